From an optimization exercise on the open Yosys and OpenROAD flow, aimed at small area; shortcuts taken in it are not production practice.
At most, simulation tests tie the RTL to the original design; equivalence was not proved.
Runs are listed by start time; runs that overlapped did not see each other's results, and the first one shown may already differ from the original design.
The series may have gaps, and a smaller design here may also do less where the tests do not look.
Only the layout flow was run in run 23; the RTL was not checked for function there.
Power is estimated from default activity; no workload was simulated.

===== flow/config.mk =====
export PLATFORM = sky130hd
export DESIGN_NAME = cp_slot_engine
export DESIGN_NICKNAME = cp_slot_engine
export VERILOG_FILES = /design/flow/design.v
export SDC_FILE = /design/flow/constraint.sdc
export NUM_CORES = 4
export LEC_CHECK = 0
export CAP_MARGIN = 20
export CORE_MARGIN = 2
export CORE_UTILIZATION = 40
export SLEW_MARGIN = 20

===== flow/constraint.sdc =====
create_clock -name core_clock -period 10.0 [get_ports {clk}]
set_input_delay 2.0000 -clock core_clock [delete_from_list [all_inputs] [get_ports {clk}]]
set_output_delay 2.0000 -clock core_clock [all_outputs]
set_load 0.01 [all_outputs]

===== flow/design.v =====
module cp_ledmode (
    input  wire       presence,
    input  wire [1:0] size_match,
    input  wire [2:0] last_op,
    input  wire       ctx_gerr,
    input  wire       ctx_act,
    output reg  [2:0] led_mode
);
    localparam M_OFF  = 3'd0, M_ON = 3'd1, M_SLOW = 3'd2, M_FAST = 3'd3, M_DATA = 3'd4;
    localparam SM_MATCH = 2'd1, SM_MISMATCH = 2'd2;
    localparam R_SUCCESS = 3'd1, R_VERIFY = 3'd2, R_READ = 3'd3, R_WRITE = 3'd4;
    always @* begin
        if (ctx_gerr)
            led_mode = M_FAST;
        else if (ctx_act)
            led_mode = M_DATA;
        else if (last_op == R_SUCCESS)
            led_mode = M_ON;
        else if (last_op == R_VERIFY || last_op == R_READ || last_op == R_WRITE)
            led_mode = M_FAST;
        else if (!presence)
            led_mode = M_OFF;
        else if (size_match == SM_MATCH)
            led_mode = M_SLOW;
        else if (size_match == SM_MISMATCH)
            led_mode = M_FAST;
        else
            led_mode = M_OFF;
    end
endmodule
module cp_debounce #(
    parameter D    = 3,
    parameter DB_W = 4
) (
    input  wire clk,
    input  wire rst,
    input  wire en,       
    input  wire level,    
    output wire press     
);
    localparam S_IDLE = 2'd0, S_PEND = 2'd1, S_CONF = 2'd2, S_REL = 2'd3;
    reg [1:0]      state, state_n;
    reg [DB_W-1:0] cnt, cnt_n;
    reg            e;
    wire [DB_W:0]  cnt_inc = {1'b0, cnt} + 1'b1;
    always @* begin
        state_n = state;
        cnt_n   = cnt;
        e       = 1'b0;
        case (state)
            S_IDLE: begin
                if (level) begin state_n = S_PEND; cnt_n = 1; end
                else       begin state_n = S_IDLE; cnt_n = 0; end
            end
            S_PEND: begin
                if (!level) begin
                    state_n = S_IDLE; cnt_n = 0;
                end else if (cnt_inc >= D) begin
                    state_n = S_CONF; cnt_n = 0; e = 1'b1;
                end else begin
                    cnt_n = cnt_inc[DB_W-1:0];
                end
            end
            S_CONF: begin
                if (level) begin state_n = S_CONF; cnt_n = 0; end
                else       begin state_n = S_REL;  cnt_n = 1; end
            end
            default: begin  
                if (level) begin
                    state_n = S_CONF; cnt_n = 0;
                end else if (cnt_inc >= D) begin
                    state_n = S_IDLE; cnt_n = 0;
                end else begin
                    cnt_n = cnt_inc[DB_W-1:0];
                end
            end
        endcase
    end
    always @(posedge clk) begin
        if (rst) begin
            state <= S_IDLE;
            cnt   <= 0;
        end else if (en) begin
            state <= state_n;
            cnt   <= cnt_n;
        end
    end
    assign press = en & e;
endmodule
module cp_blink #(
    parameter N_SLOW   = 25,
    parameter M_FAST   = 5,
    parameter CNT_W    = 8,
    parameter BOOT_LEN = 16
) (
    input  wire        clk,
    input  wire        rst,
    input  wire        tick,
    input  wire        fatal,
    input  wire [47:0] led_modes,    
    output reg  [15:0] led_visible,
    output reg         boot_done
);
    localparam MD_OFF = 3'd0, MD_ON = 3'd1, MD_SLOW = 3'd2, MD_FAST = 3'd3, MD_DATA = 3'd4;
    reg [CNT_W-1:0] cnt [0:15];
    reg [15:0]      lvl;
    reg [4:0]       boot_ctr;
    reg [CNT_W-1:0] cnt_n [0:15];
    reg [15:0]      lvl_n;
    reg [CNT_W:0]   inc;
    integer i;
    always @* begin
        for (i = 0; i < 16; i = i + 1) begin
            inc      = {1'b0, cnt[i]} + 1'b1;
            cnt_n[i] = cnt[i];
            lvl_n[i] = lvl[i];
            case (led_modes[3*i +: 3])
                MD_OFF:  begin cnt_n[i] = 0; lvl_n[i] = 1'b0; end
                MD_ON:   begin cnt_n[i] = 0; lvl_n[i] = 1'b1; end
                MD_SLOW: begin
                    if (inc >= N_SLOW) begin cnt_n[i] = 0; lvl_n[i] = ~lvl[i]; end
                    else                     cnt_n[i] = inc[CNT_W-1:0];
                end
                MD_FAST: begin
                    if (inc >= M_FAST) begin cnt_n[i] = 0; lvl_n[i] = ~lvl[i]; end
                    else                     cnt_n[i] = inc[CNT_W-1:0];
                end
                MD_DATA: begin cnt_n[i] = 0; lvl_n[i] = ~lvl[i]; end
                default: ;
            endcase
        end
    end
    always @(posedge clk) begin
        if (rst) begin
            for (i = 0; i < 16; i = i + 1) cnt[i] <= 0;
            lvl         <= 16'h0000;
            boot_ctr    <= 5'd0;
            boot_done   <= 1'b0;
            led_visible <= 16'h0000;
        end else if (tick && !fatal) begin
            if (!boot_done) begin
                if (boot_ctr < BOOT_LEN) begin
                    led_visible <= 16'h0001 << boot_ctr;
                    boot_ctr    <= boot_ctr + 1'b1;
                end else begin
                    led_visible <= 16'h0000;
                    boot_done   <= 1'b1;
                end
            end else begin
                for (i = 0; i < 16; i = i + 1) cnt[i] <= cnt_n[i];
                lvl         <= lvl_n;
                led_visible <= lvl_n;
            end
        end
    end
endmodule
module cp_controller #(
    parameter T_SETTLE = 2,
    parameter SETTLE_W = 16,
    parameter SIZE_W   = 32
) (
    input  wire              clk,
    input  wire              rst,
    input  wire              res_ok,
    input  wire              boot_done,
    input  wire [1:0]        evt,         
    input  wire              fa_rsp,
    input  wire [2:0]        fa_status,
    input  wire              fa_flag,
    input  wire [SIZE_W-1:0] fa_size,
    output reg  [3:0]        phase,
    output reg  [3:0]        mux_addr,
    output reg               fa_req,
    output reg  [2:0]        fa_cmd,
    output reg               arch_req,
    output reg               gerr,
    output reg  [2:0]        run_err,
    output reg  [2:0]        fatal_code,
    output wire [143:0]      records      
);
    localparam PH_BOOT = 4'd0, PH_IDLE = 4'd1, PH_START = 4'd2, PH_SELECT = 4'd3,
               PH_SETTLE = 4'd4, PH_DETECT = 4'd5, PH_READ = 4'd6, PH_ARCHIVE = 4'd7,
               PH_WRITE = 4'd8, PH_VERIFY = 4'd9, PH_NEXT = 4'd10, PH_FATAL = 4'd11;
    localparam WF_NONE = 2'd0, WF_CHECK = 2'd1, WF_WRITE = 2'd2;
    localparam SM_UNKNOWN = 2'd0, SM_MATCH = 2'd1, SM_MISMATCH = 2'd2;
    localparam R_NONE = 3'd0, R_SUCCESS = 3'd1, R_VERIFY = 3'd2, R_READ = 3'd3, R_WRITE = 3'd4;
    localparam E_OK = 3'd0, E_NOCHIP = 3'd1, E_READ = 3'd3, E_WRITE = 3'd4, E_VERIFY = 3'd5,
               E_BUSY = 3'd6, E_RANGE = 3'd7;
    localparam C_NONE = 3'd0, C_DETECT = 3'd1, C_READ = 3'd2, C_WRITE = 3'd3, C_VERIFY = 3'd4;
    reg [15:0] pres;
    reg [1:0]  sm  [0:15];
    reg [2:0]  res [0:15];
    reg [2:0]  led [0:15];
    reg [1:0]          wf;
    reg [4:0]          cur;
    reg [SETTLE_W-1:0] settle_ctr;
    reg                act;
    reg                ref_valid;
    reg [SIZE_W-1:0]   ref_size;
    reg [15:0]         pres_n;
    reg [1:0]          sm_n  [0:15];
    reg [2:0]          res_n [0:15];
    reg [3:0]          phase_n;
    reg [1:0]          wf_n;
    reg [4:0]          cur_n;
    reg [SETTLE_W-1:0] settle_n;
    reg                gerr_n, act_n, ref_valid_n;
    reg [SIZE_W-1:0]   ref_size_n;
    reg [2:0]          run_err_n, fatal_code_n;
    reg [3:0]          mux_n;
    reg                rederive;
    reg [4:0]          nxt;
    integer i;
    wire cls_pres = (fa_status == E_OK) && fa_flag;
    wire cls_abs  = (fa_status == E_NOCHIP) || ((fa_status == E_OK) && !fa_flag);
    always @* begin
        pres_n = pres;
        for (i = 0; i < 16; i = i + 1) begin
            sm_n[i]  = sm[i];
            res_n[i] = res[i];
        end
        phase_n      = phase;
        wf_n         = wf;
        cur_n        = cur;
        settle_n     = settle_ctr;
        gerr_n       = gerr;
        act_n        = act;
        ref_valid_n  = ref_valid;
        ref_size_n   = ref_size;
        run_err_n    = run_err;
        fatal_code_n = fatal_code;
        mux_n        = mux_addr;
        rederive     = 1'b0;
        fa_req       = 1'b0;
        fa_cmd       = C_NONE;
        arch_req     = 1'b0;
        nxt          = cur + 1'b1;
        if (fa_rsp) begin
            case (phase)
                PH_DETECT: begin
                    if (cur == 0) begin
                        if (cls_pres) begin
                            pres_n[0]   = 1'b1;
                            sm_n[0]     = SM_MATCH;
                            ref_size_n  = fa_size;
                            ref_valid_n = 1'b1;
                            rederive    = 1'b1;
                            if (wf == WF_WRITE) begin
                                act_n   = 1'b1;
                                fa_req  = 1'b1;
                                fa_cmd  = C_READ;
                                phase_n = PH_READ;
                            end else begin
                                phase_n = PH_NEXT;
                            end
                        end else begin
                            pres_n[0] = 1'b0;
                            gerr_n    = 1'b1;
                            run_err_n = E_NOCHIP;
                            act_n     = 1'b0;
                            wf_n      = WF_NONE;
                            phase_n   = PH_IDLE;
                            rederive  = 1'b1;
                        end
                    end else begin
                        if (cls_pres) begin
                            pres_n[cur[3:0]] = 1'b1;
                            sm_n[cur[3:0]]   = (fa_size == ref_size) ? SM_MATCH : SM_MISMATCH;
                        end else if (cls_abs) begin
                            pres_n[cur[3:0]] = 1'b0;
                            sm_n[cur[3:0]]   = SM_UNKNOWN;
                        end else begin
                            pres_n[cur[3:0]] = 1'b1;
                            sm_n[cur[3:0]]   = SM_MISMATCH;
                        end
                        rederive = 1'b1;
                        phase_n  = PH_NEXT;
                    end
                end
                PH_READ: begin
                    if (fa_status == E_OK) begin
                        res_n[0] = R_SUCCESS;
                        act_n    = 1'b0;
                        rederive = 1'b1;
                        phase_n  = PH_ARCHIVE;
                    end else begin
                        res_n[0]  = R_READ;
                        gerr_n    = 1'b1;
                        run_err_n = E_READ;
                        act_n     = 1'b0;
                        wf_n      = WF_NONE;
                        phase_n   = PH_IDLE;
                        rederive  = 1'b1;
                    end
                end
                PH_WRITE: begin
                    if (fa_status == E_OK) begin
                        fa_req  = 1'b1;
                        fa_cmd  = C_VERIFY;
                        phase_n = PH_VERIFY;
                    end else begin
                        case (fa_status)
                            E_READ:   res_n[cur[3:0]] = R_READ;
                            E_VERIFY: res_n[cur[3:0]] = R_VERIFY;
                            default:  res_n[cur[3:0]] = R_WRITE;
                        endcase
                        act_n    = 1'b0;
                        rederive = 1'b1;
                        phase_n  = PH_NEXT;
                    end
                end
                PH_VERIFY: begin
                    if (fa_status == E_OK)
                        res_n[cur[3:0]] = fa_flag ? R_SUCCESS : R_VERIFY;
                    else if (fa_status == E_READ)
                        res_n[cur[3:0]] = R_READ;
                    else if (fa_status == E_WRITE)
                        res_n[cur[3:0]] = R_WRITE;
                    else
                        res_n[cur[3:0]] = R_VERIFY;
                    act_n    = 1'b0;
                    rederive = 1'b1;
                    phase_n  = PH_NEXT;
                end
                default: ;
            endcase
        end else begin
            case (phase)
                PH_BOOT: if (boot_done) phase_n = PH_IDLE;
                PH_START: begin
                    gerr_n      = 1'b0;
                    run_err_n   = E_OK;
                    act_n       = 1'b0;
                    ref_valid_n = 1'b0;
                    cur_n       = 5'd0;
                    if (wf == WF_CHECK) begin
                        for (i = 0; i < 16; i = i + 1) begin
                            pres_n[i] = 1'b0;
                            sm_n[i]   = SM_UNKNOWN;
                            res_n[i]  = R_NONE;
                        end
                    end else begin
                        pres_n[0] = 1'b0;
                        sm_n[0]   = SM_UNKNOWN;
                        res_n[0]  = R_NONE;
                    end
                    rederive = 1'b1;
                    phase_n  = PH_SELECT;
                end
                PH_SELECT: begin
                    if (cur > 5'd15) begin
                        phase_n      = PH_FATAL;
                        fatal_code_n = E_RANGE;
                    end else begin
                        mux_n    = cur[3:0];
                        settle_n = T_SETTLE;
                        if (wf == WF_WRITE && cur != 0) begin
                            act_n    = 1'b1;
                            rederive = 1'b1;
                        end
                        phase_n = PH_SETTLE;
                    end
                end
                PH_SETTLE: begin
                    if (settle_ctr != 0) begin
                        settle_n = settle_ctr - 1'b1;
                    end else if (cur == 0 || wf == WF_CHECK) begin
                        fa_req  = 1'b1;
                        fa_cmd  = C_DETECT;
                        phase_n = PH_DETECT;
                    end else begin
                        fa_req  = 1'b1;
                        fa_cmd  = C_WRITE;
                        phase_n = PH_WRITE;
                    end
                end
                PH_ARCHIVE: begin
                    arch_req = 1'b1;
                    phase_n  = PH_NEXT;
                end
                PH_NEXT: begin
                    if (nxt == 5'd16) begin
                        wf_n    = WF_NONE;
                        phase_n = PH_IDLE;
                    end else begin
                        cur_n = nxt;
                        if (wf == WF_CHECK || sm[nxt[3:0]] == SM_MATCH)
                            phase_n = PH_SELECT;
                        else
                            phase_n = PH_NEXT;
                    end
                end
                default: ;  
            endcase
        end
        if (phase == PH_IDLE) begin
            if (evt[0]) begin
                wf_n    = WF_CHECK;
                phase_n = PH_START;
            end else if (evt[1]) begin
                wf_n    = WF_WRITE;
                phase_n = PH_START;
            end
        end
        if (rst) begin
            fa_req   = 1'b0;
            fa_cmd   = C_NONE;
            arch_req = 1'b0;
        end
    end
    wire [47:0] mode_new;
    genvar g;
    generate
        for (g = 0; g < 16; g = g + 1) begin : g_mode
            cp_ledmode u_mode (
                .presence  (pres_n[g]),
                .size_match(sm_n[g]),
                .last_op   (res_n[g]),
                .ctx_gerr  (gerr_n),
                .ctx_act   (act_n && (cur_n == g)),
                .led_mode  (mode_new[3*g +: 3])
            );
            assign records[9*g +: 9] = {pres[g], sm[g], res[g], led[g]};
        end
    endgenerate
    always @(posedge clk) begin
        if (rst) begin
            pres <= 16'h0000;
            for (i = 0; i < 16; i = i + 1) begin
                sm[i]  <= SM_UNKNOWN;
                res[i] <= R_NONE;
                led[i] <= 3'd0;
            end
            phase      <= res_ok ? PH_BOOT : PH_FATAL;
            fatal_code <= res_ok ? E_OK : E_BUSY;
            wf         <= WF_NONE;
            cur        <= 5'd0;
            settle_ctr <= 0;
            gerr       <= 1'b0;
            act        <= 1'b0;
            ref_valid  <= 1'b0;
            ref_size   <= 0;
            run_err    <= E_OK;
            mux_addr   <= 4'd0;
        end else begin
            pres <= pres_n;
            for (i = 0; i < 16; i = i + 1) begin
                sm[i]  <= sm_n[i];
                res[i] <= res_n[i];
                if (rederive) led[i] <= mode_new[3*i +: 3];
            end
            phase      <= phase_n;
            fatal_code <= fatal_code_n;
            wf         <= wf_n;
            cur        <= cur_n;
            settle_ctr <= settle_n;
            gerr       <= gerr_n;
            act        <= act_n;
            ref_valid  <= ref_valid_n;
            ref_size   <= ref_size_n;
            run_err    <= run_err_n;
            mux_addr   <= mux_n;
        end
    end
endmodule
module cp_slot_engine (
    input  wire        clk,
    input  wire        rst,
    input  wire [3:0]  dip,
    input  wire        res_ok,
    input  wire        tick,
    input  wire        sample,
    input  wire        btn_check,
    input  wire        btn_write,
    input  wire        fa_rsp,
    input  wire [2:0]  fa_status,
    input  wire        fa_flag,
    input  wire [31:0] fa_size,
    input  wire [3:0]  st_idx,
    output wire [3:0]  mux_addr,
    output wire [15:0] led,
    output wire        fa_req,
    output wire [2:0]  fa_cmd,
    output wire [3:0]  fa_speed,
    output wire        arch_req,
    output wire        busy,
    output wire        ready,
    output wire        gerr,
    output wire        fatal,
    output wire [2:0]  run_err,
    output wire [2:0]  fatal_code,
    output wire [1:0]  evt,
    output wire [8:0]  st_data
);
    localparam PH_BOOT = 4'd0, PH_IDLE = 4'd1, PH_FATAL = 4'd11;
    wire [3:0]   phase;
    wire         boot_done;
    wire [143:0] records;
    reg  [3:0]   speed_cfg;
    always @(posedge clk)
        if (rst) speed_cfg <= dip;
    wire sample_en = sample && !rst && (phase != PH_FATAL);
    cp_debounce u_db_check (
        .clk(clk), .rst(rst), .en(sample_en), .level(btn_check), .press(evt[0])
    );
    cp_debounce u_db_write (
        .clk(clk), .rst(rst), .en(sample_en), .level(btn_write), .press(evt[1])
    );
    wire [47:0] led_modes;
    genvar g;
    generate
        for (g = 0; g < 16; g = g + 1) begin : g_modes
            assign led_modes[3*g +: 3] = records[9*g +: 3];
        end
    endgenerate
    cp_blink u_blink (
        .clk        (clk),
        .rst        (rst),
        .tick       (tick),
        .fatal      (phase == PH_FATAL),
        .led_modes  (led_modes),
        .led_visible(led),
        .boot_done  (boot_done)
    );
    cp_controller u_ctl (
        .clk       (clk),
        .rst       (rst),
        .res_ok    (res_ok),
        .boot_done (boot_done),
        .evt       (evt),
        .fa_rsp    (fa_rsp),
        .fa_status (fa_status),
        .fa_flag   (fa_flag),
        .fa_size   (fa_size),
        .phase     (phase),
        .mux_addr  (mux_addr),
        .fa_req    (fa_req),
        .fa_cmd    (fa_cmd),
        .arch_req  (arch_req),
        .gerr      (gerr),
        .run_err   (run_err),
        .fatal_code(fatal_code),
        .records   (records)
    );
    assign fa_speed = speed_cfg;
    assign busy     = (phase != PH_IDLE);
    assign ready    = (phase != PH_BOOT) && (phase != PH_FATAL);
    assign fatal    = (phase == PH_FATAL);
    assign st_data  = records[9*st_idx +: 9];
endmodule

===== flow/run.sh =====
#!/bin/bash
# synth_recipe.tcl (not shown) runs the flow's synth.tcl, then flattens the netlist and writes it again
# the make line also repeats each setting of config.mk as NAME=value (left out here)
make -C /OpenROAD-flow-scripts/flow DESIGN_CONFIG=/design/flow/config.mk WORK_HOME=/design/flow/orfs CLKGATE_MAP_FILE= SYNTH_SCRIPT=/design/flow/synth_recipe.tcl finish

==> results of run 1 <==
==> power breakdown <==
part,total (uW),switching [uW],internal [uW],leakage [uW]
clock network,1940,766,1180,0.000859
registers,1690,73.1,1620,0.00320
logic,549,353,195,0.00651
==> placed cells by master, fill, tap and decap left out, types with 17 or more instances in the layout <==
cell type / n
inv_1: 107
a21o_1: 29
o31ai_1: 29
mux2i_1: 56
a31oi_1: 43
mux4_2: 45
xor2_1: 41
a211oi_1: 30
or2_2: 18
o21a_1: 17
o211a_1: 17
dfxtp_1: 389
a22oi_1: 46
nand2_1: 344
or3_1: 17
o22ai_1: 26
nor3_1: 88
and2_1: 47
nand2b_1: 45
ha_1: 76
clkdlybuf4s50_1: 96
nor4_1: 18
a311oi_1: 21
clkbuf_16: 51
nor2b_1: 35
o21ai_0: 178
xnor2_1: 72
nand3b_1: 25
nor3b_1: 20
mux2_2: 18
and3_1: 91
a21oi_1: 240
nand3_1: 124
nor2_1: 301
nand4_1: 18
o211ai_1: 35
buf_4: 35
==> worst register-to-register path, cell delays in order (launching register included) <==
cell and delay (ns):
dfxtp_1 0.73, ha_1 0.25, buf_4 0.31, nand3_1 0.38, inv_1 0.39, ha_1 0.26
o21ai_0 0.19, nor3_1 0.47, o221ai_2 0.44, a221oi_2 0.81, a21oi_1 0.23, o21ai_0 0.16
a31oi_1 0.06
==> per-stage QoR <==
| stage | util, % | hold slack (ns) | setup WS (ns) | instances | instance area, um^2 |
|---|---|---|---|---|---|
| after floorplan | - | 0.428 | 3.98 | 3227 | 25600 |
| after global placement | 42.9 | 0.436 | 3.33 | 3991 | 27100 |
| after detailed placement | 42.9 | 0.442 | 3.34 | 3991 | 27100 |
| after CTS | 45.6 | 0.451 | 3.33 | 4083 | 28800 |
| after global routing | 45.6 | 0.461 | 3.18 | 4083 | 28800 |
| final | 45.6 | 0.448 | 3.31 | 4084 | 28800 |
==> per-layer routing <==
metal	wire (um)	part of all wire (%)
met5	12	0.014
met1	37200	42
met4	4310	4.9
met2	39800	45
met3	6860	7.8
==> path summary, 6_finish.rpt <==
path	cells after the start	to	slack (ns)	from
max	8	fa_req	3.31	fa_status[0]
min	1	u_blink.cnt[7][6]	0.45	u_blink.cnt[7][6]
min reg2reg	1	u_blink.cnt[7][6]	0.45	u_blink.cnt[7][6]
max reg2reg	12	u_ctl.led[11][0]	5.17	u_ctl.cur[0]
==> area by class of cell <==
class	instances	share of cell area, %
Multi-Input combinational cell	2506	56.8
Antenna cell	1	0.00868
Timing Repair Buffer	135	4.40
Clock inverter	23	1.12
Clock buffer	69	4.94
Tap cell	846	3.67
Inverter	109	1.42
Sequential cell	395	27.6
==> registers in the layout (all words and copies together) (netlist names), 2 cells and up, named ones only <==
| register | flops |
|---|---|
| u_blink.cnt | 128 |
| u_ctl.led | 48 |
| u_ctl.res | 48 |
| u_ctl.ref_size | 32 |
| u_ctl.sm | 32 |
| u_blink.led_visible | 16 |
| u_blink.lvl | 16 |
| u_ctl.pres | 16 |
| u_ctl.settle_ctr | 16 |
| u_blink.boot_ctr | 5 |
| u_ctl.cur | 5 |
| speed_cfg | 4 |
| u_ctl.mux_addr | 4 |
| u_ctl.phase | 4 |
| u_db_check.cnt | 4 |
| u_db_write.cnt | 4 |
| u_ctl.fatal_code | 2 |
| u_ctl.run_err | 2 |
| u_ctl.wf | 2 |
==> cells by family after synthesis <==
logic type / Yosys count / share of synthesized area [%]
other: 1 / 0.0146
adder cells (fa/ha/maj): 89 / 4.22
buffers and inverters: 326 / 5.05
XOR/XNOR: 113 / 3.86
flip-flops: 395 / 31.1
multiplexers: 119 / 6.93
AO/OA/AOI/OAI: 902 / 23.5
AND/OR/NAND/NOR: 1282 / 25.4
==> results.yml, run 1 <==
outcome:
  status: "timing/DRC/antenna clean"
setup_path:
  critPathSlowestCell: "clkdlybuf4s50_1"
  critPathCaptureType: "output port"
  crit_fanout: 16
  max_stage_delay_ns: 0.70
  crit_family: "buffers and inverters"
  worst_path_most_repeated_cell: "clkdlybuf4s50_1"
  cp.buffers_inverters: 3
  cp_data_required_time_ns: 8.00
  path_cells: "clkdlybuf4s50_1 > nor4b_2 > buf_4 > nand2_1 > nor2_1 > nor3_1 > a211oi_1 > clkdlybuf4s50_1"
  cp.arrival_ns: 4.69
  path_class: "primary input to output port"
  critPathLaunchType: "primary input"
logic_synthesis:
  async_flop_share_pct: 0
  yosysMostFrequentCell: "dfxtp_1"
  synth-main-ff-cell: "dfxtp_1"
  synth_area_per_cell_um2: 7.94
  synthTopCellsByArea: "dfxtp_1, nand2_1, a21oi_1"
  synth_top_area_cell: "dfxtp_1"
  syn_area_um2: 25600
  yosysTopAreaCellShare_pct: 30.4
  seq_area_frac_synth_pct: 31.1
  ys_seq_elements: 395
  synth-edff-count: 6
  ys_top_cells_by_count: "dfxtp_1, nand2_1, nor2_1, a21oi_1, o21ai_0"
  synth.distinct_cells: 108
  yosysWarnings: 17
  synth_cells: 3227
hold_path:
  hold_path_class: "register to register"
global_route:
  use_met2_pct: 41.1
  track_usage_pct: 25.6
  gr-usage-met3_pct: 4.92
  grtUsageMet1_pct: 33.2
  grt-ovfl-total: 0
  antenna_found_initial: 1
  grt_max_degree: 156
  grt_pass1_wl_um: 135000
  grt-busiest-layer: "met2"
  grt_pass1_vias: 23400
route:
  vias: 25300
  drc_errors: 0
  drt_iter0_markers: 2493
  wirelength_um: 88200
  vias_per_cell: 6.19
  avgRoutedWirePerCell_um: 21.6
  first_pass_iters: 8
  antenna_left: 0
sta:
  max_freq_mhz: 150
  slew_violations: 0
  skew_ns: 0.0183
  rsz0062_at_grt: "false"
  worst_pin_slew_ns: 1.19
  setup_tns_ns: 0
  maxSlewHeadroom_pct: 19.8
  post-route-period-util_pct: 66.9
  fin_crit_ns: 6.69
  final_hold_viol_count: 0
  setup_violations: 0
clock_tree:
  cts_setup_buffers: 0
  clock-sinks: 395
  cts-resized-gates: 0
  cts_root_buf: "clkbuf_16"
  cts_htree_levels: 2
  clk_transition_reported_paths_ns: 0.06
  cts_buffers: 50
  cts_hold_buf: 0
  tritoncts: "done"
  cts.path.max_buffers: 3
  clk_latency_ns: 0.61
finish:
  multiInputGateArea_um2: 16400
  fill_cells: 6074
  finalNetCount: 3325
  drive_above_1_share_pct: 8.43
  syn_to_final_growth_pct: 12.5
  layout.area.seq_um2: 7970
floorplanning:
  fp.dieW_um: 257
  die_h_um: 257
  rows: 92
  ioPinCount: 102
  dieArea_um2: 66100
  initial_utilization_pct: 40.6
  core_um2: 63200
pwr:
  vdd_drop_max_v: 0.000115
  power_leakage_uw: 0.0106
  total_power_uw: 4180
  p_per_area_nw_per_um2: 145
placement:
  place.gp.congestion: 1.00
  hpwl_um: 62900
  numPortBuffers: 100
flow_run:
  drv_cap: 0
==> run 2: changes to the inputs <==
==> flow/design.v (replaced) <==
module cp_ledmode (
    input  wire [2:0] rec,
    input  wire       ctx_gerr,
    input  wire       ctx_act,
    output reg  [2:0] led_mode
);
    localparam M_OFF  = 3'd0, M_ON = 3'd1, M_SLOW = 3'd2, M_FAST = 3'd3, M_DATA = 3'd4;
    always @* begin
        if (ctx_gerr)
            led_mode = M_FAST;
        else if (ctx_act)
            led_mode = M_DATA;
        else case (rec)
            3'b000:  led_mode = M_OFF;
            3'b001:  led_mode = M_SLOW;
            3'b100:  led_mode = M_ON;
            default: led_mode = M_FAST;
        endcase
    end
endmodule
module cp_debounce (
    input  wire clk,
    input  wire rst,
    input  wire en,       
    input  wire level,    
    output wire press     
);
    localparam S_IDLE = 3'd0, S_P1 = 3'd1, S_P2 = 3'd3, S_CONF = 3'd4, S_R1 = 3'd6, S_R2 = 3'd5;
    reg [2:0] state, state_n;
    always @* begin
        case (state)
            S_IDLE:  state_n = level ? S_P1 : S_IDLE;
            S_P1:    state_n = level ? S_P2 : S_IDLE;
            S_P2:    state_n = level ? S_CONF : S_IDLE;
            S_CONF:  state_n = level ? S_CONF : S_R1;
            S_R1:    state_n = level ? S_CONF : S_R2;
            S_R2:    state_n = level ? S_CONF : S_IDLE;
            default: state_n = S_IDLE;
        endcase
    end
    always @(posedge clk) begin
        if (rst)     state <= S_IDLE;
        else if (en) state <= state_n;
    end
    assign press = en & level & (state == S_P2);
endmodule
module cp_blink (
    input  wire        clk,
    input  wire        rst,
    input  wire        tick,
    input  wire        fatal,
    input  wire        boot_run,     
    input  wire [47:0] led_modes,    
    output reg  [15:0] led_visible,
    output wire        boot_end      
);
    localparam MD_OFF = 3'd0, MD_ON = 3'd1, MD_SLOW = 3'd2, MD_FAST = 3'd3, MD_DATA = 3'd4;
    reg [4:0]  cnt   [0:15];
    reg [4:0]  cnt_n [0:15];
    reg [15:0] lvl_n;
    integer i;
    always @* begin
        for (i = 0; i < 16; i = i + 1) begin
            cnt_n[i] = cnt[i] + 1'b1;
            lvl_n[i] = led_visible[i];
            case (led_modes[3*i +: 3])
                MD_SLOW: begin
                    if (cnt[i][4] & cnt[i][3]) begin cnt_n[i] = 0; lvl_n[i] = ~led_visible[i]; end
                end
                MD_FAST: begin
                    if (cnt[i][4] | cnt[i][3] | cnt[i][2]) begin cnt_n[i] = 0; lvl_n[i] = ~led_visible[i]; end
                end
                MD_ON:   begin cnt_n[i] = 0; lvl_n[i] = 1'b1; end
                MD_DATA: begin cnt_n[i] = 0; lvl_n[i] = ~led_visible[i]; end
                default: begin cnt_n[i] = 0; lvl_n[i] = 1'b0; end
            endcase
        end
    end
    assign boot_end = tick & led_visible[15];
    always @(posedge clk)
        if (tick)
            for (i = 0; i < 16; i = i + 1) cnt[i] <= cnt_n[i];
    always @(posedge clk) begin
        if (rst)
            led_visible <= 16'h0000;
        else if (tick && !fatal) begin
            if (boot_run)
                led_visible <= {led_visible[14:0], ~|led_visible};
            else
                led_visible <= lvl_n;
        end
    end
endmodule
module cp_controller (
    input  wire        clk,
    input  wire        rst,
    input  wire        res_ok,
    input  wire        boot_end,    
    input  wire [1:0]  evt,         
    input  wire        fa_rsp,
    input  wire [2:0]  fa_status,
    input  wire        fa_flag,
    input  wire [31:0] fa_size,
    input  wire [3:0]  st_idx,
    output wire        boot_run,
    output wire        busy,
    output wire        ready,
    output wire        fatal,
    output reg  [3:0]  mux_addr,
    output reg         fa_req,
    output reg  [2:0]  fa_cmd,
    output reg         arch_req,
    output reg         gerr,
    output wire [2:0]  run_err,
    output wire [47:0] led_modes,
    output wire [8:0]  st_data
);
    localparam PH_IDLE   = 4'd0,  PH_START  = 4'd1,  PH_SELECT = 4'd2,  PH_S2     = 4'd3,
               PH_S1     = 4'd4,  PH_S0     = 4'd5,  PH_DETECT = 4'd6,  PH_READ   = 4'd7,
               PH_ARCHIVE= 4'd8,  PH_WRITE  = 4'd9,  PH_VERIFY = 4'd10, PH_NEXT   = 4'd11,
               PH_BOOTD  = 4'd13, PH_BOOTR  = 4'd14, PH_FATAL  = 4'd15;
    localparam RC_ABS = 3'b000, RC_MATCH = 3'b001, RC_MISM = 3'b010,
               RC_OK  = 3'b100, RC_VFY   = 3'b101, RC_RD   = 3'b110, RC_WR = 3'b111;
    localparam E_OK = 3'd0, E_NOCHIP = 3'd1, E_READ = 3'd3, E_WRITE = 3'd4, E_VERIFY = 3'd5;
    localparam C_NONE = 3'd0, C_DETECT = 3'd1, C_READ = 3'd2, C_WRITE = 3'd3, C_VERIFY = 3'd4;
    reg [3:0]  phase, phase_n;
    reg        wfw, wfw_n;           
    reg [3:0]  cur, cur_n;
    reg        rf, rf_n;             
    reg        gerr_n;
    reg [3:0]  mux_n;
    reg [31:0] ref_size;
    reg [1:0]  rec0, rec0_n;         
    reg [2:0]  rec  [1:15];
    reg [2:0]  rec_n [1:15];
    reg [2:0]  wr_code, vf_code;
    integer i;
    wire [2:0] rec_all [0:15];
    assign rec_all[0] = {rec0[1], rec0[1] & rec0[0], ~rec0[1] & rec0[0]};
    genvar g;
    generate
        for (g = 1; g < 16; g = g + 1) begin : g_rec
            assign rec_all[g] = rec[g];
        end
    endgenerate
    wire cls_pres = (fa_status == E_OK) && fa_flag;
    wire cls_abs  = (fa_status == E_NOCHIP) || ((fa_status == E_OK) && !fa_flag);
    wire st_ok    = (fa_status == E_OK);
    wire in_settle = (phase == PH_S2) || (phase == PH_S1) || (phase == PH_S0);
    wire act = (phase == PH_READ) || (phase == PH_WRITE) || (phase == PH_VERIFY) ||
               (in_settle && wfw && cur != 4'd0);
    assign boot_run = (phase == PH_BOOTR);
    assign fatal    = (phase == PH_FATAL);
    assign busy     = (phase != PH_IDLE);
    assign ready    = !fatal && (phase != PH_BOOTR) && (phase != PH_BOOTD);
    assign run_err  = {1'b0, rf, gerr};
    wire [3:0] nxt = cur + 1'b1;
    wire       nxt_match = (rec_all[nxt][2] | rec_all[nxt][0]);
    always @* begin
        phase_n = phase;
        wfw_n   = wfw;
        cur_n   = cur;
        rf_n    = rf;
        gerr_n  = gerr;
        mux_n   = mux_addr;
        rec0_n  = rec0;
        for (i = 1; i < 16; i = i + 1) rec_n[i] = rec[i];
        fa_req   = 1'b0;
        fa_cmd   = C_NONE;
        arch_req = 1'b0;
        case (fa_status)
            E_READ:   wr_code = RC_RD;
            E_VERIFY: wr_code = RC_VFY;
            default:  wr_code = RC_WR;
        endcase
        case (fa_status)
            E_READ:   vf_code = RC_RD;
            E_WRITE:  vf_code = RC_WR;
            default:  vf_code = RC_VFY;
        endcase
        if (fa_rsp) begin
            case (phase)
                PH_DETECT: begin
                    if (cur == 4'd0) begin
                        if (cls_pres) begin
                            rec0_n = 2'b01;
                            if (wfw) begin
                                fa_req  = 1'b1;
                                fa_cmd  = C_READ;
                                phase_n = PH_READ;
                            end else begin
                                phase_n = PH_NEXT;
                            end
                        end else begin
                            rec0_n  = 2'b00;
                            gerr_n  = 1'b1;
                            rf_n    = 1'b0;
                            phase_n = PH_IDLE;
                        end
                    end else begin
                        for (i = 1; i < 16; i = i + 1)
                            if (cur == i) begin
                                if (cls_pres)
                                    rec_n[i] = (fa_size == ref_size) ? RC_MATCH : RC_MISM;
                                else if (cls_abs)
                                    rec_n[i] = RC_ABS;
                                else
                                    rec_n[i] = RC_MISM;
                            end
                        phase_n = PH_NEXT;
                    end
                end
                PH_READ: begin
                    if (st_ok) begin
                        rec0_n  = 2'b10;
                        phase_n = PH_ARCHIVE;
                    end else begin
                        rec0_n  = 2'b11;
                        gerr_n  = 1'b1;
                        rf_n    = 1'b1;
                        phase_n = PH_IDLE;
                    end
                end
                PH_WRITE: begin
                    if (st_ok) begin
                        fa_req  = 1'b1;
                        fa_cmd  = C_VERIFY;
                        phase_n = PH_VERIFY;
                    end else begin
                        for (i = 1; i < 16; i = i + 1)
                            if (cur == i) rec_n[i] = wr_code;
                        phase_n = PH_NEXT;
                    end
                end
                PH_VERIFY: begin
                    for (i = 1; i < 16; i = i + 1)
                        if (cur == i) rec_n[i] = (st_ok && fa_flag) ? RC_OK : vf_code;
                    phase_n = PH_NEXT;
                end
                default: ;
            endcase
        end else begin
            case (phase)
                PH_BOOTD: phase_n = PH_IDLE;
                PH_START: begin
                    gerr_n = 1'b0;
                    rf_n   = 1'b0;
                    cur_n  = 4'd0;
                    rec0_n = 2'b00;
                    if (!wfw)
                        for (i = 1; i < 16; i = i + 1) rec_n[i] = RC_ABS;
                    phase_n = PH_SELECT;
                end
                PH_SELECT: begin
                    mux_n   = cur;
                    phase_n = PH_S2;
                end
                PH_S2: phase_n = PH_S1;
                PH_S1: phase_n = PH_S0;
                PH_S0: begin
                    fa_req = 1'b1;
                    if (cur == 4'd0 || !wfw) begin
                        fa_cmd  = C_DETECT;
                        phase_n = PH_DETECT;
                    end else begin
                        fa_cmd  = C_WRITE;
                        phase_n = PH_WRITE;
                    end
                end
                PH_ARCHIVE: begin
                    arch_req = 1'b1;
                    phase_n  = PH_NEXT;
                end
                PH_NEXT: begin
                    if (cur == 4'd15) begin
                        phase_n = PH_IDLE;
                    end else begin
                        cur_n = nxt;
                        if (!wfw || nxt_match)
                            phase_n = PH_SELECT;
                    end
                end
                default: ;
            endcase
        end
        if (phase == PH_BOOTR && boot_end)
            phase_n = PH_BOOTD;
        if (phase == PH_IDLE) begin
            if (evt[0]) begin
                wfw_n   = 1'b0;
                phase_n = PH_START;
            end else if (evt[1]) begin
                wfw_n   = 1'b1;
                phase_n = PH_START;
            end
        end
        if (rst) begin
            fa_req   = 1'b0;
            fa_cmd   = C_NONE;
            arch_req = 1'b0;
        end
    end
    generate
        for (g = 0; g < 16; g = g + 1) begin : g_mode
            cp_ledmode u_mode (
                .rec      (rec_all[g]),
                .ctx_gerr (gerr),
                .ctx_act  (act && (cur == g)),
                .led_mode (led_modes[3*g +: 3])
            );
        end
    endgenerate
    wire [2:0] st_rec = rec_all[st_idx];
    wire [2:0] st_mode;
    cp_ledmode u_st_mode (
        .rec      (st_rec),
        .ctx_gerr (gerr),
        .ctx_act  (act && (cur == st_idx)),
        .led_mode (st_mode)
    );
    assign st_data = {
        |st_rec,
        st_rec[2] | (st_rec[1:0] == 2'b01) ? 2'b01 : (st_rec[1:0] == 2'b10 ? 2'b10 : 2'b00),
        st_rec[2] ? {1'b0, st_rec[1:0]} + 3'd1 : 3'd0,
        st_mode
    };
    always @(posedge clk)
        if (phase == PH_DETECT && cur == 4'd0)
            ref_size <= fa_size;
    always @(posedge clk) begin
        wfw <= wfw_n;
        cur <= cur_n;
    end
    always @(posedge clk) begin
        if (rst) begin
            phase    <= res_ok ? PH_BOOTR : PH_FATAL;
            gerr     <= 1'b0;
            rf       <= 1'b0;
            mux_addr <= 4'd0;
            rec0     <= 2'b00;
            for (i = 1; i < 16; i = i + 1) rec[i] <= RC_ABS;
        end else begin
            phase    <= phase_n;
            gerr     <= gerr_n;
            rf       <= rf_n;
            mux_addr <= mux_n;
            rec0     <= rec0_n;
            for (i = 1; i < 16; i = i + 1) rec[i] <= rec_n[i];
        end
    end
endmodule
module cp_slot_engine (
    input  wire        clk,
    input  wire        rst,
    input  wire [3:0]  dip,
    input  wire        res_ok,
    input  wire        tick,
    input  wire        sample,
    input  wire        btn_check,
    input  wire        btn_write,
    input  wire        fa_rsp,
    input  wire [2:0]  fa_status,
    input  wire        fa_flag,
    input  wire [31:0] fa_size,
    input  wire [3:0]  st_idx,
    output wire [3:0]  mux_addr,
    output wire [15:0] led,
    output wire        fa_req,
    output wire [2:0]  fa_cmd,
    output wire [3:0]  fa_speed,
    output wire        arch_req,
    output wire        busy,
    output wire        ready,
    output wire        gerr,
    output wire        fatal,
    output wire [2:0]  run_err,
    output wire [2:0]  fatal_code,
    output wire [1:0]  evt,
    output wire [8:0]  st_data
);
    wire        boot_run, boot_end;
    wire [47:0] led_modes;
    reg  [3:0]  speed_cfg;
    always @(posedge clk)
        if (rst) speed_cfg <= dip;
    wire sample_en = sample && !rst && !fatal;
    cp_debounce u_db_check (
        .clk(clk), .rst(rst), .en(sample_en), .level(btn_check), .press(evt[0])
    );
    cp_debounce u_db_write (
        .clk(clk), .rst(rst), .en(sample_en), .level(btn_write), .press(evt[1])
    );
    cp_blink u_blink (
        .clk        (clk),
        .rst        (rst),
        .tick       (tick),
        .fatal      (fatal),
        .boot_run   (boot_run),
        .led_modes  (led_modes),
        .led_visible(led),
        .boot_end   (boot_end)
    );
    cp_controller u_ctl (
        .clk       (clk),
        .rst       (rst),
        .res_ok    (res_ok),
        .boot_end  (boot_end),
        .evt       (evt),
        .fa_rsp    (fa_rsp),
        .fa_status (fa_status),
        .fa_flag   (fa_flag),
        .fa_size   (fa_size),
        .st_idx    (st_idx),
        .boot_run  (boot_run),
        .busy      (busy),
        .ready     (ready),
        .fatal     (fatal),
        .mux_addr  (mux_addr),
        .fa_req    (fa_req),
        .fa_cmd    (fa_cmd),
        .arch_req  (arch_req),
        .gerr      (gerr),
        .run_err   (run_err),
        .led_modes (led_modes),
        .st_data   (st_data)
    );
    assign fa_speed   = speed_cfg;
    assign fatal_code = {fatal, fatal, 1'b0};
endmodule
==> run 2 against run 1 <==
Effect of this change: critical path type unchanged; register-to-register slack better by 1.1 ns; sequential power is 46% lower; largest power group is now sequential cells; clock skew is 0.0078 ns lower; synthesized cell count is 61% lower; critical path depth is 5 higher; fmax is 14% lower; sequential cell count is 195 lower.
==> results.yml, run 2 <==
outcome:
  status: "timing/DRC/antenna clean"
setup_path:
  critPathLaunchType: "primary input"
  cp_data_required_time_ns: 8.00
  r2r_slack_ns: 6.26
  startpoint: "st_idx[2]"
  r2r-end: "u_blink.led_visible[4]"
  path_class: "primary input to output port"
  reg2regPathDepth: 10
  crit_fanout: 23
  critPathCaptureType: "output port"
  cp.arrival_ns: 5.78
  r2r_start: "u_ctl.cur[0]"
global_route:
  track_usage_pct: 22.0
  grtUsageMet1_pct: 30.0
  grt_pass1_wl_um: 52300
  grt_max_degree: 59
  gr-usage-met3_pct: 4.85
  grt-ovfl-total: 0
  use_met2_pct: 34.2
  antenna_found_initial: 0
  grt_pass1_vias: 9280
  grt-busiest-layer: "met2"
clock_tree:
  tritoncts: "done"
  cts.path.max_buffers: 2
  cts_buffers: 17
  cts-resized-gates: 0
  cts_root_buf: "clkbuf_16"
  cts_setup_buffers: 0
  clk_transition_reported_paths_ns: 0.07
  clk_latency_ns: 0.45
  clock-sinks: 200
  cts_htree_levels: 4
  cts_hold_buf: 0
logic_synthesis:
  yosysMostFrequentCell: "nor2_1"
  synthTopCellsByArea: "edfxtp_1, dfxtp_1, nor2_1"
  ys_top_cells_by_count: "nor2_1, edfxtp_1, nand2_1, a21oi_1, dfxtp_1"
  ys_seq_elements: 200
  synth_cells: 1260
  synth-main-ff-cell: "edfxtp_1"
  syn_area_um2: 11500
  yosysTopAreaCellShare_pct: 31.5
  synth_top_area_cell: "edfxtp_1"
  seq_area_frac_synth_pct: 45.2
  async_flop_share_pct: 0
  synth.distinct_cells: 83
  synth_area_per_cell_um2: 9.15
  synth-edff-count: 121
  yosysWarnings: 11
finish:
  finalInstanceArea_um2: 13400
  final_cell_mix: "nor2_1, edfxtp_1, nand2_1"
  final_core_util_pct: 46.9
  drive_above_1_share_pct: 5.84
  reg.largest.list: "u_blink.cnt: 80 flops, u_ctl.rec: 45 flops, u_ctl.ref_size: 32 flops"
  finalNetCount: 1400
  layout.cells.non_filler: 1719
  diodes: 0
  final_common_cell: "nor2_1"
  syn_to_final_growth_pct: 16.0
  largest_register_ffs: 80
  top_register: "u_blink.cnt"
floorplanning:
  dieArea_um2: 30200
  core_um2: 28500
  initial_utilization_pct: 40.4
  ioPinCount: 102
  die_h_um: 174
  fp.dieW_um: 174
  rows: 62
sta:
  setup_violations: 0
  setup_tns_ns: 0
  slew_violations: 0
  rsz0062_at_grt: "false"
  post-route-period-util_pct: 77.8
  post-route-worst-setup-slack_ns: 2.22
  fin_crit_ns: 7.78
  final_hold_viol_count: 0
  worst_pin_slew_ns: 1.08
  maxSlewHeadroom_pct: 27.9
  skew_ns: 0.0104
  max_freq_mhz: 128
route:
  first_pass_iters: 5
  drc_errors: 0
  vias: 9924
  antenna_left: 0
  wirelength_um: 33200
  avgRoutedWirePerCell_um: 19.3
  vias_per_cell: 5.77
  drt_iter0_markers: 837
hold_path:
  hold_path_class: "register to register"
  holdCritStartpoint: "u_db_check.state[2]"
  min_to: "u_db_check.state[2]"
  hold-path-cell-count: 2
pwr:
  switchingPower_uw: 469
  p_per_area_nw_per_um2: 134
  vdd_drop_max_v: 0.000108
  combPwrFrac_pct: 10.2
  pwr-share-clk_pct: 38.7
  p_int_uw: 1330
  power_leakage_uw: 0.00460
  p_seq_share_pct: 51.1
  swShare_pct: 26.1
placement:
  hpwl_um: 23200
  place_inst: 1687
  numPortBuffers: 99
  place_area_um2: 12800
  place.gp.congestion: 0.971
  dp_slack_ns: 2.22
flow_run:
  drv_cap: 0
run 2: kinds of logic after synthesis:
family,synth area share (%)
and+or+nand+nor,22.0
AOI/OAI and AO/OA,16.7
DFF,45.2
buffers and inverters,3.70
xor gates and xnor gates,5.54
muxes,4.01
adders and majority gates,2.82
other,0.0325
run 2: cell type report:
cell class,instances,area [um^2]
Clock buffer,19,443
Clock inverter,13,139
Fill cell,2780,15200
Inverter,34,128
Multi-Input combinational cell,961,5930
Sequential cell,200,5220
Tap cell,384,480
Timing Repair Buffer,108,1050
run 2: worst max-delay path by stage:
stage / endpoint / slack (ns) / depth (start not counted)
2_1_floorplan: st_data[0] / 3.79 / 13
3_3_place_gp: st_data[0] / 2.31 / 13
3_5_place_dp: st_data[0] / 2.22 / 13
4_1_cts: st_data[0] / 2.20 / 13
5_1_grt: st_data[0] / 1.86 / 13
6_report: st_data[0] / 2.22 / 13
run 2: worst max-delay path: stages:
cell	delay (ns)
clkdlybuf4s50_1	1.02
mux4_2	0.59
nand2_1	0.08
o21ai_0	0.11
a21oi_1	0.19
o21ai_0	0.16
a21oi_1	0.41
inv_1	0.12
ha_1	0.23
nor2_1	0.10
nor2_1	0.04
a21oi_1	0.16
clkdlybuf4s50_1	0.55
run 2: per-layer routing:
layer | routed length [um] | vias up | part of all wire [%]
met1 | 15300 | 4771 | 46
met5 | 0 | - | 0
li1 | - | 4768 | -
met2 | 14900 | 331 | 45
met4 | 940 | 0 | 2.8
met3 | 2080 | 54 | 6.3
run 2: through the flow:
step           power (uW)  hold WS [ns]
5_1_grt              1860         0.506
2_1_floorplan        1030         0.440
6_report             1800         0.466
4_1_cts              1810         0.475
3_3_place_gp         1120         0.456
3_5_place_dp         1120         0.464
run 2: power by group through the flow:
stage          clock [uW]  sequential [uW]  combinational, uW
3_3_place_gp            0              935                180
4_1_cts               711              917                183
3_5_place_dp            0              936                182
2_1_floorplan           0              926                104
5_1_grt               739              921                200
6_report              695              917                183
==> run 3: changes to the inputs <==
--- a/flow/design.v
+++ b/flow/design.v
@@ -2,21 +2,15 @@
     input  wire [2:0] rec,
     input  wire       ctx_gerr,
     input  wire       ctx_act,
-    output reg  [2:0] led_mode
+    output wire       m_fast,
+    output wire       m_slow,
+    output wire       m_on,
+    output wire       m_data
 );
-    localparam M_OFF  = 3'd0, M_ON = 3'd1, M_SLOW = 3'd2, M_FAST = 3'd3, M_DATA = 3'd4;
-    always @* begin
-        if (ctx_gerr)
-            led_mode = M_FAST;
-        else if (ctx_act)
-            led_mode = M_DATA;
-        else case (rec)
-            3'b000:  led_mode = M_OFF;
-            3'b001:  led_mode = M_SLOW;
-            3'b100:  led_mode = M_ON;
-            default: led_mode = M_FAST;
-        endcase
-    end
+    assign m_data = ctx_act;
+    assign m_fast = ctx_gerr | (rec[2] & ~ctx_act);
+    assign m_slow = ~ctx_gerr & ~ctx_act & ~rec[2] & rec[0];
+    assign m_on   = ~ctx_gerr & ~ctx_act & ~rec[2] & rec[1];
 endmodule
 module cp_debounce (
     input  wire clk,
@@ -50,30 +44,29 @@
     input  wire        tick,
     input  wire        fatal,
     input  wire        boot_run,     
-    input  wire [47:0] led_modes,    
+    input  wire [15:0] m_fast,
+    input  wire [15:0] m_slow,
+    input  wire [15:0] m_on,
+    input  wire [15:0] m_data,
     output reg  [15:0] led_visible,
     output wire        boot_end      
 );
-    localparam MD_OFF = 3'd0, MD_ON = 3'd1, MD_SLOW = 3'd2, MD_FAST = 3'd3, MD_DATA = 3'd4;
+    localparam [4:0] S0 = 5'b11101;
     reg [4:0]  cnt   [0:15];
     reg [4:0]  cnt_n [0:15];
     reg [15:0] lvl_n;
+    reg [4:0]  c;
+    reg        w, clr;
     integer i;
     always @* begin
         for (i = 0; i < 16; i = i + 1) begin
-            cnt_n[i] = cnt[i] + 1'b1;
-            lvl_n[i] = led_visible[i];
-            case (led_modes[3*i +: 3])
-                MD_SLOW: begin
-                    if (cnt[i][4] & cnt[i][3]) begin cnt_n[i] = 0; lvl_n[i] = ~led_visible[i]; end
-                end
-                MD_FAST: begin
-                    if (cnt[i][4] | cnt[i][3] | cnt[i][2]) begin cnt_n[i] = 0; lvl_n[i] = ~led_visible[i]; end
-                end
-                MD_ON:   begin cnt_n[i] = 0; lvl_n[i] = 1'b1; end
-                MD_DATA: begin cnt_n[i] = 0; lvl_n[i] = ~led_visible[i]; end
-                default: begin cnt_n[i] = 0; lvl_n[i] = 1'b0; end
-            endcase
+            c = cnt[i];
+            w = (m_fast[i] & ~((c[3] & c[2] & c[0]) | (c[4] & c[2] & c[1]))) |
+                (m_slow[i] & c[4] & ~c[2] & c[1] & c[0]);
+            clr = w | m_data[i] | ~(m_fast[i] | m_slow[i]);
+            cnt_n[i] = clr ? S0 : {~(c[0] ^ c[3]), c[4:1]};
+            lvl_n[i] = (w | m_data[i]) ? ~led_visible[i] :
+                       (m_fast[i] | m_slow[i]) ? led_visible[i] : m_on[i];
         end
     end
     assign boot_end = tick & led_visible[15];
@@ -112,15 +105,18 @@
     output reg         arch_req,
     output reg         gerr,
     output wire [2:0]  run_err,
-    output wire [47:0] led_modes,
+    output wire [15:0] m_fast,
+    output wire [15:0] m_slow,
+    output wire [15:0] m_on,
+    output wire [15:0] m_data,
     output wire [8:0]  st_data
 );
     localparam PH_IDLE   = 4'd0,  PH_START  = 4'd1,  PH_SELECT = 4'd2,  PH_S2     = 4'd3,
                PH_S1     = 4'd4,  PH_S0     = 4'd5,  PH_DETECT = 4'd6,  PH_READ   = 4'd7,
                PH_ARCHIVE= 4'd8,  PH_WRITE  = 4'd9,  PH_VERIFY = 4'd10, PH_NEXT   = 4'd11,
                PH_BOOTD  = 4'd13, PH_BOOTR  = 4'd14, PH_FATAL  = 4'd15;
-    localparam RC_ABS = 3'b000, RC_MATCH = 3'b001, RC_MISM = 3'b010,
-               RC_OK  = 3'b100, RC_VFY   = 3'b101, RC_RD   = 3'b110, RC_WR = 3'b111;
+    localparam RC_ABS = 3'b000, RC_MATCH = 3'b001, RC_OK = 3'b010, RC_MISM = 3'b100,
+               RC_VFY = 3'b101, RC_RD    = 3'b110, RC_WR = 3'b111;
     localparam E_OK = 3'd0, E_NOCHIP = 3'd1, E_READ = 3'd3, E_WRITE = 3'd4, E_VERIFY = 3'd5;
     localparam C_NONE = 3'd0, C_DETECT = 3'd1, C_READ = 3'd2, C_WRITE = 3'd3, C_VERIFY = 3'd4;
     reg [3:0]  phase, phase_n;
@@ -128,15 +124,14 @@
     reg [3:0]  cur, cur_n;
     reg        rf, rf_n;             
     reg        gerr_n;
-    reg [3:0]  mux_n;
     reg [31:0] ref_size;
     reg [1:0]  rec0, rec0_n;         
-    reg [2:0]  rec  [1:15];
-    reg [2:0]  rec_n [1:15];
-    reg [2:0]  wr_code, vf_code;
-    integer i;
+    reg [2:0]  rec [1:15];
+    reg        rec_upd;              
+    reg [2:0]  rec_code;             
+    reg        rec_clr;              
     wire [2:0] rec_all [0:15];
-    assign rec_all[0] = {rec0[1], rec0[1] & rec0[0], ~rec0[1] & rec0[0]};
+    assign rec_all[0] = {rec0[1] & rec0[0], rec0[1], rec0[0] & ~rec0[1]};
     genvar g;
     generate
         for (g = 1; g < 16; g = g + 1) begin : g_rec
@@ -146,38 +141,29 @@
     wire cls_pres = (fa_status == E_OK) && fa_flag;
     wire cls_abs  = (fa_status == E_NOCHIP) || ((fa_status == E_OK) && !fa_flag);
     wire st_ok    = (fa_status == E_OK);
-    wire in_settle = (phase == PH_S2) || (phase == PH_S1) || (phase == PH_S0);
     wire act = (phase == PH_READ) || (phase == PH_WRITE) || (phase == PH_VERIFY) ||
-               (in_settle && wfw && cur != 4'd0);
+               (((phase == PH_S2) || (phase == PH_S1) || (phase == PH_S0)) && wfw && cur != 4'd0);
     assign boot_run = (phase == PH_BOOTR);
     assign fatal    = (phase == PH_FATAL);
     assign busy     = (phase != PH_IDLE);
     assign ready    = !fatal && (phase != PH_BOOTR) && (phase != PH_BOOTD);
     assign run_err  = {1'b0, rf, gerr};
     wire [3:0] nxt = cur + 1'b1;
-    wire       nxt_match = (rec_all[nxt][2] | rec_all[nxt][0]);
+    wire [2:0] nxt_rec = rec_all[nxt];
+    wire       nxt_match = nxt_rec[0] | nxt_rec[1] | (nxt_rec[2] & (nxt_rec[1] | nxt_rec[0]));
     always @* begin
-        phase_n = phase;
-        wfw_n   = wfw;
-        cur_n   = cur;
-        rf_n    = rf;
-        gerr_n  = gerr;
-        mux_n   = mux_addr;
-        rec0_n  = rec0;
-        for (i = 1; i < 16; i = i + 1) rec_n[i] = rec[i];
+        phase_n  = phase;
+        wfw_n    = wfw;
+        cur_n    = cur;
+        rf_n     = rf;
+        gerr_n   = gerr;
+        rec0_n   = rec0;
+        rec_upd  = 1'b0;
+        rec_clr  = 1'b0;
+        rec_code = RC_ABS;
         fa_req   = 1'b0;
         fa_cmd   = C_NONE;
         arch_req = 1'b0;
-        case (fa_status)
-            E_READ:   wr_code = RC_RD;
-            E_VERIFY: wr_code = RC_VFY;
-            default:  wr_code = RC_WR;
-        endcase
-        case (fa_status)
-            E_READ:   vf_code = RC_RD;
-            E_WRITE:  vf_code = RC_WR;
-            default:  vf_code = RC_VFY;
-        endcase
         if (fa_rsp) begin
             case (phase)
                 PH_DETECT: begin
@@ -198,15 +184,13 @@
                             phase_n = PH_IDLE;
                         end
                     end else begin
-                        for (i = 1; i < 16; i = i + 1)
-                            if (cur == i) begin
-                                if (cls_pres)
-                                    rec_n[i] = (fa_size == ref_size) ? RC_MATCH : RC_MISM;
-                                else if (cls_abs)
-                                    rec_n[i] = RC_ABS;
-                                else
-                                    rec_n[i] = RC_MISM;
-                            end
+                        rec_upd = 1'b1;
+                        if (cls_pres)
+                            rec_code = (fa_size == ref_size) ? RC_MATCH : RC_MISM;
+                        else if (cls_abs)
+                            rec_code = RC_ABS;
+                        else
+                            rec_code = RC_MISM;
                         phase_n = PH_NEXT;
                     end
                 end
@@ -227,14 +211,23 @@
                         fa_cmd  = C_VERIFY;
                         phase_n = PH_VERIFY;
                     end else begin
-                        for (i = 1; i < 16; i = i + 1)
-                            if (cur == i) rec_n[i] = wr_code;
+                        rec_upd = 1'b1;
+                        case (fa_status)
+                            E_READ:   rec_code = RC_RD;
+                            E_VERIFY: rec_code = RC_VFY;
+                            default:  rec_code = RC_WR;
+                        endcase
                         phase_n = PH_NEXT;
                     end
                 end
                 PH_VERIFY: begin
-                    for (i = 1; i < 16; i = i + 1)
-                        if (cur == i) rec_n[i] = (st_ok && fa_flag) ? RC_OK : vf_code;
+                    rec_upd = 1'b1;
+                    case (fa_status)
+                        E_OK:    rec_code = fa_flag ? RC_OK : RC_VFY;
+                        E_READ:  rec_code = RC_RD;
+                        E_WRITE: rec_code = RC_WR;
+                        default: rec_code = RC_VFY;
+                    endcase
                     phase_n = PH_NEXT;
                 end
                 default: ;
@@ -243,20 +236,16 @@
             case (phase)
                 PH_BOOTD: phase_n = PH_IDLE;
                 PH_START: begin
-                    gerr_n = 1'b0;
-                    rf_n   = 1'b0;
-                    cur_n  = 4'd0;
-                    rec0_n = 2'b00;
-                    if (!wfw)
-                        for (i = 1; i < 16; i = i + 1) rec_n[i] = RC_ABS;
+                    gerr_n  = 1'b0;
+                    rf_n    = 1'b0;
+                    cur_n   = 4'd0;
+                    rec0_n  = 2'b00;
+                    rec_clr = !wfw;
                     phase_n = PH_SELECT;
                 end
-                PH_SELECT: begin
-                    mux_n   = cur;
-                    phase_n = PH_S2;
-                end
-                PH_S2: phase_n = PH_S1;
-                PH_S1: phase_n = PH_S0;
+                PH_SELECT: phase_n = PH_S2;
+                PH_S2:     phase_n = PH_S1;
+                PH_S1:     phase_n = PH_S0;
                 PH_S0: begin
                     fa_req = 1'b1;
                     if (cur == 4'd0 || !wfw) begin
@@ -300,29 +289,40 @@
             arch_req = 1'b0;
         end
     end
+    wire [15:0] cur_oh = 16'd1 << cur;
     generate
         for (g = 0; g < 16; g = g + 1) begin : g_mode
             cp_ledmode u_mode (
                 .rec      (rec_all[g]),
                 .ctx_gerr (gerr),
-                .ctx_act  (act && (cur == g)),
-                .led_mode (led_modes[3*g +: 3])
+                .ctx_act  (act & cur_oh[g]),
+                .m_fast   (m_fast[g]),
+                .m_slow   (m_slow[g]),
+                .m_on     (m_on[g]),
+                .m_data   (m_data[g])
             );
         end
     endgenerate
     wire [2:0] st_rec = rec_all[st_idx];
-    wire [2:0] st_mode;
+    wire       st_fast, st_slow, st_on, st_data_m;
     cp_ledmode u_st_mode (
         .rec      (st_rec),
         .ctx_gerr (gerr),
         .ctx_act  (act && (cur == st_idx)),
-        .led_mode (st_mode)
+        .m_fast   (st_fast),
+        .m_slow   (st_slow),
+        .m_on     (st_on),
+        .m_data   (st_data_m)
     );
+    wire       st_mism = (st_rec == RC_MISM);
+    wire       st_pres = |st_rec;
     assign st_data = {
-        |st_rec,
-        st_rec[2] | (st_rec[1:0] == 2'b01) ? 2'b01 : (st_rec[1:0] == 2'b10 ? 2'b10 : 2'b00),
-        st_rec[2] ? {1'b0, st_rec[1:0]} + 3'd1 : 3'd0,
-        st_mode
+        st_pres,
+        st_mism, st_pres & ~st_mism,
+        st_rec[2] & st_rec[1] & st_rec[0],
+        (st_rec[2] & (st_rec[1] ^ st_rec[0])),
+        st_rec[1] & ~(st_rec[2] & st_rec[0]),
+        st_data_m, st_slow | st_fast, st_on | st_fast
     };
     always @(posedge clk)
         if (phase == PH_DETECT && cur == 4'd0)
@@ -331,21 +331,31 @@
         wfw <= wfw_n;
         cur <= cur_n;
     end
+    always @(posedge clk)
+        if (rst)
+            mux_addr <= 4'd0;
+        else if (phase == PH_SELECT && !fa_rsp)
+            mux_addr <= cur;
+    wire       rec_wipe = rst | rec_clr;
+    wire [2:0] rec_wd   = rec_wipe ? RC_ABS : rec_code;
+    generate
+        for (g = 1; g < 16; g = g + 1) begin : g_recw
+            always @(posedge clk)
+                if (rec_wipe | (rec_upd & cur_oh[g]))
+                    rec[g] <= rec_wd;
+        end
+    endgenerate
     always @(posedge clk) begin
         if (rst) begin
-            phase    <= res_ok ? PH_BOOTR : PH_FATAL;
-            gerr     <= 1'b0;
-            rf       <= 1'b0;
-            mux_addr <= 4'd0;
-            rec0     <= 2'b00;
-            for (i = 1; i < 16; i = i + 1) rec[i] <= RC_ABS;
+            phase <= res_ok ? PH_BOOTR : PH_FATAL;
+            gerr  <= 1'b0;
+            rf    <= 1'b0;
+            rec0  <= 2'b00;
         end else begin
-            phase    <= phase_n;
-            gerr     <= gerr_n;
-            rf       <= rf_n;
-            mux_addr <= mux_n;
-            rec0     <= rec0_n;
-            for (i = 1; i < 16; i = i + 1) rec[i] <= rec_n[i];
+            phase <= phase_n;
+            gerr  <= gerr_n;
+            rf    <= rf_n;
+            rec0  <= rec0_n;
         end
     end
 endmodule
@@ -379,7 +389,7 @@
     output wire [8:0]  st_data
 );
     wire        boot_run, boot_end;
-    wire [47:0] led_modes;
+    wire [15:0] m_fast, m_slow, m_on, m_data;
     reg  [3:0]  speed_cfg;
     always @(posedge clk)
         if (rst) speed_cfg <= dip;
@@ -396,7 +406,10 @@
         .tick       (tick),
         .fatal      (fatal),
         .boot_run   (boot_run),
-        .led_modes  (led_modes),
+        .m_fast     (m_fast),
+        .m_slow     (m_slow),
+        .m_on       (m_on),
+        .m_data     (m_data),
         .led_visible(led),
         .boot_end   (boot_end)
     );
@@ -421,7 +434,10 @@
         .arch_req  (arch_req),
         .gerr      (gerr),
         .run_err   (run_err),
-        .led_modes (led_modes),
+        .m_fast    (m_fast),
+        .m_slow    (m_slow),
+        .m_on      (m_on),
+        .m_data    (m_data),
         .st_data   (st_data)
     );
     assign fa_speed   = speed_cfg;
==> run 3 against run 2 <==
Effect of this change: still clean; first-iteration DRC count grew 12%; critical path depth down 3; setup slack better by 0.72 ns; core utilization up 0.73 points; clock skew up 0.0094 ns; count of clock-buffer cells in the layout fell by 2; critical path type unchanged; largest cell class is now sequential cells.
==> results.yml, run 3 <==
setup_path:
  critPathLaunchType: "primary input"
  worst_path_most_repeated_cell: "clkdlybuf4s50_1"
  cp_data_required_time_ns: 8.00
  cp.arrival_ns: 5.07
  critPathSlowestCell: "clkdlybuf4s50_1"
  r2r_slack_ns: 6.57
  crit_fanout: 23
  path_class: "primary input to output port"
  crit_family: "buffers and inverters"
  critPathCaptureType: "output port"
  r2r_start: "u_ctl.cur[0]"
  reg2regPathDepth: 8
  r2r-end: "u_blink.led_visible[7]"
  cp.buffers_inverters: 3
  max_stage_delay_ns: 1.04
  path_cells: "clkdlybuf4s50_1 > nor2b_1 > a22oi_1 > a21oi_1 > o21ai_0 > a31oi_1 > inv_1 > ha_1 > and2_1 > clkdlybuf4s50_1"
finish:
  final_core_util_pct: 47.6
  reg.largest.list: "u_blink.cnt: 80 flops, u_ctl.rec: 45 flops, u_ctl.ref_size: 32 flops"
  final_cell_mix: "edfxtp_1, clkdlybuf4s50_1, nor2_1"
  drive_above_1_share_pct: 9.09
  top_register: "u_blink.cnt"
  final_common_cell: "edfxtp_1"
  fill_cells: 2520
  finalNetCount: 1169
  layout.area.seq_um2: 5670
  largest_register_ffs: 80
  finalInstanceArea_um2: 12800
  multiInputGateArea_um2: 4880
  syn_to_final_growth_pct: 17.1
  diodes: 0
logic_synthesis:
  ys_seq_elements: 200
  seq_area_frac_synth_pct: 51.9
  synthTopCellsByArea: "edfxtp_1, dfxtp_1, nor2_1"
  synth_top_area_cell: "edfxtp_1"
  synth-edff-count: 166
  async_flop_share_pct: 0
  synth-main-ff-cell: "edfxtp_1"
  syn_area_um2: 10900
  yosysMostFrequentCell: "edfxtp_1"
  synth.distinct_cells: 87
  yosysWarnings: 8
  synth_area_per_cell_um2: 10.5
  synth_cells: 1038
  ys_top_cells_by_count: "edfxtp_1, nor2_1, a21oi_1, nand2_1, o21ai_0"
  yosysTopAreaCellShare_pct: 45.6
placement:
  place_area_um2: 12100
  dp_slack_ns: 2.97
  hpwl_um: 21800
  place.gp.congestion: 0.947
  numPortBuffers: 99
global_route:
  grt_max_degree: 61
  track_usage_pct: 21.6
  antenna_found_initial: 0
  grt-ovfl-total: 0
  grt_pass1_vias: 8290
  grt_pass1_wl_um: 47700
sta:
  setup_tns_ns: 0
  maxSlewHeadroom_pct: 41.8
  rsz0062_at_grt: "false"
  setup_violations: 0
  holdWs_ns: 0.481
  fin_crit_ns: 7.07
  post-route-period-util_pct: 70.7
  skew_ns: 0.0198
  slew_violations: 0
  worst_pin_slew_ns: 0.871
  max_freq_mhz: 141
  final_hold_viol_count: 0
  post-route-worst-setup-slack_ns: 2.93
floorplanning:
  fp.dieW_um: 169
  initial_utilization_pct: 40.6
  die_h_um: 169
  core_um2: 26900
  rows: 60
  ioPinCount: 102
  dieArea_um2: 28600
route:
  avgRoutedWirePerCell_um: 21.0
  drc_errors: 0
  antenna_left: 0
  vias: 8834
  wirelength_um: 30800
  vias_per_cell: 6.04
  first_pass_iters: 7
  drt_iter0_markers: 934
clock_tree:
  cts.path.max_buffers: 2
  cts_htree_levels: 4
  cts_root_buf: "clkbuf_16"
  cts_hold_buf: 0
  cts_buffers: 17
  clk_transition_reported_paths_ns: 0.07
  clk_latency_ns: 0.46
  cts-resized-gates: 0
  tritoncts: "done"
  clock-sinks: 200
  cts_setup_buffers: 0
pwr:
  power_leakage_uw: 0.00423
  p_per_area_nw_per_um2: 162
  vdd_drop_max_v: 0.000105
hold_path:
  hold-path-cell-count: 2
  hold_path_class: "register to register"
  min_to: "u_db_check.state[2]"
  holdCritStartpoint: "u_db_check.state[2]"
outcome:
  status: "timing/DRC/antenna clean"
flow_run:
  drv_cap: 0
[run 3: logic make-up (layout without fill, tap and decap cells)]
kind of cell | count (synthesis) | after routing | share of synthesized area (%)
AO/OA/AOI/OAI | 277 | 277 | 17.5
XOR/XNOR | 54 | 54 | 4.40
adder cells (fa/ha/maj) | 8 | 8 | 0.916
buffers and inverters | 86 | 169 | 3.53
flip-flops | 200 | 200 | 51.9
multiplexers | 19 | 19 | 1.90
other | 1 | 2 | 0.0343
AND/OR/NAND/NOR | 393 | 393 | 19.8
[run 3: metal layers]
layer,vias up,GRT usage [%],wire length [um]
met5,-,0,0
met4,0,6.65,709
met3,57,4.71,2630
met2,406,33.9,13600
met1,4266,30.0,13800
li1,4105,-,-
[run 3: worst max-delay path by stage]
stage,start,to,slack [ns],cells past startpoint
detailed placement,st_idx[0],st_data[4],2.97,10
global placement,st_idx[0],st_data[4],2.97,10
global route,st_idx[0],st_data[4],2.68,10
floorplan,st_idx[1],st_data[7],4.35,10
CTS,st_idx[0],st_data[4],2.97,10
finish,st_idx[0],st_data[4],2.93,10
[run 3: worst reg2reg max path: stages, from the launching register on]
cell      delay [ns]
edfxtp_1        0.52
inv_1           0.20
ha_1            0.45
nor3b_4         0.30
or4b_4          0.62
a21o_2          0.38
o21ai_2         0.26
mux2_2          0.36
a221oi_1        0.26
[run 3: layout make-up]
| class | count | share of cell area [%] |
|---|---|---|
| multi-input combinational | 753 | 38.2 |
| sequential | 200 | 44.3 |
| timing repair buffer | 110 | 8.33 |
| inverter | 27 | 0.792 |
| tap | 341 | 3.33 |
| clock buffer | 17 | 3.32 |
| clock inverter | 15 | 1.78 |
[run 3: through the flow]
stage / power [uW] / instances
2_1_floorplan: 1190 / 1039
3_3_place_gp: 1320 / 1431
3_5_place_dp: 1320 / 1431
4_1_cts: 2080 / 1463
5_1_grt: 2150 / 1463
6_report: 2070 / 1463
[run 3: where the power goes]
part | leakage (uW) | switching, uW | internal (uW) | total, uW
logic | 0.00211 | 172 | 137 | 309
registers | 0.00180 | 54.3 | 944 | 998
clock network | 0.000319 | 357 | 411 | 768
total | 0.00423 | 583 | 1490 | 2070
==> run 4: changes to the inputs <==
==> flow/design.v: back to that of run 2 <==
==> flow/flow/run.sh (new file) <==
#!/bin/bash
# Standard layout, with the smallest buffer on the ports instead of ORFS's default.
set -euo pipefail
bash standard.sh BUFFER_PORTS_ARGS="-buffer_cell sky130_fd_sc_hd__buf_1" finish > standard.log 2>&1
==> flow/standard.sh (new file) <==
#!/bin/bash
# synth_recipe.tcl (not shown) runs the flow's synth.tcl, then flattens the netlist and writes it again
# the make line also repeats each setting of config.mk as NAME=value (left out here)
make -C /OpenROAD-flow-scripts/flow DESIGN_CONFIG=/design/flow/config.mk WORK_HOME=/design/flow/orfs CLKGATE_MAP_FILE= SYNTH_SCRIPT=/design/flow/synth_recipe.tcl "${@:-finish}"
--- a/flow/config.mk
+++ b/flow/config.mk
@@ -8,4 +8,5 @@
 export CAP_MARGIN = 20
 export CORE_MARGIN = 2
 export CORE_UTILIZATION = 40
+export CTS_BUF_LIST = sky130_fd_sc_hd__clkbuf_4 sky130_fd_sc_hd__clkbuf_8 sky130_fd_sc_hd__clkbuf_16
 export SLEW_MARGIN = 20
removed: flow/run.sh
==> run 4 against run 3 <==
Effect of this change: via count is 12% higher; wire length is 6.1% higher; sequential share of layout area is 3.5 points lower; final cell count is 18% higher; combinational power is 49% lower; setup slack better by 0.12 ns; sequential power is 8.1% lower; first-iteration DRC count is 1.7% lower; sequential cell count stayed put; synthesized cell count is 21% higher.
==> results.yml, run 4 <==
logic_synthesis:
  yosysMostFrequentCell: "nor2_1"
  async_flop_share_pct: 0
  synthTopCellsByArea: "edfxtp_1, dfxtp_1, nor2_1"
  ys_seq_elements: 200
  synth_area_per_cell_um2: 9.15
  yosysWarnings: 11
  syn_area_um2: 11500
  synth-main-ff-cell: "edfxtp_1"
  synth.distinct_cells: 83
  seq_area_frac_synth_pct: 45.2
  synth-edff-count: 121
  synth_top_area_cell: "edfxtp_1"
  yosysTopAreaCellShare_pct: 31.5
  synth_cells: 1260
  ys_top_cells_by_count: "nor2_1, edfxtp_1, nand2_1, a21oi_1, dfxtp_1"
setup_path:
  crit_fanout: 21
  path_class: "primary input to output port"
  cp-endpoint: "st_data[0]"
  r2r-end: "u_ctl.rec[14][2]"
  r2r_start: "u_ctl.phase[1]"
  startpoint: "st_idx[3]"
  reg2regPathDepth: 8
  cp.arrival_ns: 4.95
  critPathLaunchType: "primary input"
  r2r_slack_ns: 6.35
  cp_data_required_time_ns: 8.00
  critPathCaptureType: "output port"
route:
  drt_iter0_markers: 918
  first_pass_iters: 5
  antenna_left: 0
  vias: 9890
  avgRoutedWirePerCell_um: 19.0
  wirelength_um: 32600
  drc_errors: 0
  vias_per_cell: 5.75
clock_tree:
  tritoncts: "done"
  clk_latency_ns: 0.45
  cts_root_buf: "clkbuf_16"
  cts_hold_buf: 0
  clk_transition_reported_paths_ns: 0.07
  cts_htree_levels: 4
  cts_buffers: 17
  cts_setup_buffers: 0
  cts.path.max_buffers: 2
  cts-resized-gates: 0
  clock-sinks: 200
pwr:
  combPwrFrac_pct: 9.0
  vdd_drop_max_v: 0.000104
  power_leakage_uw: 0.00436
  p_seq_share_pct: 51.9
  swShare_pct: 26.6
  total_power_uw: 1770
  pwr-share-clk_pct: 39.1
  p_int_uw: 1300
  switchingPower_uw: 470
  p_per_area_nw_per_um2: 138
finish:
  top_register: "u_blink.cnt"
  fill_cells: 2831
  multiInputGateArea_um2: 5920
  reg.largest.list: "u_blink.cnt: 80 flops, u_ctl.rec: 45 flops, u_ctl.ref_size: 32 flops"
  syn_to_final_growth_pct: 10.8
  drive_above_1_share_pct: 5.98
  finalInstanceArea_um2: 12800
  final_cell_mix: "nor2_1, edfxtp_1, nand2_1"
  diodes: 0
  finalNetCount: 1402
  final_common_cell: "nor2_1"
  layout.area.seq_um2: 5220
  largest_register_ffs: 80
sta:
  worst_pin_slew_ns: 1.19
  holdWs_ns: 0.475
  max_freq_mhz: 144
  setup_tns_ns: 0
  final_hold_viol_count: 0
  skew_ns: 0.0147
  post-route-worst-setup-slack_ns: 3.05
  rsz0062_at_grt: "false"
  post-route-period-util_pct: 69.5
  slew_violations: 0
  fin_crit_ns: 6.95
  maxSlewHeadroom_pct: 20.5
  setup_violations: 0
outcome:
  status: "timing/DRC/antenna clean"
floorplanning:
  core_um2: 28500
  initial_utilization_pct: 40.4
  ioPinCount: 102
  die_h_um: 174
  rows: 62
  fp.dieW_um: 174
  dieArea_um2: 30200
global_route:
  track_usage_pct: 21.7
  grt-ovfl-total: 0
  antenna_found_initial: 0
  grt_max_degree: 59
  grt_pass1_vias: 9298
  grt_pass1_wl_um: 52000
flow_run:
  drv_cap: 0
placement:
  place_area_um2: 12200
  dp_slack_ns: 3.16
  numPortBuffers: 99
  hpwl_um: 23000
  place.gp.congestion: 0.936
hold_path:
  hold-path-cell-count: 2
  hold_path_class: "register to register"
==> run 4: worst min path at each step <==
stage / from / to / slack [ns]
after CTS: u_db_check.state[2] / u_db_check.state[2] / 0.48
after global routing: u_ctl.mux_addr[0] / u_ctl.mux_addr[0] / 0.52
after floorplan: u_db_check.state[2] / u_db_check.state[2] / 0.44
final: u_db_check.state[2] / u_db_check.state[2] / 0.48
after global placement: u_db_check.state[2] / u_db_check.state[2] / 0.45
after detailed placement: u_db_check.state[2] / u_db_check.state[2] / 0.47
==> run 4: per-stage QoR <==
stage                     util (%)  instances
after global placement        42.8       1689
final                         44.8       1721
after detailed placement      42.8       1689
after floorplan                  -       1261
after CTS                     44.8       1721
after global routing          44.8       1721
==> run 4: critical path, stage by stage <==
cell and delay, ns:
buf_1 0.72, nor2b_1 0.20, a221oi_1 0.38, a21oi_1 0.08
a21oi_1 0.12, o21ai_0 0.16, a21oi_1 0.42, inv_1 0.12
ha_1 0.24, nor2_1 0.10, nor2_1 0.04, a21oi_1 0.17
buf_1 0.16
==> run 4: cell families (layout without fill, tap and decap cells) <==
logic type / count (synthesis) / in the layout / synth area share [%]
adder cells (fa/ha/maj): 26 / 26 / 2.82
buffers and inverters: 100 / 176 / 3.70
AND/OR/NAND/NOR: 527 / 527 / 22.0
XOR/XNOR: 73 / 73 / 5.54
multiplexers: 44 / 44 / 4.01
AO/OA/AOI/OAI: 289 / 289 / 16.7
flip-flops: 200 / 200 / 45.2
other: 1 / 2 / 0.0325
==> run 4: layout make-up <==
| cell class | instances | area share (%) |
|---|---|---|
| inverter | 34 | 0.998 |
| multi-input combinational | 961 | 46.3 |
| clock buffer | 18 | 3.39 |
| tap | 384 | 3.76 |
| sequential | 200 | 40.8 |
| clock inverter | 14 | 1.11 |
| timing repair buffer | 110 | 3.61 |
==> run 4: power groups by stage <==
| stage | clock [uW] | sequential [uW] | combinational [uW] |
|---|---|---|---|
| CTS | 705 | 916 | 159 |
| global route | 734 | 920 | 176 |
| finish | 691 | 917 | 159 |
| detailed placement | 0 | 935 | 158 |
| floorplan | 0 | 926 | 104 |
| global placement | 0 | 935 | 156 |
==> run 4: layer usage <==
layer	GRT usage, %	vias to the layer above	part of all wire, %
li1	-	4770	-
met1	29.6	4751	45
met2	34.2	316	46
met3	4.43	53	6.5
met4	8.12	0	2.8
met5	0	-	0
==> run 5: changes to the inputs <==
--- a/flow/config.mk
+++ b/flow/config.mk
@@ -8,5 +8,5 @@
 export CAP_MARGIN = 20
 export CORE_MARGIN = 2
 export CORE_UTILIZATION = 40
-export CTS_BUF_LIST = sky130_fd_sc_hd__clkbuf_4 sky130_fd_sc_hd__clkbuf_8 sky130_fd_sc_hd__clkbuf_16
+export CTS_BUF_LIST = sky130_fd_sc_hd__clkbuf_8
 export SLEW_MARGIN = 20
==> run 5 against run 4 <==
Effect of this change: non-clock buffer count stayed put; final cell count stayed put; highest routed layer unchanged; clock power is 25% lower; largest cell class unchanged; synthesized cell count stayed put; largest power group unchanged; sequential cell count stayed put; fmax is 0.43% higher; first-iteration DRC count is 2.5% higher; combinational power hardly changed.
==> results.yml, run 5 <==
outcome:
  status: "timing/DRC/antenna clean"
finish:
  final_cell_mix: "nor2_1, edfxtp_1, nand2_1"
  syn_to_final_growth_pct: 9.13
  finalInstanceArea_um2: 12600
  final_core_util_pct: 44.1
  drive_above_1_share_pct: 5.91
  final_common_cell: "nor2_1"
  reg.largest.list: "u_blink.cnt: 80 flops, u_ctl.rec: 45 flops, u_ctl.ref_size: 32 flops"
  diodes: 0
  largest_register_ffs: 80
  finalNetCount: 1402
  top_register: "u_blink.cnt"
setup_path:
  critPathCaptureType: "output port"
  startpoint: "st_idx[3]"
  crit_family: "compound AO/OA/AOI/OAI gates"
  worst_path_most_repeated_cell: "a21oi_1"
  cp.arrival_ns: 4.92
  r2r-end: "u_ctl.rec[14][2]"
  reg2regPathDepth: 8
  r2r_slack_ns: 6.37
  max_stage_delay_ns: 0.69
  crit_fanout: 21
  path_cells: "buf_1 > nor2b_1 > a221oi_1 > a21oi_1 > a21oi_1 > o21ai_0 > a21oi_1 > inv_1 > ha_1 > nor2_1 > nor2_1 > a21oi_1 > buf_1"
  critPathSlowestCell: "buf_1"
  cp.buffers_inverters: 3
  r2r_start: "u_ctl.phase[1]"
  path_class: "primary input to output port"
  critPathLaunchType: "primary input"
  cp_data_required_time_ns: 8.00
route:
  first_pass_iters: 6
  antenna_left: 0
  avgRoutedWirePerCell_um: 19.0
  vias: 9876
  vias_per_cell: 5.74
  wirelength_um: 32600
  drt_iter0_markers: 941
  drc_errors: 0
logic_synthesis:
  seq_area_frac_synth_pct: 45.2
  synth-adder-area-share_pct: 2.82
  synth-main-ff-cell: "edfxtp_1"
  syn_area_um2: 11500
  synth_area_per_cell_um2: 9.15
  synth_cells: 1260
  yosysWarnings: 11
  ys_seq_elements: 200
  async_flop_share_pct: 0
  yosysTopAreaCellShare_pct: 31.5
  ys_top_cells_by_count: "nor2_1, edfxtp_1, nand2_1, a21oi_1, dfxtp_1"
  synth-edff-count: 121
  synth_xor_area_share_pct: 5.54
  synthSimpleGateAreaFrac_pct: 22.0
  synth.distinct_cells: 83
  synth_comb_area_leader: "simple AND/OR/NAND/NOR gates"
  synthTopCellsByArea: "edfxtp_1, dfxtp_1, nor2_1"
  synth_compound_area_share_pct: 16.7
  synth.area.mux_share_pct: 4.01
  synth_top_area_cell: "edfxtp_1"
  yosysMostFrequentCell: "nor2_1"
floorplanning:
  fp.dieW_um: 174
  initial_utilization_pct: 40.4
  rows: 62
  ioPinCount: 102
  dieArea_um2: 30200
  die_h_um: 174
  core_um2: 28500
global_route:
  track_usage_pct: 21.6
  antenna_found_initial: 0
  grt_max_degree: 59
  grt_pass1_vias: 9214
  grt-ovfl-total: 0
  grt_pass1_wl_um: 51600
clock_tree:
  cts_hold_buf: 0
  cts_buffers: 17
  cts_htree_levels: 4
  tritoncts: "done"
  clk_latency_ns: 0.50
  cts-resized-gates: 0
  cts_setup_buffers: 0
  clock-sinks: 200
  cts_root_buf: "clkbuf_8"
  clk_transition_reported_paths_ns: 0.10
  cts.path.max_buffers: 2
hold_path:
  holdCritStartpoint: "u_db_check.state[2]"
  min_to: "u_db_check.state[2]"
  hold-path-cell-count: 2
  hold_path_class: "register to register"
sta:
  final_hold_viol_count: 0
  holdWs_ns: 0.479
  maxSlewHeadroom_pct: 22.8
  setup_violations: 0
  fin_crit_ns: 6.92
  skew_ns: 0.0197
  max_freq_mhz: 145
  setup_tns_ns: 0
  rsz0062_at_grt: "false"
  slew_violations: 0
  worst_pin_slew_ns: 1.15
  post-route-period-util_pct: 69.2
pwr:
  p_per_area_nw_per_um2: 127
  vdd_drop_max_v: 0.0000643
  power_leakage_uw: 0.00427
  total_power_uw: 1600
flow_run:
  drv_cap: 0
placement:
  place.gp.congestion: 0.936
  numPortBuffers: 99
  hpwl_um: 23000
  place_area_um2: 12200
run 5: cell counts after synthesis:
No cell type changed its count.
run 5: cells by family (layout without fill, tap and decap cells):
group / count (synthesis) / count (layout)
flops: 200 / 200
buf+inv: 100 / 176
simple gates: 527 / 527
xor+xnor: 73 / 73
other cells: 1 / 2
mux: 44 / 44
compound gates: 289 / 289
fa+ha+maj: 26 / 26
run 5: metal layers:
| metal | part of all wire [%] | global-route usage [%] | vias to the layer above |
|---|---|---|---|
| li1 | - | - | 4764 |
| met1 | 46 | 29.5 | 4769 |
| met2 | 46 | 34.1 | 304 |
| met3 | 5.8 | 4.54 | 39 |
| met4 | 2.6 | 7.32 | 0 |
| met5 | 0 | 0 | - |
run 5: worst reg2reg max path: stages (launching register included):
cell	delay, ns
dfxtp_1	0.82
nor2b_1	0.51
nand2_1	0.22
nor2_4	0.82
o32ai_4	0.20
buf_4	0.32
o21ai_0	0.31
mux2i_1	0.26
nor2_1	0.06
run 5: where the power goes:
group / total, uW / internal [uW] / switching (uW) / leakage, uW
clock network: 520 / 203 / 317 / 0.000189
logic: 159 / 54.1 / 105 / 0.00224
registers: 917 / 890 / 27.4 / 0.00184
run 5: worst max-delay path by stage:
stage,endpoint,slack [ns],depth (start not counted)
floorplan,st_data[0],3.79,13
global placement,st_data[0],3.27,13
detailed placement,st_data[0],3.16,13
CTS,st_data[0],3.15,13
global route,st_data[0],2.73,13
finish,st_data[0],3.08,13
run 5: layout make-up:
type | count | area (um^2)
clock buffers | 17 | 234
clock inverters | 15 | 145
fillers | 2857 | 16000
inverters | 34 | 128
multi-input cells | 961 | 5920
flip-flops and latches | 200 | 5220
well taps | 384 | 480
repair buffers | 110 | 462
run 5: stage by stage:
step,instances,setup WS (ns)
after floorplan,1261,3.79
after global placement,1689,3.27
after detailed placement,1689,3.16
after CTS,1721,3.15
after global routing,1721,2.73
final,1721,3.08
==> run 6: changes to the inputs <==
--- a/flow/design.v
+++ b/flow/design.v
@@ -2,21 +2,15 @@
     input  wire [2:0] rec,
     input  wire       ctx_gerr,
     input  wire       ctx_act,
-    output reg  [2:0] led_mode
+    output wire       m_fast,
+    output wire       m_slow,
+    output wire       m_on,
+    output wire       m_data
 );
-    localparam M_OFF  = 3'd0, M_ON = 3'd1, M_SLOW = 3'd2, M_FAST = 3'd3, M_DATA = 3'd4;
-    always @* begin
-        if (ctx_gerr)
-            led_mode = M_FAST;
-        else if (ctx_act)
-            led_mode = M_DATA;
-        else case (rec)
-            3'b000:  led_mode = M_OFF;
-            3'b001:  led_mode = M_SLOW;
-            3'b100:  led_mode = M_ON;
-            default: led_mode = M_FAST;
-        endcase
-    end
+    assign m_data = ctx_act;
+    assign m_fast = ctx_gerr | (rec[2] & ~ctx_act);
+    assign m_slow = ~ctx_gerr & ~ctx_act & ~rec[2] & rec[0];
+    assign m_on   = ~ctx_gerr & ~ctx_act & ~rec[2] & rec[1];
 endmodule
 module cp_debounce (
     input  wire clk,
@@ -50,30 +44,29 @@
     input  wire        tick,
     input  wire        fatal,
     input  wire        boot_run,     
-    input  wire [47:0] led_modes,    
+    input  wire [15:0] m_fast,
+    input  wire [15:0] m_slow,
+    input  wire [15:0] m_on,
+    input  wire [15:0] m_data,
     output reg  [15:0] led_visible,
     output wire        boot_end      
 );
-    localparam MD_OFF = 3'd0, MD_ON = 3'd1, MD_SLOW = 3'd2, MD_FAST = 3'd3, MD_DATA = 3'd4;
+    localparam [4:0] S0 = 5'b11101;
     reg [4:0]  cnt   [0:15];
     reg [4:0]  cnt_n [0:15];
     reg [15:0] lvl_n;
+    reg [4:0]  c;
+    reg        w, clr;
     integer i;
     always @* begin
         for (i = 0; i < 16; i = i + 1) begin
-            cnt_n[i] = cnt[i] + 1'b1;
-            lvl_n[i] = led_visible[i];
-            case (led_modes[3*i +: 3])
-                MD_SLOW: begin
-                    if (cnt[i][4] & cnt[i][3]) begin cnt_n[i] = 0; lvl_n[i] = ~led_visible[i]; end
-                end
-                MD_FAST: begin
-                    if (cnt[i][4] | cnt[i][3] | cnt[i][2]) begin cnt_n[i] = 0; lvl_n[i] = ~led_visible[i]; end
-                end
-                MD_ON:   begin cnt_n[i] = 0; lvl_n[i] = 1'b1; end
-                MD_DATA: begin cnt_n[i] = 0; lvl_n[i] = ~led_visible[i]; end
-                default: begin cnt_n[i] = 0; lvl_n[i] = 1'b0; end
-            endcase
+            c = cnt[i];
+            w = (m_fast[i] & ~((c[3] & c[2] & c[0]) | (c[4] & c[2] & c[1]))) |
+                (m_slow[i] & c[4] & ~c[2] & c[1] & c[0]);
+            clr = w | m_data[i] | ~(m_fast[i] | m_slow[i]);
+            cnt_n[i] = clr ? S0 : {~(c[0] ^ c[3]), c[4:1]};
+            lvl_n[i] = (w | m_data[i]) ? ~led_visible[i] :
+                       (m_fast[i] | m_slow[i]) ? led_visible[i] : m_on[i];
         end
     end
     assign boot_end = tick & led_visible[15];
@@ -112,15 +105,18 @@
     output reg         arch_req,
     output reg         gerr,
     output wire [2:0]  run_err,
-    output wire [47:0] led_modes,
+    output wire [15:0] m_fast,
+    output wire [15:0] m_slow,
+    output wire [15:0] m_on,
+    output wire [15:0] m_data,
     output wire [8:0]  st_data
 );
     localparam PH_IDLE   = 4'd0,  PH_START  = 4'd1,  PH_SELECT = 4'd2,  PH_S2     = 4'd3,
                PH_S1     = 4'd4,  PH_S0     = 4'd5,  PH_DETECT = 4'd6,  PH_READ   = 4'd7,
                PH_ARCHIVE= 4'd8,  PH_WRITE  = 4'd9,  PH_VERIFY = 4'd10, PH_NEXT   = 4'd11,
                PH_BOOTD  = 4'd13, PH_BOOTR  = 4'd14, PH_FATAL  = 4'd15;
-    localparam RC_ABS = 3'b000, RC_MATCH = 3'b001, RC_MISM = 3'b010,
-               RC_OK  = 3'b100, RC_VFY   = 3'b101, RC_RD   = 3'b110, RC_WR = 3'b111;
+    localparam RC_ABS = 3'b000, RC_MATCH = 3'b001, RC_OK = 3'b010, RC_MISM = 3'b100,
+               RC_VFY = 3'b101, RC_RD    = 3'b110, RC_WR = 3'b111;
     localparam E_OK = 3'd0, E_NOCHIP = 3'd1, E_READ = 3'd3, E_WRITE = 3'd4, E_VERIFY = 3'd5;
     localparam C_NONE = 3'd0, C_DETECT = 3'd1, C_READ = 3'd2, C_WRITE = 3'd3, C_VERIFY = 3'd4;
     reg [3:0]  phase, phase_n;
@@ -128,15 +124,14 @@
     reg [3:0]  cur, cur_n;
     reg        rf, rf_n;             
     reg        gerr_n;
-    reg [3:0]  mux_n;
     reg [31:0] ref_size;
     reg [1:0]  rec0, rec0_n;         
-    reg [2:0]  rec  [1:15];
-    reg [2:0]  rec_n [1:15];
-    reg [2:0]  wr_code, vf_code;
-    integer i;
+    reg [2:0]  rec [1:15];
+    reg        rec_upd;              
+    reg [2:0]  rec_code;             
+    reg        rec_clr;              
     wire [2:0] rec_all [0:15];
-    assign rec_all[0] = {rec0[1], rec0[1] & rec0[0], ~rec0[1] & rec0[0]};
+    assign rec_all[0] = {rec0[1] & rec0[0], rec0[1], rec0[0] & ~rec0[1]};
     genvar g;
     generate
         for (g = 1; g < 16; g = g + 1) begin : g_rec
@@ -146,38 +141,35 @@
     wire cls_pres = (fa_status == E_OK) && fa_flag;
     wire cls_abs  = (fa_status == E_NOCHIP) || ((fa_status == E_OK) && !fa_flag);
     wire st_ok    = (fa_status == E_OK);
-    wire in_settle = (phase == PH_S2) || (phase == PH_S1) || (phase == PH_S0);
     wire act = (phase == PH_READ) || (phase == PH_WRITE) || (phase == PH_VERIFY) ||
-               (in_settle && wfw && cur != 4'd0);
+               (((phase == PH_S2) || (phase == PH_S1) || (phase == PH_S0)) && wfw && cur != 4'd0);
     assign boot_run = (phase == PH_BOOTR);
     assign fatal    = (phase == PH_FATAL);
     assign busy     = (phase != PH_IDLE);
     assign ready    = !fatal && (phase != PH_BOOTR) && (phase != PH_BOOTD);
     assign run_err  = {1'b0, rf, gerr};
     wire [3:0] nxt = cur + 1'b1;
-    wire       nxt_match = (rec_all[nxt][2] | rec_all[nxt][0]);
+    wire [15:0] match;
+    assign match[0] = 1'b0;
+    generate
+        for (g = 1; g < 16; g = g + 1) begin : g_match
+            assign match[g] = rec[g][1] | rec[g][0];
+        end
+    endgenerate
+    wire       nxt_match = match[nxt];
     always @* begin
-        phase_n = phase;
-        wfw_n   = wfw;
-        cur_n   = cur;
-        rf_n    = rf;
-        gerr_n  = gerr;
-        mux_n   = mux_addr;
-        rec0_n  = rec0;
-        for (i = 1; i < 16; i = i + 1) rec_n[i] = rec[i];
+        phase_n  = phase;
+        wfw_n    = wfw;
+        cur_n    = cur;
+        rf_n     = rf;
+        gerr_n   = gerr;
+        rec0_n   = rec0;
+        rec_upd  = 1'b0;
+        rec_clr  = 1'b0;
+        rec_code = RC_ABS;
         fa_req   = 1'b0;
         fa_cmd   = C_NONE;
         arch_req = 1'b0;
-        case (fa_status)
-            E_READ:   wr_code = RC_RD;
-            E_VERIFY: wr_code = RC_VFY;
-            default:  wr_code = RC_WR;
-        endcase
-        case (fa_status)
-            E_READ:   vf_code = RC_RD;
-            E_WRITE:  vf_code = RC_WR;
-            default:  vf_code = RC_VFY;
-        endcase
         if (fa_rsp) begin
             case (phase)
                 PH_DETECT: begin
@@ -198,15 +190,13 @@
                             phase_n = PH_IDLE;
                         end
                     end else begin
-                        for (i = 1; i < 16; i = i + 1)
-                            if (cur == i) begin
-                                if (cls_pres)
-                                    rec_n[i] = (fa_size == ref_size) ? RC_MATCH : RC_MISM;
-                                else if (cls_abs)
-                                    rec_n[i] = RC_ABS;
-                                else
-                                    rec_n[i] = RC_MISM;
-                            end
+                        rec_upd = 1'b1;
+                        if (cls_pres)
+                            rec_code = (fa_size == ref_size) ? RC_MATCH : RC_MISM;
+                        else if (cls_abs)
+                            rec_code = RC_ABS;
+                        else
+                            rec_code = RC_MISM;
                         phase_n = PH_NEXT;
                     end
                 end
@@ -227,14 +217,23 @@
                         fa_cmd  = C_VERIFY;
                         phase_n = PH_VERIFY;
                     end else begin
-                        for (i = 1; i < 16; i = i + 1)
-                            if (cur == i) rec_n[i] = wr_code;
+                        rec_upd = 1'b1;
+                        case (fa_status)
+                            E_READ:   rec_code = RC_RD;
+                            E_VERIFY: rec_code = RC_VFY;
+                            default:  rec_code = RC_WR;
+                        endcase
                         phase_n = PH_NEXT;
                     end
                 end
                 PH_VERIFY: begin
-                    for (i = 1; i < 16; i = i + 1)
-                        if (cur == i) rec_n[i] = (st_ok && fa_flag) ? RC_OK : vf_code;
+                    rec_upd = 1'b1;
+                    case (fa_status)
+                        E_OK:    rec_code = fa_flag ? RC_OK : RC_VFY;
+                        E_READ:  rec_code = RC_RD;
+                        E_WRITE: rec_code = RC_WR;
+                        default: rec_code = RC_VFY;
+                    endcase
                     phase_n = PH_NEXT;
                 end
                 default: ;
@@ -243,20 +242,16 @@
             case (phase)
                 PH_BOOTD: phase_n = PH_IDLE;
                 PH_START: begin
-                    gerr_n = 1'b0;
-                    rf_n   = 1'b0;
-                    cur_n  = 4'd0;
-                    rec0_n = 2'b00;
-                    if (!wfw)
-                        for (i = 1; i < 16; i = i + 1) rec_n[i] = RC_ABS;
+                    gerr_n  = 1'b0;
+                    rf_n    = 1'b0;
+                    cur_n   = 4'd0;
+                    rec0_n  = 2'b00;
+                    rec_clr = !wfw;
                     phase_n = PH_SELECT;
                 end
-                PH_SELECT: begin
-                    mux_n   = cur;
-                    phase_n = PH_S2;
-                end
-                PH_S2: phase_n = PH_S1;
-                PH_S1: phase_n = PH_S0;
+                PH_SELECT: phase_n = PH_S2;
+                PH_S2:     phase_n = PH_S1;
+                PH_S1:     phase_n = PH_S0;
                 PH_S0: begin
                     fa_req = 1'b1;
                     if (cur == 4'd0 || !wfw) begin
@@ -300,29 +295,40 @@
             arch_req = 1'b0;
         end
     end
+    wire [15:0] cur_oh = 16'd1 << cur;
     generate
         for (g = 0; g < 16; g = g + 1) begin : g_mode
             cp_ledmode u_mode (
                 .rec      (rec_all[g]),
                 .ctx_gerr (gerr),
-                .ctx_act  (act && (cur == g)),
-                .led_mode (led_modes[3*g +: 3])
+                .ctx_act  (act & cur_oh[g]),
+                .m_fast   (m_fast[g]),
+                .m_slow   (m_slow[g]),
+                .m_on     (m_on[g]),
+                .m_data   (m_data[g])
             );
         end
     endgenerate
     wire [2:0] st_rec = rec_all[st_idx];
-    wire [2:0] st_mode;
+    wire       st_fast, st_slow, st_on, st_data_m;
     cp_ledmode u_st_mode (
         .rec      (st_rec),
         .ctx_gerr (gerr),
         .ctx_act  (act && (cur == st_idx)),
-        .led_mode (st_mode)
+        .m_fast   (st_fast),
+        .m_slow   (st_slow),
+        .m_on     (st_on),
+        .m_data   (st_data_m)
     );
+    wire       st_mism = (st_rec == RC_MISM);
+    wire       st_pres = |st_rec;
     assign st_data = {
-        |st_rec,
-        st_rec[2] | (st_rec[1:0] == 2'b01) ? 2'b01 : (st_rec[1:0] == 2'b10 ? 2'b10 : 2'b00),
-        st_rec[2] ? {1'b0, st_rec[1:0]} + 3'd1 : 3'd0,
-        st_mode
+        st_pres,
+        st_mism, st_pres & ~st_mism,
+        st_rec[2] & st_rec[1] & st_rec[0],
+        (st_rec[2] & (st_rec[1] ^ st_rec[0])),
+        st_rec[1] & ~(st_rec[2] & st_rec[0]),
+        st_data_m, st_slow | st_fast, st_on | st_fast
     };
     always @(posedge clk)
         if (phase == PH_DETECT && cur == 4'd0)
@@ -331,21 +337,31 @@
         wfw <= wfw_n;
         cur <= cur_n;
     end
+    always @(posedge clk)
+        if (rst)
+            mux_addr <= 4'd0;
+        else if (phase == PH_SELECT && !fa_rsp)
+            mux_addr <= cur;
+    wire       rec_wipe = rst | rec_clr;
+    wire [2:0] rec_wd   = rec_wipe ? RC_ABS : rec_code;
+    generate
+        for (g = 1; g < 16; g = g + 1) begin : g_recw
+            always @(posedge clk)
+                if (rec_wipe | (rec_upd & cur_oh[g]))
+                    rec[g] <= rec_wd;
+        end
+    endgenerate
     always @(posedge clk) begin
         if (rst) begin
-            phase    <= res_ok ? PH_BOOTR : PH_FATAL;
-            gerr     <= 1'b0;
-            rf       <= 1'b0;
-            mux_addr <= 4'd0;
-            rec0     <= 2'b00;
-            for (i = 1; i < 16; i = i + 1) rec[i] <= RC_ABS;
+            phase <= res_ok ? PH_BOOTR : PH_FATAL;
+            gerr  <= 1'b0;
+            rf    <= 1'b0;
+            rec0  <= 2'b00;
         end else begin
-            phase    <= phase_n;
-            gerr     <= gerr_n;
-            rf       <= rf_n;
-            mux_addr <= mux_n;
-            rec0     <= rec0_n;
-            for (i = 1; i < 16; i = i + 1) rec[i] <= rec_n[i];
+            phase <= phase_n;
+            gerr  <= gerr_n;
+            rf    <= rf_n;
+            rec0  <= rec0_n;
         end
     end
 endmodule
@@ -379,7 +395,7 @@
     output wire [8:0]  st_data
 );
     wire        boot_run, boot_end;
-    wire [47:0] led_modes;
+    wire [15:0] m_fast, m_slow, m_on, m_data;
     reg  [3:0]  speed_cfg;
     always @(posedge clk)
         if (rst) speed_cfg <= dip;
@@ -396,7 +412,10 @@
         .tick       (tick),
         .fatal      (fatal),
         .boot_run   (boot_run),
-        .led_modes  (led_modes),
+        .m_fast     (m_fast),
+        .m_slow     (m_slow),
+        .m_on       (m_on),
+        .m_data     (m_data),
         .led_visible(led),
         .boot_end   (boot_end)
     );
@@ -421,7 +440,10 @@
         .arch_req  (arch_req),
         .gerr      (gerr),
         .run_err   (run_err),
-        .led_modes (led_modes),
+        .m_fast    (m_fast),
+        .m_slow    (m_slow),
+        .m_on      (m_on),
+        .m_data    (m_data),
         .st_data   (st_data)
     );
     assign fa_speed   = speed_cfg;
==> flow/flow/run.sh (replaced) <==
#!/bin/bash
set -euo pipefail
here=$PWD
cat flow/abc_override.tcl synth_recipe.tcl > "$here/area_synth.tcl"
export FLOW_ABC_SCRIPT="$here/flow/abc_area.script"
bash standard.sh SYNTH_SCRIPT="$here/area_synth.tcl" \
  BUFFER_PORTS_ARGS="-buffer_cell sky130_fd_sc_hd__buf_1" finish > standard.log 2>&1
==> flow/flow/abc_area.script (new file) <==
&get -n
&st
&dch
&nf -a
&put
mfs2 -W 8
strash
&get -n
&dch -f
&nf -a -R 1000
&put
mfs2 -W 8
strash
&get -n
&dch -f
&nf -a -R 1000
&put
==> flow/flow/abc_override.tcl (new file) <==
# Prepended to synth_recipe.tcl: every abc call runs the area script next to
# this file instead of ORFS's speed script. Registers are untouched.
proc abc {args} {
  set i [lsearch -exact $args -script]
  if {$i >= 0} { set args [lreplace $args [expr {$i+1}] [expr {$i+1}] $::env(FLOW_ABC_SCRIPT)] }
  yosys abc {*}$args
}
==> run 6 against run 5 <==
Effect of this change: still clean; count of clock-buffer cells in the layout did not move; global-route usage fell by 1.7 points; clock skew rose by 0.0028 ns; area after synthesis fell by 16%; synthesized cell count fell by 29%; fmax rose by 12%; sequential share of layout area rose by 11 points; critical endpoint is now st_data[4]; sequential power rose by 19%; register-to-register slack improved by 0.12 ns; setup slack improved by 0.76 ns; die area fell by 15%; highest routed layer is now met5.
==> results.yml, run 6 <==
outcome:
  status: "timing/DRC/antenna clean"
pwr:
  p_int_uw: 1350
  combPwrFrac_pct: 22.6
  pwr-share-clk_pct: 24.8
  vdd_drop_max_v: 0.0000835
  power_leakage_uw: 0.00345
  switchingPower_uw: 730
  p_seq_share_pct: 52.6
  p_per_area_nw_per_um2: 190
  total_power_uw: 2080
  swShare_pct: 35.2
setup_path:
  critPathLaunchType: "primary input"
  critPathCaptureType: "output port"
  critPathSlowestCell: "a21oi_1"
  cp.arrival_ns: 4.16
  crit_fanout: 8
  max_stage_delay_ns: 0.31
  worst_path_most_repeated_cell: "buf_1"
  path_cells: "buf_1 > nand2b_1 > nor2_1 > a22oi_1 > nand3_1 > a221oi_1 > nand4_1 > a21oi_1 > ha_1 > and2_0 > buf_1"
  path_class: "primary input to output port"
  cp_data_required_time_ns: 8.00
route:
  avgRoutedWirePerCell_um: 18.9
  drt_iter0_markers: 778
  vias_per_cell: 5.73
  vias: 7731
  drc_errors: 0
  antenna_left: 0
  first_pass_iters: 5
  wirelength_um: 25500
sta:
  post-route-period-util_pct: 61.6
  fin_crit_ns: 6.16
  rsz0062_at_grt: "false"
  slew_violations: 0
  maxSlewHeadroom_pct: 33.3
  final_hold_viol_count: 0
  max_freq_mhz: 162
  worst_pin_slew_ns: 1.00
  skew_ns: 0.0225
  setup_tns_ns: 0
  setup_violations: 0
logic_synthesis:
  synth.distinct_cells: 43
  yosysTopAreaCellShare_pct: 51.2
  yosysMostFrequentCell: "edfxtp_1"
  async_flop_share_pct: 0
  ys_seq_elements: 200
  syn_area_um2: 9730
  synth_top_area_cell: "edfxtp_1"
  synth-main-ff-cell: "edfxtp_1"
  yosysWarnings: 8
  seq_area_frac_synth_pct: 58.2
  ys_top_cells_by_count: "edfxtp_1, nor2_1, nand2_1, a21oi_1, nand2b_1"
  synth_cells: 894
  synthTopCellsByArea: "edfxtp_1, dfxtp_1, nor2_1"
  synth-edff-count: 166
  synth_area_per_cell_um2: 10.9
clock_tree:
  cts_htree_levels: 4
  clk_transition_reported_paths_ns: 0.12
  clk_latency_ns: 0.49
  tritoncts: "done"
  cts_root_buf: "clkbuf_8"
  cts.path.max_buffers: 2
  cts_hold_buf: 0
  clock-sinks: 200
  cts_setup_buffers: 0
  cts_buffers: 17
  cts-resized-gates: 0
floorplanning:
  die_h_um: 160
  dieArea_um2: 25600
  core_um2: 24100
  ioPinCount: 102
  initial_utilization_pct: 40.4
  fp.dieW_um: 160
  rows: 57
finish:
  finalNetCount: 1072
  multiInputGateArea_um2: 3930
  fill_cells: 2397
  largest_register_ffs: 80
  final_cell_mix: "edfxtp_1, nor2_1, buf_1"
  layout.area.seq_um2: 5670
  diodes: 0
  top_register: "u_blink.cnt"
  drive_above_1_share_pct: 4.58
  syn_to_final_growth_pct: 12.1
  reg.largest.list: "u_blink.cnt: 80 flops, u_ctl.rec: 45 flops, u_ctl.ref_size: 32 flops"
  final_common_cell: "edfxtp_1"
global_route:
  grt_max_degree: 49
  grt-ovfl-total: 0
  grt_pass1_wl_um: 39900
  antenna_found_initial: 1
  track_usage_pct: 19.9
  grt_pass1_vias: 7232
placement:
  numPortBuffers: 99
  hpwl_um: 18100
  place.gp.congestion: 0.938
flow_run:
  drv_cap: 0
hold_path:
  hold_path_class: "register to register"
-- run 6: kinds of logic after synthesis --
kind of cell	synth area share, %
compound gates	15.2
xor+xnor	4.77
fa+ha+maj	0.900
buf+inv	1.47
flops	58.2
mux	0.309
other cells	0.0385
simple gates	19.1
-- run 6: layout make-up --
type,instances,area share [%]
Clock inverter,15,1.37
Sequential cell,200,51.9
Clock buffer,17,2.15
Inverter,16,0.551
Tap cell,324,3.72
Timing Repair Buffer,110,4.21
Multi-Input combinational cell,668,36.1
-- run 6: metal layers --
metal  track usage (%)  routed length (um)  vias up
met5                 0                  15        -
li1                  -                   -     3623
met4              5.94                 417        2
met1              28.6               11500     3703
met2              30.3               11400      366
met3              4.55                2220       37
-- run 6: final timing paths --
check,startpoint,endpoint,slack (ns),depth (start not counted)
setup reg to reg,u_ctl.cur[0],u_blink.led_visible[8],6.49,12
setup / recovery,st_idx[0],st_data[4],3.84,11
hold / removal,u_ctl.rf,u_ctl.rf,0.50,2
hold reg to reg,u_ctl.rf,u_ctl.rf,0.50,2
-- run 6: power groups by stage --
stage	clock network [uW]	logic, uW	registers, uW
6_report	514	470	1090
4_1_cts	531	467	1090
2_1_floorplan	0	312	1080
3_5_place_dp	0	465	1110
5_1_grt	557	525	1100
3_3_place_gp	0	459	1110
-- run 6: critical path: cells and delay by family --
family	cells	cell delay [ns]
buffers and inverters	2	0.39
and+or+nand+nor	5	0.73
adders and majority gates	1	0.29
AOI/OAI and AO/OA	3	0.73
-- run 6: metrics by stage --
step	worst slack (ns)	utilization, %	cell area, um^2	cells	hold slack, ns
2_1_floorplan	3.89	-	9730	895	0.457
3_3_place_gp	3.93	43.7	10500	1318	0.485
3_5_place_dp	3.88	43.7	10500	1318	0.481
4_1_cts	3.88	45.2	10900	1350	0.511
5_1_grt	3.57	45.2	10900	1350	0.539
6_report	3.84	45.2	10900	1350	0.503
==> run 7: changes to the inputs <==
--- a/flow/config.mk
+++ b/flow/config.mk
@@ -5,8 +5,8 @@
 export SDC_FILE = /design/flow/constraint.sdc
 export NUM_CORES = 4
 export LEC_CHECK = 0
-export CAP_MARGIN = 20
+export CAP_MARGIN = 0
 export CORE_MARGIN = 2
-export CORE_UTILIZATION = 40
+export CORE_UTILIZATION = 65
 export CTS_BUF_LIST = sky130_fd_sc_hd__clkbuf_8
-export SLEW_MARGIN = 20
+export SLEW_MARGIN = 0
==> run 7 against run 6 <==
Effect of this change: clock skew fell by 0.0044 ns; sequential share of layout area up 0.65 points; global-route usage rose by 13 points; setup slack worse by 0.29 ns; clock power is 6.6% higher; via count rose by 3.4%; final cell count down 10%.
==> results.yml, run 7 <==
outcome:
  status: "timing/DRC/antenna clean"
logic_synthesis:
  yosysTopAreaCellShare_pct: 51.2
  synth_top_area_cell: "edfxtp_1"
  synthTopCellsByArea: "edfxtp_1, dfxtp_1, nor2_1"
  yosysWarnings: 8
  seq_area_frac_synth_pct: 58.2
  syn_area_um2: 9730
  ys_seq_elements: 200
  synth.distinct_cells: 43
  synth_area_per_cell_um2: 10.9
  async_flop_share_pct: 0
  synth_cells: 894
  synth-main-ff-cell: "edfxtp_1"
  yosysMostFrequentCell: "edfxtp_1"
  synth-edff-count: 166
  ys_top_cells_by_count: "edfxtp_1, nor2_1, nand2_1, a21oi_1, nand2b_1"
route:
  first_pass_iters: 6
  avgRoutedWirePerCell_um: 21.6
  vias: 7997
  vias_per_cell: 6.61
  drt_iter0_markers: 898
  antenna_left: 0
  wirelength_um: 26100
  drc_errors: 0
setup_path:
  r2r_slack_ns: 6.24
  cp_data_required_time_ns: 8.00
  critPathCaptureType: "output port"
  r2r-end: "u_blink.led_visible[11]"
  startpoint: "st_idx[3]"
  path_class: "primary input to output port"
  cp.arrival_ns: 4.45
  reg2regPathDepth: 12
  crit_fanout: 8
  cp-endpoint: "st_data[7]"
  critPathLaunchType: "primary input"
  r2r_start: "u_ctl.cur[0]"
floorplanning:
  ioPinCount: 102
  fp.dieW_um: 126
  dieArea_um2: 16000
  initial_utilization_pct: 66.7
  die_h_um: 126
  rows: 44
  core_um2: 14600
sta:
  worst_pin_slew_ns: 1.36
  holdWs_ns: 0.530
  slew_violations: 0
  skew_ns: 0.0181
  maxSlewHeadroom_pct: 9.28
  setup_tns_ns: 0
  final_hold_viol_count: 0
  fin_crit_ns: 6.45
  max_freq_mhz: 155
  rsz0062_at_grt: "false"
  post-route-period-util_pct: 64.5
  setup_violations: 0
global_route:
  grt_max_degree: 82
  grt_pass1_vias: 7779
  track_usage_pct: 33.1
  grt_pass1_wl_um: 41300
  antenna_found_initial: 0
  grt-ovfl-total: 0
finish:
  fill_cells: 1014
  reg.largest.list: "u_blink.cnt: 80 flops, u_ctl.rec: 45 flops, u_ctl.ref_size: 32 flops"
  final_common_cell: "edfxtp_1"
  drive_above_1_share_pct: 4.39
  diodes: 0
  finalNetCount: 1071
  largest_register_ffs: 80
  final_cell_mix: "edfxtp_1, nor2_1, buf_1"
  syn_to_final_growth_pct: 10.7
  multiInputGateArea_um2: 3930
  top_register: "u_blink.cnt"
  layout.area.seq_um2: 5670
clock_tree:
  clk_transition_reported_paths_ns: 0.12
  cts_hold_buf: 0
  clock-sinks: 200
  clk_latency_ns: 0.50
  cts.path.max_buffers: 2
  cts_setup_buffers: 0
  cts_buffers: 17
  cts-resized-gates: 0
  tritoncts: "done"
  cts_root_buf: "clkbuf_8"
  cts_htree_levels: 4
flow_run:
  drv_cap: 0
placement:
  numPortBuffers: 99
  hpwl_um: 18600
  place.gp.congestion: 0.959
hold_path:
  hold_path_class: "register to register"
pwr:
  p_per_area_nw_per_um2: 197
  vdd_drop_max_v: 0.000141
  power_leakage_uw: 0.00347
  total_power_uw: 2130
run 7: cell count changes in the layout (fill, tap and decap cells not counted):
cell and delta:
buf_4 -1, a21oi_2 -1, inv_12 +3, inv_8 +4
a21oi_1 +1, inv_6 -7, clkinv_8 +2, clkinv_2 -1
clkinvlp_4 -1
run 7: area by class of cell:
type | count | share of cell area (%)
flip-flops and latches | 200 | 52.6
inverters | 16 | 0.557
multi-input cells | 668 | 36.5
clock buffers | 17 | 2.17
clock inverters | 15 | 1.87
well taps | 184 | 2.14
repair buffers | 109 | 4.19
run 7: worst min path at each step:
stage	endpoint	depth (start not counted)	start	slack, ns
global route	u_db_check.state[2]	2	u_db_check.state[2]	0.55
global placement	u_db_check.state[2]	2	u_db_check.state[2]	0.50
finish	u_ctl.mux_addr[0]	2	u_ctl.mux_addr[0]	0.53
CTS	u_db_check.state[0]	2	u_db_check.state[0]	0.53
floorplan	u_ctl.rec0[0]	2	u_ctl.rec0[0]	0.46
detailed placement	u_db_check.state[0]	2	u_db_check.state[0]	0.51
run 7: layer usage:
layer / routed length [um] / GRT usage [%]
met5: 0 / 0
met4: 910 / 12.7
met3: 2500 / 6.75
met2: 12300 / 53.8
met1: 10500 / 44.5
run 7: worst max-delay path, stage by stage:
cell and delay (ns):
buf_1 0.25, nand2b_1 0.23, nor3_1 0.11, a22oi_1 0.23
nand3_1 0.10, a221oi_1 0.30, nand4_1 0.14, a31oi_1 0.43
ha_1 0.34, and2_0 0.15, buf_1 0.15
run 7: logic make-up after synthesis:
| kind of cell | after synthesis | share of synthesized area, % |
|---|---|---|
| AND/OR/NAND/NOR | 380 | 19.1 |
| AO/OA/AOI/OAI | 223 | 15.2 |
| flip-flops | 200 | 58.2 |
| XOR/XNOR | 53 | 4.77 |
| buffers and inverters | 27 | 1.47 |
| adder cells (fa/ha/maj) | 7 | 0.900 |
| multiplexers | 3 | 0.309 |
| other | 1 | 0.0385 |
run 7: through the flow:
stage                     util [%]  instances  area, um^2  setup slack, ns
final                         73.8       1209       10800             3.55
after global routing          73.8       1209       10800             3.35
after CTS                     73.8       1209       10800             3.59
after detailed placement      70.9       1177       10300             3.60
after global placement        70.9       1177       10300             3.62
after floorplan                  -        895        9730             3.89
run 7: power by group:
part | internal (uW) | switching [uW] | total [uW]
sequential | 990 | 101 | 1090
clock | 202 | 346 | 548
combinational | 169 | 317 | 487
==> run 8: changes to the inputs <==
--- a/flow/config.mk
+++ b/flow/config.mk
@@ -9,4 +9,6 @@
 export CORE_MARGIN = 2
 export CORE_UTILIZATION = 65
 export CTS_BUF_LIST = sky130_fd_sc_hd__clkbuf_8
+export CTS_CLUSTER_DIAMETER = 60
+export CTS_CLUSTER_SIZE = 24
 export SLEW_MARGIN = 0
==> run 8 against run 7 <==
Effect of this change: core utilization is the same; count of clock-buffer cells in the layout is the same; cell area is the same; largest cell class unchanged; non-clock buffer count is the same; clock skew is the same; synthesized cell count is the same; wire length is the same; still clean; setup slack is the same.
==> results.yml, run 8 <==
setup_path:
  critPathSlowestCell: "a31oi_1"
  critPathCaptureType: "output port"
  cp_data_required_time_ns: 8.00
  worst_path_most_repeated_cell: "buf_1"
  r2r_slack_ns: 6.24
  max_stage_delay_ns: 0.43
  critPathLaunchType: "primary input"
  cp.arrival_ns: 4.45
  path_cells: "buf_1 > nand2b_1 > nor3_1 > a22oi_1 > nand3_1 > a221oi_1 > nand4_1 > a31oi_1 > ha_1 > and2_0 > buf_1"
  crit_fanout: 8
  path_class: "primary input to output port"
logic_synthesis:
  yosysWarnings: 8
  synth.distinct_cells: 43
  synth-edff-count: 166
  synth-adder-area-share_pct: 0.900
  synthSimpleGateAreaFrac_pct: 19.1
  synth-main-ff-cell: "edfxtp_1"
  yosysTopAreaCellShare_pct: 51.2
  synth_area_per_cell_um2: 10.9
  syn_area_um2: 9730
  synth_top_area_cell: "edfxtp_1"
  seq_area_frac_synth_pct: 58.2
  synth_xor_area_share_pct: 4.77
  ys_seq_elements: 200
  async_flop_share_pct: 0
  synth.area.mux_share_pct: 0.309
  synthTopCellsByArea: "edfxtp_1, dfxtp_1, nor2_1"
  ys_top_cells_by_count: "edfxtp_1, nor2_1, nand2_1, a21oi_1, nand2b_1"
  synth_compound_area_share_pct: 15.2
  synth_cells: 894
  yosysMostFrequentCell: "edfxtp_1"
  synth_comb_area_leader: "simple AND/OR/NAND/NOR gates"
route:
  vias_per_cell: 6.61
  drt_iter0_markers: 898
  antenna_left: 0
  drc_errors: 0
  first_pass_iters: 6
  avgRoutedWirePerCell_um: 21.6
  vias: 7997
  wirelength_um: 26100
finish:
  final_cell_mix: "edfxtp_1, nor2_1, buf_1"
  finalNetCount: 1071
  reg.largest.list: "u_blink.cnt: 80 flops, u_ctl.rec: 45 flops, u_ctl.ref_size: 32 flops"
  top_register: "u_blink.cnt"
  diodes: 0
  drive_above_1_share_pct: 4.39
  syn_to_final_growth_pct: 10.7
  finalInstanceArea_um2: 10800
  final_common_cell: "edfxtp_1"
  largest_register_ffs: 80
pwr:
  p_int_uw: 1360
  pwr-share-clk_pct: 25.8
  combPwrFrac_pct: 22.9
  power_leakage_uw: 0.00347
  switchingPower_uw: 765
  p_per_area_nw_per_um2: 197
  swShare_pct: 36.0
  p_seq_share_pct: 51.3
  total_power_uw: 2130
  vdd_drop_max_v: 0.000141
floorplanning:
  die_h_um: 126
  dieArea_um2: 16000
  initial_utilization_pct: 66.7
  fp.dieW_um: 126
  core_um2: 14600
  ioPinCount: 102
  rows: 44
clock_tree:
  cts_buffers: 17
  cts_setup_buffers: 0
  clock-sinks: 200
  cts_root_buf: "clkbuf_8"
  cts.path.max_buffers: 2
  cts_hold_buf: 0
  clk_transition_reported_paths_ns: 0.12
  cts_htree_levels: 4
  clk_latency_ns: 0.50
  tritoncts: "done"
  cts-resized-gates: 0
sta:
  maxSlewHeadroom_pct: 9.28
  final_hold_viol_count: 0
  fin_crit_ns: 6.45
  max_freq_mhz: 155
  skew_ns: 0.0181
  worst_pin_slew_ns: 1.36
  post-route-worst-setup-slack_ns: 3.55
  setup_violations: 0
  slew_violations: 0
  setup_tns_ns: 0
  post-route-period-util_pct: 64.5
  rsz0062_at_grt: "false"
global_route:
  grt_max_degree: 82
  grt_pass1_vias: 7779
  grt_pass1_wl_um: 41300
  grt-ovfl-total: 0
  track_usage_pct: 33.1
  antenna_found_initial: 0
placement:
  place_area_um2: 10300
  place.gp.congestion: 0.959
  numPortBuffers: 99
  dp_slack_ns: 3.60
  hpwl_um: 18600
hold_path:
  hold_path_class: "register to register"
outcome:
  status: "timing/DRC/antenna clean"
flow_run:
  drv_cap: 0
## run 8: cell type report
type | count | area, um^2
flip-flops and latches | 200 | 5670
multi-input cells | 668 | 3930
fillers | 1014 | 3820
repair buffers | 109 | 452
clock buffers | 17 | 234
well taps | 184 | 230
clock inverters | 15 | 201
inverters | 16 | 60.1
## run 8: final timing paths
check	start	endpoint	depth (start not counted)
setup reg to reg	u_ctl.cur[0]	u_blink.led_visible[11]	12
setup / recovery	st_idx[3]	st_data[7]	11
hold reg to reg	u_ctl.mux_addr[0]	u_ctl.mux_addr[0]	2
hold / removal	u_ctl.mux_addr[0]	u_ctl.mux_addr[0]	2
## run 8: logic make-up (layout without fill, tap and decap cells)
group | after synthesis | after routing
DFF | 200 | 200
muxes | 3 | 3
buffers and inverters | 27 | 157
adders and majority gates | 7 | 7
other | 1 | 2
and+or+nand+nor | 380 | 380
AOI/OAI and AO/OA | 223 | 223
xor gates and xnor gates | 53 | 53
## run 8: metal layers
layer	share of wire, %	up-vias	track usage (%)
li1	-	3627	-
met1	40	3816	44.5
met3	9.6	77	6.75
met4	3.5	0	12.7
met2	47	477	53.8
met5	0	-	0
## run 8: critical path, delay by kind of cell
kind            cells  cell delay, ns
compound gates      3            0.96
simple gates        5            0.73
buf+inv             2            0.40
fa+ha+maj           1            0.34
## run 8: per-stage QoR
step           utilization [%]  hold slack [ns]  std cells
2_1_floorplan                -            0.457        895
5_1_grt                   73.8            0.552       1209
6_report                  73.8            0.530       1209
3_5_place_dp              70.9            0.511       1177
4_1_cts                   73.8            0.530       1209
3_3_place_gp              70.9            0.496       1177
## run 8: power groups by stage
stage / sequential [uW] / clock [uW] / combinational [uW]
CTS: 1090 / 551 / 478
floorplan: 1080 / 0 / 312
global placement: 1100 / 0 / 453
detailed placement: 1100 / 0 / 472
finish: 1090 / 548 / 487
global route: 1100 / 579 / 536
==> run 9: changes to the inputs <==
==> flow/flow/run.sh (replaced) <==
#!/bin/bash
set -euo pipefail
here=$PWD
cat flow/abc_override.tcl synth_recipe.tcl > "$here/area_synth.tcl"
export FLOW_ABC_SCRIPT="$here/flow/abc_area.script"
bash standard.sh SYNTH_SCRIPT="$here/area_synth.tcl" \
  BUFFER_PORTS_ARGS="-buffer_cell sky130_fd_sc_hd__buf_1" \
  CTS_ARGS="-sink_clustering_enable -repair_clock_nets -buf_list sky130_fd_sc_hd__clkbuf_8 -dont_use_dummy_load" finish > standard.log 2>&1
==> flow/config.mk (replaced) <==
export PLATFORM = sky130hd
export DESIGN_NAME = cp_slot_engine
export DESIGN_NICKNAME = cp_slot_engine
export VERILOG_FILES = /design/flow/design.v
export SDC_FILE = /design/flow/constraint.sdc
export NUM_CORES = 4
export LEC_CHECK = 0
export CAP_MARGIN = 20
export CORE_MARGIN = 2
export CORE_UTILIZATION = 40
export CTS_BUF_LIST = sky130_fd_sc_hd__clkbuf_8
export GPL_TIMING_DRIVEN = 0
export SLEW_MARGIN = 20
==> run 9 against run 8 <==
Effect of this change: still clean; global-route usage decreased by 13 points; combinational power decreased by 1%; core utilization decreased by 29 points; register-to-register slack got worse by 0.12 ns; count of clock-buffer cells in the layout unchanged; power decreased by 7.1%; hold slack got worse by 0.013 ns; clock power decreased by 27%; sequential cell count unchanged; first-iteration DRC count decreased by 27%; critical endpoint unchanged; largest power group unchanged.
==> results.yml, run 9 <==
finish:
  diodes: 0
  multiInputGateArea_um2: 3960
  layout.area.seq_um2: 5670
  finalInstanceArea_um2: 10900
  final_common_cell: "edfxtp_1"
  syn_to_final_growth_pct: 12.2
  fill_cells: 2324
  finalNetCount: 1081
  top_register: "u_blink.cnt"
  final_cell_mix: "edfxtp_1, nor2_1, buf_1"
  drive_above_1_share_pct: 4.71
  largest_register_ffs: 80
  reg.largest.list: "u_blink.cnt: 80 flops, u_ctl.rec: 45 flops, u_ctl.ref_size: 32 flops"
sta:
  worst_pin_slew_ns: 0.891
  setup_violations: 0
  rsz0062_at_grt: "false"
  setup_tns_ns: 0
  final_hold_viol_count: 0
  maxSlewHeadroom_pct: 40.5
  fin_crit_ns: 6.50
  max_freq_mhz: 154
  slew_violations: 0
  post-route-period-util_pct: 65.0
  skew_ns: 0.0475
route:
  drc_errors: 0
  avgRoutedWirePerCell_um: 18.5
  vias: 7583
  wirelength_um: 24800
  first_pass_iters: 6
  antenna_left: 0
  drt_iter0_markers: 654
  vias_per_cell: 5.64
logic_synthesis:
  seq_area_frac_synth_pct: 58.2
  yosysMostFrequentCell: "edfxtp_1"
  syn_area_um2: 9730
  ys_top_cells_by_count: "edfxtp_1, nor2_1, nand2_1, a21oi_1, nand2b_1"
  synth_area_per_cell_um2: 10.9
  synth-main-ff-cell: "edfxtp_1"
  synth_top_area_cell: "edfxtp_1"
  synth-edff-count: 166
  synth_cells: 894
  synth.distinct_cells: 43
  synthTopCellsByArea: "edfxtp_1, dfxtp_1, nor2_1"
  yosysWarnings: 8
  ys_seq_elements: 200
  yosysTopAreaCellShare_pct: 51.2
  async_flop_share_pct: 0
setup_path:
  crit_fanout: 8
  r2r-end: "u_blink.led_visible[5]"
  critPathLaunchType: "primary input"
  cp.arrival_ns: 4.50
  reg2regPathDepth: 12
  path_class: "primary input to output port"
  r2r_start: "u_ctl.cur[0]"
  cp_data_required_time_ns: 8.00
  critPathCaptureType: "output port"
  r2r_slack_ns: 6.12
floorplanning:
  ioPinCount: 102
  fp.dieW_um: 160
  dieArea_um2: 25600
  core_um2: 24100
  rows: 57
  initial_utilization_pct: 40.4
  die_h_um: 160
clock_tree:
  cts_setup_buffers: 0
  clk_latency_ns: 0.49
  cts-resized-gates: 0
  cts.path.max_buffers: 2
  cts_htree_levels: 4
  cts_root_buf: "clkbuf_8"
  tritoncts: "done"
  cts_buffers: 17
  cts_hold_buf: 0
  clock-sinks: 200
  clk_transition_reported_paths_ns: 0.10
hold_path:
  min_to: "u_ctl.rf"
  hold_path_class: "register to register"
  holdCritStartpoint: "u_ctl.rf"
  hold-path-cell-count: 2
global_route:
  grt_max_degree: 32
  grt_pass1_vias: 7291
  gr-usage-met3_pct: 3.61
  track_usage_pct: 19.6
  antenna_found_initial: 0
  use_met2_pct: 30.5
  grt-busiest-layer: "met2"
  grtUsageMet1_pct: 28.5
  grt-ovfl-total: 0
  grt_pass1_wl_um: 39500
placement:
  place.gp.congestion: 0.946
  hpwl_um: 18000
  place_area_um2: 10700
  numPortBuffers: 99
outcome:
  status: "timing/DRC/antenna clean"
pwr:
  power_leakage_uw: 0.00346
  total_power_uw: 1970
  vdd_drop_max_v: 0.0000880
  p_per_area_nw_per_um2: 181
flow_run:
  drv_cap: 0
-- run 9: metal layers --
metal,vias up,routed length [um]
met3,22,1770
met2,287,11100
met5,-,0
met4,0,323
met1,3636,11600
li1,3638,-
-- run 9: worst max-delay path by stage --
stage                 startpoint                endpoint
finish                 st_idx[3]              st_data[7]
CTS                    st_idx[3]              st_data[7]
detailed placement     st_idx[3]              st_data[7]
global placement            tick  u_blink.led_visible[0]
floorplan           u_ctl.cur[0]                  fa_req
global route           st_idx[0]              st_data[7]
-- run 9: stage by stage --
stage	std cells	setup slack, ns	hold slack [ns]	utilization [%]
after floorplan	895	3.89	0.457	-
after global placement	1318	1.73	0.486	43.6
after detailed placement	1327	3.54	0.499	44.3
after CTS	1344	3.54	0.516	45.3
after global routing	1344	3.33	0.539	45.3
final	1344	3.50	0.517	45.3
-- run 9: worst max-delay path, cell delays in order --
cell      delay (ns)
buf_1           0.33
nand2b_1        0.24
nor3_1          0.11
a22oi_1         0.23
nand3_1         0.09
a221oi_1        0.33
nand4_1         0.15
a31oi_1         0.38
ha_1            0.26
and2_0          0.14
buf_4           0.10
buf_1           0.13
-- run 9: final cells by class --
| class | count | area share, % |
|---|---|---|
| Multi-Input combinational cell | 668 | 36.2 |
| Tap cell | 324 | 3.71 |
| Buffer | 11 | 0.757 |
| Clock buffer | 17 | 2.14 |
| Timing Repair Buffer | 108 | 4.68 |
| Sequential cell | 200 | 51.9 |
| Inverter | 16 | 0.550 |
-- run 9: logic make-up after synthesis --
logic type / Yosys count / synth area share, %
simple gates: 380 / 19.1
buf+inv: 27 / 1.47
fa+ha+maj: 7 / 0.900
compound gates: 223 / 15.2
flops: 200 / 58.2
xor+xnor: 53 / 4.77
other cells: 1 / 0.0385
mux: 3 / 0.309
-- run 9: report_power, final --
part | total (uW) | switching, uW | internal, uW
Combinational | 481 | 302 | 179
Clock | 402 | 251 | 151
Sequential | 1090 | 102 | 990
==> run 10: changes to the inputs <==
==> flow/flow/run.sh (replaced) <==
#!/bin/bash
set -euo pipefail
here=$PWD
cat flow/abc_override.tcl synth_recipe.tcl > "$here/area_synth.tcl"
export FLOW_ABC_SCRIPT="$here/flow/abc_area.script"
bash standard.sh SYNTH_SCRIPT="$here/area_synth.tcl" \
  BUFFER_PORTS_ARGS="-buffer_cell sky130_fd_sc_hd__buf_1" finish > standard.log 2>&1
==> run 10 against run 9 <==
Effect of this change: still clean; core utilization rose by 0.78 points; register-to-register slack got worse by 0.02 ns; sequential cell count did not move; highest routed layer unchanged; largest power group unchanged.
==> results.yml, run 10 <==
outcome:
  status: "timing/DRC/antenna clean"
hold_path:
  hold_path_class: "register to register"
setup_path:
  critPathLaunchType: "primary input"
  path_class: "primary input to output port"
  critPathSlowestCell: "a21oi_1"
  max_stage_delay_ns: 0.38
  crit_family: "compound AO/OA/AOI/OAI gates"
  crit_fanout: 8
  path_cells: "buf_1 > nand2b_1 > nor3_1 > a22oi_1 > nand3_1 > a221oi_1 > nand4_1 > a21oi_1 > ha_1 > and2_0 > buf_4 > buf_1"
  critPathCaptureType: "output port"
  cp.arrival_ns: 4.47
  worst_path_most_repeated_cell: "buf_1"
  r2r_slack_ns: 6.10
  cp_data_required_time_ns: 8.00
  cp.buffers_inverters: 3
finish:
  layout.area.seq_um2: 5670
  diodes: 0
  multiInputGateArea_um2: 3960
  finalNetCount: 1081
  largest_register_ffs: 80
  final_core_util_pct: 46.1
  syn_to_final_growth_pct: 14.1
  reg.largest.list: "u_blink.cnt: 80 flops, u_ctl.rec: 45 flops, u_ctl.ref_size: 32 flops"
  final_cell_mix: "edfxtp_1, nor2_1, buf_1"
  finalInstanceArea_um2: 11100
  top_register: "u_blink.cnt"
  drive_above_1_share_pct: 5.99
  final_common_cell: "edfxtp_1"
  fill_cells: 2306
route:
  drc_errors: 0
  vias: 7617
  first_pass_iters: 7
  drt_iter0_markers: 680
  wirelength_um: 24900
  vias_per_cell: 5.60
  antenna_left: 0
  avgRoutedWirePerCell_um: 18.3
logic_synthesis:
  async_flop_share_pct: 0
  synth-edff-count: 166
  syn_area_um2: 9730
  synthTopCellsByArea: "edfxtp_1, dfxtp_1, nor2_1"
  ys_seq_elements: 200
  synth_cells: 894
  yosysTopAreaCellShare_pct: 51.2
  yosysMostFrequentCell: "edfxtp_1"
  synth_area_per_cell_um2: 10.9
  synth_top_area_cell: "edfxtp_1"
  yosysWarnings: 8
  seq_area_frac_synth_pct: 58.2
  synth.distinct_cells: 43
  ys_top_cells_by_count: "edfxtp_1, nor2_1, nand2_1, a21oi_1, nand2b_1"
  synth-main-ff-cell: "edfxtp_1"
placement:
  numPortBuffers: 99
  hpwl_um: 18000
  place.gp.congestion: 0.946
  place_area_um2: 10700
sta:
  fin_crit_ns: 6.47
  setup_tns_ns: 0
  worst_pin_slew_ns: 0.897
  holdWs_ns: 0.520
  maxSlewHeadroom_pct: 40.2
  slew_violations: 0
  setup_violations: 0
  rsz0062_at_grt: "false"
  final_hold_viol_count: 0
  post-route-period-util_pct: 64.7
  max_freq_mhz: 155
  skew_ns: 0.0183
floorplanning:
  dieArea_um2: 25600
  core_um2: 24100
  ioPinCount: 102
  rows: 57
  initial_utilization_pct: 40.4
  fp.dieW_um: 160
  die_h_um: 160
clock_tree:
  tritoncts: "done"
  cts-resized-gates: 0
  cts_htree_levels: 4
  cts_setup_buffers: 0
  cts_root_buf: "clkbuf_8"
  cts.path.max_buffers: 2
  clock-sinks: 200
  cts_hold_buf: 0
  cts_buffers: 17
  clk_transition_reported_paths_ns: 0.10
  clk_latency_ns: 0.49
pwr:
  pwr-share-clk_pct: 26.2
  total_power_uw: 2130
  p_int_uw: 1400
  p_per_area_nw_per_um2: 192
  switchingPower_uw: 727
  combPwrFrac_pct: 22.6
  vdd_drop_max_v: 0.0000987
  swShare_pct: 34.1
  p_seq_share_pct: 51.2
  power_leakage_uw: 0.00354
global_route:
  grt-ovfl-total: 0
  antenna_found_initial: 0
  track_usage_pct: 19.6
  grt_max_degree: 32
  grt_pass1_vias: 7278
  grt_pass1_wl_um: 39500
flow_run:
  drv_cap: 0
-- run 10: cells by family (layout without fill, tap and decap cells) --
logic type / Yosys count / after routing / share of synthesized area (%)
compound gates: 223 / 223 / 15.2
xor+xnor: 53 / 53 / 4.77
fa+ha+maj: 7 / 7 / 0.900
buf+inv: 27 / 167 / 1.47
flops: 200 / 200 / 58.2
mux: 3 / 3 / 0.309
other cells: 1 / 2 / 0.0385
simple gates: 380 / 380 / 19.1
-- run 10: stage by stage --
| step | worst slack, ns | cells |
|---|---|---|
| 3_3_place_gp | 1.73 | 1318 |
| 3_5_place_dp | 3.54 | 1327 |
| 4_1_cts | 3.54 | 1359 |
| 5_1_grt | 3.33 | 1359 |
| 2_1_floorplan | 3.89 | 895 |
| 6_report | 3.53 | 1359 |
-- run 10: area by class of cell --
| type | count | share of cell area, % |
|---|---|---|
| Sequential cell | 200 | 51.0 |
| Clock inverter | 15 | 1.70 |
| Timing Repair Buffer | 108 | 4.60 |
| Multi-Input combinational cell | 668 | 35.6 |
| Buffer | 11 | 0.744 |
| Tap cell | 324 | 3.65 |
| Clock buffer | 17 | 2.11 |
| Inverter | 16 | 0.541 |
-- run 10: metal layers --
layer  track usage, %  share of wire, %  vias up
met1             28.5                47     3653
li1                 -                 -     3655
met3             3.56               6.7       26
met5                0                 0        -
met4             5.12               1.2        0
met2             30.6                45      283
-- run 10: path summary, 6_finish.rpt --
kind | from | end | depth (start not counted)
setup reg to reg | u_ctl.cur[0] | u_blink.led_visible[5] | 12
hold / removal | u_ctl.mux_addr[1] | u_ctl.mux_addr[1] | 2
setup / recovery | st_idx[2] | st_data[7] | 12
hold reg to reg | u_ctl.mux_addr[1] | u_ctl.mux_addr[1] | 2
-- run 10: worst reg2reg max path: stages, from the launching register on --
cell      delay, ns
edfxtp_1       0.81
clkinv_1       0.42
ha_1           0.47
nand2_1        0.29
nand2_1        0.16
o21ai_2        0.53
buf_6          0.23
nor2b_1        0.16
nor2_1         0.08
o31a_1         0.18
a21oi_1        0.22
nor2_1         0.07
a211oi_1       0.21
-- run 10: power groups by stage --
stage / Combinational (uW) / Clock (uW) / Sequential [uW]
4_1_cts: 480 / 566 / 1090
3_5_place_dp: 478 / 0 / 1110
6_report: 481 / 557 / 1090
3_3_place_gp: 456 / 0 / 1120
2_1_floorplan: 312 / 0 / 1080
5_1_grt: 541 / 594 / 1100
==> run 11: changes to the inputs <==
==> flow/flow/run.sh (replaced) <==
#!/bin/bash
set -euo pipefail
here=$PWD
cat flow/abc_override.tcl synth_recipe.tcl > "$here/area_synth.tcl"
export FLOW_ABC_SCRIPT="$here/flow/abc_area.script"
bash standard.sh SYNTH_SCRIPT="$here/area_synth.tcl" \
  BUFFER_PORTS_ARGS="-buffer_cell sky130_fd_sc_hd__buf_1" \
  CTS_ARGS="-sink_clustering_enable -repair_clock_nets -buf_list sky130_fd_sc_hd__clkbuf_8 -dont_use_dummy_load" finish > standard.log 2>&1
--- a/flow/config.mk
+++ b/flow/config.mk
@@ -9,5 +9,4 @@
 export CORE_MARGIN = 2
 export CORE_UTILIZATION = 40
 export CTS_BUF_LIST = sky130_fd_sc_hd__clkbuf_8
-export GPL_TIMING_DRIVEN = 0
 export SLEW_MARGIN = 20
==> run 11 against run 10 <==
Effect of this change: critical endpoint is now st_data[4]; fmax up 4.8%; largest power group unchanged; core utilization down 1.4 points; die area unchanged.
==> results.yml, run 11 <==
outcome:
  status: "timing/DRC/antenna clean"
placement:
  place.gp.congestion: 0.938
  hpwl_um: 18100
  numPortBuffers: 99
logic_synthesis:
  syn_area_um2: 9730
  synth_comb_area_leader: "simple AND/OR/NAND/NOR gates"
  synth.distinct_cells: 43
  yosysWarnings: 8
  synth-adder-area-share_pct: 0.900
  synth-edff-count: 166
  ys_seq_elements: 200
  yosysTopAreaCellShare_pct: 51.2
  synth_compound_area_share_pct: 15.2
  ys_top_cells_by_count: "edfxtp_1, nor2_1, nand2_1, a21oi_1, nand2b_1"
  yosysMostFrequentCell: "edfxtp_1"
  synth-main-ff-cell: "edfxtp_1"
  synth_area_per_cell_um2: 10.9
  synthTopCellsByArea: "edfxtp_1, dfxtp_1, nor2_1"
  seq_area_frac_synth_pct: 58.2
  async_flop_share_pct: 0
  synthSimpleGateAreaFrac_pct: 19.1
  synth_top_area_cell: "edfxtp_1"
  synth_cells: 894
  synth.area.mux_share_pct: 0.309
  synth_xor_area_share_pct: 4.77
sta:
  setup_tns_ns: 0
  maxSlewHeadroom_pct: 35.3
  fin_crit_ns: 6.17
  slew_violations: 0
  rsz0062_at_grt: "false"
  post-route-period-util_pct: 61.7
  max_freq_mhz: 162
  setup_violations: 0
  worst_pin_slew_ns: 0.971
  final_hold_viol_count: 0
  skew_ns: 0.0518
clock_tree:
  clk_transition_reported_paths_ns: 0.12
  cts_root_buf: "clkbuf_8"
  tritoncts: "done"
  cts-resized-gates: 0
  clock-sinks: 200
  cts_buffers: 17
  clk_latency_ns: 0.48
  cts_hold_buf: 0
  cts_setup_buffers: 0
  cts.path.max_buffers: 2
  cts_htree_levels: 4
route:
  antenna_left: 0
  vias: 7679
  wirelength_um: 25400
  avgRoutedWirePerCell_um: 19.1
  drc_errors: 0
  drt_iter0_markers: 840
  first_pass_iters: 5
  vias_per_cell: 5.75
floorplanning:
  ioPinCount: 102
  rows: 57
  fp.dieW_um: 160
  initial_utilization_pct: 40.4
  die_h_um: 160
  dieArea_um2: 25600
  core_um2: 24100
setup_path:
  max_stage_delay_ns: 0.31
  cp.arrival_ns: 4.17
  cp.buffers_inverters: 2
  reg2regPathDepth: 12
  path_class: "primary input to output port"
  r2r_slack_ns: 6.48
  crit_fanout: 8
  r2r-end: "u_blink.led_visible[8]"
  critPathSlowestCell: "a21oi_1"
  r2r_start: "u_ctl.cur[0]"
  path_cells: "buf_1 > nand2b_1 > nor2_1 > a22oi_1 > nand3_1 > a221oi_1 > nand4_1 > a21oi_1 > ha_1 > and2_0 > buf_1"
  worst_path_most_repeated_cell: "buf_1"
  critPathCaptureType: "output port"
  cp_data_required_time_ns: 8.00
  critPathLaunchType: "primary input"
  crit_family: "compound AO/OA/AOI/OAI gates"
global_route:
  grt_pass1_wl_um: 39600
  grt_pass1_vias: 7204
  track_usage_pct: 19.8
  grt-ovfl-total: 0
  antenna_found_initial: 1
  grt_max_degree: 49
pwr:
  total_power_uw: 1960
  power_leakage_uw: 0.00338
  p_per_area_nw_per_um2: 183
  vdd_drop_max_v: 0.0000833
finish:
  final_common_cell: "edfxtp_1"
  largest_register_ffs: 80
  final_cell_mix: "edfxtp_1, nor2_1, buf_1"
  finalNetCount: 1072
  drive_above_1_share_pct: 3.17
  reg.largest.list: "u_blink.cnt: 80 flops, u_ctl.rec: 45 flops, u_ctl.ref_size: 32 flops"
  diodes: 0
  syn_to_final_growth_pct: 10.6
  top_register: "u_blink.cnt"
hold_path:
  hold-path-cell-count: 2
  hold_path_class: "register to register"
  min_to: "u_ctl.rf"
  holdCritStartpoint: "u_ctl.rf"
flow_run:
  drv_cap: 0
## run 11: cell counts after synthesis
Identical to the previous run, type by type.
## run 11: kinds of logic after synthesis
logic type      after synthesis
fa+ha+maj                     7
xor+xnor                     53
compound gates              223
simple gates                380
other cells                   1
buf+inv                      27
flops                       200
mux                           3
## run 11: final cells by class
type | count | area, um^2
fillers | 2418 | 13300
flip-flops and latches | 200 | 5670
multi-input cells | 668 | 3930
repair buffers | 110 | 459
well taps | 324 | 405
clock buffers | 17 | 234
inverters | 16 | 60.1
## run 11: report_power, final
group          internal (uW)  switching, uW  leakage [uW]
logic                    169            301       0.00145
registers                990            102       0.00181
clock network            151            251      0.000122
## run 11: how the worst max path moves through the flow
stage	slack, ns	to	startpoint	cells past startpoint
floorplan	3.89	fa_req	u_ctl.cur[0]	8
global placement	3.93	st_data[4]	st_idx[0]	11
detailed placement	3.88	st_data[4]	st_idx[3]	11
CTS	3.88	st_data[4]	st_idx[3]	11
global route	3.57	st_data[5]	st_idx[3]	12
finish	3.83	st_data[4]	st_idx[0]	11
## run 11: stage by stage
stage                     area (um^2)  cells  util (%)  hold slack [ns]  worst slack, ns
after floorplan                  9730    895         -            0.457             3.89
after global placement          10500   1318      43.7            0.485             3.93
after detailed placement        10500   1318      43.7            0.481             3.88
after CTS                       10800   1335      44.6            0.511             3.88
after global routing            10800   1335      44.6            0.536             3.57
final                           10800   1335      44.6            0.502             3.83
## run 11: routing by layer
metal / up-vias / global-route usage (%) / part of all wire, %
met5: - / 0 / 0
met4: 0 / 5.53 / 1.6
met3: 36 / 4.18 / 8.6
met2: 348 / 30.1 / 44
met1: 3683 / 28.6 / 46
li1: 3612 / - / -
## run 11: worst register-to-register path, stage by stage, from the launching register on
cell      delay [ns]
edfxtp_1        0.76
clkinv_1        0.40
ha_1            0.46
nand2_1         0.28
nand2_1         0.15
o21ai_1         0.15
buf_4           0.27
a31oi_1         0.17
o31a_1          0.23
a21oi_1         0.20
o21ai_0         0.12
a21oi_1         0.16
nor3_1          0.08
==> run 12: changes to the inputs <==
--- a/flow/design.v
+++ b/flow/design.v
@@ -15,6 +15,7 @@
 module cp_debounce (
     input  wire clk,
     input  wire rst,
+    input  wire step,     
     input  wire en,       
     input  wire level,    
     output wire press     
@@ -34,7 +35,7 @@
     end
     always @(posedge clk) begin
         if (rst)     state <= S_IDLE;
-        else if (en) state <= state_n;
+        else if (step) state <= state_n;
     end
     assign press = en & level & (state == S_P2);
 endmodule
@@ -42,7 +43,7 @@
     input  wire        clk,
     input  wire        rst,
     input  wire        tick,
-    input  wire        fatal,
+    input  wire        boot_first,   
     input  wire        boot_run,     
     input  wire [15:0] m_fast,
     input  wire [15:0] m_slow,
@@ -52,6 +53,7 @@
     output wire        boot_end      
 );
     localparam [4:0] S0 = 5'b11101;
+    localparam [4:0] MASK = 5'd21;
     reg [4:0]  cnt   [0:15];
     reg [4:0]  cnt_n [0:15];
     reg [15:0] lvl_n;
@@ -60,7 +62,7 @@
     integer i;
     always @* begin
         for (i = 0; i < 16; i = i + 1) begin
-            c = cnt[i];
+            c = cnt[i] ^ MASK;
             w = (m_fast[i] & ~((c[3] & c[2] & c[0]) | (c[4] & c[2] & c[1]))) |
                 (m_slow[i] & c[4] & ~c[2] & c[1] & c[0]);
             clr = w | m_data[i] | ~(m_fast[i] | m_slow[i]);
@@ -72,13 +74,15 @@
     assign boot_end = tick & led_visible[15];
     always @(posedge clk)
         if (tick)
-            for (i = 0; i < 16; i = i + 1) cnt[i] <= cnt_n[i];
+            for (i = 0; i < 16; i = i + 1) cnt[i] <= cnt_n[i] ^ MASK;
     always @(posedge clk) begin
         if (rst)
             led_visible <= 16'h0000;
-        else if (tick && !fatal) begin
-            if (boot_run)
-                led_visible <= {led_visible[14:0], ~|led_visible};
+        else if (tick) begin
+            if (boot_first)
+                led_visible <= 16'h0001;
+            else if (boot_run)
+                led_visible <= {led_visible[14:0], 1'b0};
             else
                 led_visible <= lvl_n;
         end
@@ -88,6 +92,7 @@
     input  wire        clk,
     input  wire        rst,
     input  wire        res_ok,
+    input  wire        tick,
     input  wire        boot_end,    
     input  wire [1:0]  evt,         
     input  wire        fa_rsp,
@@ -95,6 +100,7 @@
     input  wire        fa_flag,
     input  wire [31:0] fa_size,
     input  wire [3:0]  st_idx,
+    output wire        boot_first,
     output wire        boot_run,
     output wire        busy,
     output wire        ready,
@@ -114,7 +120,7 @@
     localparam PH_IDLE   = 4'd0,  PH_START  = 4'd1,  PH_SELECT = 4'd2,  PH_S2     = 4'd3,
                PH_S1     = 4'd4,  PH_S0     = 4'd5,  PH_DETECT = 4'd6,  PH_READ   = 4'd7,
                PH_ARCHIVE= 4'd8,  PH_WRITE  = 4'd9,  PH_VERIFY = 4'd10, PH_NEXT   = 4'd11,
-               PH_BOOTD  = 4'd13, PH_BOOTR  = 4'd14, PH_FATAL  = 4'd15;
+               PH_BOOT0  = 4'd12, PH_BOOTD  = 4'd13, PH_BOOTR  = 4'd14, PH_FATAL  = 4'd15;
     localparam RC_ABS = 3'b000, RC_MATCH = 3'b001, RC_OK = 3'b010, RC_MISM = 3'b100,
                RC_VFY = 3'b101, RC_RD    = 3'b110, RC_WR = 3'b111;
     localparam E_OK = 3'd0, E_NOCHIP = 3'd1, E_READ = 3'd3, E_WRITE = 3'd4, E_VERIFY = 3'd5;
@@ -143,12 +149,14 @@
     wire st_ok    = (fa_status == E_OK);
     wire act = (phase == PH_READ) || (phase == PH_WRITE) || (phase == PH_VERIFY) ||
                (((phase == PH_S2) || (phase == PH_S1) || (phase == PH_S0)) && wfw && cur != 4'd0);
-    assign boot_run = (phase == PH_BOOTR);
+    assign boot_first = (phase == PH_BOOT0);
+    assign boot_run   = (phase == PH_BOOTR);
     assign fatal    = (phase == PH_FATAL);
     assign busy     = (phase != PH_IDLE);
-    assign ready    = !fatal && (phase != PH_BOOTR) && (phase != PH_BOOTD);
+    assign ready    = !fatal && !boot_first && !boot_run && (phase != PH_BOOTD);
     assign run_err  = {1'b0, rf, gerr};
     wire [3:0] nxt = cur + 1'b1;
+    wire [15:0] cur_oh = 16'd1 << cur;
     wire [15:0] match;
     assign match[0] = 1'b0;
     generate
@@ -156,7 +164,7 @@
             assign match[g] = rec[g][1] | rec[g][0];
         end
     endgenerate
-    wire       nxt_match = match[nxt];
+    wire       nxt_match = |(match & {cur_oh[14:0], 1'b0});
     always @* begin
         phase_n  = phase;
         wfw_n    = wfw;
@@ -278,6 +286,8 @@
                 default: ;
             endcase
         end
+        if (phase == PH_BOOT0 && tick)
+            phase_n = PH_BOOTR;
         if (phase == PH_BOOTR && boot_end)
             phase_n = PH_BOOTD;
         if (phase == PH_IDLE) begin
@@ -295,7 +305,6 @@
             arch_req = 1'b0;
         end
     end
-    wire [15:0] cur_oh = 16'd1 << cur;
     generate
         for (g = 0; g < 16; g = g + 1) begin : g_mode
             cp_ledmode u_mode (
@@ -353,7 +362,7 @@
     endgenerate
     always @(posedge clk) begin
         if (rst) begin
-            phase <= res_ok ? PH_BOOTR : PH_FATAL;
+            phase <= res_ok ? PH_BOOT0 : PH_FATAL;
             gerr  <= 1'b0;
             rf    <= 1'b0;
             rec0  <= 2'b00;
@@ -394,23 +403,23 @@
     output wire [1:0]  evt,
     output wire [8:0]  st_data
 );
-    wire        boot_run, boot_end;
+    wire        boot_first, boot_run, boot_end;
     wire [15:0] m_fast, m_slow, m_on, m_data;
     reg  [3:0]  speed_cfg;
     always @(posedge clk)
         if (rst) speed_cfg <= dip;
     wire sample_en = sample && !rst && !fatal;
     cp_debounce u_db_check (
-        .clk(clk), .rst(rst), .en(sample_en), .level(btn_check), .press(evt[0])
+        .clk(clk), .rst(rst), .step(sample), .en(sample_en), .level(btn_check), .press(evt[0])
     );
     cp_debounce u_db_write (
-        .clk(clk), .rst(rst), .en(sample_en), .level(btn_write), .press(evt[1])
+        .clk(clk), .rst(rst), .step(sample), .en(sample_en), .level(btn_write), .press(evt[1])
     );
     cp_blink u_blink (
         .clk        (clk),
         .rst        (rst),
         .tick       (tick),
-        .fatal      (fatal),
+        .boot_first (boot_first),
         .boot_run   (boot_run),
         .m_fast     (m_fast),
         .m_slow     (m_slow),
@@ -423,6 +432,7 @@
         .clk       (clk),
         .rst       (rst),
         .res_ok    (res_ok),
+        .tick      (tick),
         .boot_end  (boot_end),
         .evt       (evt),
         .fa_rsp    (fa_rsp),
@@ -430,6 +440,7 @@
         .fa_flag   (fa_flag),
         .fa_size   (fa_size),
         .st_idx    (st_idx),
+        .boot_first(boot_first),
         .boot_run  (boot_run),
         .busy      (busy),
         .ready     (ready),
==> flow/flow/run.sh (replaced) <==
#!/bin/bash
# The standard layout with these changes:
#  - synthesis maps the logic with an area-oriented ABC script (flow/abc_area.script);
#    everything else in synthesis, registers included, is synth_recipe.tcl's;
#  - the port buffers are buf_1 instead of ORFS's default cell;
set -euo pipefail
here=$PWD
cat flow/abc_override.tcl synth_recipe.tcl > "$here/area_synth.tcl"
export FLOW_ABC_SCRIPT="$here/flow/abc_area.script"
bash standard.sh SYNTH_SCRIPT="$here/area_synth.tcl" \
  BUFFER_PORTS_ARGS="-buffer_cell sky130_fd_sc_hd__buf_1" \
  CTS_ARGS="-sink_clustering_enable -repair_clock_nets -buf_list sky130_fd_sc_hd__clkbuf_8 -dont_use_dummy_load" \
  finish > standard.log 2>&1
==> run 12 against run 11 <==
Effect of this change: still clean on timing, DRC and antenna; setup slack got worse by 0.051 ns; clock power decreased by 1%; die area decreased by 0.36%; via count decreased by 0.12%; fmax decreased by 0.81%; count of clock-buffer cells in the layout unchanged; hold slack got worse by 0.014 ns; critical path depth unchanged.
==> results.yml, run 12 <==
route:
  drc_errors: 0
  wirelength_um: 25900
  antenna_left: 0
  vias: 7670
  first_pass_iters: 8
  vias_per_cell: 5.61
  drt_iter0_markers: 629
  avgRoutedWirePerCell_um: 19.0
finish:
  multiInputGateArea_um2: 3790
  layout.area.seq_um2: 5670
  top_register: "u_blink.cnt"
  finalInstanceArea_um2: 10700
  fill_cells: 2329
  reg.largest.list: "u_blink.cnt: 80 flops, u_ctl.rec: 45 flops, u_ctl.ref_size: 32 flops"
  largest_register_ffs: 80
  diodes: 0
  final_common_cell: "edfxtp_1"
  final_cell_mix: "edfxtp_1, nor2_1, buf_1"
  drive_above_1_share_pct: 3.06
  syn_to_final_growth_pct: 10.5
  finalNetCount: 1108
placement:
  place.gp.congestion: 0.910
  numPortBuffers: 99
  place_area_um2: 10500
  hpwl_um: 18700
logic_synthesis:
  synth_cells: 931
  synthTopCellsByArea: "edfxtp_1, dfxtp_1, nor2_1"
  synth-main-ff-cell: "edfxtp_1"
  yosysMostFrequentCell: "edfxtp_1"
  ys_top_cells_by_count: "edfxtp_1, nor2_1, nand2_1, o21ai_0, a21oi_1"
  synth_area_per_cell_um2: 10.4
  synth-edff-count: 166
  synth.distinct_cells: 52
  syn_area_um2: 9690
  async_flop_share_pct: 0
  yosysWarnings: 8
  yosysTopAreaCellShare_pct: 51.4
  synth_top_area_cell: "edfxtp_1"
  ys_seq_elements: 200
  seq_area_frac_synth_pct: 58.4
global_route:
  grt_max_degree: 64
  track_usage_pct: 20.4
  grt_pass1_wl_um: 40600
  grt-ovfl-total: 0
  antenna_found_initial: 1
  grt_pass1_vias: 7431
sta:
  setup_violations: 0
  setup_tns_ns: 0
  rsz0062_at_grt: "false"
  max_freq_mhz: 161
  skew_ns: 0.0379
  final_hold_viol_count: 0
  worst_pin_slew_ns: 0.831
  post-route-period-util_pct: 62.2
  slew_violations: 0
  maxSlewHeadroom_pct: 44.6
  fin_crit_ns: 6.22
hold_path:
  hold_path_class: "register to register"
clock_tree:
  tritoncts: "done"
  cts.path.max_buffers: 2
  cts_buffers: 17
  cts_root_buf: "clkbuf_8"
  cts_hold_buf: 0
  cts_htree_levels: 4
  clk_transition_reported_paths_ns: 0.09
  clock-sinks: 200
  cts_setup_buffers: 0
  clk_latency_ns: 0.47
  cts-resized-gates: 0
pwr:
  p_int_uw: 1240
  switchingPower_uw: 538
  vdd_drop_max_v: 0.0000928
  combPwrFrac_pct: 18.9
  swShare_pct: 30.3
  power_leakage_uw: 0.00349
  p_seq_share_pct: 58.6
  p_per_area_nw_per_um2: 166
  pwr-share-clk_pct: 22.4
setup_path:
  critPathCaptureType: "output port"
  crit_fanout: 8
  cp.arrival_ns: 4.22
  path_class: "primary input to output port"
  cp_data_required_time_ns: 8.00
  critPathLaunchType: "primary input"
floorplanning:
  initial_utilization_pct: 41.1
  fp.dieW_um: 160
  rows: 56
  core_um2: 23600
  dieArea_um2: 25500
  ioPinCount: 102
  die_h_um: 160
outcome:
  status: "timing/DRC/antenna clean"
flow_run:
  drv_cap: 0
run 12: metal layers:
metal,track usage [%],up-vias,wire (um)
li1,-,3641,-
met1,28.4,3648,11800
met2,31.4,336,11300
met3,5.61,43,2270
met4,5.95,2,571
met5,0,-,13
run 12: worst paths after layout:
check	start	end	slack [ns]	cells after the start
min reg2reg	u_blink.led_visible[1]	u_blink.led_visible[1]	0.49	2
min	u_blink.led_visible[1]	u_blink.led_visible[1]	0.49	2
max reg2reg	u_ctl.cur[0]	u_blink.led_visible[14]	6.66	13
max	st_idx[0]	st_data[0]	3.78	11
run 12: final cells by class:
type                       count  area share [%]
sequential                   200            52.9
inverter                      44            1.54
timing repair buffer         109            4.22
clock buffer                  17            2.18
tap                          319            3.73
multi-input combinational    677            35.4
run 12: stage by stage:
stage / setup slack [ns] / cells / utilization (%) / hold WS, ns / power [uW]
floorplan: 4.20 / 932 / - / 0.462 / 1250
finish: 3.78 / 1366 / 45.4 / 0.488 / 1780
CTS: 3.83 / 1366 / 45.4 / 0.488 / 1790
detailed placement: 3.84 / 1349 / 44.4 / 0.473 / 1390
global route: 3.59 / 1366 / 45.4 / 0.510 / 1860
global placement: 3.88 / 1349 / 44.4 / 0.473 / 1390
run 12: critical path, stage by stage:
cell and delay, ns:
buf_1 0.27, nand2b_1 0.22, nor2_1 0.11, a22o_1 0.24
a221oi_1 0.25, nand4_1 0.15, a221oi_1 0.28, a32oi_1 0.25
nor2_1 0.20, a21oi_1 0.10, buf_1 0.15
run 12: power by group through the flow:
stage	logic, uW	registers, uW	clock network (uW)
after global routing	377	1050	437
after detailed placement	334	1060	0
final	336	1040	398
after global placement	330	1060	0
after floorplan	213	1040	0
after CTS	335	1040	411
run 12: cell families (layout without fill, tap and decap cells):
group                      Yosys count  in the layout  synth area share, %
and+or+nand+nor                    370            370                 17.4
muxes                                4              4                0.413
other                                1              2               0.0387
adders and majority gates            7              7                0.904
xor gates and xnor gates            51             51                 4.61
AOI/OAI and AO/OA                  243            243                 15.7
DFF                                200            200                 58.4
buffers and inverters               55            170                 2.56
==> run 13: changes to the inputs <==
--- a/flow/config.mk
+++ b/flow/config.mk
@@ -7,6 +7,6 @@
 export LEC_CHECK = 0
 export CAP_MARGIN = 20
 export CORE_MARGIN = 2
-export CORE_UTILIZATION = 40
+export CORE_UTILIZATION = 55
 export CTS_BUF_LIST = sky130_fd_sc_hd__clkbuf_8
 export SLEW_MARGIN = 20
==> run 13 against run 12 <==
Effect of this change: count of clock-buffer cells in the layout did not move; sequential cell count stayed put; die area is 27% lower; clock skew grew 0.0096 ns; setup slack got worse by 0.029 ns.
==> results.yml, run 13 <==
global_route:
  grt_pass1_wl_um: 38100
  grt_pass1_vias: 7020
  grt_max_degree: 58
  grt-ovfl-total: 0
  track_usage_pct: 27.2
  antenna_found_initial: 0
floorplanning:
  fp.dieW_um: 137
  ioPinCount: 102
  die_h_um: 137
  core_um2: 17200
  dieArea_um2: 18700
  initial_utilization_pct: 56.2
  rows: 48
logic_synthesis:
  synth_area_per_cell_um2: 10.4
  synth_compound_area_share_pct: 15.7
  synth_xor_area_share_pct: 4.61
  async_flop_share_pct: 0
  synth.distinct_cells: 52
  synth_cells: 931
  synth-edff-count: 166
  ys_seq_elements: 200
  synthSimpleGateAreaFrac_pct: 17.4
  seq_area_frac_synth_pct: 58.4
  yosysWarnings: 8
  yosysMostFrequentCell: "edfxtp_1"
  synth_comb_area_leader: "simple AND/OR/NAND/NOR gates"
  syn_area_um2: 9690
  synth-main-ff-cell: "edfxtp_1"
  synth-adder-area-share_pct: 0.904
  synth_top_area_cell: "edfxtp_1"
  synthTopCellsByArea: "edfxtp_1, dfxtp_1, nor2_1"
  ys_top_cells_by_count: "edfxtp_1, nor2_1, nand2_1, o21ai_0, a21oi_1"
  yosysTopAreaCellShare_pct: 51.4
  synth.area.mux_share_pct: 0.413
pwr:
  power_leakage_uw: 0.00349
  vdd_drop_max_v: 0.0000851
  total_power_uw: 1770
  p_per_area_nw_per_um2: 167
setup_path:
  r2r_start: "u_ctl.phase[1]"
  reg2regPathDepth: 12
  critPathSlowestCell: "a32oi_1"
  cp.arrival_ns: 4.25
  critPathLaunchType: "primary input"
  path_class: "primary input to output port"
  critPathCaptureType: "output port"
  crit_fanout: 8
  r2r-end: "u_blink.led_visible[14]"
  r2r_slack_ns: 6.70
  path_cells: "buf_1 > nand2b_1 > nor3_1 > a22o_1 > a21oi_1 > nand4_1 > a221oi_1 > a32oi_1 > nor2_1 > a21oi_1 > buf_1"
  max_stage_delay_ns: 0.45
  cp_data_required_time_ns: 8.00
sta:
  rsz0062_at_grt: "false"
  max_freq_mhz: 160
  setup_tns_ns: 0
  fin_crit_ns: 6.25
  post-route-period-util_pct: 62.5
  setup_violations: 0
  slew_violations: 0
  worst_pin_slew_ns: 1.12
  final_hold_viol_count: 0
  maxSlewHeadroom_pct: 24.8
  skew_ns: 0.0475
clock_tree:
  cts_buffers: 17
  clk_transition_reported_paths_ns: 0.07
  cts.path.max_buffers: 2
  cts_setup_buffers: 0
  cts_hold_buf: 0
  cts_root_buf: "clkbuf_8"
  clk_latency_ns: 0.49
  clock-sinks: 200
  cts_htree_levels: 4
  tritoncts: "done"
  cts-resized-gates: 0
route:
  vias_per_cell: 5.95
  drt_iter0_markers: 804
  wirelength_um: 24800
  vias: 7566
  antenna_left: 0
  first_pass_iters: 7
  drc_errors: 0
  avgRoutedWirePerCell_um: 19.5
hold_path:
  hold_path_class: "register to register"
  min_to: "u_blink.led_visible[15]"
  hold-path-cell-count: 2
  holdCritStartpoint: "u_blink.led_visible[15]"
finish:
  drive_above_1_share_pct: 2.87
  reg.largest.list: "u_blink.cnt: 80 flops, u_ctl.rec: 45 flops, u_ctl.ref_size: 32 flops"
  top_register: "u_blink.cnt"
  layout.cells.non_filler: 1272
  syn_to_final_growth_pct: 9.22
  final_cell_mix: "edfxtp_1, nor2_1, buf_1"
  largest_register_ffs: 80
  final_common_cell: "edfxtp_1"
  diodes: 0
  finalNetCount: 1108
placement:
  place_inst: 1255
  numPortBuffers: 99
  place.gp.congestion: 0.953
  hpwl_um: 18300
flow_run:
  drv_cap: 0
outcome:
  status: "timing/DRC/antenna clean"
run 13: worst max-delay path, delay by kind of cell:
family,cells,cell delay [ns]
simple gates,4,0.85
compound gates,5,0.95
buf+inv,2,0.45
run 13: logic make-up after synthesis:
family,count (synthesis)
muxes,4
xor gates and xnor gates,51
adders and majority gates,7
AOI/OAI and AO/OA,243
other,1
buffers and inverters,55
and+or+nand+nor,370
DFF,200
run 13: where the power goes:
group	switching, uW	internal [uW]	total (uW)	leakage [uW]
clock network	244	151	394	0.000122
registers	67.6	974	1040	0.00191
logic	218	113	331	0.00146
run 13: layer usage:
metal / track usage, % / share of wire [%] / vias up
met3: 5.56 / 6.5 / 33
met5: 0 / 0 / -
met1: 38.3 / 46 / 3583
met4: 7.87 / 1.9 / 0
met2: 42.8 / 46 / 289
li1: - / - / 3661
run 13: worst max path at each step:
| stage | to | cells past startpoint | start | slack (ns) |
|---|---|---|---|---|
| after floorplan | fa_req | 5 | u_ctl.cur[3] | 4.20 |
| after global placement | st_data[1] | 11 | st_idx[0] | 3.78 |
| after detailed placement | st_data[1] | 11 | st_idx[0] | 3.79 |
| after CTS | st_data[5] | 10 | st_idx[0] | 3.79 |
| after global routing | st_data[1] | 11 | st_idx[0] | 3.50 |
| final | st_data[0] | 11 | st_idx[0] | 3.75 |
run 13: cell type report:
type | instances | area (um^2)
multi-input cells | 677 | 3790
well taps | 225 | 282
fillers | 1454 | 6650
inverters | 44 | 165
repair buffers | 109 | 452
clock buffers | 17 | 234
flip-flops and latches | 200 | 5670
run 13: through the flow:
stage	instance area (um^2)	hold slack [ns]	util (%)	setup slack [ns]
after floorplan	9700	0.462	-	4.20
after detailed placement	10400	0.482	60.1	3.79
after global placement	10400	0.474	60.1	3.78
after global routing	10600	0.516	61.4	3.50
final	10600	0.492	61.4	3.75
after CTS	10600	0.496	61.4	3.79
==> run 14: changes to the inputs <==
--- a/flow/config.mk
+++ b/flow/config.mk
@@ -7,6 +7,7 @@
 export LEC_CHECK = 0
 export CAP_MARGIN = 20
 export CORE_MARGIN = 2
-export CORE_UTILIZATION = 55
+export CORE_UTILIZATION = 40
 export CTS_BUF_LIST = sky130_fd_sc_hd__clkbuf_8
+export PLACE_DENSITY = 0.75
 export SLEW_MARGIN = 20
==> run 14 against run 13 <==
Effect of this change: non-clock buffer count decreased by 1; count of clock-buffer cells in the layout did not move; sequential power hardly changed; synthesized cell count is the same; final cell count up 7.3%; area after synthesis unchanged; die area grew 36%; largest cell class unchanged; critical path depth is the same.
==> results.yml, run 14 <==
outcome:
  status: "timing/DRC/antenna clean"
setup_path:
  cp.arrival_ns: 4.23
  max_stage_delay_ns: 0.33
  r2r_slack_ns: 6.71
  crit_fanout: 8
  critPathCaptureType: "output port"
  reg2regPathDepth: 13
  worst_path_most_repeated_cell: "buf_1"
  critPathLaunchType: "primary input"
  cp_data_required_time_ns: 8.00
  path_class: "primary input to output port"
  path_cells: "buf_1 > nand2b_1 > nor3_1 > a22oi_1 > nand2_1 > a221oi_1 > nand4_1 > a21oi_1 > ha_1 > and2_0 > buf_1"
  r2r-end: "u_blink.led_visible[14]"
  critPathSlowestCell: "a221oi_1"
  r2r_start: "u_ctl.cur[0]"
clock_tree:
  cts_buffers: 17
  cts.path.max_buffers: 2
  cts_setup_buffers: 0
  clk_transition_reported_paths_ns: 0.07
  clock-sinks: 200
  cts_hold_buf: 0
  clk_latency_ns: 0.47
  tritoncts: "done"
  cts-resized-gates: 0
  cts_root_buf: "clkbuf_8"
  cts_htree_levels: 4
sta:
  rsz0062_at_grt: "false"
  fin_crit_ns: 6.23
  slew_violations: 0
  setup_violations: 0
  post-route-period-util_pct: 62.3
  final_hold_viol_count: 0
  skew_ns: 0.0346
  max_freq_mhz: 160
  worst_pin_slew_ns: 0.838
  maxSlewHeadroom_pct: 44.1
  setup_tns_ns: 0
route:
  drc_errors: 0
  vias_per_cell: 5.58
  avgRoutedWirePerCell_um: 17.6
  drt_iter0_markers: 759
  vias: 7618
  antenna_left: 0
  first_pass_iters: 7
  wirelength_um: 24100
logic_synthesis:
  synth-edff-count: 166
  async_flop_share_pct: 0
  synth.distinct_cells: 52
  synth_cells: 931
  seq_area_frac_synth_pct: 58.4
  ys_top_cells_by_count: "edfxtp_1, nor2_1, nand2_1, o21ai_0, a21oi_1"
  ys_seq_elements: 200
  yosysMostFrequentCell: "edfxtp_1"
  synth-main-ff-cell: "edfxtp_1"
  yosysWarnings: 8
  synth_top_area_cell: "edfxtp_1"
  synth_area_per_cell_um2: 10.4
  synthTopCellsByArea: "edfxtp_1, dfxtp_1, nor2_1"
  syn_area_um2: 9690
  yosysTopAreaCellShare_pct: 51.4
placement:
  place.gp.congestion: 0.949
  numPortBuffers: 99
  hpwl_um: 17700
  place_inst: 1348
finish:
  final_common_cell: "edfxtp_1"
  final_cell_mix: "edfxtp_1, nor2_1, buf_1"
  diodes: 0
  top_register: "u_blink.cnt"
  reg.largest.list: "u_blink.cnt: 80 flops, u_ctl.rec: 45 flops, u_ctl.ref_size: 32 flops"
  layout.cells.non_filler: 1365
  drive_above_1_share_pct: 2.96
  largest_register_ffs: 80
  syn_to_final_growth_pct: 10.4
  finalNetCount: 1107
global_route:
  grt_max_degree: 58
  track_usage_pct: 19.1
  antenna_found_initial: 1
  grt-ovfl-total: 0
  grt_pass1_wl_um: 38300
  grt_pass1_vias: 7193
floorplanning:
  fp.dieW_um: 160
  die_h_um: 160
  core_um2: 23600
  initial_utilization_pct: 41.1
  dieArea_um2: 25500
  rows: 56
  ioPinCount: 102
hold_path:
  holdCritStartpoint: "u_blink.led_visible[9]"
  min_to: "u_blink.led_visible[9]"
  hold-path-cell-count: 2
  hold_path_class: "register to register"
flow_run:
  drv_cap: 0
pwr:
  power_leakage_uw: 0.00349
  p_per_area_nw_per_um2: 165
  vdd_drop_max_v: 0.0000865
-- run 14: changes by cell type in the layout (fill, tap and decap cells not counted), sizes merged --
cell / change
buf: -1
-- run 14: routing by layer --
metal | vias up | share of wire (%) | GRT usage (%)
li1 | 3643 | - | -
met1 | 3577 | 43 | 26.3
met2 | 360 | 43 | 28.4
met3 | 36 | 12 | 6.52
met4 | 2 | 1.7 | 5.83
met5 | - | 0.054 | 0
-- run 14: kinds of logic after synthesis --
group	Yosys count	synth area share [%]
AND/OR/NAND/NOR	370	17.4
AO/OA/AOI/OAI	243	15.7
flip-flops	200	58.4
buffers and inverters	55	2.56
XOR/XNOR	51	4.61
adder cells (fa/ha/maj)	7	0.904
multiplexers	4	0.413
other	1	0.0387
-- run 14: layout make-up --
| type | instances | area, um^2 |
|---|---|---|
| Sequential cell | 200 | 5670 |
| Fill cell | 2175 | 12900 |
| Multi-Input combinational cell | 677 | 3790 |
| Clock buffer | 17 | 234 |
| Tap cell | 319 | 399 |
| Inverter | 44 | 165 |
| Timing Repair Buffer | 108 | 444 |
-- run 14: critical path, delay by kind of cell --
kind                     cells  cell delay [ns]
AO/OA/AOI/OAI                3             0.85
AND/OR/NAND/NOR              5             0.69
buffers and inverters        2             0.39
adder cells (fa/ha/maj)      1             0.29
-- run 14: stage by stage --
step | cell area, um^2 | setup WS (ns) | power (uW) | hold slack, ns | utilization, %
after detailed placement | 10500 | 3.83 | 1380 | 0.484 | 44.3
after CTS | 10700 | 3.83 | 1770 | 0.494 | 45.3
after floorplan | 9700 | 4.20 | 1250 | 0.462 | -
after global routing | 10700 | 3.46 | 1850 | 0.512 | 45.3
after global placement | 10500 | 3.90 | 1370 | 0.475 | 44.3
final | 10700 | 3.77 | 1760 | 0.497 | 45.3
-- run 14: power by group --
group          internal [uW]  switching [uW]  total (uW)
clock network            151             242         393
logic                    113             219         332
registers                973            63.6        1040
-- run 14: worst max-delay path by stage --
stage | endpoint | slack, ns | cells after the start | startpoint
floorplan | fa_req | 4.20 | 5 | u_ctl.cur[3]
global placement | st_data[4] | 3.90 | 11 | st_idx[2]
detailed placement | st_data[4] | 3.83 | 11 | st_idx[2]
CTS | st_data[4] | 3.83 | 11 | st_idx[2]
global route | st_data[1] | 3.46 | 11 | st_idx[2]
finish | st_data[4] | 3.77 | 11 | st_idx[2]
==> run 15: changes to the inputs <==
--- a/flow/design.v
+++ b/flow/design.v
@@ -8,9 +8,9 @@
     output wire       m_data
 );
     assign m_data = ctx_act;
-    assign m_fast = ctx_gerr | (rec[2] & ~ctx_act);
-    assign m_slow = ~ctx_gerr & ~ctx_act & ~rec[2] & rec[0];
-    assign m_on   = ~ctx_gerr & ~ctx_act & ~rec[2] & rec[1];
+    assign m_fast = ctx_gerr | (((rec[2])) & ~ctx_act);
+    assign m_slow = ~ctx_gerr & ~ctx_act & ((~rec[2]&rec[0]));
+    assign m_on   = ~ctx_gerr & ~ctx_act & ((~rec[2]&rec[1]));
 endmodule
 module cp_debounce (
     input  wire clk,
@@ -20,7 +20,7 @@
     input  wire level,    
     output wire press     
 );
-    localparam S_IDLE = 3'd0, S_P1 = 3'd1, S_P2 = 3'd3, S_CONF = 3'd4, S_R1 = 3'd6, S_R2 = 3'd5;
+    localparam S_IDLE = 3'd0, S_P1 = 3'd2, S_P2 = 3'd3, S_CONF = 3'd4, S_R1 = 3'd6, S_R2 = 3'd7;
     reg [2:0] state, state_n;
     always @* begin
         case (state)
@@ -53,7 +53,7 @@
     output wire        boot_end      
 );
     localparam [4:0] S0 = 5'b11101;
-    localparam [4:0] MASK = 5'd21;
+    localparam [4:0] MASK = 5'd22;
     reg [4:0]  cnt   [0:15];
     reg [4:0]  cnt_n [0:15];
     reg [15:0] lvl_n;
@@ -117,12 +117,12 @@
     output wire [15:0] m_data,
     output wire [8:0]  st_data
 );
-    localparam PH_IDLE   = 4'd0,  PH_START  = 4'd1,  PH_SELECT = 4'd2,  PH_S2     = 4'd3,
-               PH_S1     = 4'd4,  PH_S0     = 4'd5,  PH_DETECT = 4'd6,  PH_READ   = 4'd7,
-               PH_ARCHIVE= 4'd8,  PH_WRITE  = 4'd9,  PH_VERIFY = 4'd10, PH_NEXT   = 4'd11,
-               PH_BOOT0  = 4'd12, PH_BOOTD  = 4'd13, PH_BOOTR  = 4'd14, PH_FATAL  = 4'd15;
-    localparam RC_ABS = 3'b000, RC_MATCH = 3'b001, RC_OK = 3'b010, RC_MISM = 3'b100,
-               RC_VFY = 3'b101, RC_RD    = 3'b110, RC_WR = 3'b111;
+    localparam PH_IDLE   = 4'd4,  PH_START  = 4'd1,  PH_SELECT = 4'd12,  PH_S2     = 4'd14,
+               PH_S1     = 4'd13,  PH_S0     = 4'd6,  PH_DETECT = 4'd8,  PH_READ   = 4'd2,
+               PH_ARCHIVE= 4'd9,  PH_WRITE  = 4'd15,  PH_VERIFY = 4'd11, PH_NEXT   = 4'd7,
+               PH_BOOT0  = 4'd0, PH_BOOTD  = 4'd3, PH_BOOTR  = 4'd5, PH_FATAL  = 4'd10;
+    localparam RC_ABS = 3'd0, RC_MATCH = 3'd1, RC_OK = 3'd2, RC_MISM = 3'd4,
+               RC_VFY = 3'd5, RC_RD  = 3'd6, RC_WR = 3'd7;
     localparam E_OK = 3'd0, E_NOCHIP = 3'd1, E_READ = 3'd3, E_WRITE = 3'd4, E_VERIFY = 3'd5;
     localparam C_NONE = 3'd0, C_DETECT = 3'd1, C_READ = 3'd2, C_WRITE = 3'd3, C_VERIFY = 3'd4;
     reg [3:0]  phase, phase_n;
@@ -137,7 +137,7 @@
     reg [2:0]  rec_code;             
     reg        rec_clr;              
     wire [2:0] rec_all [0:15];
-    assign rec_all[0] = {rec0[1] & rec0[0], rec0[1], rec0[0] & ~rec0[1]};
+    assign rec_all[0] = rec0[1] ? (rec0[0] ? RC_RD : RC_OK) : (rec0[0] ? RC_MATCH : RC_ABS);
     genvar g;
     generate
         for (g = 1; g < 16; g = g + 1) begin : g_rec
@@ -161,7 +161,7 @@
     assign match[0] = 1'b0;
     generate
         for (g = 1; g < 16; g = g + 1) begin : g_match
-            assign match[g] = rec[g][1] | rec[g][0];
+            assign match[g] = ~((~rec[g][1]&~rec[g][0]));
         end
     endgenerate
     wire       nxt_match = |(match & {cur_oh[14:0], 1'b0});
@@ -329,14 +329,12 @@
         .m_on     (st_on),
         .m_data   (st_data_m)
     );
-    wire       st_mism = (st_rec == RC_MISM);
-    wire       st_pres = |st_rec;
     assign st_data = {
-        st_pres,
-        st_mism, st_pres & ~st_mism,
-        st_rec[2] & st_rec[1] & st_rec[0],
-        (st_rec[2] & (st_rec[1] ^ st_rec[0])),
-        st_rec[1] & ~(st_rec[2] & st_rec[0]),
+        ~((~st_rec[2]&~st_rec[1]&~st_rec[0])),
+        (st_rec[2]&~st_rec[1]&~st_rec[0]), ~((~st_rec[1]&~st_rec[0])),
+        (st_rec[1]&st_rec[0]),
+        (st_rec[2]&~st_rec[1]&st_rec[0])|(st_rec[2]&st_rec[1]&~st_rec[0]),
+        (st_rec[1]&~st_rec[0]),
         st_data_m, st_slow | st_fast, st_on | st_fast
     };
     always @(posedge clk)
--- a/flow/config.mk
+++ b/flow/config.mk
@@ -9,5 +9,4 @@
 export CORE_MARGIN = 2
 export CORE_UTILIZATION = 40
 export CTS_BUF_LIST = sky130_fd_sc_hd__clkbuf_8
-export PLACE_DENSITY = 0.75
 export SLEW_MARGIN = 20
==> run 15 against run 14 <==
Effect of this change: sequential cell count is the same; via count grew 0.42%; largest power group unchanged; die area shrank 2.2%; critical path type unchanged; non-clock buffer count is the same; critical endpoint is now fa_req; area after synthesis shrank 2.3%; critical path depth shrank 3; clock power grew 2%.
==> results.yml, run 15 <==
setup_path:
  path_class: "primary input to output port"
  crit_fanout: 21
  path_cells: "buf_1 > nor3_1 > nor2_1 > nand2_1 > nor3_1 > nor2_1 > nand2_1 > buf_1"
  r2r_slack_ns: 6.28
  critPathSlowestCell: "nor2_1"
  cp.arrival_ns: 4.53
  cp_data_required_time_ns: 8.00
  max_stage_delay_ns: 0.80
  critPathCaptureType: "output port"
  critPathLaunchType: "primary input"
clock_tree:
  clk_latency_ns: 0.48
  cts_hold_buf: 0
  cts_root_buf: "clkbuf_8"
  cts_setup_buffers: 0
  clock-sinks: 200
  cts-resized-gates: 0
  clk_transition_reported_paths_ns: 0.12
  cts.path.max_buffers: 2
  cts_buffers: 17
  tritoncts: "done"
  cts_htree_levels: 4
sta:
  final_hold_viol_count: 0
  rsz0062_at_grt: "false"
  post-route-period-util_pct: 65.3
  worst_pin_slew_ns: 1.01
  fin_crit_ns: 6.53
  setup_tns_ns: 0
  maxSlewHeadroom_pct: 32.1
  setup_violations: 0
  skew_ns: 0.0443
  max_freq_mhz: 153
  slew_violations: 0
floorplanning:
  initial_utilization_pct: 40.6
  fp.dieW_um: 158
  dieArea_um2: 24900
  ioPinCount: 102
  core_um2: 23300
  rows: 56
  die_h_um: 158
logic_synthesis:
  yosysMostFrequentCell: "edfxtp_1"
  synth_top_area_cell: "edfxtp_1"
  synthTopCellsByArea: "edfxtp_1, dfxtp_1, nor2_1"
  synth-main-ff-cell: "edfxtp_1"
  synth-edff-count: 166
  yosysTopAreaCellShare_pct: 52.6
  ys_seq_elements: 200
  async_flop_share_pct: 0
  yosysWarnings: 8
  synth.distinct_cells: 48
  synth_cells: 891
  synth_area_per_cell_um2: 10.6
  seq_area_frac_synth_pct: 59.8
  ys_top_cells_by_count: "edfxtp_1, nor2_1, nand2_1, a21oi_1, o21ai_0"
  syn_area_um2: 9470
finish:
  final_core_util_pct: 45.0
  largest_register_ffs: 80
  drive_above_1_share_pct: 3.17
  final_cell_mix: "edfxtp_1, nor2_1, nand2_1"
  top_register: "u_blink.cnt"
  diodes: 0
  reg.largest.list: "u_blink.cnt: 80 flops, u_ctl.rec: 45 flops, u_ctl.ref_size: 32 flops"
  syn_to_final_growth_pct: 10.9
  finalNetCount: 1068
  final_common_cell: "edfxtp_1"
  layout.cells.non_filler: 1327
  finalInstanceArea_um2: 10500
route:
  drc_errors: 0
  wirelength_um: 26200
  vias_per_cell: 5.76
  avgRoutedWirePerCell_um: 19.7
  drt_iter0_markers: 714
  antenna_left: 0
  vias: 7650
  first_pass_iters: 5
pwr:
  p_per_area_nw_per_um2: 180
  power_leakage_uw: 0.00335
  vdd_drop_max_v: 0.0000865
outcome:
  status: "timing/DRC/antenna clean"
hold_path:
  hold_path_class: "register to register"
global_route:
  grt_pass1_vias: 7254
  grt_max_degree: 57
  track_usage_pct: 21.7
  antenna_found_initial: 0
  grt_pass1_wl_um: 41100
  grt-ovfl-total: 0
placement:
  place.gp.congestion: 0.929
  place_inst: 1310
  numPortBuffers: 99
  place_area_um2: 10300
  hpwl_um: 18800
flow_run:
  drv_cap: 0
run 15: final timing paths:
| path | depth (start not counted) | from | endpoint |
|---|---|---|---|
| worst max-delay path | 8 | fa_rsp | fa_req |
| worst max register to register | 13 | u_ctl.cur[3] | u_blink.led_visible[2] |
| worst min-delay path | 2 | u_db_check.state[1] | u_db_check.state[0] |
| worst min register to register | 2 | u_db_check.state[1] | u_db_check.state[0] |
run 15: final cells by class:
| type | instances | area (um^2) |
|---|---|---|
| Timing Repair Buffer | 108 | 444 |
| Tap cell | 319 | 399 |
| Sequential cell | 200 | 5670 |
| Fill cell | 2273 | 12800 |
| Multi-Input combinational cell | 671 | 3710 |
| Inverter | 12 | 45.0 |
| Clock buffer | 17 | 234 |
run 15: worst max-delay path, delay by kind of cell:
kind / cells / cell delay [ns]
buffers and inverters: 2 / 0.77
and+or+nand+nor: 6 / 1.76
run 15: layer usage:
metal | global-route usage [%] | share of wire (%) | vias up | wire (um)
met5 | 0 | 0 | - | 0
met4 | 6.67 | 2.0 | 0 | 521
met3 | 5.20 | 7.9 | 39 | 2080
met2 | 33.6 | 46 | 332 | 11900
met1 | 30.1 | 44 | 3647 | 11600
li1 | - | - | 3632 | -
run 15: kinds of logic after synthesis:
family,Yosys count,synth area share [%]
AO/OA/AOI/OAI,258,17.2
XOR/XNOR,38,3.51
adder cells (fa/ha/maj),6,0.793
buffers and inverters,21,1.19
flip-flops,200,59.8
multiplexers,1,0.106
other,1,0.0396
AND/OR/NAND/NOR,366,17.4
run 15: where the power goes:
group | switching [uW] | internal, uW | leakage (uW) | total, uW
Clock | 250 | 151 | 0.000122 | 401
Sequential | 86.1 | 993 | 0.00187 | 1080
Combinational | 263 | 141 | 0.00136 | 404
run 15: metrics by stage:
stage	hold slack, ns	worst slack [ns]	total power [uW]
2_1_floorplan	0.453	4.39	1340
3_3_place_gp	0.473	3.59	1490
3_5_place_dp	0.484	3.61	1500
4_1_cts	0.485	3.58	1890
5_1_grt	0.509	3.21	1990
6_report	0.488	3.47	1880
==> run 16: changes to the inputs <==
==> flow/design.v: back to that of run 12 <==
--- a/flow/flow/run.sh
+++ b/flow/flow/run.sh
@@ -9,5 +9,5 @@
 export FLOW_ABC_SCRIPT="$here/flow/abc_area.script"
 bash standard.sh SYNTH_SCRIPT="$here/area_synth.tcl" \
   BUFFER_PORTS_ARGS="-buffer_cell sky130_fd_sc_hd__buf_1" \
-  CTS_ARGS="-sink_clustering_enable -repair_clock_nets -buf_list sky130_fd_sc_hd__clkbuf_8 -dont_use_dummy_load" \
+  CTS_ARGS="-sink_clustering_enable -repair_clock_nets -buf_list sky130_fd_sc_hd__clkbuf_16 -dont_use_dummy_load" \
   finish > standard.log 2>&1
==> run 16 against run 15 <==
Effect of this change: still clean on timing, DRC and antenna; non-clock buffer count increased by 1; synthesized cell count increased by 4.5%; first-iteration DRC count decreased by 13%; hold slack got worse by 0.0027 ns; wire length decreased by 0.68%; final cell count increased by 2.9%; critical path depth increased by 3; count of clock-buffer cells in the layout unchanged; setup slack improved by 0.30 ns; cell area increased by 3.8%; critical endpoint is now st_data[0].
==> results.yml, run 16 <==
route:
  vias_per_cell: 5.63
  avgRoutedWirePerCell_um: 19.0
  antenna_left: 0
  vias: 7684
  drt_iter0_markers: 621
  first_pass_iters: 5
  drc_errors: 0
  wirelength_um: 26000
finish:
  layout.cells.non_filler: 1366
  diodes: 0
  top_register: "u_blink.cnt"
  final_cell_mix: "edfxtp_1, nor2_1, buf_1"
  final_common_cell: "edfxtp_1"
  final_core_util_pct: 46.2
  syn_to_final_growth_pct: 12.5
  largest_register_ffs: 80
  reg.largest.list: "u_blink.cnt: 80 flops, u_ctl.rec: 45 flops, u_ctl.ref_size: 32 flops"
  drive_above_1_share_pct: 3.06
  finalNetCount: 1108
logic_synthesis:
  ys_seq_elements: 200
  synth-main-ff-cell: "edfxtp_1"
  synthTopCellsByArea: "edfxtp_1, dfxtp_1, nor2_1"
  yosysMostFrequentCell: "edfxtp_1"
  synth_area_per_cell_um2: 10.4
  seq_area_frac_synth_pct: 58.4
  yosysTopAreaCellShare_pct: 51.4
  synth_top_area_cell: "edfxtp_1"
  ys_top_cells_by_count: "edfxtp_1, nor2_1, nand2_1, o21ai_0, a21oi_1"
  yosysWarnings: 8
  synth.distinct_cells: 52
  synth-edff-count: 166
  synth_cells: 931
  syn_area_um2: 9690
  async_flop_share_pct: 0
floorplanning:
  fp.dieW_um: 160
  ioPinCount: 102
  dieArea_um2: 25500
  die_h_um: 160
  core_um2: 23600
  initial_utilization_pct: 41.1
  rows: 56
setup_path:
  r2r_start: "u_ctl.cur[0]"
  startpoint: "st_idx[0]"
  r2r-end: "u_blink.led_visible[14]"
  reg2regPathDepth: 13
  cp_data_required_time_ns: 8.00
  cp-endpoint: "st_data[0]"
  crit_fanout: 8
  critPathCaptureType: "output port"
  r2r_slack_ns: 6.68
  cp.arrival_ns: 4.23
  path_class: "primary input to output port"
  critPathLaunchType: "primary input"
sta:
  holdWs_ns: 0.486
  max_freq_mhz: 161
  rsz0062_at_grt: "false"
  worst_pin_slew_ns: 0.872
  setup_tns_ns: 0
  skew_ns: 0.0249
  setup_violations: 0
  maxSlewHeadroom_pct: 41.9
  slew_violations: 0
  post-route-period-util_pct: 62.3
  fin_crit_ns: 6.23
  final_hold_viol_count: 0
global_route:
  track_usage_pct: 20.5
  grt-ovfl-total: 0
  grt_pass1_vias: 7450
  antenna_found_initial: 1
  grt_pass1_wl_um: 40800
  grt_max_degree: 64
placement:
  hpwl_um: 18700
  numPortBuffers: 99
  place_inst: 1349
  place.gp.congestion: 0.910
clock_tree:
  cts_hold_buf: 0
  clock-sinks: 200
  cts_htree_levels: 4
  cts.path.max_buffers: 2
  clk_transition_reported_paths_ns: 0.07
  clk_latency_ns: 0.43
  cts_buffers: 17
  tritoncts: "done"
  cts-resized-gates: 0
  cts_root_buf: "clkbuf_16"
  cts_setup_buffers: 0
flow_run:
  drv_cap: 0
pwr:
  vdd_drop_max_v: 0.0000978
  power_leakage_uw: 0.00358
  total_power_uw: 1940
  p_per_area_nw_per_um2: 178
outcome:
  status: "timing/DRC/antenna clean"
hold_path:
  hold_path_class: "register to register"
==> run 16: cell count changes in the layout (fill, tap and decap cells not counted), moves of 14 or more <==
cell,previous run,this run
nor2_1,117,153
clkinv_1,12,44
nand2_1,110,80
a311oi_1,28,4
a21oi_1,81,62
xnor2_1,8,27
clkbuf_16,0,17
clkbuf_8,17,0
nand2b_1,20,36
o211ai_1,16,1
o31ai_1,2,17
a211oi_1,12,26
==> run 16: worst min-delay path by stage <==
stage | slack, ns | from | cells after the start | end
2_1_floorplan | 0.46 | u_ctl.rf | 2 | u_ctl.rf
3_3_place_gp | 0.47 | u_ctl.mux_addr[3] | 2 | u_ctl.mux_addr[3]
3_5_place_dp | 0.47 | u_blink.led_visible[15] | 2 | u_blink.led_visible[15]
4_1_cts | 0.48 | u_blink.led_visible[1] | 2 | u_blink.led_visible[1]
5_1_grt | 0.50 | u_blink.led_visible[15] | 2 | u_blink.led_visible[15]
6_report | 0.49 | u_blink.led_visible[1] | 2 | u_blink.led_visible[1]
==> run 16: area by class of cell <==
type	count	area, um^2
sequential	200	5670
inverter	44	165
timing repair buffer	109	452
tap	319	399
fill	2311	12700
multi-input combinational	677	3790
clock buffer	17	425
==> run 16: per-layer routing <==
metal	GRT usage, %	share of wire [%]	up-vias
met5	0	0.050	-
met4	5.41	2.0	2
met3	5.79	8.1	36
met2	31.7	44	322
met1	28.4	46	3678
li1	-	-	3646
==> run 16: logic make-up after synthesis <==
group / after synthesis / share of synthesized area (%)
flops: 200 / 58.4
xor+xnor: 51 / 4.61
other cells: 1 / 0.0387
fa+ha+maj: 7 / 0.904
simple gates: 370 / 17.4
compound gates: 243 / 15.7
mux: 4 / 0.413
buf+inv: 55 / 2.56
==> run 16: per-stage QoR <==
step / cell area, um^2 / setup slack (ns)
CTS: 10900 / 3.83
finish: 10900 / 3.77
detailed placement: 10500 / 3.84
floorplan: 9700 / 4.20
global route: 10900 / 3.60
global placement: 10500 / 3.88
==> run 16: critical path: stages <==
cell and delay, ns:
buf_1 0.28, nand2b_1 0.22, nor2_1 0.11, a22o_1 0.24, a221oi_1 0.25, nand4_1 0.16, a221oi_1 0.28, a32oi_1 0.25
nor2_1 0.20, a21oi_1 0.10, buf_1 0.15
==> run 16: power breakdown <==
group / internal, uW / switching (uW)
sequential: 975 / 68.0
combinational: 113 / 223
clock: 297 / 266
total: 1380 / 558
==> run 17: changes to the inputs <==
--- a/flow/design.v
+++ b/flow/design.v
@@ -8,9 +8,9 @@
     output wire       m_data
 );
     assign m_data = ctx_act;
-    assign m_fast = ctx_gerr | (rec[2] & ~ctx_act);
-    assign m_slow = ~ctx_gerr & ~ctx_act & ~rec[2] & rec[0];
-    assign m_on   = ~ctx_gerr & ~ctx_act & ~rec[2] & rec[1];
+    assign m_fast = ctx_gerr | (((rec[2])) & ~ctx_act);
+    assign m_slow = ~ctx_gerr & ~ctx_act & ((~rec[2]&rec[0]));
+    assign m_on   = ~ctx_gerr & ~ctx_act & ((~rec[2]&rec[1]));
 endmodule
 module cp_debounce (
     input  wire clk,
@@ -20,7 +20,7 @@
     input  wire level,    
     output wire press     
 );
-    localparam S_IDLE = 3'd0, S_P1 = 3'd1, S_P2 = 3'd3, S_CONF = 3'd4, S_R1 = 3'd6, S_R2 = 3'd5;
+    localparam S_IDLE = 3'd0, S_P1 = 3'd2, S_P2 = 3'd3, S_CONF = 3'd4, S_R1 = 3'd6, S_R2 = 3'd7;
     reg [2:0] state, state_n;
     always @* begin
         case (state)
@@ -53,7 +53,7 @@
     output wire        boot_end      
 );
     localparam [4:0] S0 = 5'b11101;
-    localparam [4:0] MASK = 5'd21;
+    localparam [4:0] MASK = 5'd22;
     reg [4:0]  cnt   [0:15];
     reg [4:0]  cnt_n [0:15];
     reg [15:0] lvl_n;
@@ -79,10 +79,8 @@
         if (rst)
             led_visible <= 16'h0000;
         else if (tick) begin
-            if (boot_first)
-                led_visible <= 16'h0001;
-            else if (boot_run)
-                led_visible <= {led_visible[14:0], 1'b0};
+            if (boot_first || boot_run)
+                led_visible <= {led_visible[14:0], boot_first};
             else
                 led_visible <= lvl_n;
         end
@@ -117,12 +115,12 @@
     output wire [15:0] m_data,
     output wire [8:0]  st_data
 );
-    localparam PH_IDLE   = 4'd0,  PH_START  = 4'd1,  PH_SELECT = 4'd2,  PH_S2     = 4'd3,
-               PH_S1     = 4'd4,  PH_S0     = 4'd5,  PH_DETECT = 4'd6,  PH_READ   = 4'd7,
-               PH_ARCHIVE= 4'd8,  PH_WRITE  = 4'd9,  PH_VERIFY = 4'd10, PH_NEXT   = 4'd11,
-               PH_BOOT0  = 4'd12, PH_BOOTD  = 4'd13, PH_BOOTR  = 4'd14, PH_FATAL  = 4'd15;
-    localparam RC_ABS = 3'b000, RC_MATCH = 3'b001, RC_OK = 3'b010, RC_MISM = 3'b100,
-               RC_VFY = 3'b101, RC_RD    = 3'b110, RC_WR = 3'b111;
+    localparam PH_IDLE   = 4'd3,  PH_START  = 4'd8,  PH_SELECT = 4'd14,  PH_S2     = 4'd1,
+               PH_S1     = 4'd12,  PH_S0     = 4'd0,  PH_DETECT = 4'd15,  PH_READ   = 4'd5,
+               PH_ARCHIVE= 4'd6,  PH_WRITE  = 4'd7,  PH_VERIFY = 4'd2, PH_NEXT   = 4'd10,
+               PH_BOOT0  = 4'd13, PH_BOOTD  = 4'd4, PH_BOOTR  = 4'd9, PH_FATAL  = 4'd11;
+    localparam RC_ABS = 3'd0, RC_MATCH = 3'd1, RC_OK = 3'd2, RC_MISM = 3'd4,
+               RC_VFY = 3'd5, RC_RD  = 3'd6, RC_WR = 3'd7;
     localparam E_OK = 3'd0, E_NOCHIP = 3'd1, E_READ = 3'd3, E_WRITE = 3'd4, E_VERIFY = 3'd5;
     localparam C_NONE = 3'd0, C_DETECT = 3'd1, C_READ = 3'd2, C_WRITE = 3'd3, C_VERIFY = 3'd4;
     reg [3:0]  phase, phase_n;
@@ -137,7 +135,7 @@
     reg [2:0]  rec_code;             
     reg        rec_clr;              
     wire [2:0] rec_all [0:15];
-    assign rec_all[0] = {rec0[1] & rec0[0], rec0[1], rec0[0] & ~rec0[1]};
+    assign rec_all[0] = rec0[1] ? (rec0[0] ? RC_RD : RC_OK) : (rec0[0] ? RC_MATCH : RC_ABS);
     genvar g;
     generate
         for (g = 1; g < 16; g = g + 1) begin : g_rec
@@ -161,7 +159,7 @@
     assign match[0] = 1'b0;
     generate
         for (g = 1; g < 16; g = g + 1) begin : g_match
-            assign match[g] = rec[g][1] | rec[g][0];
+            assign match[g] = ~((~rec[g][1]&~rec[g][0]));
         end
     endgenerate
     wire       nxt_match = |(match & {cur_oh[14:0], 1'b0});
@@ -329,14 +327,12 @@
         .m_on     (st_on),
         .m_data   (st_data_m)
     );
-    wire       st_mism = (st_rec == RC_MISM);
-    wire       st_pres = |st_rec;
     assign st_data = {
-        st_pres,
-        st_mism, st_pres & ~st_mism,
-        st_rec[2] & st_rec[1] & st_rec[0],
-        (st_rec[2] & (st_rec[1] ^ st_rec[0])),
-        st_rec[1] & ~(st_rec[2] & st_rec[0]),
+        ~((~st_rec[2]&~st_rec[1]&~st_rec[0])),
+        (st_rec[2]&~st_rec[1]&~st_rec[0]), ~((~st_rec[1]&~st_rec[0])),
+        (st_rec[1]&st_rec[0]),
+        (st_rec[2]&~st_rec[1]&st_rec[0])|(st_rec[2]&st_rec[1]&~st_rec[0]),
+        (st_rec[1]&~st_rec[0]),
         st_data_m, st_slow | st_fast, st_on | st_fast
     };
     always @(posedge clk)
--- a/flow/flow/run.sh
+++ b/flow/flow/run.sh
@@ -9,5 +9,5 @@
 export FLOW_ABC_SCRIPT="$here/flow/abc_area.script"
 bash standard.sh SYNTH_SCRIPT="$here/area_synth.tcl" \
   BUFFER_PORTS_ARGS="-buffer_cell sky130_fd_sc_hd__buf_1" \
-  CTS_ARGS="-sink_clustering_enable -repair_clock_nets -buf_list sky130_fd_sc_hd__clkbuf_16 -dont_use_dummy_load" \
+  CTS_ARGS="-sink_clustering_enable -repair_clock_nets -buf_list sky130_fd_sc_hd__clkbuf_8 -dont_use_dummy_load" \
   finish > standard.log 2>&1
==> run 17 against run 16 <==
Effect of this change: combinational power down 29%; count of clock-buffer cells in the layout stayed put; final cell count is 3.8% lower; critical endpoint is now st_data[8].
==> results.yml, run 17 <==
outcome:
  status: "timing/DRC/antenna clean"
route:
  avgRoutedWirePerCell_um: 18.6
  wirelength_um: 24500
  vias_per_cell: 5.65
  drc_errors: 0
  first_pass_iters: 7
  vias: 7427
  antenna_left: 0
  drt_iter0_markers: 548
finish:
  finalNetCount: 1061
  fill_cells: 2175
  largest_register_ffs: 80
  top_register: "u_blink.cnt"
  layout.cells.non_filler: 1314
  final_common_cell: "edfxtp_1"
  diodes: 0
  syn_to_final_growth_pct: 11.1
  drive_above_1_share_pct: 3.50
  reg.largest.list: "u_blink.cnt: 80 flops, u_ctl.rec: 45 flops, u_ctl.ref_size: 32 flops"
  final_cell_mix: "edfxtp_1, nor2_1, nand2_1"
floorplanning:
  ioPinCount: 102
  initial_utilization_pct: 41.1
  core_um2: 22800
  dieArea_um2: 24600
  rows: 55
  die_h_um: 157
  fp.dieW_um: 157
pwr:
  combPwrFrac_pct: 14.5
  p_per_area_nw_per_um2: 158
  p_seq_share_pct: 61.3
  vdd_drop_max_v: 0.0000735
  p_int_uw: 1190
  swShare_pct: 27.7
  power_leakage_uw: 0.00330
  total_power_uw: 1640
  pwr-share-clk_pct: 24.1
  switchingPower_uw: 455
logic_synthesis:
  ys_top_cells_by_count: "edfxtp_1, nor2_1, nand2_1, a21oi_1, o21ai_0"
  synth-main-ff-cell: "edfxtp_1"
  yosysMostFrequentCell: "edfxtp_1"
  synth-edff-count: 166
  yosysTopAreaCellShare_pct: 53.3
  syn_area_um2: 9350
  seq_area_frac_synth_pct: 60.6
  synth_top_area_cell: "edfxtp_1"
  async_flop_share_pct: 0
  synth.distinct_cells: 39
  ys_seq_elements: 200
  synth_cells: 883
  synth_area_per_cell_um2: 10.6
  synthTopCellsByArea: "edfxtp_1, dfxtp_1, nor2_1"
  yosysWarnings: 8
global_route:
  grt_pass1_vias: 6976
  track_usage_pct: 20.2
  grt_max_degree: 84
  grt-ovfl-total: 0
  antenna_found_initial: 1
  grt_pass1_wl_um: 38100
clock_tree:
  cts_htree_levels: 4
  clk_transition_reported_paths_ns: 0.08
  cts_setup_buffers: 0
  cts_root_buf: "clkbuf_8"
  tritoncts: "done"
  clk_latency_ns: 0.49
  cts.path.max_buffers: 2
  cts_hold_buf: 0
  cts_buffers: 17
  clock-sinks: 200
  cts-resized-gates: 0
sta:
  max_freq_mhz: 157
  setup_violations: 0
  worst_pin_slew_ns: 1.03
  setup_tns_ns: 0
  fin_crit_ns: 6.38
  maxSlewHeadroom_pct: 31.4
  post-route-period-util_pct: 63.8
  slew_violations: 0
  holdWs_ns: 0.494
  skew_ns: 0.0452
  rsz0062_at_grt: "false"
  final_hold_viol_count: 0
hold_path:
  hold_path_class: "register to register"
setup_path:
  critPathLaunchType: "primary input"
  critPathCaptureType: "output port"
  crit_fanout: 8
  cp_data_required_time_ns: 8.00
  path_class: "primary input to output port"
  cp.arrival_ns: 4.38
placement:
  place.gp.congestion: 0.889
  hpwl_um: 17500
  place_inst: 1297
  numPortBuffers: 99
flow_run:
  drv_cap: 0
-- run 17: cell count changes in the layout (fill, tap and decap cells not counted), sizes merged, moves of 17 or more --
cell	previous run	this run
nor2	155	121
or3	1	18
o31ai	17	0
clkinv	44	9
a211oi	26	7
nand2	80	109
nor3	30	58
nand2b	36	11
-- run 17: critical path, stage by stage --
cell and delay, ns:
buf_1 0.32, nand2b_1 0.25, nor2_1 0.11, a22oi_1 0.19, nand3_1 0.11, a221oi_1 0.33
nand4_1 0.16, a41oi_1 0.39, nand2_1 0.15, or2_0 0.24, buf_1 0.13
-- run 17: cell type report --
type	instances	area, um^2	area share, %
Sequential cell	200	5670	54.5
Inverter	9	33.8	0.325
Timing Repair Buffer	109	452	4.35
Clock buffer	17	234	2.25
Multi-Input combinational cell	666	3610	34.8
Tap cell	313	392	3.77
-- run 17: routing by layer --
layer  global-route usage (%)  vias to the layer above  part of all wire, %
met5                        0                        -                    0
met4                     4.94                        0                  1.5
met3                     4.76                       30                  6.4
met2                     31.2                      267                   45
met1                     28.8                     3550                   47
li1                         -                     3580                    -
-- run 17: power groups by stage --
stage | combinational [uW] | clock [uW] | sequential, uW
floorplan | 148 | 0 | 1010
global placement | 235 | 0 | 1030
detailed placement | 239 | 0 | 1030
CTS | 239 | 406 | 1010
global route | 270 | 432 | 1010
finish | 239 | 397 | 1010
-- run 17: logic make-up after synthesis --
kind of cell / share of synthesized area (%)
DFF: 60.6
adders and majority gates: 0.803
buffers and inverters: 1.08
other: 0.0401
xor gates and xnor gates: 3.56
AOI/OAI and AO/OA: 15.5
and+or+nand+nor: 18.4
-- run 17: path summary, 6_finish.rpt --
kind / slack, ns / depth (start not counted) / end / startpoint
max reg2reg: 6.83 / 13 / u_blink.led_visible[5] / u_ctl.cur[0]
max: 3.62 / 11 / st_data[8] / st_idx[0]
min reg2reg: 0.49 / 2 / u_ctl.rf / u_ctl.rf
min: 0.49 / 2 / u_ctl.rf / u_ctl.rf
-- run 17: stage by stage --
step / utilization (%) / worst slack (ns) / area, um^2
4_1_cts: 45.6 / 3.64 / 10400
6_report: 45.6 / 3.62 / 10400
3_5_place_dp: 44.6 / 3.65 / 10100
3_3_place_gp: 44.6 / 3.71 / 10100
5_1_grt: 45.6 / 3.32 / 10400
2_1_floorplan: - / 4.48 / 9360
==> run 18: changes to the inputs <==
--- a/flow/config.mk
+++ b/flow/config.mk
@@ -5,8 +5,8 @@
 export SDC_FILE = /design/flow/constraint.sdc
 export NUM_CORES = 4
 export LEC_CHECK = 0
-export CAP_MARGIN = 20
+export CAP_MARGIN = 0
 export CORE_MARGIN = 2
 export CORE_UTILIZATION = 40
 export CTS_BUF_LIST = sky130_fd_sc_hd__clkbuf_8
-export SLEW_MARGIN = 20
+export SLEW_MARGIN = 0
==> run 18 against run 17 <==
Effect of this change: critical path depth stayed put; via count down 0.26%; critical path type unchanged; die area is the same; core utilization about the same; combinational power about the same; wire length is essentially flat; highest routed layer unchanged; critical endpoint unchanged; hold slack hardly changed; cell area hardly changed; fmax is essentially flat; sequential power hardly changed; setup slack better by 0.0058 ns; count of clock-buffer cells in the layout stayed put.
==> results.yml, run 18 <==
placement:
  numPortBuffers: 99
  place.gp.congestion: 0.889
  hpwl_um: 17500
clock_tree:
  cts_buffers: 17
  cts-resized-gates: 0
  cts_htree_levels: 4
  cts_hold_buf: 0
  cts_root_buf: "clkbuf_8"
  cts.path.max_buffers: 2
  clk_latency_ns: 0.49
  cts_setup_buffers: 0
  tritoncts: "done"
  clock-sinks: 200
  clk_transition_reported_paths_ns: 0.08
floorplanning:
  rows: 55
  ioPinCount: 102
  dieArea_um2: 24600
  fp.dieW_um: 157
  initial_utilization_pct: 41.1
  die_h_um: 157
  core_um2: 22800
finish:
  final_cell_mix: "edfxtp_1, nor2_1, nand2_1"
  syn_to_final_growth_pct: 11.0
  reg.largest.list: "u_blink.cnt: 80 flops, u_ctl.rec: 45 flops, u_ctl.ref_size: 32 flops"
  final_common_cell: "edfxtp_1"
  top_register: "u_blink.cnt"
  finalNetCount: 1061
  largest_register_ffs: 80
  fill_cells: 2176
  multiInputGateArea_um2: 3610
  drive_above_1_share_pct: 3.40
  diodes: 0
  layout.area.seq_um2: 5670
route:
  drt_iter0_markers: 551
  vias_per_cell: 5.64
  antenna_left: 0
  vias: 7408
  drc_errors: 0
  first_pass_iters: 7
  avgRoutedWirePerCell_um: 18.6
  wirelength_um: 24500
sta:
  slew_violations: 0
  skew_ns: 0.0464
  max_freq_mhz: 157
  post-route-period-util_pct: 63.7
  holdWs_ns: 0.494
  rsz0062_at_grt: "false"
  worst_pin_slew_ns: 1.21
  setup_violations: 0
  maxSlewHeadroom_pct: 19.2
  setup_tns_ns: 0
  final_hold_viol_count: 0
  fin_crit_ns: 6.37
logic_synthesis:
  seq_area_frac_synth_pct: 60.6
  ys_top_cells_by_count: "edfxtp_1, nor2_1, nand2_1, a21oi_1, o21ai_0"
  synth-main-ff-cell: "edfxtp_1"
  yosysWarnings: 8
  syn_area_um2: 9350
  synth_compound_area_share_pct: 15.5
  synth-adder-area-share_pct: 0.803
  synth_xor_area_share_pct: 3.56
  synth.distinct_cells: 39
  yosysTopAreaCellShare_pct: 53.3
  synth_top_area_cell: "edfxtp_1"
  synthSimpleGateAreaFrac_pct: 18.4
  synth.area.mux_share_pct: 0
  ys_seq_elements: 200
  synthTopCellsByArea: "edfxtp_1, dfxtp_1, nor2_1"
  async_flop_share_pct: 0
  synth_area_per_cell_um2: 10.6
  synth_comb_area_leader: "simple AND/OR/NAND/NOR gates"
  yosysMostFrequentCell: "edfxtp_1"
  synth_cells: 883
  synth-edff-count: 166
global_route:
  grt-ovfl-total: 0
  antenna_found_initial: 1
  grt_max_degree: 84
  grt_pass1_vias: 6976
  grt_pass1_wl_um: 38100
  track_usage_pct: 20.2
setup_path:
  cp.arrival_ns: 4.37
  critPathCaptureType: "output port"
  cp_data_required_time_ns: 8.00
  crit_fanout: 8
  critPathLaunchType: "primary input"
  path_class: "primary input to output port"
pwr:
  total_power_uw: 1640
  vdd_drop_max_v: 0.0000738
  p_per_area_nw_per_um2: 158
  power_leakage_uw: 0.00330
flow_run:
  drv_cap: 0
outcome:
  status: "timing/DRC/antenna clean"
hold_path:
  hold_path_class: "register to register"
## run 18: final timing paths
kind	from	endpoint	slack [ns]	depth (start not counted)
worst max-delay path	st_idx[0]	st_data[8]	3.63	11
worst min-delay path	u_ctl.rf	u_ctl.rf	0.49	2
worst max register to register	u_ctl.cur[0]	u_blink.led_visible[5]	6.84	13
worst min register to register	u_ctl.rf	u_ctl.rf	0.49	2
## run 18: worst max-delay path, cell delays in order
cell	delay [ns]
buf_1	0.32
nand2b_1	0.25
nor2_1	0.11
a22oi_1	0.19
nand3_1	0.11
a221oi_1	0.32
nand4_1	0.16
a41oi_1	0.39
nand2_1	0.15
or2_0	0.24
buf_1	0.13
## run 18: cells by family (layout without fill, tap and decap cells)
family / after synthesis / count (layout)
AO/OA/AOI/OAI: 239 / 239
XOR/XNOR: 38 / 38
adder cells (fa/ha/maj): 6 / 6
buffers and inverters: 18 / 135
flip-flops: 200 / 200
other: 1 / 2
AND/OR/NAND/NOR: 381 / 381
## run 18: stage by stage
stage,cell area (um^2),instances,utilization (%),setup WS (ns)
after floorplan,9360,884,-,4.48
after global placement,10100,1297,44.6,3.71
after detailed placement,10100,1297,44.6,3.65
after CTS,10400,1314,45.6,3.64
after global routing,10400,1314,45.6,3.32
final,10400,1314,45.6,3.63
## run 18: report_power, final
group	internal, uW	switching [uW]
Combinational	81.4	158
Clock	151	246
Sequential	957	50.9
## run 18: cell type report
class,count,share of cell area [%]
repair buffers,109,4.35
clock buffers,17,2.25
multi-input cells,666,34.7
flip-flops and latches,200,54.6
inverters,9,0.325
well taps,313,3.77
## run 18: per-layer routing
layer / vias up / wire [um] / track usage [%]
met3: 29 / 1490 / 4.76
met4: 0 / 354 / 4.94
met1: 3543 / 11600 / 28.8
met5: - / 0 / 0
li1: 3585 / - / -
met2: 251 / 11000 / 31.2
==> run 19: changes to the inputs <==
--- a/flow/flow/run.sh
+++ b/flow/flow/run.sh
@@ -9,5 +9,5 @@
 export FLOW_ABC_SCRIPT="$here/flow/abc_area.script"
 bash standard.sh SYNTH_SCRIPT="$here/area_synth.tcl" \
   BUFFER_PORTS_ARGS="-buffer_cell sky130_fd_sc_hd__buf_1" \
-  CTS_ARGS="-sink_clustering_enable -repair_clock_nets -buf_list sky130_fd_sc_hd__clkbuf_8 -dont_use_dummy_load" \
+  CTS_ARGS="-sink_clustering_enable -repair_clock_nets -root_buf sky130_fd_sc_hd__clkbuf_16 -buf_list sky130_fd_sc_hd__clkbuf_8 -dont_use_dummy_load" \
   finish > standard.log 2>&1
==> flow/flow/abc_area.script (replaced) <==
&get -n
&st
&deepsyn -T 60
&dch -f
&nf -a -R 1000
&put
mfs2 -W 8
strash
&get -n
&dch -f
&nf -a -R 1000
&put
--- a/flow/config.mk
+++ b/flow/config.mk
@@ -5,8 +5,8 @@
 export SDC_FILE = /design/flow/constraint.sdc
 export NUM_CORES = 4
 export LEC_CHECK = 0
-export CAP_MARGIN = 0
+export CAP_MARGIN = 20
 export CORE_MARGIN = 2
 export CORE_UTILIZATION = 40
 export CTS_BUF_LIST = sky130_fd_sc_hd__clkbuf_8
-export SLEW_MARGIN = 0
+export SLEW_MARGIN = 20
==> run 19 against run 18 <==
Effect of this change: still clean on timing, DRC and antenna; sequential cell count stayed put; wire length is 1.3% lower; final cell count fell by 4.6%; fmax grew 0.47%; core utilization shrank 0.42 points; global-route usage up 0.095 points; critical endpoint is now st_data[4]; largest power group unchanged.
==> results.yml, run 19 <==
logic_synthesis:
  ys_top_cells_by_count: "edfxtp_1, nor2_1, nand2_1, o21ai_0, a21oi_1"
  synth_area_per_cell_um2: 10.9
  seq_area_frac_synth_pct: 61.2
  synthTopCellsByArea: "edfxtp_1, dfxtp_1, nor2_1"
  synth-edff-count: 166
  yosysTopAreaCellShare_pct: 53.8
  synth.distinct_cells: 50
  synth_top_area_cell: "edfxtp_1"
  async_flop_share_pct: 0
  yosysWarnings: 8
  ys_seq_elements: 200
  synth_cells: 851
  syn_area_um2: 9260
  yosysMostFrequentCell: "edfxtp_1"
  synth-main-ff-cell: "edfxtp_1"
setup_path:
  path_class: "primary input to output port"
  r2r-end: "u_blink.led_visible[11]"
  critPathLaunchType: "primary input"
  crit_fanout: 9
  r2r_start: "u_ctl.cur[0]"
  reg2regPathDepth: 12
  max_stage_delay_ns: 0.51
  cp.buffers_inverters: 2
  critPathCaptureType: "output port"
  path_cells: "buf_1 > nor2b_1 > a221oi_1 > a21oi_1 > nand3_1 > o221ai_1 > a31oi_1 > xor2_1 > nand2_1 > o31ai_1 > buf_1"
  r2r_slack_ns: 6.19
  cp.arrival_ns: 4.34
  critPathSlowestCell: "a31oi_1"
  crit_family: "compound AO/OA/AOI/OAI gates"
  worst_path_most_repeated_cell: "buf_1"
  cp_data_required_time_ns: 8.00
floorplanning:
  core_um2: 22700
  rows: 55
  fp.dieW_um: 156
  ioPinCount: 102
  die_h_um: 156
  initial_utilization_pct: 40.8
  dieArea_um2: 24400
global_route:
  grt-ovfl-total: 0
  grt_max_degree: 43
  track_usage_pct: 20.3
  grt_pass1_wl_um: 38200
  antenna_found_initial: 0
  grt_pass1_vias: 6929
clock_tree:
  clk_transition_reported_paths_ns: 0.09
  clk_latency_ns: 0.41
  cts_htree_levels: 4
  cts_setup_buffers: 0
  cts_root_buf: "clkbuf_16"
  cts_buffers: 17
  cts_hold_buf: 0
  cts-resized-gates: 0
  clock-sinks: 200
  cts.path.max_buffers: 2
  tritoncts: "done"
sta:
  rsz0062_at_grt: "false"
  max_freq_mhz: 158
  final_hold_viol_count: 0
  skew_ns: 0.0538
  post-route-period-util_pct: 63.4
  worst_pin_slew_ns: 0.979
  fin_crit_ns: 6.34
  holdWs_ns: 0.483
  maxSlewHeadroom_pct: 34.2
  setup_violations: 0
  slew_violations: 0
  setup_tns_ns: 0
finish:
  final_common_cell: "edfxtp_1"
  top_register: "u_blink.cnt"
  finalInstanceArea_um2: 10300
  largest_register_ffs: 80
  drive_above_1_share_pct: 3.10
  reg.largest.list: "u_blink.cnt: 80 flops, u_ctl.rec: 45 flops, u_ctl.ref_size: 32 flops"
  syn_to_final_growth_pct: 10.7
  finalNetCount: 1028
  diodes: 0
  final_cell_mix: "edfxtp_1, nor2_1, buf_1"
pwr:
  vdd_drop_max_v: 0.0000786
  total_power_uw: 1650
  power_leakage_uw: 0.00330
  p_per_area_nw_per_um2: 161
placement:
  hpwl_um: 17600
  place.gp.congestion: 0.941
  place_area_um2: 10000
  numPortBuffers: 99
hold_path:
  holdCritStartpoint: "u_db_check.state[2]"
  hold-path-cell-count: 2
  hold_path_class: "register to register"
  min_to: "u_db_check.state[2]"
flow_run:
  drv_cap: 0
route:
  first_pass_iters: 6
  antenna_left: 0
  vias: 7246
  vias_per_cell: 5.78
  avgRoutedWirePerCell_um: 19.3
  drt_iter0_markers: 572
  drc_errors: 0
  wirelength_um: 24100
outcome:
  status: "timing/DRC/antenna clean"
==> run 19: logic make-up (layout without fill, tap and decap cells) <==
logic type,after synthesis,in the layout,synth area share [%]
adder cells (fa/ha/maj),6,6,0.810
AO/OA/AOI/OAI,248,248,17.1
flip-flops,200,200,61.2
multiplexers,12,12,1.30
other,1,2,0.0405
XOR/XNOR,15,15,1.42
buffers and inverters,47,163,2.27
AND/OR/NAND/NOR,322,322,15.9
==> run 19: layer usage <==
metal / track usage [%] / routed length [um] / vias up
li1: - / - / 3462
met1: 29.3 / 11300 / 3466
met2: 31.8 / 10900 / 293
met3: 3.92 / 1660 / 25
met4: 4.50 / 286 / 0
met5: 0 / 0 / -
==> run 19: worst reg2reg max path, cell delays in order (launching register included) <==
cell,delay [ns]
edfxtp_1,0.56
clkinv_1,0.16
ha_1,0.26
nand2_1,0.19
or2_0,0.32
nand2_1,0.14
o21ai_0,0.49
nand2_1,0.42
o22ai_1,0.47
nor2_1,0.18
a2111oi_0,0.41
a21oi_1,0.06
o21ai_0,0.08
==> run 19: worst max path at each step <==
stage / cells past startpoint / slack (ns) / start / end
floorplan: 12 / 3.32 / u_ctl.cur[0] / fa_cmd[1]
global placement: 11 / 3.78 / st_idx[0] / st_data[4]
detailed placement: 11 / 3.73 / st_idx[1] / st_data[4]
CTS: 11 / 3.71 / st_idx[1] / st_data[4]
global route: 11 / 3.37 / st_idx[1] / st_data[4]
finish: 11 / 3.66 / st_idx[1] / st_data[4]
==> run 19: per-stage QoR <==
stage,worst slack [ns],utilization [%],std cells
5_1_grt,3.37,45.2,1253
3_3_place_gp,3.78,44.1,1236
3_5_place_dp,3.73,44.1,1236
6_report,3.66,45.2,1253
2_1_floorplan,3.32,-,852
4_1_cts,3.71,45.2,1253
==> run 19: area by class of cell <==
type                       count  area, um^2
clock buffer                  17         245
fill                        2191       12500
inverter                      38         143
multi-input combinational    605        3400
sequential                   200        5670
tap                          285         357
timing repair buffer         108         443
==> run 19: report_power, final <==
part | total [uW] | switching (uW) | internal [uW]
clock | 407 | 245 | 162
sequential | 1020 | 55.9 | 964
combinational | 228 | 148 | 80.0
==> run 20: changes to the inputs <==
--- a/flow/flow/run.sh
+++ b/flow/flow/run.sh
@@ -9,5 +9,5 @@
 export FLOW_ABC_SCRIPT="$here/flow/abc_area.script"
 bash standard.sh SYNTH_SCRIPT="$here/area_synth.tcl" \
   BUFFER_PORTS_ARGS="-buffer_cell sky130_fd_sc_hd__buf_1" \
-  CTS_ARGS="-sink_clustering_enable -repair_clock_nets -root_buf sky130_fd_sc_hd__clkbuf_16 -buf_list sky130_fd_sc_hd__clkbuf_8 -dont_use_dummy_load" \
+  CTS_ARGS="-sink_clustering_enable -repair_clock_nets -buf_list sky130_fd_sc_hd__clkbuf_8 -dont_use_dummy_load" \
   finish > standard.log 2>&1
--- a/flow/config.mk
+++ b/flow/config.mk
@@ -7,6 +7,6 @@
 export LEC_CHECK = 0
 export CAP_MARGIN = 20
 export CORE_MARGIN = 2
-export CORE_UTILIZATION = 40
+export CORE_UTILIZATION = 55
 export CTS_BUF_LIST = sky130_fd_sc_hd__clkbuf_8
 export SLEW_MARGIN = 20
==> run 20 against run 19 <==
Effect of this change: power fell by 0.67%; combinational power about the same; register-to-register slack got worse by 0.39 ns; clock skew is 0.015 ns lower; largest power group unchanged; sequential cell count is the same; hold slack gained 0.00075 ns; sequential power is essentially flat; setup slack improved by 0.17 ns; global-route usage increased by 7.2 points; still clean on timing, DRC and antenna; wire length about the same.
==> results.yml, run 20 <==
outcome:
  status: "timing/DRC/antenna clean"
logic_synthesis:
  synth_cells: 851
  yosysTopAreaCellShare_pct: 53.8
  synth.distinct_cells: 50
  synth-adder-area-share_pct: 0.810
  async_flop_share_pct: 0
  synth-edff-count: 166
  synth_area_per_cell_um2: 10.9
  synth_top_area_cell: "edfxtp_1"
  synth.area.mux_share_pct: 1.30
  yosysMostFrequentCell: "edfxtp_1"
  synth_xor_area_share_pct: 1.42
  ys_seq_elements: 200
  yosysWarnings: 8
  synthTopCellsByArea: "edfxtp_1, dfxtp_1, nor2_1"
  synth_comb_area_leader: "compound AO/OA/AOI/OAI gates"
  seq_area_frac_synth_pct: 61.2
  ys_top_cells_by_count: "edfxtp_1, nor2_1, nand2_1, o21ai_0, a21oi_1"
  synth-main-ff-cell: "edfxtp_1"
  synthSimpleGateAreaFrac_pct: 15.9
  syn_area_um2: 9260
  synth_compound_area_share_pct: 17.1
global_route:
  antenna_found_initial: 0
  grt_pass1_wl_um: 38100
  track_usage_pct: 27.4
  grt_pass1_vias: 7224
  grt-ovfl-total: 0
  grt_max_degree: 81
route:
  met3_length_um: 1320
  vias: 7386
  avgRoutedWirePerCell_um: 20.3
  drc_errors: 0
  vias_per_cell: 6.22
  antenna_left: 0
  wl_met1_um: 10200
  first_pass_iters: 6
  drt_iter0_markers: 740
  met2_length_um: 12100
  wirelength_um: 24100
  top_layer_used: "met4"
sta:
  skew_ns: 0.0389
  max_freq_mhz: 162
  post-route-worst-setup-slack_ns: 3.83
  maxSlewHeadroom_pct: 29.5
  post-route-period-util_pct: 61.7
  worst_pin_slew_ns: 1.06
  final_hold_viol_count: 0
  rsz0062_at_grt: "false"
  fin_crit_ns: 6.17
  setup_tns_ns: 0
  slew_violations: 0
  setup_violations: 0
clock_tree:
  cts-resized-gates: 0
  clk_latency_ns: 0.47
  cts_root_buf: "clkbuf_8"
  tritoncts: "done"
  cts_htree_levels: 4
  cts.path.max_buffers: 2
  clk_transition_reported_paths_ns: 0.08
  cts_buffers: 17
  clock-sinks: 200
  cts_setup_buffers: 0
  cts_hold_buf: 0
setup_path:
  startpoint: "st_idx[0]"
  path_cells: "buf_1 > nor2b_1 > a221oi_1 > a21oi_1 > nand3_1 > o221ai_1 > a31oi_1 > xor2_1 > nand2_1 > o31ai_1 > buf_1"
  max_stage_delay_ns: 0.56
  cp_data_required_time_ns: 8.00
  path_class: "primary input to output port"
  critPathSlowestCell: "nor2b_1"
  critPathLaunchType: "primary input"
  cp.arrival_ns: 4.17
  worst_path_most_repeated_cell: "buf_1"
  r2r_start: "u_ctl.cur[0]"
  crit_fanout: 9
  critPathCaptureType: "output port"
pwr:
  swShare_pct: 27.3
  power_leakage_uw: 0.00329
  p_int_uw: 1190
  combPwrFrac_pct: 13.8
  switchingPower_uw: 448
  vdd_drop_max_v: 0.000127
  p_seq_share_pct: 62.3
  total_power_uw: 1640
  pwr-share-clk_pct: 23.9
  p_per_area_nw_per_um2: 162
finish:
  drive_above_1_share_pct: 3.10
  finalInstanceArea_um2: 10200
  multiInputGateArea_um2: 3400
  finalNetCount: 1028
  largest_register_ffs: 80
  fill_cells: 1384
  top_register: "u_blink.cnt"
  reg.largest.list: "u_blink.cnt: 80 flops, u_ctl.rec: 45 flops, u_ctl.ref_size: 32 flops"
  final_common_cell: "edfxtp_1"
  layout.area.seq_um2: 5670
  syn_to_final_growth_pct: 9.74
  diodes: 0
  final_cell_mix: "edfxtp_1, nor2_1, buf_1"
floorplanning:
  rows: 47
  core_um2: 16500
  die_h_um: 134
  ioPinCount: 102
  dieArea_um2: 17900
  fp.dieW_um: 134
  initial_utilization_pct: 56.1
hold_path:
  holdCritStartpoint: "u_ctl.mux_addr[1]"
  hold_path_class: "register to register"
placement:
  dp_slack_ns: 3.90
  place_area_um2: 9930
  hpwl_um: 17600
  place.gp.congestion: 0.918
  numPortBuffers: 99
flow_run:
  drv_cap: 0
-- run 20: changes by cell type in the layout (fill, tap and decap cells not counted) --
cell / before / now
clkbuf_16: 1 / 0
clkbuf_8: 16 / 17
-- run 20: kinds of logic (layout without fill, tap and decap cells) --
logic type,count (synthesis),count (layout)
simple gates,322,322
xor+xnor,15,15
flops,200,200
other cells,1,2
compound gates,248,248
mux,12,12
buf+inv,47,163
fa+ha+maj,6,6
-- run 20: area by class of cell --
class,instances,area share (%)
clock buffers,17,2.30
inverters,38,1.40
multi-input cells,605,33.5
flip-flops and latches,200,55.7
well taps,220,2.71
repair buffers,108,4.36
-- run 20: routing by layer --
layer,global-route usage [%],vias up
li1,-,3473
met1,35.2,3585
met2,47.1,279
met3,5.59,49
met4,8.92,0
met5,0,-
-- run 20: path summary, 6_finish.rpt --
check / endpoint / slack, ns / depth (start not counted)
min: u_ctl.mux_addr[1] / 0.48 / 1
max: st_data[4] / 3.83 / 11
min reg2reg: u_ctl.mux_addr[1] / 0.48 / 1
max reg2reg: u_blink.led_visible[10] / 5.80 / 12
-- run 20: power groups by stage --
stage / Clock [uW] / Combinational, uW / Sequential (uW)
2_1_floorplan: 0 / 147 / 1020
3_3_place_gp: 0 / 218 / 1040
3_5_place_dp: 0 / 226 / 1040
4_1_cts: 400 / 226 / 1020
5_1_grt: 426 / 254 / 1030
6_report: 393 / 227 / 1020
-- run 20: critical path: cells and delay by family --
kind / cells / cell delay [ns]
compound gates: 5 / 0.76
simple gates: 3 / 0.80
buf+inv: 2 / 0.40
xor+xnor: 1 / 0.22
-- run 20: stage by stage --
step,cells,hold slack (ns),utilization [%]
CTS,1188,0.482,61.5
finish,1188,0.484,61.5
floorplan,852,0.449,-
detailed placement,1171,0.454,60.1
global placement,1171,0.456,60.1
global route,1188,0.508,61.5
==> run 21: changes to the inputs <==
==> flow/flow/abc_area.script (replaced) <==
&get -n
&st
&deepsyn -T 120
&dch -f
&nf -a -R 1000
&put
mfs2 -W 8
strash
&get -n
&dch -f
&nf -a -R 1000
&put
==> run 21 against run 20 <==
Effect of this change: count of clock-buffer cells in the layout unchanged; clock skew decreased by 0.0084 ns; final cell count increased by 0.93%; register-to-register slack improved by 0.60 ns; clock power about the same; still clean; wire length increased by 1.5%.
==> results.yml, run 21 <==
outcome:
  status: "timing/DRC/antenna clean"
sta:
  holdWs_ns: 0.480
  post-route-period-util_pct: 61.3
  maxSlewHeadroom_pct: 25.9
  final_hold_viol_count: 0
  max_freq_mhz: 163
  skew_ns: 0.0306
  rsz0062_at_grt: "false"
  worst_pin_slew_ns: 1.10
  fin_crit_ns: 6.13
  slew_violations: 0
  setup_tns_ns: 0
  setup_violations: 0
logic_synthesis:
  synth_area_per_cell_um2: 10.8
  synthTopCellsByArea: "edfxtp_1, dfxtp_1, nor2_1"
  synth_top_area_cell: "edfxtp_1"
  synth-edff-count: 166
  yosysTopAreaCellShare_pct: 53.5
  ys_seq_elements: 200
  synth_comb_area_leader: "compound AO/OA/AOI/OAI gates"
  synthSimpleGateAreaFrac_pct: 16.0
  seq_area_frac_synth_pct: 60.8
  synth-main-ff-cell: "edfxtp_1"
  async_flop_share_pct: 0
  synth_cells: 862
  yosysWarnings: 8
  synth.area.mux_share_pct: 2.04
  synth.distinct_cells: 48
  ys_top_cells_by_count: "edfxtp_1, nor2_1, nand2_1, o21ai_0, clkinv_1"
  synth-adder-area-share_pct: 0.805
  synth_xor_area_share_pct: 1.22
  yosysMostFrequentCell: "edfxtp_1"
  syn_area_um2: 9320
  synth_compound_area_share_pct: 16.3
clock_tree:
  cts.path.max_buffers: 2
  clk_transition_reported_paths_ns: 0.08
  tritoncts: "done"
  clock-sinks: 200
  clk_latency_ns: 0.46
  cts_setup_buffers: 0
  cts_buffers: 17
  cts-resized-gates: 0
  cts_root_buf: "clkbuf_8"
  cts_htree_levels: 4
  cts_hold_buf: 0
finish:
  syn_to_final_growth_pct: 9.69
  layout.cells.non_filler: 1199
  final_core_util_pct: 61.7
  final_common_cell: "edfxtp_1"
  diodes: 0
  reg.largest.list: "u_blink.cnt: 80 flops, u_ctl.rec: 45 flops, u_ctl.ref_size: 32 flops"
  drive_above_1_share_pct: 3.06
  final_cell_mix: "edfxtp_1, nor2_1, buf_1"
  top_register: "u_blink.cnt"
  largest_register_ffs: 80
  finalNetCount: 1039
floorplanning:
  initial_utilization_pct: 56.2
  rows: 47
  die_h_um: 134
  fp.dieW_um: 134
  ioPinCount: 102
  dieArea_um2: 18000
  core_um2: 16600
pwr:
  power_leakage_uw: 0.00335
  pwr-share-clk_pct: 24.3
  combPwrFrac_pct: 13.0
  swShare_pct: 26.5
  switchingPower_uw: 427
  p_int_uw: 1190
  total_power_uw: 1610
  p_seq_share_pct: 62.7
  p_per_area_nw_per_um2: 158
  vdd_drop_max_v: 0.0000803
global_route:
  grt_pass1_vias: 7349
  track_usage_pct: 27.7
  antenna_found_initial: 0
  grt-ovfl-total: 0
  grt_pass1_wl_um: 38200
  grt_max_degree: 83
route:
  drt_iter0_markers: 636
  drc_errors: 0
  vias: 7495
  vias_per_cell: 6.25
  wirelength_um: 24500
  avgRoutedWirePerCell_um: 20.4
  first_pass_iters: 5
  antenna_left: 0
setup_path:
  crit_fanout: 9
  cp_data_required_time_ns: 8.00
  path_class: "primary input to output port"
  critPathCaptureType: "output port"
  critPathLaunchType: "primary input"
  reg2regPathDepth: 10
  cp.arrival_ns: 4.13
placement:
  numPortBuffers: 99
  place_inst: 1182
  hpwl_um: 17600
  place.gp.congestion: 0.971
hold_path:
  hold-path-cell-count: 1
  hold_path_class: "register to register"
flow_run:
  drv_cap: 0
-- run 21: final cells by class --
class	instances	area (um^2)
Tap cell	220	275
Clock buffer	17	234
Timing Repair Buffer	108	443
Fill cell	1381	6360
Inverter	52	195
Sequential cell	200	5670
Multi-Input combinational cell	602	3410
-- run 21: through the flow --
step / setup slack [ns] / cell area, um^2
detailed placement: 3.89 / 9990
global route: 3.61 / 10200
CTS: 3.90 / 10200
floorplan: 4.67 / 9330
finish: 3.87 / 10200
global placement: 3.99 / 9990
-- run 21: critical path, stage by stage --
cell and delay [ns]:
buf_1 0.23, nor2b_1 0.60, a22oi_1 0.14, nand2_1 0.11, a21oi_1 0.04, a21oi_1 0.12, o21ai_0 0.14, o221ai_1 0.21
a21oi_1 0.13, a211oi_1 0.23, buf_1 0.18
-- run 21: logic make-up (layout without fill, tap and decap cells) --
kind of cell | after synthesis | after routing
AND/OR/NAND/NOR | 328 | 328
other | 1 | 2
XOR/XNOR | 13 | 13
buffers and inverters | 61 | 177
multiplexers | 19 | 19
flip-flops | 200 | 200
adder cells (fa/ha/maj) | 6 | 6
AO/OA/AOI/OAI | 234 | 234
-- run 21: power by group through the flow --
stage / Combinational, uW / Clock [uW] / Sequential, uW
finish: 210 / 393 / 1010
global route: 234 / 423 / 1020
CTS: 209 / 401 / 1010
detailed placement: 208 / 0 / 1030
global placement: 199 / 0 / 1030
floorplan: 134 / 0 / 1010
-- run 21: final timing paths --
path                                         from           endpoint  slack [ns]
worst min-delay path            u_ctl.mux_addr[3]  u_ctl.mux_addr[3]        0.48
worst max-delay path                    st_idx[0]         st_data[4]        3.87
worst min register to register  u_ctl.mux_addr[3]  u_ctl.mux_addr[3]        0.48
worst max register to register       u_ctl.cur[0]  u_blink.cnt[3][4]        6.40
-- run 21: routing by layer --
layer / global-route usage [%] / share of wire [%]
met1: 36.9 / 43
met4: 10.7 / 2.7
met3: 4.84 / 6.1
met2: 45.5 / 48
met5: 0 / 0
==> run 22: changes to the inputs <==
==> flow/flow/abc_area.script (replaced) <==
&get -n
&st
&deepsyn -T 60
&dch -f
&nf -a -R 1000
&put
mfs2 -W 8
strash
&get -n
&dch -f
&nf -a -R 1000
&put
--- a/flow/config.mk
+++ b/flow/config.mk
@@ -7,6 +7,6 @@
 export LEC_CHECK = 0
 export CAP_MARGIN = 20
 export CORE_MARGIN = 2
-export CORE_UTILIZATION = 55
+export CORE_UTILIZATION = 70
 export CTS_BUF_LIST = sky130_fd_sc_hd__clkbuf_8
 export SLEW_MARGIN = 20
==> run 22 against run 21 <==
Effect of this change: setup slack got worse by 0.16 ns; count of clock-buffer cells in the layout is the same; combinational power is 11% higher; clock power is 1% lower; critical path type unchanged.
==> results.yml, run 22 <==
outcome:
  status: "timing/DRC/antenna clean"
floorplanning:
  die_h_um: 119
  ioPinCount: 102
  core_um2: 13100
  rows: 42
  initial_utilization_pct: 70.8
  dieArea_um2: 14200
  fp.dieW_um: 119
clock_tree:
  clk_transition_reported_paths_ns: 0.06
  cts_root_buf: "clkbuf_8"
  cts_htree_levels: 4
  cts.path.max_buffers: 2
  clk_latency_ns: 0.48
  cts_buffers: 17
  clock-sinks: 200
  cts_hold_buf: 0
  cts-resized-gates: 0
  tritoncts: "done"
  cts_setup_buffers: 0
logic_synthesis:
  seq_area_frac_synth_pct: 61.2
  synth-main-ff-cell: "edfxtp_1"
  yosysWarnings: 8
  synth.area.mux_share_pct: 1.30
  syn_area_um2: 9260
  synth_xor_area_share_pct: 1.42
  async_flop_share_pct: 0
  synth.distinct_cells: 50
  synth_comb_area_leader: "compound AO/OA/AOI/OAI gates"
  synth_compound_area_share_pct: 17.1
  synthSimpleGateAreaFrac_pct: 15.9
  synth-edff-count: 166
  synthTopCellsByArea: "edfxtp_1, dfxtp_1, nor2_1"
  ys_seq_elements: 200
  synth_area_per_cell_um2: 10.9
  synth_top_area_cell: "edfxtp_1"
  yosysMostFrequentCell: "edfxtp_1"
  yosysTopAreaCellShare_pct: 53.8
  synth-adder-area-share_pct: 0.810
  synth_cells: 851
  ys_top_cells_by_count: "edfxtp_1, nor2_1, nand2_1, o21ai_0, a21oi_1"
route:
  wirelength_um: 24600
  avgRoutedWirePerCell_um: 21.5
  vias_per_cell: 6.77
  drt_iter0_markers: 916
  drc_errors: 0
  first_pass_iters: 6
  vias: 7740
  antenna_left: 0
sta:
  slew_violations: 0
  fin_crit_ns: 6.29
  final_hold_viol_count: 0
  holdWs_ns: 0.480
  skew_ns: 0.0347
  max_freq_mhz: 159
  rsz0062_at_grt: "false"
  post-route-period-util_pct: 62.9
  maxSlewHeadroom_pct: 31.4
  worst_pin_slew_ns: 1.03
  setup_violations: 0
  setup_tns_ns: 0
finish:
  finalInstanceArea_um2: 10100
  layout.cells.non_filler: 1144
  largest_register_ffs: 80
  diodes: 0
  syn_to_final_growth_pct: 9.14
  finalNetCount: 1028
  final_cell_mix: "edfxtp_1, nor2_1, buf_1"
  final_core_util_pct: 77.3
  reg.largest.list: "u_blink.cnt: 80 flops, u_ctl.rec: 45 flops, u_ctl.ref_size: 32 flops"
  top_register: "u_blink.cnt"
  final_common_cell: "edfxtp_1"
  drive_above_1_share_pct: 3.10
setup_path:
  critPathSlowestCell: "nor2b_1"
  startpoint: "st_idx[0]"
  r2r-end: "u_blink.led_visible[7]"
  critPathCaptureType: "output port"
  path_cells: "buf_1 > nor2b_1 > a221oi_1 > a21oi_1 > nand3_1 > o221ai_1 > a31oi_1 > xor2_1 > nand2_1 > o31ai_1 > buf_1"
  r2r_start: "u_ctl.cur[0]"
  reg2regPathDepth: 12
  max_stage_delay_ns: 0.59
  r2r_slack_ns: 6.06
  cp.arrival_ns: 4.29
  cp.buffers_inverters: 2
  path_class: "primary input to output port"
  crit_fanout: 9
  cp_data_required_time_ns: 8.00
  crit_family: "compound AO/OA/AOI/OAI gates"
  critPathLaunchType: "primary input"
  worst_path_most_repeated_cell: "buf_1"
flow_run:
  drv_cap: 0
hold_path:
  hold_path_class: "register to register"
  holdCritStartpoint: "u_ctl.mux_addr[3]"
  hold-path-cell-count: 1
  min_to: "u_ctl.mux_addr[3]"
pwr:
  p_per_area_nw_per_um2: 162
  vdd_drop_max_v: 0.000138
  power_leakage_uw: 0.00329
global_route:
  antenna_found_initial: 0
  track_usage_pct: 35.6
  grt_max_degree: 44
  grt_pass1_wl_um: 38900
  grt-ovfl-total: 0
  grt_pass1_vias: 7453
placement:
  hpwl_um: 18200
  place_inst: 1127
  place.gp.congestion: 0.990
  numPortBuffers: 99
  place_area_um2: 9870
run 22: cell types whose count changed in the layout (fill, tap and decap cells not counted), moves of 9 or more:
cell and delta:
clkinv_1 -14, a21oi_1 +11, nand2_1 -11, nor2_1 +11
or2_0 -11, a32oi_1 -10, a2111oi_0 +9
run 22: worst max-delay path by stage:
| stage | to | depth (start not counted) | slack (ns) |
|---|---|---|---|
| 2_1_floorplan | fa_cmd[1] | 12 | 3.32 |
| 3_3_place_gp | st_data[4] | 11 | 3.82 |
| 3_5_place_dp | st_data[4] | 11 | 3.77 |
| 4_1_cts | st_data[4] | 11 | 3.76 |
| 5_1_grt | st_data[4] | 11 | 3.57 |
| 6_report | st_data[4] | 11 | 3.71 |
run 22: through the flow:
step                      setup slack (ns)  power, uW
after floorplan                       3.32       1170
after global placement                3.82       1250
after detailed placement              3.77       1270
after CTS                             3.76       1640
after global routing                  3.57       1700
final                                 3.71       1640
run 22: cells by family (layout without fill, tap and decap cells):
group,count (synthesis),in the layout
buf+inv,47,163
fa+ha+maj,6,6
compound gates,248,248
xor+xnor,15,15
simple gates,322,322
flops,200,200
other cells,1,2
mux,12,12
run 22: power breakdown:
group,internal [uW],leakage [uW],switching [uW],total [uW]
logic,80.1,0.00130,153,233
clock network,150,0.000122,237,388
registers,964,0.00187,58.1,1020
run 22: final cells by class:
class | count | area [um^2]
inverter | 38 | 143
clock buffer | 17 | 234
fill | 871 | 2980
tap | 176 | 220
multi-input combinational | 605 | 3400
timing repair buffer | 108 | 443
sequential | 200 | 5670
run 22: layer usage:
layer | up-vias | wire length [um] | global-route usage, %
met4 | 0 | 857 | 15.3
li1 | 3471 | - | -
met1 | 3661 | 9320 | 46.8
met2 | 536 | 11900 | 58.3
met5 | - | 0 | 0
met3 | 72 | 2520 | 7.18
==> run 23: changes to the inputs <==
--- a/flow/design.v
+++ b/flow/design.v
@@ -115,10 +115,10 @@
     output wire [15:0] m_data,
     output wire [8:0]  st_data
 );
-    localparam PH_IDLE   = 4'd3,  PH_START  = 4'd8,  PH_SELECT = 4'd14,  PH_S2     = 4'd1,
-               PH_S1     = 4'd12,  PH_S0     = 4'd0,  PH_DETECT = 4'd15,  PH_READ   = 4'd5,
-               PH_ARCHIVE= 4'd6,  PH_WRITE  = 4'd7,  PH_VERIFY = 4'd2, PH_NEXT   = 4'd10,
-               PH_BOOT0  = 4'd13, PH_BOOTD  = 4'd4, PH_BOOTR  = 4'd9, PH_FATAL  = 4'd11;
+    localparam PH_IDLE   = 4'd5,  PH_START  = 4'd7,  PH_SELECT = 4'd4,  PH_S2     = 4'd0,
+               PH_S1     = 4'd10,  PH_S0     = 4'd8,  PH_DETECT = 4'd14,  PH_READ   = 4'd2,
+               PH_ARCHIVE= 4'd9,  PH_WRITE  = 4'd6,  PH_VERIFY = 4'd1, PH_NEXT   = 4'd3,
+               PH_BOOT0  = 4'd11, PH_BOOTD  = 4'd15, PH_BOOTR  = 4'd13, PH_FATAL  = 4'd12;
     localparam RC_ABS = 3'd0, RC_MATCH = 3'd1, RC_OK = 3'd2, RC_MISM = 3'd4,
                RC_VFY = 3'd5, RC_RD  = 3'd6, RC_WR = 3'd7;
     localparam E_OK = 3'd0, E_NOCHIP = 3'd1, E_READ = 3'd3, E_WRITE = 3'd4, E_VERIFY = 3'd5;
--- a/flow/config.mk
+++ b/flow/config.mk
@@ -7,6 +7,6 @@
 export LEC_CHECK = 0
 export CAP_MARGIN = 20
 export CORE_MARGIN = 2
-export CORE_UTILIZATION = 70
+export CORE_UTILIZATION = 55
 export CTS_BUF_LIST = sky130_fd_sc_hd__clkbuf_8
 export SLEW_MARGIN = 20
==> run 23 against run 22 <==
Effect of this change: still clean on timing, DRC and antenna; sequential share of layout area is 0.72 points lower; global-route usage down 7.2 points; sequential cell count is the same; area after synthesis increased by 0.78%; power is 0.22% higher; final cell count rose by 3.9%; critical path type unchanged.
==> results.yml, run 23 <==
finish:
  reg.largest.list: "u_blink.cnt: 80 flops, u_ctl.rec: 45 flops, u_ctl.ref_size: 32 flops"
  diodes: 0
  fill_cells: 1370
  final_common_cell: "edfxtp_1"
  final_cell_mix: "edfxtp_1, buf_1, nor2_1"
  largest_register_ffs: 80
  finalNetCount: 1029
  drive_above_1_share_pct: 3.20
  syn_to_final_growth_pct: 9.70
  top_register: "u_blink.cnt"
sta:
  slew_violations: 0
  fin_crit_ns: 6.30
  worst_pin_slew_ns: 1.14
  post-route-worst-setup-slack_ns: 3.70
  setup_tns_ns: 0
  rsz0062_at_grt: "false"
  post-route-period-util_pct: 63.0
  final_hold_viol_count: 0
  maxSlewHeadroom_pct: 23.8
  setup_violations: 0
  skew_ns: 0.0349
  max_freq_mhz: 159
logic_synthesis:
  synth_top_area_cell: "edfxtp_1"
  yosysTopAreaCellShare_pct: 53.4
  yosysMostFrequentCell: "edfxtp_1"
  syn_area_um2: 9340
  async_flop_share_pct: 0
  ys_seq_elements: 200
  seq_area_frac_synth_pct: 60.7
  synth_area_per_cell_um2: 11.0
  synth_cells: 851
  synth.distinct_cells: 47
  yosysWarnings: 8
  synthTopCellsByArea: "edfxtp_1, dfxtp_1, nor2_1"
  ys_top_cells_by_count: "edfxtp_1, nor2_1, nand2_1, o21ai_0, a21oi_1"
  synth-main-ff-cell: "edfxtp_1"
  synth-edff-count: 166
floorplanning:
  die_h_um: 134
  fp.dieW_um: 134
  ioPinCount: 102
  rows: 47
  dieArea_um2: 18000
  initial_utilization_pct: 56.3
  core_um2: 16600
setup_path:
  startpoint: "st_idx[3]"
  critPathLaunchType: "primary input"
  cp-endpoint: "st_data[8]"
  r2r_slack_ns: 6.56
  r2r_start: "u_ctl.cur[0]"
  cp_data_required_time_ns: 8.00
  critPathCaptureType: "output port"
  crit_fanout: 10
  r2r-end: "u_blink.led_visible[1]"
  reg2regPathDepth: 11
  path_class: "primary input to output port"
  cp.arrival_ns: 4.30
clock_tree:
  cts_htree_levels: 4
  clock-sinks: 200
  clk_transition_reported_paths_ns: 0.09
  cts.path.max_buffers: 2
  cts_root_buf: "clkbuf_8"
  cts_setup_buffers: 0
  clk_latency_ns: 0.48
  cts_buffers: 17
  tritoncts: "done"
  cts-resized-gates: 0
  cts_hold_buf: 0
hold_path:
  hold_path_class: "register to register"
route:
  wirelength_um: 25200
  vias: 7430
  avgRoutedWirePerCell_um: 21.2
  antenna_left: 0
  first_pass_iters: 5
  vias_per_cell: 6.25
  drt_iter0_markers: 804
  drc_errors: 0
global_route:
  antenna_found_initial: 0
  grt-ovfl-total: 0
  track_usage_pct: 28.4
  grt_pass1_wl_um: 39000
  grt_pass1_vias: 7192
  grt_max_degree: 85
outcome:
  status: "timing/DRC/antenna clean"
placement:
  place.gp.congestion: 0.925
  dp_slack_ns: 3.72
  numPortBuffers: 99
  hpwl_um: 18300
pwr:
  vdd_drop_max_v: 0.0000939
  p_per_area_nw_per_um2: 161
  power_leakage_uw: 0.00337
flow_run:
  drv_cap: 0
-- run 23: cell type report --
cell class	count	area [um^2]	share of cell area (%)
sequential	200	5670	55.3
multi-input combinational	592	3420	33.4
clock buffer	17	234	2.28
inverter	51	191	1.87
timing repair buffer	109	450	4.40
tap	220	275	2.69
-- run 23: logic make-up (layout without fill, tap and decap cells) --
logic type / Yosys count / after routing / share of synthesized area (%)
AND/OR/NAND/NOR: 307 / 307 / 15.3
AO/OA/AOI/OAI: 247 / 247 / 17.2
flip-flops: 200 / 200 / 60.7
buffers and inverters: 60 / 177 / 2.77
multiplexers: 19 / 19 / 2.16
XOR/XNOR: 11 / 11 / 1.03
adder cells (fa/ha/maj): 6 / 6 / 0.804
other: 1 / 2 / 0.0402
-- run 23: layer usage --
layer | up-vias | GRT usage, % | wire length (um)
met5 | - | 0 | 0
met4 | 0 | 9.18 | 566
met3 | 41 | 5.48 | 1650
met2 | 338 | 47.5 | 12400
met1 | 3586 | 37.7 | 10600
li1 | 3465 | - | -
-- run 23: worst min path at each step --
stage	from	cells past startpoint	slack [ns]	to
6_report	u_db_check.state[1]	1	0.49	u_db_check.state[1]
3_3_place_gp	u_db_check.state[2]	2	0.46	u_db_check.state[2]
3_5_place_dp	u_db_check.state[1]	1	0.47	u_db_check.state[1]
5_1_grt	u_db_check.state[2]	2	0.51	u_db_check.state[2]
4_1_cts	u_db_check.state[1]	1	0.49	u_db_check.state[1]
2_1_floorplan	u_ctl.rec0[0]	2	0.45	u_ctl.rec0[0]
-- run 23: critical path, cell delays in order --
cell      delay, ns
buf_1          0.34
nor2b_1        0.39
a22o_1         0.18
a21oi_1        0.04
o21ai_0        0.26
a211oi_1       0.10
a21oi_1        0.45
nand2_1        0.16
or2_0          0.25
buf_1          0.13
-- run 23: power breakdown --
group          internal [uW]  total (uW)  switching, uW
registers                962        1020           57.0
logic                   82.5         227            144
clock network            151         400            249
-- run 23: per-stage QoR --
step / total power [uW] / cell area [um^2] / hold WS (ns) / utilization (%) / std cells
2_1_floorplan: 1160 / 9340 / 0.446 / - / 852
3_3_place_gp: 1250 / 10000 / 0.457 / 60.3 / 1172
3_5_place_dp: 1260 / 10000 / 0.470 / 60.3 / 1172
4_1_cts: 1650 / 10200 / 0.491 / 61.8 / 1189
5_1_grt: 1710 / 10200 / 0.507 / 61.8 / 1189
6_report: 1650 / 10200 / 0.490 / 61.8 / 1189

port drivers added, routing unchanged:
The flow's constraints put no driver on any port. The routed layouts listed below were extracted and timed again, unchanged, in two steps.
Step 1 sets driving cells, clkbuf_16 on the clock port and buf_2 on the other inputs (assumed; they add their load-dependent delay and slew).
Step 2 adds t to the input delays and takes it off the output delays; t is the mean of the earliest and latest rising clock arrival at the registers after step 1. Input paths then give back, and output paths get back, about the clock's delay inside the block.
Three values: ideal, step 1, step 2; two values: the first two.
run | t (ns) | setup WS [ns] | worst hold slack (ns) | latest minus earliest clock arrival (ns) | slew at the worst register clock pin (ns)
run 1 | 0.659 | 3.314 / 3.295 / 3.295 | 0.448 / 0.448 / 0.448 | 0.020 / 0.019 | 0.06 / 0.06
run 2 | 0.495 | 2.217 / 2.164 / 2.164 | 0.466 / 0.466 / 0.466 | 0.010 / 0.011 | 0.08 / 0.08
run 3 | 0.495 | 2.932 / 2.898 / 2.898 | 0.481 / 0.481 / 0.481 | 0.021 / 0.020 | 0.09 / 0.09
run 4 | 0.496 | 3.054 / 2.986 / 2.986 | 0.475 / 0.475 / 0.475 | 0.015 / 0.015 | 0.08 / 0.08
run 5 | 0.538 | 3.084 / 3.016 / 3.016 | 0.479 / 0.479 / 0.479 | 0.020 / 0.020 | 0.12 / 0.12
run 6 | 0.514 | 3.840 / 3.811 / 3.811 | 0.503 / 0.503 / 0.503 | 0.023 / 0.022 | 0.12 / 0.12
run 7 | 0.533 | 3.554 / 3.521 / 3.521 | 0.530 / 0.530 / 0.530 | 0.019 / 0.018 | 0.12 / 0.12
run 8 | 0.533 | 3.554 / 3.521 / 3.521 | 0.530 / 0.530 / 0.530 | 0.019 / 0.018 | 0.12 / 0.12
run 9 | 0.502 | 3.497 / 3.474 / 3.474 | 0.517 / 0.517 / 0.517 | 0.048 / 0.048 | 0.12 / 0.12
run 10 | 0.523 | 3.529 / 3.504 / 3.504 | 0.520 / 0.520 / 0.520 | 0.019 / 0.018 | 0.12 / 0.12
run 11 | 0.496 | 3.826 / 3.797 / 3.797 | 0.502 / 0.502 / 0.502 | 0.052 / 0.052 | 0.12 / 0.12
run 12 | 0.494 | 3.775 / 3.753 / 3.753 | 0.488 / 0.488 / 0.488 | 0.038 / 0.038 | 0.11 / 0.11
run 13 | 0.510 | 3.746 / 3.719 / 3.719 | 0.492 / 0.492 / 0.492 | 0.048 / 0.048 | 0.12 / 0.12
run 14 | 0.497 | 3.765 / 3.739 / 3.739 | 0.497 / 0.497 / 0.497 | 0.035 / 0.035 | 0.10 / 0.10
run 15 | 0.501 | 3.472 / 3.445 / 3.445 | 0.488 / 0.488 / 0.488 | 0.045 / 0.044 | 0.12 / 0.12
run 16 | 0.463 | 3.770 / 3.748 / 3.748 | 0.486 / 0.486 / 0.486 | 0.025 / 0.025 | 0.08 / 0.08
run 17 | 0.503 | 3.621 / 3.574 / 3.574 | 0.494 / 0.494 / 0.494 | 0.047 / 0.048 | 0.12 / 0.12
run 18 | 0.506 | 3.626 / 3.579 / 3.579 | 0.494 / 0.494 / 0.494 | 0.049 / 0.049 | 0.12 / 0.12
run 19 | 0.426 | 3.656 / 3.586 / 3.586 | 0.483 / 0.483 / 0.483 | 0.059 / 0.059 | 0.13 / 0.13
run 20 | 0.491 | 3.829 / 3.805 / 3.805 | 0.484 / 0.484 / 0.484 | 0.038 / 0.038 | 0.11 / 0.11
run 21 | 0.487 | 3.871 / 3.819 / 3.819 | 0.480 / 0.480 / 0.480 | 0.031 / 0.031 | 0.10 / 0.10
run 22 | 0.504 | 3.712 / 3.670 / 3.670 | 0.480 / 0.480 / 0.480 | 0.034 / 0.035 | 0.10 / 0.10
run 23 | 0.505 | 3.700 / 3.655 / 3.655 | 0.490 / 0.490 / 0.490 | 0.036 / 0.036 | 0.11 / 0.11
After both steps every run listed still meets setup and hold. The setup slack of run 19, which loses most, moves by -0.070 ns with the drivers and by -0.070 ns with both steps.
